Source: an optimization exercise on an open RTL-to-GDS flow (aim: small area, a short achievable clock period and few clock cycles per item). Production flows keep margins and buffers that such runs may drop. The RTL was checked by simulation tests, not by an equivalence proof against the original design. Order is by start time. A run may have started before the one above it ended, and the first run may already hold edits. Not every run is shown, and edits may drop behaviour that the tests do not exercise. Power figures rest on the tool's default switching activity, not on a simulated workload.

File: flow/run.sh
#!/bin/bash
# synth_recipe.tcl (not shown) runs the flow's synth.tcl, then flattens the netlist and writes it again
# the make line also repeats each setting of config.mk as NAME=value (left out here)
make -C /OpenROAD-flow-scripts/flow DESIGN_CONFIG=/design/flow/config.mk WORK_HOME=/design/flow/orfs CLKGATE_MAP_FILE= SYNTH_SCRIPT=/design/flow/synth_recipe.tcl finish
File: flow/config.mk
export PLATFORM = sky130hd
export DESIGN_NAME = bq_cascade
export DESIGN_NICKNAME = bq_cascade
export VERILOG_FILES = /design/flow/design.v
export SDC_FILE = /design/flow/constraint.sdc
export NUM_CORES = 4
export LEC_CHECK = 0
export CAP_MARGIN = 20
export CORE_MARGIN = 2
export CORE_UTILIZATION = 40
export SLEW_MARGIN = 20
File: flow/constraint.sdc
create_clock -name core_clock -period 22.0 [get_ports {clk}]
set_input_delay 4.4000 -clock core_clock [delete_from_list [all_inputs] [get_ports {clk}]]
set_output_delay 4.4000 -clock core_clock [all_outputs]
set_load 0.01 [all_outputs]
File: flow/design.v
module fp32_mul (
    input  wire        clk,
    input  wire [31:0] a,
    input  wire [31:0] b,
    output reg  [31:0] y
);
    wire        sy = a[31] ^ b[31];
    wire [7:0]  ea = a[30:23];
    wire [7:0]  eb = b[30:23];
    wire [22:0] fa = a[22:0];
    wire [22:0] fb = b[22:0];
    wire a_sub  = (ea == 8'h00);
    wire b_sub  = (eb == 8'h00);
    wire a_max  = (ea == 8'hFF);
    wire b_max  = (eb == 8'hFF);
    wire a_fz   = (fa == 23'd0);
    wire b_fz   = (fb == 23'd0);
    wire a_nan  = a_max & ~a_fz;
    wire b_nan  = b_max & ~b_fz;
    wire a_inf  = a_max & a_fz;
    wire b_inf  = b_max & b_fz;
    wire a_zero = a_sub & a_fz;
    wire b_zero = b_sub & b_fz;
    wire [23:0] ma = {~a_sub, fa};
    wire [23:0] mb = {~b_sub, fb};
    wire [47:0] p = ma * mb;
    wire [22:0] fs = a_sub ? fa : fb;
    reg  [4:0]  lzs;
    integer i;
    always @* begin
        lzs = 5'd23;
        for (i = 0; i < 23; i = i + 1)
            if (fs[i]) lzs = 5'd23 - i[4:0];
    end
    wire [4:0] l0 = (a_sub | b_sub) ? lzs : 5'd0;
    reg [4:0] tza, tzb;
    always @* begin
        tza = 5'd23;
        for (i = 22; i >= 0; i = i - 1)
            if (ma[i]) tza = i[4:0];
        tzb = 5'd23;
        for (i = 22; i >= 0; i = i - 1)
            if (mb[i]) tzb = i[4:0];
    end
    wire [5:0] tzp = {1'b0, tza} + {1'b0, tzb};
    wire [7:0] xa = a_sub ? 8'd1 : ea;
    wire [7:0] xb = b_sub ? 8'd1 : eb;
    wire signed [10:0] e0 = $signed({3'b0, xa}) + $signed({3'b0, xb}) - 11'sd127;
    wire        nrm = e0 > $signed({6'b0, l0});           
    wire signed [10:0] s1 = nrm ? $signed({6'b0, l0}) : e0;
    wire signed [10:0] zr = 11'sd23 - s1;
    wire [6:0]  z  = (zr > 11'sd72) ? 7'd72 : zr[6:0];
    wire signed [10:0] st0 = $signed({5'b0, tzp}) + s1;
    wire        stk0 = st0 < 11'sd23;
    wire        stk1 = st0 < 11'sd22;
    wire [9:0]  eb0  = nrm ? (e0[9:0] - {5'b0, l0}) : 10'd0;
    wire nan_r  = a_nan | b_nan | (a_inf & b_zero) | (a_zero & b_inf);
    wire inf_r  = a_inf | b_inf;
    wire zero_r = a_zero | b_zero | (a_sub & b_sub);
    reg [47:0] p_q;
    reg [6:0]  z_q;
    reg [9:0]  eb0_q;
    reg        nrm_q, stk0_q, stk1_q, sy_q, nan_q, inf_q, zero_q;
    always @(posedge clk) begin
        p_q    <= p;
        z_q    <= z;
        eb0_q  <= eb0;
        nrm_q  <= nrm;
        stk0_q <= stk0;
        stk1_q <= stk1;
        sy_q   <= sy;
        nan_q  <= nan_r;
        inf_q  <= inf_r;
        zero_q <= zero_r;
    end
    wire [70:0] big = {p_q, 23'b0} >> z_q;
    wire [25:0] x   = big[47:22];
    wire        c    = nrm_q & ~x[25];
    wire [23:0] mant = c ? x[24:1] : x[25:2];
    wire        grd  = c ? x[0] : x[1];
    wire        stk  = c ? stk1_q : stk0_q;
    wire        inc  = grd & (stk | mant[0]);
    wire [9:0]  ebase = eb0_q - {9'b0, c};
    wire [33:0] sum   = {1'b0, ebase, 23'b0} + {10'b0, mant} + {33'b0, inc};
    always @(posedge clk) begin
        if (nan_q)
            y <= 32'h7FC00000;
        else if (inf_q)
            y <= {sy_q, 8'hFF, 23'b0};
        else if (zero_q)
            y <= {sy_q, 31'b0};
        else if (sum >= 34'h07F800000)
            y <= {sy_q, 8'hFF, 23'b0};
        else
            y <= {sy_q, sum[30:0]};
    end
endmodule
module fp32_add (
    input  wire        clk,
    input  wire [31:0] a,
    input  wire [31:0] b,
    output reg  [31:0] y
);
    wire a_max = (a[30:23] == 8'hFF);
    wire b_max = (b[30:23] == 8'hFF);
    wire a_fz  = (a[22:0] == 23'd0);
    wire b_fz  = (b[22:0] == 23'd0);
    wire a_nan = a_max & ~a_fz;
    wire b_nan = b_max & ~b_fz;
    wire a_inf = a_max & a_fz;
    wire b_inf = b_max & b_fz;
    wire a_sub  = (a[30:23] == 8'h00);
    wire b_sub  = (b[30:23] == 8'h00);
    wire a_zero = a_sub & a_fz;
    wire b_zero = b_sub & b_fz;
    wire [7:0]  xea = a_sub ? 8'd1 : a[30:23];
    wire [7:0]  xeb = b_sub ? 8'd1 : b[30:23];
    wire [23:0] ma  = {~a_sub, a[22:0]};
    wire [23:0] mb  = {~b_sub, b[22:0]};
    reg [4:0] tza, tzb;
    integer i;
    always @* begin
        tza = 5'd24;
        for (i = 23; i >= 0; i = i - 1)
            if (ma[i]) tza = i[4:0];
        tzb = 5'd24;
        for (i = 23; i >= 0; i = i - 1)
            if (mb[i]) tzb = i[4:0];
    end
    wire        swap = b[30:0] > a[30:0];
    wire        meq  = b[30:0] == a[30:0];
    wire        sx   = swap ? b[31] : a[31];
    wire        sub  = a[31] ^ b[31];
    wire [7:0]  ex   = swap ? xeb : xea;
    wire [23:0] mx   = swap ? mb : ma;
    wire [23:0] mz   = swap ? ma : mb;
    wire [4:0]  tzz  = swap ? tza : tzb;
    wire        zz   = swap ? a_zero : b_zero;
    wire [7:0]  dab  = xea - xeb;
    wire [7:0]  dba  = xeb - xea;
    wire [7:0]  d    = swap ? dba : dab;
    wire [4:0]  dsh = (d > 8'd27) ? 5'd27 : d[4:0];
    wire [26:0] zs  = {mz, 3'b000} >> dsh;
    wire        zst = ~zz & (({3'b0, tzz} + 8'd3) < d);
    wire [26:0] za  = {zs[26:1], zs[0] | zst};
    wire [26:0] xa  = {mx, 3'b000};
    wire [27:0] s = sub ? ({1'b0, xa} - {1'b0, za}) : ({1'b0, xa} + {1'b0, za});
    wire nan_r  = a_nan | b_nan | (a_inf & b_inf & sub);
    wire inf_r  = a_inf | b_inf;
    wire infs_r = a_inf ? a[31] : b[31];
    wire zero_r = (sub & meq) | (a_zero & b_zero);
    wire zs_r   = ~sub & sx;
    reg [27:0] s_q;
    reg [7:0]  ex_q;
    reg        sx_q, nan_q, inf_q, infs_q, zero_q, zs_q;
    always @(posedge clk) begin
        s_q    <= s;
        ex_q   <= ex;
        sx_q   <= sx;
        nan_q  <= nan_r;
        inf_q  <= inf_r;
        infs_q <= infs_r;
        zero_q <= zero_r;
        zs_q   <= zs_r;
    end
    reg [4:0] lz;
    always @* begin
        lz = 5'd27;
        for (i = 0; i < 27; i = i + 1)
            if (s_q[i]) lz = 5'd26 - i[4:0];
    end
    reg [26:0] n;       
    reg [8:0]  en;      
    reg [4:0]  lsh;
    always @* begin
        if (s_q[27]) begin
            n   = {s_q[27:2], s_q[1] | s_q[0]};
            en  = {1'b0, ex_q} + 9'd1;
            lsh = 5'd0;
        end else begin
            if ({1'b0, ex_q} - 9'd1 >= {4'b0, lz})
                lsh = lz;
            else
                lsh = ex_q[4:0] - 5'd1;
            n   = s_q[26:0] << lsh;
            en  = {1'b0, ex_q} - {4'b0, lsh};
        end
    end
    wire [23:0] mant   = n[26:3];
    wire        guard  = n[2];
    wire        sticky = n[1] | n[0];
    wire        inc    = guard & (sticky | mant[0]);
    wire [32:0] sum    = {en - 9'd1, 23'b0} + {9'b0, mant} + {32'b0, inc};
    always @(posedge clk) begin
        if (nan_q)
            y <= 32'h7FC00000;
        else if (inf_q)
            y <= {infs_q, 8'hFF, 23'b0};
        else if (zero_q)
            y <= {zs_q, 31'b0};
        else if (sum >= 33'h07F800000)
            y <= {sx_q, 8'hFF, 23'b0};
        else
            y <= {sx_q, sum[30:0]};
    end
endmodule
module bq_cascade (
    input  wire        clk,
    input  wire        rst,
    input  wire        cfg_we,
    input  wire [4:0]  cfg_addr,
    input  wire [31:0] cfg_wdata,
    output reg  [31:0] cfg_rdata,
    input  wire        in_valid,
    output wire        in_ready,
    input  wire [31:0] in_data,
    output reg         out_valid,
    output wire [31:0] out_data,
    output wire        busy
);
    reg [31:0] coef [0:19];    
    reg [31:0] st   [0:7];     
    reg [1:0]  nsec_m1;        
    reg [11:0] cv;             
    reg [1:0]  cs [0:11];      
    reg [2:0]  fw;             
    reg [3:0]  gap;            
    reg [1:0]  nsec;           
    reg [31:0] xin;            
    reg        xin_v;
    wire xin_free = cv[3] & (cs[3] == 2'd0);    
    assign in_ready = ~xin_v | xin_free;
    wire accept = in_valid & in_ready;
    wire one_sec = (nsec_m1 == 2'd0);
    wire next_gap5 = (gap == 4'd4);             
    wire next_gap8 = (gap >= 4'd7);             
    wire have_in   = xin_v | accept;
    wire start = (nsec != 2'd0) ? next_gap5
               : (have_in & (next_gap8 | (next_gap5 & ~one_sec)));
    assign busy = xin_v | (|cv) | (nsec != 2'd0);
    reg  [31:0] ma, mb, aa, ab;
    wire [31:0] mr, ar;
    fp32_mul u_mul (.clk(clk), .a(ma), .b(mb), .y(mr));
    fp32_add u_add (.clk(clk), .a(aa), .b(ab), .y(ar));
    assign out_data = ar;
    reg [31:0] yv;             
    reg [31:0] h1, h2;         
    reg  [4:0] caddr;
    wire [4:0] raddr = busy ? caddr : cfg_addr;
    wire [4:0] soff = raddr - 5'd20;
    reg  [31:0] rdata;
    always @* begin
        if (raddr < 5'd20)
            rdata = coef[raddr];
        else if (raddr < 5'd28)
            rdata = st[soff[2:0]];
        else if (raddr == 5'd28)
            rdata = {30'b0, nsec_m1};
        else
            rdata = 32'h0;
    end
    always @* cfg_rdata = rdata;
    reg [31:0] cr;
    always @(posedge clk) cr <= busy ? rdata : coef[0];
    reg [4:0] caddr_n;
    always @* begin
        if (start)      caddr_n = {1'b0, nsec, 2'b00}  + {3'b0, nsec}  + 5'd1;  
        else if (cv[1]) caddr_n = {1'b0, cs[1], 2'b00} + {3'b0, cs[1]} + 5'd2;  
        else if (cv[2]) caddr_n = {1'b0, cs[2], 2'b00} + {3'b0, cs[2]} + 5'd3;  
        else if (cv[5]) caddr_n = {1'b0, cs[5], 2'b00} + {3'b0, cs[5]} + 5'd4;  
        else            caddr_n = {1'b0, nsec, 2'b00}  + {3'b0, nsec};          
    end
    wire v_x = (cv[0] & (cs[0] == 2'd0)) | (cv[1] & (cs[1] == 2'd0)) | (cv[3] & (cs[3] == 2'd0));
    wire [31:0] vdat = v_x ? xin : yv;
    always @* begin
        ma = cr;
        mb = cv[4] ? ar : vdat;
    end
    reg [2:0] saddr;
    reg [1:0] bsel;      
    reg       asel;      
    always @(posedge clk) begin
        saddr <= cv[1] ? {cs[1], 1'b0} : {cs[7], 1'b1};
        bsel  <= cv[5] ? 2'd1 : cv[8] ? 2'd2 : (cv[1] & fw[1]) ? 2'd3 : 2'd0;
        asel  <= cv[7];
    end
    always @* begin
        aa = asel ? ar : mr;
        case (bsel)
            2'd0: ab = st[saddr];
            2'd1: ab = h1;
            2'd2: ab = h2;
            default: ab = ar;
        endcase
    end
    wire        wd1 = cv[10];
    wire        wd2 = cv[11];
    wire [2:0]  waddr = wd1 ? {cs[10], 1'b0} : {cs[11], 1'b1};
    wire [2:0]  cfg_soff = cfg_addr[2:0] - 3'd4;      
    integer k;
    always @(posedge clk) begin
        for (k = 0; k < 20; k = k + 1)
            if (rst)
                coef[k] <= 32'h0;
            else if (cfg_we && cfg_addr == k)
                coef[k] <= cfg_wdata;
        for (k = 0; k < 8; k = k + 1)
            if (rst)
                st[k] <= 32'h0;
            else if ((wd1 | wd2) && waddr == k)
                st[k] <= ar;
            else if (cfg_we && cfg_addr >= 5'd20 && cfg_addr < 5'd28 && cfg_soff == k)
                st[k] <= cfg_wdata;
        if (rst)
            nsec_m1 <= 2'd0;
        else if (cfg_we && cfg_addr == 5'd28)
            nsec_m1 <= cfg_wdata[1:0];
        if (cv[4]) yv <= ar;
        if (cv[3]) h1 <= mr;
        if (cv[5]) h2 <= mr;
        if (accept) xin <= in_data;
        caddr <= caddr_n;
        if (rst) begin
            cv        <= 12'd0;
            fw        <= 3'd0;
            gap       <= 4'd8;
            nsec      <= 2'd0;
            xin_v     <= 1'b0;
            out_valid <= 1'b0;
        end else begin
            cv   <= {cv[10:0], start};
            fw   <= {fw[1:0], start & one_sec & (gap == 4'd7)};
            gap  <= start ? 4'd0 : (gap == 4'd8) ? 4'd8 : gap + 4'd1;
            if (start)
                nsec <= (nsec == nsec_m1) ? 2'd0 : nsec + 2'd1;
            if (accept)
                xin_v <= 1'b1;
            else if (xin_free)
                xin_v <= 1'b0;
            out_valid <= cv[3] & (cs[3] == nsec_m1);
        end
        cs[0] <= nsec;
        for (k = 1; k < 12; k = k + 1)
            cs[k] <= cs[k-1];
    end
endmodule
==> results.txt, run 1 <==
----------------------------------------------------
[Place]
  Count of port buffers added during placement ... 139
  Final GP Congestion ... 0.975
  HPWL Detailed ... 242000 um

[STA]
  Accumulated negative setup slack ... 0 ns
  Share of the clock period used by the worst path ... 63.8%
  Slew @ Worst Pin ... 1.36 ns
  Final Max Slew Viols ... 0
  Worst setup skew after layout ... 0.0766 ns
  Normalized max-slew margin ... 9.06%
  Max Freq ... 71.2 MHz
  Setup violation total in the final timing report ... 0
  Count of endpoints failing hold in the final timing report ... 0
  Crit path time final ... 14.04 ns
  Setup repair after global routing missed its margin ... no

[Drt]
  DRC viols ... 0
  Per-cell via count in the routed design ... 6.11
  Number of nets with antenna violations after routing ... 0
  DRT Pass-1 Iters ... 8
  Post-detailed-routing wire length ... 364000 um
  Total number of vias ... 84200
  DR WL/cell ... 26.4 um
  Detailed router's first-iteration violation count ... 10200

[Floorplan]
  Area inside the core boundary ... 0.224 mm2
  I/O pin count ... 140
  DIE AREA ... 0.229 mm2
  Die span in x ... 479 um
  Std-Cell Rows ... 174
  Initial cell density of the core ... 40.2%
  Height of the die ... 479 um

[Hold path]
  HP Class ... flop to flop
  Worst hold path cell count ... 0

[Logic synthesis]
  Synthesized instance count ... 11000
  Main combinational cell family by area after synthesis ... compound AO/OA/AOI/OAI gates
  Post-synth cell types ... 124
  Fraction of synthesized area in multiplexers ... 8.43%
  Prevailing post-synth register cell ... sky130_fd_sc_hd__dfxtp_1
  Main area contributors after synthesis ... sky130_fd_sc_hd__dfxtp_1 (26%), sky130_fd_sc_hd__fa_1 (11%), sky130_fd_sc_hd__nand2_1 (9.1%)
  Number of synthesized register bits ... 1293
  Synth warn ... 6
  Simple-Gate Fraction of Synth Area ... 18.2%
  Number of nets in the synthesized netlist ... 11900
  Arithmetic-cell share of the synthesized area counting full adders, half adders and majority gates ... 15.6%
  Most area-hungry cell type in the Yosys netlist ... sky130_fd_sc_hd__dfxtp_1
  Syn avg cell area ... 8.19 um2
  Post-synth top area share ... 25.9%
  Share of synthesized flip-flops with an asynchronous set or reset ... 0%
  Synth Cell Area ... 0.0902 mm2
  Compound-gate portion of the synthesized area ... 18.8%
  EDFF count, synth ... 128
  Proportion of synthesized chip area in sequential cells ... 30.1%
  Xor and xnor fraction of the mapped netlist area ... 1.81%

[GRT]
  Largest net degree at the start of global routing ... 226
  Number of global-route vias before repair ... 81100
  Final global-route overflow total ... 0
  First-pass GRT wire length ... 536000 um
  Total track usage ... 30.8%
  Number of antenna violations at the first check in global routing ... 14

[Clock network]
  TritonCTS clock tree ... built
  Clock latency (worst-skew pair) ... 0.85 ns
  # hold bufs at CTS ... 0
  Clock sinks ... 1293
  Clock tree buffer depth ... 3
  Clock tree root driver cell ... sky130_fd_sc_hd__clkbuf_16
  Number of buffers added by the clock tree synthesis step ... 146
  Buffer count from post-CTS setup fixing ... 0
  Post_cts resized ... 0
  Deepest level of the CTS H-tree ... 4
  Clock-pin slew of the registers on the worst-case setup and hold paths ... 0.06 ns

[Critical path]
  Crit Path Category ... primary input to output port
  Data required time at the worst endpoint ... 17.60 ns
  Endpoint type of the worst setup path ... output port
  Biggest fanout along the worst timing path ... 58
  Worst-case reg-to-reg path depth ... 46
  Kind of start point of the critical path ... primary input
  Data arrival at the endpoint of the critical path ... 9.64 ns

[Final layout]
  Nets ... 11600
  Fraction of layout instances using a drive strength above 1 ... 7.96%
  Layout Area Growth over Synthesis ... 10.3%

[Run status]
  Status ... finished clean

[Run]
  Max Cap Viol ... 0

----------------------------------------------------
[final timing paths]
kind	end	from	slack, ns
setup / recovery	cfg_rdata[11]	cfg_addr[1]	7.96
hold / removal	cs[5][1]$_DFF_P_	cs[4][1]$_DFF_P_	0.33
setup reg to reg	u_add.s_q[27]$_DFF_P_	saddr[1]$_DFF_P_	8.85
hold reg to reg	cs[5][1]$_DFF_P_	cs[4][1]$_DFF_P_	0.33
[cells in the mapped netlist, types with 23 or more instances]
cell and instances:
sky130_fd_sc_hd__a211o_1 39, sky130_fd_sc_hd__a211oi_1 304, sky130_fd_sc_hd__a21o_1 71, sky130_fd_sc_hd__a21oi_1 1031
sky130_fd_sc_hd__a221oi_1 108, sky130_fd_sc_hd__a22o_1 84, sky130_fd_sc_hd__a22oi_1 190, sky130_fd_sc_hd__a31oi_1 72
sky130_fd_sc_hd__and2_1 211, sky130_fd_sc_hd__and3_1 33, sky130_fd_sc_hd__buf_1 73, sky130_fd_sc_hd__buf_2 41
sky130_fd_sc_hd__clkbuf_1 755, sky130_fd_sc_hd__dfxtp_1 1165, sky130_fd_sc_hd__edfxtp_1 128, sky130_fd_sc_hd__fa_1 490
sky130_fd_sc_hd__ha_1 338, sky130_fd_sc_hd__inv_1 718, sky130_fd_sc_hd__mux2_2 47, sky130_fd_sc_hd__mux2i_1 456
sky130_fd_sc_hd__mux4_2 103, sky130_fd_sc_hd__nand2_1 2180, sky130_fd_sc_hd__nand2b_1 68, sky130_fd_sc_hd__nand3_1 91
sky130_fd_sc_hd__nand4_1 100, sky130_fd_sc_hd__nor2_1 785, sky130_fd_sc_hd__nor2b_1 49, sky130_fd_sc_hd__nor3_1 106
sky130_fd_sc_hd__nor4_1 40, sky130_fd_sc_hd__o211ai_1 32, sky130_fd_sc_hd__o21a_1 23, sky130_fd_sc_hd__o21ai_0 297
sky130_fd_sc_hd__o21ai_1 28, sky130_fd_sc_hd__o21bai_1 44, sky130_fd_sc_hd__o221ai_1 23, sky130_fd_sc_hd__o22ai_1 83
sky130_fd_sc_hd__o31ai_1 28, sky130_fd_sc_hd__or2_2 27, sky130_fd_sc_hd__xnor2_1 128, sky130_fd_sc_hd__xor2_1 57
[stage by stage]
| stage | instances | cell area [um2] | hold slack (ns) | util (%) | setup slack, ns |
|---|---|---|---|---|---|
| floorplan | 11000 | 90200 | 0.310 | - | 10.95 |
| global placement | 13500 | 94300 | 0.312 | 42.0 | 8.10 |
| detailed placement | 13500 | 94300 | 0.314 | 42.0 | 8.14 |
| CTS | 13800 | 99400 | 0.326 | 44.3 | 8.14 |
| global route | 13800 | 99400 | 0.330 | 44.3 | 7.88 |
| finish | 13800 | 99400 | 0.327 | 44.3 | 7.96 |
[flip-flops by register name, indices dropped and copies added (netlist names), 32 cells and up]
signal / count
u_mul.y: 32
h2: 32
yv: 32
cr: 32
st: 256
u_mul.p_q: 48
coef: 640
h1: 32
u_add.y: 32
xin: 32
[layout make-up]
| cell class | instances | area (um2) |
|---|---|---|
| multi-input cells | 8086 | 57200 |
| flip-flops and latches | 1293 | 27200 |
| well taps | 2992 | 3740 |
| repair buffers | 398 | 3340 |
| clock inverters | 66 | 951 |
| inverters | 730 | 2750 |
| diodes | 7 | 17.5 |
| clock buffers | 204 | 4200 |
| fillers | 21800 | 125000 |
[metal layers]
| metal | track usage, % | part of all wire [%] | vias to the layer above |
|---|---|---|---|
| met5 | 0 | 0.010 | - |
| met4 | 14.1 | 5.1 | 6 |
| met3 | 7.12 | 11 | 1009 |
| met2 | 46.9 | 43 | 4961 |
| met1 | 41.4 | 40 | 41200 |
| li1 | - | - | 37000 |
[logic make-up (layout without fill, tap and decap cells)]
logic type / count (synthesis) / count (layout)
and+or+nand+nor: 3815 / 3815
AOI/OAI and AO/OA: 2642 / 2642
buffers and inverters: 1628 / 1398
DFF: 1293 / 1293
adders and majority gates: 828 / 828
muxes: 614 / 614
xor gates and xnor gates: 186 / 186
other: 1 / 8
[cell usage in the layout, fill, tap and decap left out, drive strengths merged, types with 58 or more instances in the layout]
cell / n
nand3: 94
buf: 263
nand2b: 69
dfxtp: 1165
clkdlybuf4s50: 134
a211oi: 305
nor2: 800
nand2: 2183
a22o: 84
a221oi: 109
ha: 338
nor3: 111
edfxtp: 128
mux2i: 456
o21ai: 325
inv: 731
a22oi: 190
a31oi: 73
mux4: 109
fa: 490
nand4: 102
clkbuf: 205
a21oi: 1033
o22ai: 83
a21o: 71
xor2: 58
xnor2: 128
and2: 214
[critical path, stage by stage]
cell	delay, ns
sky130_fd_sc_hd__clkdlybuf4s50_1	0.40
sky130_fd_sc_hd__buf_4	0.21
sky130_fd_sc_hd__mux2i_4	0.60
sky130_fd_sc_hd__buf_4	0.82
sky130_fd_sc_hd__nand3_1	0.47
sky130_fd_sc_hd__nor3_2	0.48
sky130_fd_sc_hd__buf_4	0.66
sky130_fd_sc_hd__a22oi_1	0.19
sky130_fd_sc_hd__nand4_1	0.13
sky130_fd_sc_hd__nor2_1	0.04
sky130_fd_sc_hd__a21oi_1	0.12
sky130_fd_sc_hd__inv_1	0.13
sky130_fd_sc_hd__nand2_1	0.32
sky130_fd_sc_hd__clkdlybuf4s50_1	0.61
Testbench counts, summed over its fixed seeds: cycles 55,852, items 4,096.
Power of run 1 is not shown: the default activity estimate is doubtful for this run.
==> run 2, diff against run 1 <==
--- a/flow/design.v
+++ b/flow/design.v
@@ -25,3 +25,4 @@
     wire [23:0] mb = {~b_sub, fb};
-    wire [47:0] p = ma * mb;
+    wire [47:0] p;
+    mul24 u_mul24 (.a(ma), .b(mb), .p(p));
     wire [22:0] fs = a_sub ? fa : fb;
@@ -97,2 +98,1019 @@
 endmodule
+module mul24 (input wire [23:0] a, input wire [23:0] b, output wire [47:0] p);
+    wire s1 = (a[19] & b[0]) ^ (a[18] & b[1]);
+    wire c2 = (a[19] & b[0]) & (a[18] & b[1]);
+    wire s3 = (a[20] & b[0]) ^ (a[19] & b[1]) ^ (a[18] & b[2]);
+    wire c4 = ((a[20] & b[0]) & (a[19] & b[1])) | ((a[20] & b[0]) & (a[18] & b[2])) | ((a[19] & b[1]) & (a[18] & b[2]));
+    wire s5 = (a[17] & b[3]) ^ (a[16] & b[4]);
+    wire c6 = (a[17] & b[3]) & (a[16] & b[4]);
+    wire s7 = (a[21] & b[0]) ^ (a[20] & b[1]) ^ (a[19] & b[2]);
+    wire c8 = ((a[21] & b[0]) & (a[20] & b[1])) | ((a[21] & b[0]) & (a[19] & b[2])) | ((a[20] & b[1]) & (a[19] & b[2]));
+    wire s9 = (a[18] & b[3]) ^ (a[17] & b[4]) ^ (a[16] & b[5]);
+    wire c10 = ((a[18] & b[3]) & (a[17] & b[4])) | ((a[18] & b[3]) & (a[16] & b[5])) | ((a[17] & b[4]) & (a[16] & b[5]));
+    wire s11 = (a[15] & b[6]) ^ (a[14] & b[7]);
+    wire c12 = (a[15] & b[6]) & (a[14] & b[7]);
+    wire s13 = (a[22] & b[0]) ^ (a[21] & b[1]) ^ (a[20] & b[2]);
+    wire c14 = ((a[22] & b[0]) & (a[21] & b[1])) | ((a[22] & b[0]) & (a[20] & b[2])) | ((a[21] & b[1]) & (a[20] & b[2]));
+    wire s15 = (a[19] & b[3]) ^ (a[18] & b[4]) ^ (a[17] & b[5]);
+    wire c16 = ((a[19] & b[3]) & (a[18] & b[4])) | ((a[19] & b[3]) & (a[17] & b[5])) | ((a[18] & b[4]) & (a[17] & b[5]));
+    wire s17 = (a[16] & b[6]) ^ (a[15] & b[7]) ^ (a[14] & b[8]);
+    wire c18 = ((a[16] & b[6]) & (a[15] & b[7])) | ((a[16] & b[6]) & (a[14] & b[8])) | ((a[15] & b[7]) & (a[14] & b[8]));
+    wire s19 = (a[13] & b[9]) ^ (a[12] & b[10]);
+    wire c20 = (a[13] & b[9]) & (a[12] & b[10]);
+    wire s21 = (a[23] & b[0]) ^ (a[22] & b[1]) ^ (a[21] & b[2]);
+    wire c22 = ((a[23] & b[0]) & (a[22] & b[1])) | ((a[23] & b[0]) & (a[21] & b[2])) | ((a[22] & b[1]) & (a[21] & b[2]));
+    wire s23 = (a[20] & b[3]) ^ (a[19] & b[4]) ^ (a[18] & b[5]);
+    wire c24 = ((a[20] & b[3]) & (a[19] & b[4])) | ((a[20] & b[3]) & (a[18] & b[5])) | ((a[19] & b[4]) & (a[18] & b[5]));
+    wire s25 = (a[17] & b[6]) ^ (a[16] & b[7]) ^ (a[15] & b[8]);
+    wire c26 = ((a[17] & b[6]) & (a[16] & b[7])) | ((a[17] & b[6]) & (a[15] & b[8])) | ((a[16] & b[7]) & (a[15] & b[8]));
+    wire s27 = (a[14] & b[9]) ^ (a[13] & b[10]) ^ (a[12] & b[11]);
+    wire c28 = ((a[14] & b[9]) & (a[13] & b[10])) | ((a[14] & b[9]) & (a[12] & b[11])) | ((a[13] & b[10]) & (a[12] & b[11]));
+    wire s29 = (a[11] & b[12]) ^ (a[10] & b[13]);
+    wire c30 = (a[11] & b[12]) & (a[10] & b[13]);
+    wire s31 = (a[23] & b[1]) ^ (a[22] & b[2]) ^ (a[21] & b[3]);
+    wire c32 = ((a[23] & b[1]) & (a[22] & b[2])) | ((a[23] & b[1]) & (a[21] & b[3])) | ((a[22] & b[2]) & (a[21] & b[3]));
+    wire s33 = (a[20] & b[4]) ^ (a[19] & b[5]) ^ (a[18] & b[6]);
+    wire c34 = ((a[20] & b[4]) & (a[19] & b[5])) | ((a[20] & b[4]) & (a[18] & b[6])) | ((a[19] & b[5]) & (a[18] & b[6]));
+    wire s35 = (a[17] & b[7]) ^ (a[16] & b[8]) ^ (a[15] & b[9]);
+    wire c36 = ((a[17] & b[7]) & (a[16] & b[8])) | ((a[17] & b[7]) & (a[15] & b[9])) | ((a[16] & b[8]) & (a[15] & b[9]));
+    wire s37 = (a[14] & b[10]) ^ (a[13] & b[11]) ^ (a[12] & b[12]);
+    wire c38 = ((a[14] & b[10]) & (a[13] & b[11])) | ((a[14] & b[10]) & (a[12] & b[12])) | ((a[13] & b[11]) & (a[12] & b[12]));
+    wire s39 = (a[11] & b[13]) ^ (a[10] & b[14]);
+    wire c40 = (a[11] & b[13]) & (a[10] & b[14]);
+    wire s41 = (a[23] & b[2]) ^ (a[22] & b[3]) ^ (a[21] & b[4]);
+    wire c42 = ((a[23] & b[2]) & (a[22] & b[3])) | ((a[23] & b[2]) & (a[21] & b[4])) | ((a[22] & b[3]) & (a[21] & b[4]));
+    wire s43 = (a[20] & b[5]) ^ (a[19] & b[6]) ^ (a[18] & b[7]);
+    wire c44 = ((a[20] & b[5]) & (a[19] & b[6])) | ((a[20] & b[5]) & (a[18] & b[7])) | ((a[19] & b[6]) & (a[18] & b[7]));
+    wire s45 = (a[17] & b[8]) ^ (a[16] & b[9]) ^ (a[15] & b[10]);
+    wire c46 = ((a[17] & b[8]) & (a[16] & b[9])) | ((a[17] & b[8]) & (a[15] & b[10])) | ((a[16] & b[9]) & (a[15] & b[10]));
+    wire s47 = (a[14] & b[11]) ^ (a[13] & b[12]) ^ (a[12] & b[13]);
+    wire c48 = ((a[14] & b[11]) & (a[13] & b[12])) | ((a[14] & b[11]) & (a[12] & b[13])) | ((a[13] & b[12]) & (a[12] & b[13]));
+    wire s49 = (a[23] & b[3]) ^ (a[22] & b[4]) ^ (a[21] & b[5]);
+    wire c50 = ((a[23] & b[3]) & (a[22] & b[4])) | ((a[23] & b[3]) & (a[21] & b[5])) | ((a[22] & b[4]) & (a[21] & b[5]));
+    wire s51 = (a[20] & b[6]) ^ (a[19] & b[7]) ^ (a[18] & b[8]);
+    wire c52 = ((a[20] & b[6]) & (a[19] & b[7])) | ((a[20] & b[6]) & (a[18] & b[8])) | ((a[19] & b[7]) & (a[18] & b[8]));
+    wire s53 = (a[17] & b[9]) ^ (a[16] & b[10]) ^ (a[15] & b[11]);
+    wire c54 = ((a[17] & b[9]) & (a[16] & b[10])) | ((a[17] & b[9]) & (a[15] & b[11])) | ((a[16] & b[10]) & (a[15] & b[11]));
+    wire s55 = (a[23] & b[4]) ^ (a[22] & b[5]) ^ (a[21] & b[6]);
+    wire c56 = ((a[23] & b[4]) & (a[22] & b[5])) | ((a[23] & b[4]) & (a[21] & b[6])) | ((a[22] & b[5]) & (a[21] & b[6]));
+    wire s57 = (a[20] & b[7]) ^ (a[19] & b[8]) ^ (a[18] & b[9]);
+    wire c58 = ((a[20] & b[7]) & (a[19] & b[8])) | ((a[20] & b[7]) & (a[18] & b[9])) | ((a[19] & b[8]) & (a[18] & b[9]));
+    wire s59 = (a[23] & b[5]) ^ (a[22] & b[6]) ^ (a[21] & b[7]);
+    wire c60 = ((a[23] & b[5]) & (a[22] & b[6])) | ((a[23] & b[5]) & (a[21] & b[7])) | ((a[22] & b[6]) & (a[21] & b[7]));
+    wire s61 = (a[13] & b[0]) ^ (a[12] & b[1]);
+    wire c62 = (a[13] & b[0]) & (a[12] & b[1]);
+    wire s63 = (a[14] & b[0]) ^ (a[13] & b[1]) ^ (a[12] & b[2]);
+    wire c64 = ((a[14] & b[0]) & (a[13] & b[1])) | ((a[14] & b[0]) & (a[12] & b[2])) | ((a[13] & b[1]) & (a[12] & b[2]));
+    wire s65 = (a[11] & b[3]) ^ (a[10] & b[4]);
+    wire c66 = (a[11] & b[3]) & (a[10] & b[4]);
+    wire s67 = (a[15] & b[0]) ^ (a[14] & b[1]) ^ (a[13] & b[2]);
+    wire c68 = ((a[15] & b[0]) & (a[14] & b[1])) | ((a[15] & b[0]) & (a[13] & b[2])) | ((a[14] & b[1]) & (a[13] & b[2]));
+    wire s69 = (a[12] & b[3]) ^ (a[11] & b[4]) ^ (a[10] & b[5]);
+    wire c70 = ((a[12] & b[3]) & (a[11] & b[4])) | ((a[12] & b[3]) & (a[10] & b[5])) | ((a[11] & b[4]) & (a[10] & b[5]));
+    wire s71 = (a[9] & b[6]) ^ (a[8] & b[7]);
+    wire c72 = (a[9] & b[6]) & (a[8] & b[7]);
+    wire s73 = (a[16] & b[0]) ^ (a[15] & b[1]) ^ (a[14] & b[2]);
+    wire c74 = ((a[16] & b[0]) & (a[15] & b[1])) | ((a[16] & b[0]) & (a[14] & b[2])) | ((a[15] & b[1]) & (a[14] & b[2]));
+    wire s75 = (a[13] & b[3]) ^ (a[12] & b[4]) ^ (a[11] & b[5]);
+    wire c76 = ((a[13] & b[3]) & (a[12] & b[4])) | ((a[13] & b[3]) & (a[11] & b[5])) | ((a[12] & b[4]) & (a[11] & b[5]));
+    wire s77 = (a[10] & b[6]) ^ (a[9] & b[7]) ^ (a[8] & b[8]);
+    wire c78 = ((a[10] & b[6]) & (a[9] & b[7])) | ((a[10] & b[6]) & (a[8] & b[8])) | ((a[9] & b[7]) & (a[8] & b[8]));
+    wire s79 = (a[7] & b[9]) ^ (a[6] & b[10]);
+    wire c80 = (a[7] & b[9]) & (a[6] & b[10]);
+    wire s81 = (a[17] & b[0]) ^ (a[16] & b[1]) ^ (a[15] & b[2]);
+    wire c82 = ((a[17] & b[0]) & (a[16] & b[1])) | ((a[17] & b[0]) & (a[15] & b[2])) | ((a[16] & b[1]) & (a[15] & b[2]));
+    wire s83 = (a[14] & b[3]) ^ (a[13] & b[4]) ^ (a[12] & b[5]);
+    wire c84 = ((a[14] & b[3]) & (a[13] & b[4])) | ((a[14] & b[3]) & (a[12] & b[5])) | ((a[13] & b[4]) & (a[12] & b[5]));
+    wire s85 = (a[11] & b[6]) ^ (a[10] & b[7]) ^ (a[9] & b[8]);
+    wire c86 = ((a[11] & b[6]) & (a[10] & b[7])) | ((a[11] & b[6]) & (a[9] & b[8])) | ((a[10] & b[7]) & (a[9] & b[8]));
+    wire s87 = (a[8] & b[9]) ^ (a[7] & b[10]) ^ (a[6] & b[11]);
+    wire c88 = ((a[8] & b[9]) & (a[7] & b[10])) | ((a[8] & b[9]) & (a[6] & b[11])) | ((a[7] & b[10]) & (a[6] & b[11]));
+    wire s89 = (a[5] & b[12]) ^ (a[4] & b[13]);
+    wire c90 = (a[5] & b[12]) & (a[4] & b[13]);
+    wire s91 = (a[18] & b[0]) ^ (a[17] & b[1]) ^ (a[16] & b[2]);
+    wire c92 = ((a[18] & b[0]) & (a[17] & b[1])) | ((a[18] & b[0]) & (a[16] & b[2])) | ((a[17] & b[1]) & (a[16] & b[2]));
+    wire s93 = (a[15] & b[3]) ^ (a[14] & b[4]) ^ (a[13] & b[5]);
+    wire c94 = ((a[15] & b[3]) & (a[14] & b[4])) | ((a[15] & b[3]) & (a[13] & b[5])) | ((a[14] & b[4]) & (a[13] & b[5]));
+    wire s95 = (a[12] & b[6]) ^ (a[11] & b[7]) ^ (a[10] & b[8]);
+    wire c96 = ((a[12] & b[6]) & (a[11] & b[7])) | ((a[12] & b[6]) & (a[10] & b[8])) | ((a[11] & b[7]) & (a[10] & b[8]));
+    wire s97 = (a[9] & b[9]) ^ (a[8] & b[10]) ^ (a[7] & b[11]);
+    wire c98 = ((a[9] & b[9]) & (a[8] & b[10])) | ((a[9] & b[9]) & (a[7] & b[11])) | ((a[8] & b[10]) & (a[7] & b[11]));
+    wire s99 = (a[6] & b[12]) ^ (a[5] & b[13]) ^ (a[4] & b[14]);
+    wire c100 = ((a[6] & b[12]) & (a[5] & b[13])) | ((a[6] & b[12]) & (a[4] & b[14])) | ((a[5] & b[13]) & (a[4] & b[14]));
+    wire s101 = (a[3] & b[15]) ^ (a[2] & b[16]);
+    wire c102 = (a[3] & b[15]) & (a[2] & b[16]);
+    wire s103 = (a[17] & b[2]) ^ (a[16] & b[3]) ^ (a[15] & b[4]);
+    wire c104 = ((a[17] & b[2]) & (a[16] & b[3])) | ((a[17] & b[2]) & (a[15] & b[4])) | ((a[16] & b[3]) & (a[15] & b[4]));
+    wire s105 = (a[14] & b[5]) ^ (a[13] & b[6]) ^ (a[12] & b[7]);
+    wire c106 = ((a[14] & b[5]) & (a[13] & b[6])) | ((a[14] & b[5]) & (a[12] & b[7])) | ((a[13] & b[6]) & (a[12] & b[7]));
+    wire s107 = (a[11] & b[8]) ^ (a[10] & b[9]) ^ (a[9] & b[10]);
+    wire c108 = ((a[11] & b[8]) & (a[10] & b[9])) | ((a[11] & b[8]) & (a[9] & b[10])) | ((a[10] & b[9]) & (a[9] & b[10]));
+    wire s109 = (a[8] & b[11]) ^ (a[7] & b[12]) ^ (a[6] & b[13]);
+    wire c110 = ((a[8] & b[11]) & (a[7] & b[12])) | ((a[8] & b[11]) & (a[6] & b[13])) | ((a[7] & b[12]) & (a[6] & b[13]));
+    wire s111 = (a[5] & b[14]) ^ (a[4] & b[15]) ^ (a[3] & b[16]);
+    wire c112 = ((a[5] & b[14]) & (a[4] & b[15])) | ((a[5] & b[14]) & (a[3] & b[16])) | ((a[4] & b[15]) & (a[3] & b[16]));
+    wire s113 = (a[2] & b[17]) ^ (a[1] & b[18]) ^ (a[0] & b[19]);
+    wire c114 = ((a[2] & b[17]) & (a[1] & b[18])) | ((a[2] & b[17]) & (a[0] & b[19])) | ((a[1] & b[18]) & (a[0] & b[19]));
+    wire s115 = (a[15] & b[5]) ^ (a[14] & b[6]) ^ (a[13] & b[7]);
+    wire c116 = ((a[15] & b[5]) & (a[14] & b[6])) | ((a[15] & b[5]) & (a[13] & b[7])) | ((a[14] & b[6]) & (a[13] & b[7]));
+    wire s117 = (a[12] & b[8]) ^ (a[11] & b[9]) ^ (a[10] & b[10]);
+    wire c118 = ((a[12] & b[8]) & (a[11] & b[9])) | ((a[12] & b[8]) & (a[10] & b[10])) | ((a[11] & b[9]) & (a[10] & b[10]));
+    wire s119 = (a[9] & b[11]) ^ (a[8] & b[12]) ^ (a[7] & b[13]);
+    wire c120 = ((a[9] & b[11]) & (a[8] & b[12])) | ((a[9] & b[11]) & (a[7] & b[13])) | ((a[8] & b[12]) & (a[7] & b[13]));
+    wire s121 = (a[6] & b[14]) ^ (a[5] & b[15]) ^ (a[4] & b[16]);
+    wire c122 = ((a[6] & b[14]) & (a[5] & b[15])) | ((a[6] & b[14]) & (a[4] & b[16])) | ((a[5] & b[15]) & (a[4] & b[16]));
+    wire s123 = (a[3] & b[17]) ^ (a[2] & b[18]) ^ (a[1] & b[19]);
+    wire c124 = ((a[3] & b[17]) & (a[2] & b[18])) | ((a[3] & b[17]) & (a[1] & b[19])) | ((a[2] & b[18]) & (a[1] & b[19]));
+    wire s125 = (a[0] & b[20]) ^ s3 ^ s5;
+    wire c126 = ((a[0] & b[20]) & s3) | ((a[0] & b[20]) & s5) | (s3 & s5);
+    wire s127 = (a[13] & b[8]) ^ (a[12] & b[9]) ^ (a[11] & b[10]);
+    wire c128 = ((a[13] & b[8]) & (a[12] & b[9])) | ((a[13] & b[8]) & (a[11] & b[10])) | ((a[12] & b[9]) & (a[11] & b[10]));
+    wire s129 = (a[10] & b[11]) ^ (a[9] & b[12]) ^ (a[8] & b[13]);
+    wire c130 = ((a[10] & b[11]) & (a[9] & b[12])) | ((a[10] & b[11]) & (a[8] & b[13])) | ((a[9] & b[12]) & (a[8] & b[13]));
+    wire s131 = (a[7] & b[14]) ^ (a[6] & b[15]) ^ (a[5] & b[16]);
+    wire c132 = ((a[7] & b[14]) & (a[6] & b[15])) | ((a[7] & b[14]) & (a[5] & b[16])) | ((a[6] & b[15]) & (a[5] & b[16]));
+    wire s133 = (a[4] & b[17]) ^ (a[3] & b[18]) ^ (a[2] & b[19]);
+    wire c134 = ((a[4] & b[17]) & (a[3] & b[18])) | ((a[4] & b[17]) & (a[2] & b[19])) | ((a[3] & b[18]) & (a[2] & b[19]));
+    wire s135 = (a[1] & b[20]) ^ (a[0] & b[21]) ^ s7;
+    wire c136 = ((a[1] & b[20]) & (a[0] & b[21])) | ((a[1] & b[20]) & s7) | ((a[0] & b[21]) & s7);
+    wire s137 = s9 ^ s11 ^ c4;
+    wire c138 = (s9 & s11) | (s9 & c4) | (s11 & c4);
+    wire s139 = (a[11] & b[11]) ^ (a[10] & b[12]) ^ (a[9] & b[13]);
+    wire c140 = ((a[11] & b[11]) & (a[10] & b[12])) | ((a[11] & b[11]) & (a[9] & b[13])) | ((a[10] & b[12]) & (a[9] & b[13]));
+    wire s141 = (a[8] & b[14]) ^ (a[7] & b[15]) ^ (a[6] & b[16]);
+    wire c142 = ((a[8] & b[14]) & (a[7] & b[15])) | ((a[8] & b[14]) & (a[6] & b[16])) | ((a[7] & b[15]) & (a[6] & b[16]));
+    wire s143 = (a[5] & b[17]) ^ (a[4] & b[18]) ^ (a[3] & b[19]);
+    wire c144 = ((a[5] & b[17]) & (a[4] & b[18])) | ((a[5] & b[17]) & (a[3] & b[19])) | ((a[4] & b[18]) & (a[3] & b[19]));
+    wire s145 = (a[2] & b[20]) ^ (a[1] & b[21]) ^ (a[0] & b[22]);
+    wire c146 = ((a[2] & b[20]) & (a[1] & b[21])) | ((a[2] & b[20]) & (a[0] & b[22])) | ((a[1] & b[21]) & (a[0] & b[22]));
+    wire s147 = s13 ^ s15 ^ s17;
+    wire c148 = (s13 & s15) | (s13 & s17) | (s15 & s17);
+    wire s149 = s19 ^ c8 ^ c10;
+    wire c150 = (s19 & c8) | (s19 & c10) | (c8 & c10);
+    wire s151 = (a[9] & b[14]) ^ (a[8] & b[15]) ^ (a[7] & b[16]);
+    wire c152 = ((a[9] & b[14]) & (a[8] & b[15])) | ((a[9] & b[14]) & (a[7] & b[16])) | ((a[8] & b[15]) & (a[7] & b[16]));
+    wire s153 = (a[6] & b[17]) ^ (a[5] & b[18]) ^ (a[4] & b[19]);
+    wire c154 = ((a[6] & b[17]) & (a[5] & b[18])) | ((a[6] & b[17]) & (a[4] & b[19])) | ((a[5] & b[18]) & (a[4] & b[19]));
+    wire s155 = (a[3] & b[20]) ^ (a[2] & b[21]) ^ (a[1] & b[22]);
+    wire c156 = ((a[3] & b[20]) & (a[2] & b[21])) | ((a[3] & b[20]) & (a[1] & b[22])) | ((a[2] & b[21]) & (a[1] & b[22]));
+    wire s157 = (a[0] & b[23]) ^ s21 ^ s23;
+    wire c158 = ((a[0] & b[23]) & s21) | ((a[0] & b[23]) & s23) | (s21 & s23);
+    wire s159 = s25 ^ s27 ^ s29;
+    wire c160 = (s25 & s27) | (s25 & s29) | (s27 & s29);
+    wire s161 = c14 ^ c16 ^ c18;
+    wire c162 = (c14 & c16) | (c14 & c18) | (c16 & c18);
+    wire s163 = (a[9] & b[15]) ^ (a[8] & b[16]) ^ (a[7] & b[17]);
+    wire c164 = ((a[9] & b[15]) & (a[8] & b[16])) | ((a[9] & b[15]) & (a[7] & b[17])) | ((a[8] & b[16]) & (a[7] & b[17]));
+    wire s165 = (a[6] & b[18]) ^ (a[5] & b[19]) ^ (a[4] & b[20]);
+    wire c166 = ((a[6] & b[18]) & (a[5] & b[19])) | ((a[6] & b[18]) & (a[4] & b[20])) | ((a[5] & b[19]) & (a[4] & b[20]));
+    wire s167 = (a[3] & b[21]) ^ (a[2] & b[22]) ^ (a[1] & b[23]);
+    wire c168 = ((a[3] & b[21]) & (a[2] & b[22])) | ((a[3] & b[21]) & (a[1] & b[23])) | ((a[2] & b[22]) & (a[1] & b[23]));
+    wire s169 = s31 ^ s33 ^ s35;
+    wire c170 = (s31 & s33) | (s31 & s35) | (s33 & s35);
+    wire s171 = s37 ^ s39 ^ c22;
+    wire c172 = (s37 & s39) | (s37 & c22) | (s39 & c22);
+    wire s173 = c24 ^ c26 ^ c28;
+    wire c174 = (c24 & c26) | (c24 & c28) | (c26 & c28);
+    wire s175 = (a[11] & b[14]) ^ (a[10] & b[15]) ^ (a[9] & b[16]);
+    wire c176 = ((a[11] & b[14]) & (a[10] & b[15])) | ((a[11] & b[14]) & (a[9] & b[16])) | ((a[10] & b[15]) & (a[9] & b[16]));
+    wire s177 = (a[8] & b[17]) ^ (a[7] & b[18]) ^ (a[6] & b[19]);
+    wire c178 = ((a[8] & b[17]) & (a[7] & b[18])) | ((a[8] & b[17]) & (a[6] & b[19])) | ((a[7] & b[18]) & (a[6] & b[19]));
+    wire s179 = (a[5] & b[20]) ^ (a[4] & b[21]) ^ (a[3] & b[22]);
+    wire c180 = ((a[5] & b[20]) & (a[4] & b[21])) | ((a[5] & b[20]) & (a[3] & b[22])) | ((a[4] & b[21]) & (a[3] & b[22]));
+    wire s181 = (a[2] & b[23]) ^ s41 ^ s43;
+    wire c182 = ((a[2] & b[23]) & s41) | ((a[2] & b[23]) & s43) | (s41 & s43);
+    wire s183 = s45 ^ s47 ^ c32;
+    wire c184 = (s45 & s47) | (s45 & c32) | (s47 & c32);
+    wire s185 = c34 ^ c36 ^ c38;
+    wire c186 = (c34 & c36) | (c34 & c38) | (c36 & c38);
+    wire s187 = (a[14] & b[12]) ^ (a[13] & b[13]) ^ (a[12] & b[14]);
+    wire c188 = ((a[14] & b[12]) & (a[13] & b[13])) | ((a[14] & b[12]) & (a[12] & b[14])) | ((a[13] & b[13]) & (a[12] & b[14]));
+    wire s189 = (a[11] & b[15]) ^ (a[10] & b[16]) ^ (a[9] & b[17]);
+    wire c190 = ((a[11] & b[15]) & (a[10] & b[16])) | ((a[11] & b[15]) & (a[9] & b[17])) | ((a[10] & b[16]) & (a[9] & b[17]));
+    wire s191 = (a[8] & b[18]) ^ (a[7] & b[19]) ^ (a[6] & b[20]);
+    wire c192 = ((a[8] & b[18]) & (a[7] & b[19])) | ((a[8] & b[18]) & (a[6] & b[20])) | ((a[7] & b[19]) & (a[6] & b[20]));
+    wire s193 = (a[5] & b[21]) ^ (a[4] & b[22]) ^ (a[3] & b[23]);
+    wire c194 = ((a[5] & b[21]) & (a[4] & b[22])) | ((a[5] & b[21]) & (a[3] & b[23])) | ((a[4] & b[22]) & (a[3] & b[23]));
+    wire s195 = s49 ^ s51 ^ s53;
+    wire c196 = (s49 & s51) | (s49 & s53) | (s51 & s53);
+    wire s197 = c42 ^ c44 ^ c46;
+    wire c198 = (c42 & c44) | (c42 & c46) | (c44 & c46);
+    wire s199 = (a[17] & b[10]) ^ (a[16] & b[11]) ^ (a[15] & b[12]);
+    wire c200 = ((a[17] & b[10]) & (a[16] & b[11])) | ((a[17] & b[10]) & (a[15] & b[12])) | ((a[16] & b[11]) & (a[15] & b[12]));
+    wire s201 = (a[14] & b[13]) ^ (a[13] & b[14]) ^ (a[12] & b[15]);
+    wire c202 = ((a[14] & b[13]) & (a[13] & b[14])) | ((a[14] & b[13]) & (a[12] & b[15])) | ((a[13] & b[14]) & (a[12] & b[15]));
+    wire s203 = (a[11] & b[16]) ^ (a[10] & b[17]) ^ (a[9] & b[18]);
+    wire c204 = ((a[11] & b[16]) & (a[10] & b[17])) | ((a[11] & b[16]) & (a[9] & b[18])) | ((a[10] & b[17]) & (a[9] & b[18]));
+    wire s205 = (a[8] & b[19]) ^ (a[7] & b[20]) ^ (a[6] & b[21]);
+    wire c206 = ((a[8] & b[19]) & (a[7] & b[20])) | ((a[8] & b[19]) & (a[6] & b[21])) | ((a[7] & b[20]) & (a[6] & b[21]));
+    wire s207 = (a[5] & b[22]) ^ (a[4] & b[23]) ^ s55;
+    wire c208 = ((a[5] & b[22]) & (a[4] & b[23])) | ((a[5] & b[22]) & s55) | ((a[4] & b[23]) & s55);
+    wire s209 = s57 ^ c50 ^ c52;
+    wire c210 = (s57 & c50) | (s57 & c52) | (c50 & c52);
+    wire s211 = (a[20] & b[8]) ^ (a[19] & b[9]) ^ (a[18] & b[10]);
+    wire c212 = ((a[20] & b[8]) & (a[19] & b[9])) | ((a[20] & b[8]) & (a[18] & b[10])) | ((a[19] & b[9]) & (a[18] & b[10]));
+    wire s213 = (a[17] & b[11]) ^ (a[16] & b[12]) ^ (a[15] & b[13]);
+    wire c214 = ((a[17] & b[11]) & (a[16] & b[12])) | ((a[17] & b[11]) & (a[15] & b[13])) | ((a[16] & b[12]) & (a[15] & b[13]));
+    wire s215 = (a[14] & b[14]) ^ (a[13] & b[15]) ^ (a[12] & b[16]);
+    wire c216 = ((a[14] & b[14]) & (a[13] & b[15])) | ((a[14] & b[14]) & (a[12] & b[16])) | ((a[13] & b[15]) & (a[12] & b[16]));
+    wire s217 = (a[11] & b[17]) ^ (a[10] & b[18]) ^ (a[9] & b[19]);
+    wire c218 = ((a[11] & b[17]) & (a[10] & b[18])) | ((a[11] & b[17]) & (a[9] & b[19])) | ((a[10] & b[18]) & (a[9] & b[19]));
+    wire s219 = (a[8] & b[20]) ^ (a[7] & b[21]) ^ (a[6] & b[22]);
+    wire c220 = ((a[8] & b[20]) & (a[7] & b[21])) | ((a[8] & b[20]) & (a[6] & b[22])) | ((a[7] & b[21]) & (a[6] & b[22]));
+    wire s221 = (a[5] & b[23]) ^ s59 ^ c56;
+    wire c222 = ((a[5] & b[23]) & s59) | ((a[5] & b[23]) & c56) | (s59 & c56);
+    wire s223 = (a[23] & b[6]) ^ (a[22] & b[7]) ^ (a[21] & b[8]);
+    wire c224 = ((a[23] & b[6]) & (a[22] & b[7])) | ((a[23] & b[6]) & (a[21] & b[8])) | ((a[22] & b[7]) & (a[21] & b[8]));
+    wire s225 = (a[20] & b[9]) ^ (a[19] & b[10]) ^ (a[18] & b[11]);
+    wire c226 = ((a[20] & b[9]) & (a[19] & b[10])) | ((a[20] & b[9]) & (a[18] & b[11])) | ((a[19] & b[10]) & (a[18] & b[11]));
+    wire s227 = (a[17] & b[12]) ^ (a[16] & b[13]) ^ (a[15] & b[14]);
+    wire c228 = ((a[17] & b[12]) & (a[16] & b[13])) | ((a[17] & b[12]) & (a[15] & b[14])) | ((a[16] & b[13]) & (a[15] & b[14]));
+    wire s229 = (a[14] & b[15]) ^ (a[13] & b[16]) ^ (a[12] & b[17]);
+    wire c230 = ((a[14] & b[15]) & (a[13] & b[16])) | ((a[14] & b[15]) & (a[12] & b[17])) | ((a[13] & b[16]) & (a[12] & b[17]));
+    wire s231 = (a[11] & b[18]) ^ (a[10] & b[19]) ^ (a[9] & b[20]);
+    wire c232 = ((a[11] & b[18]) & (a[10] & b[19])) | ((a[11] & b[18]) & (a[9] & b[20])) | ((a[10] & b[19]) & (a[9] & b[20]));
+    wire s233 = (a[8] & b[21]) ^ (a[7] & b[22]) ^ (a[6] & b[23]);
+    wire c234 = ((a[8] & b[21]) & (a[7] & b[22])) | ((a[8] & b[21]) & (a[6] & b[23])) | ((a[7] & b[22]) & (a[6] & b[23]));
+    wire s235 = (a[23] & b[7]) ^ (a[22] & b[8]) ^ (a[21] & b[9]);
+    wire c236 = ((a[23] & b[7]) & (a[22] & b[8])) | ((a[23] & b[7]) & (a[21] & b[9])) | ((a[22] & b[8]) & (a[21] & b[9]));
+    wire s237 = (a[20] & b[10]) ^ (a[19] & b[11]) ^ (a[18] & b[12]);
+    wire c238 = ((a[20] & b[10]) & (a[19] & b[11])) | ((a[20] & b[10]) & (a[18] & b[12])) | ((a[19] & b[11]) & (a[18] & b[12]));
+    wire s239 = (a[17] & b[13]) ^ (a[16] & b[14]) ^ (a[15] & b[15]);
+    wire c240 = ((a[17] & b[13]) & (a[16] & b[14])) | ((a[17] & b[13]) & (a[15] & b[15])) | ((a[16] & b[14]) & (a[15] & b[15]));
+    wire s241 = (a[14] & b[16]) ^ (a[13] & b[17]) ^ (a[12] & b[18]);
+    wire c242 = ((a[14] & b[16]) & (a[13] & b[17])) | ((a[14] & b[16]) & (a[12] & b[18])) | ((a[13] & b[17]) & (a[12] & b[18]));
+    wire s243 = (a[11] & b[19]) ^ (a[10] & b[20]) ^ (a[9] & b[21]);
+    wire c244 = ((a[11] & b[19]) & (a[10] & b[20])) | ((a[11] & b[19]) & (a[9] & b[21])) | ((a[10] & b[20]) & (a[9] & b[21]));
+    wire s245 = (a[23] & b[8]) ^ (a[22] & b[9]) ^ (a[21] & b[10]);
+    wire c246 = ((a[23] & b[8]) & (a[22] & b[9])) | ((a[23] & b[8]) & (a[21] & b[10])) | ((a[22] & b[9]) & (a[21] & b[10]));
+    wire s247 = (a[20] & b[11]) ^ (a[19] & b[12]) ^ (a[18] & b[13]);
+    wire c248 = ((a[20] & b[11]) & (a[19] & b[12])) | ((a[20] & b[11]) & (a[18] & b[13])) | ((a[19] & b[12]) & (a[18] & b[13]));
+    wire s249 = (a[17] & b[14]) ^ (a[16] & b[15]) ^ (a[15] & b[16]);
+    wire c250 = ((a[17] & b[14]) & (a[16] & b[15])) | ((a[17] & b[14]) & (a[15] & b[16])) | ((a[16] & b[15]) & (a[15] & b[16]));
+    wire s251 = (a[14] & b[17]) ^ (a[13] & b[18]) ^ (a[12] & b[19]);
+    wire c252 = ((a[14] & b[17]) & (a[13] & b[18])) | ((a[14] & b[17]) & (a[12] & b[19])) | ((a[13] & b[18]) & (a[12] & b[19]));
+    wire s253 = (a[23] & b[9]) ^ (a[22] & b[10]) ^ (a[21] & b[11]);
+    wire c254 = ((a[23] & b[9]) & (a[22] & b[10])) | ((a[23] & b[9]) & (a[21] & b[11])) | ((a[22] & b[10]) & (a[21] & b[11]));
+    wire s255 = (a[20] & b[12]) ^ (a[19] & b[13]) ^ (a[18] & b[14]);
+    wire c256 = ((a[20] & b[12]) & (a[19] & b[13])) | ((a[20] & b[12]) & (a[18] & b[14])) | ((a[19] & b[13]) & (a[18] & b[14]));
+    wire s257 = (a[17] & b[15]) ^ (a[16] & b[16]) ^ (a[15] & b[17]);
+    wire c258 = ((a[17] & b[15]) & (a[16] & b[16])) | ((a[17] & b[15]) & (a[15] & b[17])) | ((a[16] & b[16]) & (a[15] & b[17]));
+    wire s259 = (a[23] & b[10]) ^ (a[22] & b[11]) ^ (a[21] & b[12]);
+    wire c260 = ((a[23] & b[10]) & (a[22] & b[11])) | ((a[23] & b[10]) & (a[21] & b[12])) | ((a[22] & b[11]) & (a[21] & b[12]));
+    wire s261 = (a[20] & b[13]) ^ (a[19] & b[14]) ^ (a[18] & b[15]);
+    wire c262 = ((a[20] & b[13]) & (a[19] & b[14])) | ((a[20] & b[13]) & (a[18] & b[15])) | ((a[19] & b[14]) & (a[18] & b[15]));
+    wire s263 = (a[23] & b[11]) ^ (a[22] & b[12]) ^ (a[21] & b[13]);
+    wire c264 = ((a[23] & b[11]) & (a[22] & b[12])) | ((a[23] & b[11]) & (a[21] & b[13])) | ((a[22] & b[12]) & (a[21] & b[13]));
+    wire s265 = (a[9] & b[0]) ^ (a[8] & b[1]);
+    wire c266 = (a[9] & b[0]) & (a[8] & b[1]);
+    wire s267 = (a[10] & b[0]) ^ (a[9] & b[1]) ^ (a[8] & b[2]);
+    wire c268 = ((a[10] & b[0]) & (a[9] & b[1])) | ((a[10] & b[0]) & (a[8] & b[2])) | ((a[9] & b[1]) & (a[8] & b[2]));
+    wire s269 = (a[7] & b[3]) ^ (a[6] & b[4]);
+    wire c270 = (a[7] & b[3]) & (a[6] & b[4]);
+    wire s271 = (a[11] & b[0]) ^ (a[10] & b[1]) ^ (a[9] & b[2]);
+    wire c272 = ((a[11] & b[0]) & (a[10] & b[1])) | ((a[11] & b[0]) & (a[9] & b[2])) | ((a[10] & b[1]) & (a[9] & b[2]));
+    wire s273 = (a[8] & b[3]) ^ (a[7] & b[4]) ^ (a[6] & b[5]);
+    wire c274 = ((a[8] & b[3]) & (a[7] & b[4])) | ((a[8] & b[3]) & (a[6] & b[5])) | ((a[7] & b[4]) & (a[6] & b[5]));
+    wire s275 = (a[5] & b[6]) ^ (a[4] & b[7]);
+    wire c276 = (a[5] & b[6]) & (a[4] & b[7]);
+    wire s277 = (a[12] & b[0]) ^ (a[11] & b[1]) ^ (a[10] & b[2]);
+    wire c278 = ((a[12] & b[0]) & (a[11] & b[1])) | ((a[12] & b[0]) & (a[10] & b[2])) | ((a[11] & b[1]) & (a[10] & b[2]));
+    wire s279 = (a[9] & b[3]) ^ (a[8] & b[4]) ^ (a[7] & b[5]);
+    wire c280 = ((a[9] & b[3]) & (a[8] & b[4])) | ((a[9] & b[3]) & (a[7] & b[5])) | ((a[8] & b[4]) & (a[7] & b[5]));
+    wire s281 = (a[6] & b[6]) ^ (a[5] & b[7]) ^ (a[4] & b[8]);
+    wire c282 = ((a[6] & b[6]) & (a[5] & b[7])) | ((a[6] & b[6]) & (a[4] & b[8])) | ((a[5] & b[7]) & (a[4] & b[8]));
+    wire s283 = (a[3] & b[9]) ^ (a[2] & b[10]);
+    wire c284 = (a[3] & b[9]) & (a[2] & b[10]);
+    wire s285 = (a[11] & b[2]) ^ (a[10] & b[3]) ^ (a[9] & b[4]);
+    wire c286 = ((a[11] & b[2]) & (a[10] & b[3])) | ((a[11] & b[2]) & (a[9] & b[4])) | ((a[10] & b[3]) & (a[9] & b[4]));
+    wire s287 = (a[8] & b[5]) ^ (a[7] & b[6]) ^ (a[6] & b[7]);
+    wire c288 = ((a[8] & b[5]) & (a[7] & b[6])) | ((a[8] & b[5]) & (a[6] & b[7])) | ((a[7] & b[6]) & (a[6] & b[7]));
+    wire s289 = (a[5] & b[8]) ^ (a[4] & b[9]) ^ (a[3] & b[10]);
+    wire c290 = ((a[5] & b[8]) & (a[4] & b[9])) | ((a[5] & b[8]) & (a[3] & b[10])) | ((a[4] & b[9]) & (a[3] & b[10]));
+    wire s291 = (a[2] & b[11]) ^ (a[1] & b[12]) ^ (a[0] & b[13]);
+    wire c292 = ((a[2] & b[11]) & (a[1] & b[12])) | ((a[2] & b[11]) & (a[0] & b[13])) | ((a[1] & b[12]) & (a[0] & b[13]));
+    wire s293 = (a[9] & b[5]) ^ (a[8] & b[6]) ^ (a[7] & b[7]);
+    wire c294 = ((a[9] & b[5]) & (a[8] & b[6])) | ((a[9] & b[5]) & (a[7] & b[7])) | ((a[8] & b[6]) & (a[7] & b[7]));
+    wire s295 = (a[6] & b[8]) ^ (a[5] & b[9]) ^ (a[4] & b[10]);
+    wire c296 = ((a[6] & b[8]) & (a[5] & b[9])) | ((a[6] & b[8]) & (a[4] & b[10])) | ((a[5] & b[9]) & (a[4] & b[10]));
+    wire s297 = (a[3] & b[11]) ^ (a[2] & b[12]) ^ (a[1] & b[13]);
+    wire c298 = ((a[3] & b[11]) & (a[2] & b[12])) | ((a[3] & b[11]) & (a[1] & b[13])) | ((a[2] & b[12]) & (a[1] & b[13]));
+    wire s299 = (a[0] & b[14]) ^ s63 ^ s65;
+    wire c300 = ((a[0] & b[14]) & s63) | ((a[0] & b[14]) & s65) | (s63 & s65);
+    wire s301 = (a[7] & b[8]) ^ (a[6] & b[9]) ^ (a[5] & b[10]);
+    wire c302 = ((a[7] & b[8]) & (a[6] & b[9])) | ((a[7] & b[8]) & (a[5] & b[10])) | ((a[6] & b[9]) & (a[5] & b[10]));
+    wire s303 = (a[4] & b[11]) ^ (a[3] & b[12]) ^ (a[2] & b[13]);
+    wire c304 = ((a[4] & b[11]) & (a[3] & b[12])) | ((a[4] & b[11]) & (a[2] & b[13])) | ((a[3] & b[12]) & (a[2] & b[13]));
+    wire s305 = (a[1] & b[14]) ^ (a[0] & b[15]) ^ s67;
+    wire c306 = ((a[1] & b[14]) & (a[0] & b[15])) | ((a[1] & b[14]) & s67) | ((a[0] & b[15]) & s67);
+    wire s307 = s69 ^ s71 ^ c64;
+    wire c308 = (s69 & s71) | (s69 & c64) | (s71 & c64);
+    wire s309 = (a[5] & b[11]) ^ (a[4] & b[12]) ^ (a[3] & b[13]);
+    wire c310 = ((a[5] & b[11]) & (a[4] & b[12])) | ((a[5] & b[11]) & (a[3] & b[13])) | ((a[4] & b[12]) & (a[3] & b[13]));
+    wire s311 = (a[2] & b[14]) ^ (a[1] & b[15]) ^ (a[0] & b[16]);
+    wire c312 = ((a[2] & b[14]) & (a[1] & b[15])) | ((a[2] & b[14]) & (a[0] & b[16])) | ((a[1] & b[15]) & (a[0] & b[16]));
+    wire s313 = s73 ^ s75 ^ s77;
+    wire c314 = (s73 & s75) | (s73 & s77) | (s75 & s77);
+    wire s315 = s79 ^ c68 ^ c70;
+    wire c316 = (s79 & c68) | (s79 & c70) | (c68 & c70);
+    wire s317 = (a[3] & b[14]) ^ (a[2] & b[15]) ^ (a[1] & b[16]);
+    wire c318 = ((a[3] & b[14]) & (a[2] & b[15])) | ((a[3] & b[14]) & (a[1] & b[16])) | ((a[2] & b[15]) & (a[1] & b[16]));
+    wire s319 = (a[0] & b[17]) ^ s81 ^ s83;
+    wire c320 = ((a[0] & b[17]) & s81) | ((a[0] & b[17]) & s83) | (s81 & s83);
+    wire s321 = s85 ^ s87 ^ s89;
+    wire c322 = (s85 & s87) | (s85 & s89) | (s87 & s89);
+    wire s323 = c74 ^ c76 ^ c78;
+    wire c324 = (c74 & c76) | (c74 & c78) | (c76 & c78);
+    wire s325 = (a[1] & b[17]) ^ (a[0] & b[18]) ^ s91;
+    wire c326 = ((a[1] & b[17]) & (a[0] & b[18])) | ((a[1] & b[17]) & s91) | ((a[0] & b[18]) & s91);
+    wire s327 = s93 ^ s95 ^ s97;
+    wire c328 = (s93 & s95) | (s93 & s97) | (s95 & s97);
+    wire s329 = s99 ^ s101 ^ c82;
+    wire c330 = (s99 & s101) | (s99 & c82) | (s101 & c82);
+    wire s331 = c84 ^ c86 ^ c88;
+    wire c332 = (c84 & c86) | (c84 & c88) | (c86 & c88);
+    wire s333 = s1 ^ s103 ^ s105;
+    wire c334 = (s1 & s103) | (s1 & s105) | (s103 & s105);
+    wire s335 = s107 ^ s109 ^ s111;
+    wire c336 = (s107 & s109) | (s107 & s111) | (s109 & s111);
+    wire s337 = s113 ^ c92 ^ c94;
+    wire c338 = (s113 & c92) | (s113 & c94) | (c92 & c94);
+    wire s339 = c96 ^ c98 ^ c100;
+    wire c340 = (c96 & c98) | (c96 & c100) | (c98 & c100);
+    wire s341 = c2 ^ s115 ^ s117;
+    wire c342 = (c2 & s115) | (c2 & s117) | (s115 & s117);
+    wire s343 = s119 ^ s121 ^ s123;
+    wire c344 = (s119 & s121) | (s119 & s123) | (s121 & s123);
+    wire s345 = s125 ^ c104 ^ c106;
+    wire c346 = (s125 & c104) | (s125 & c106) | (c104 & c106);
+    wire s347 = c108 ^ c110 ^ c112;
+    wire c348 = (c108 & c110) | (c108 & c112) | (c110 & c112);
+    wire s349 = c6 ^ s127 ^ s129;
+    wire c350 = (c6 & s127) | (c6 & s129) | (s127 & s129);
+    wire s351 = s131 ^ s133 ^ s135;
+    wire c352 = (s131 & s133) | (s131 & s135) | (s133 & s135);
+    wire s353 = s137 ^ c116 ^ c118;
+    wire c354 = (s137 & c116) | (s137 & c118) | (c116 & c118);
+    wire s355 = c120 ^ c122 ^ c124;
+    wire c356 = (c120 & c122) | (c120 & c124) | (c122 & c124);
+    wire s357 = c12 ^ s139 ^ s141;
+    wire c358 = (c12 & s139) | (c12 & s141) | (s139 & s141);
+    wire s359 = s143 ^ s145 ^ s147;
+    wire c360 = (s143 & s145) | (s143 & s147) | (s145 & s147);
+    wire s361 = s149 ^ c128 ^ c130;
+    wire c362 = (s149 & c128) | (s149 & c130) | (c128 & c130);
+    wire s363 = c132 ^ c134 ^ c136;
+    wire c364 = (c132 & c134) | (c132 & c136) | (c134 & c136);
+    wire s365 = c20 ^ s151 ^ s153;
+    wire c366 = (c20 & s151) | (c20 & s153) | (s151 & s153);
+    wire s367 = s155 ^ s157 ^ s159;
+    wire c368 = (s155 & s157) | (s155 & s159) | (s157 & s159);
+    wire s369 = s161 ^ c140 ^ c142;
+    wire c370 = (s161 & c140) | (s161 & c142) | (c140 & c142);
+    wire s371 = c144 ^ c146 ^ c148;
+    wire c372 = (c144 & c146) | (c144 & c148) | (c146 & c148);
+    wire s373 = c30 ^ s163 ^ s165;
+    wire c374 = (c30 & s163) | (c30 & s165) | (s163 & s165);
+    wire s375 = s167 ^ s169 ^ s171;
+    wire c376 = (s167 & s169) | (s167 & s171) | (s169 & s171);
+    wire s377 = s173 ^ c152 ^ c154;
+    wire c378 = (s173 & c152) | (s173 & c154) | (c152 & c154);
+    wire s379 = c156 ^ c158 ^ c160;
+    wire c380 = (c156 & c158) | (c156 & c160) | (c158 & c160);
+    wire s381 = c40 ^ s175 ^ s177;
+    wire c382 = (c40 & s175) | (c40 & s177) | (s175 & s177);
+    wire s383 = s179 ^ s181 ^ s183;
+    wire c384 = (s179 & s181) | (s179 & s183) | (s181 & s183);
+    wire s385 = s185 ^ c164 ^ c166;
+    wire c386 = (s185 & c164) | (s185 & c166) | (c164 & c166);
+    wire s387 = c168 ^ c170 ^ c172;
+    wire c388 = (c168 & c170) | (c168 & c172) | (c170 & c172);
+    wire s389 = c48 ^ s187 ^ s189;
+    wire c390 = (c48 & s187) | (c48 & s189) | (s187 & s189);
+    wire s391 = s191 ^ s193 ^ s195;
+    wire c392 = (s191 & s193) | (s191 & s195) | (s193 & s195);
+    wire s393 = s197 ^ c176 ^ c178;
+    wire c394 = (s197 & c176) | (s197 & c178) | (c176 & c178);
+    wire s395 = c180 ^ c182 ^ c184;
+    wire c396 = (c180 & c182) | (c180 & c184) | (c182 & c184);
+    wire s397 = c54 ^ s199 ^ s201;
+    wire c398 = (c54 & s199) | (c54 & s201) | (s199 & s201);
+    wire s399 = s203 ^ s205 ^ s207;
+    wire c400 = (s203 & s205) | (s203 & s207) | (s205 & s207);
+    wire s401 = s209 ^ c188 ^ c190;
+    wire c402 = (s209 & c188) | (s209 & c190) | (c188 & c190);
+    wire s403 = c192 ^ c194 ^ c196;
+    wire c404 = (c192 & c194) | (c192 & c196) | (c194 & c196);
+    wire s405 = c58 ^ s211 ^ s213;
+    wire c406 = (c58 & s211) | (c58 & s213) | (s211 & s213);
+    wire s407 = s215 ^ s217 ^ s219;
+    wire c408 = (s215 & s217) | (s215 & s219) | (s217 & s219);
+    wire s409 = s221 ^ c200 ^ c202;
+    wire c410 = (s221 & c200) | (s221 & c202) | (c200 & c202);
+    wire s411 = c204 ^ c206 ^ c208;
+    wire c412 = (c204 & c206) | (c204 & c208) | (c206 & c208);
+    wire s413 = c60 ^ s223 ^ s225;
+    wire c414 = (c60 & s223) | (c60 & s225) | (s223 & s225);
+    wire s415 = s227 ^ s229 ^ s231;
+    wire c416 = (s227 & s229) | (s227 & s231) | (s229 & s231);
+    wire s417 = s233 ^ c212 ^ c214;
+    wire c418 = (s233 & c212) | (s233 & c214) | (c212 & c214);
+    wire s419 = c216 ^ c218 ^ c220;
+    wire c420 = (c216 & c218) | (c216 & c220) | (c218 & c220);
+    wire s421 = (a[8] & b[22]) ^ (a[7] & b[23]) ^ s235;
+    wire c422 = ((a[8] & b[22]) & (a[7] & b[23])) | ((a[8] & b[22]) & s235) | ((a[7] & b[23]) & s235);
+    wire s423 = s237 ^ s239 ^ s241;
+    wire c424 = (s237 & s239) | (s237 & s241) | (s239 & s241);
+    wire s425 = s243 ^ c224 ^ c226;
+    wire c426 = (s243 & c224) | (s243 & c226) | (c224 & c226);
+    wire s427 = c228 ^ c230 ^ c232;
+    wire c428 = (c228 & c230) | (c228 & c232) | (c230 & c232);
+    wire s429 = (a[11] & b[20]) ^ (a[10] & b[21]) ^ (a[9] & b[22]);
+    wire c430 = ((a[11] & b[20]) & (a[10] & b[21])) | ((a[11] & b[20]) & (a[9] & b[22])) | ((a[10] & b[21]) & (a[9] & b[22]));
+    wire s431 = (a[8] & b[23]) ^ s245 ^ s247;
+    wire c432 = ((a[8] & b[23]) & s245) | ((a[8] & b[23]) & s247) | (s245 & s247);
+    wire s433 = s249 ^ s251 ^ c236;
+    wire c434 = (s249 & s251) | (s249 & c236) | (s251 & c236);
+    wire s435 = c238 ^ c240 ^ c242;
+    wire c436 = (c238 & c240) | (c238 & c242) | (c240 & c242);
+    wire s437 = (a[14] & b[18]) ^ (a[13] & b[19]) ^ (a[12] & b[20]);
+    wire c438 = ((a[14] & b[18]) & (a[13] & b[19])) | ((a[14] & b[18]) & (a[12] & b[20])) | ((a[13] & b[19]) & (a[12] & b[20]));
+    wire s439 = (a[11] & b[21]) ^ (a[10] & b[22]) ^ (a[9] & b[23]);
+    wire c440 = ((a[11] & b[21]) & (a[10] & b[22])) | ((a[11] & b[21]) & (a[9] & b[23])) | ((a[10] & b[22]) & (a[9] & b[23]));
+    wire s441 = s253 ^ s255 ^ s257;
+    wire c442 = (s253 & s255) | (s253 & s257) | (s255 & s257);
+    wire s443 = c246 ^ c248 ^ c250;
+    wire c444 = (c246 & c248) | (c246 & c250) | (c248 & c250);
+    wire s445 = (a[17] & b[16]) ^ (a[16] & b[17]) ^ (a[15] & b[18]);
+    wire c446 = ((a[17] & b[16]) & (a[16] & b[17])) | ((a[17] & b[16]) & (a[15] & b[18])) | ((a[16] & b[17]) & (a[15] & b[18]));
+    wire s447 = (a[14] & b[19]) ^ (a[13] & b[20]) ^ (a[12] & b[21]);
+    wire c448 = ((a[14] & b[19]) & (a[13] & b[20])) | ((a[14] & b[19]) & (a[12] & b[21])) | ((a[13] & b[20]) & (a[12] & b[21]));
+    wire s449 = (a[11] & b[22]) ^ (a[10] & b[23]) ^ s259;
+    wire c450 = ((a[11] & b[22]) & (a[10] & b[23])) | ((a[11] & b[22]) & s259) | ((a[10] & b[23]) & s259);
+    wire s451 = s261 ^ c254 ^ c256;
+    wire c452 = (s261 & c254) | (s261 & c256) | (c254 & c256);
+    wire s453 = (a[20] & b[14]) ^ (a[19] & b[15]) ^ (a[18] & b[16]);
+    wire c454 = ((a[20] & b[14]) & (a[19] & b[15])) | ((a[20] & b[14]) & (a[18] & b[16])) | ((a[19] & b[15]) & (a[18] & b[16]));
+    wire s455 = (a[17] & b[17]) ^ (a[16] & b[18]) ^ (a[15] & b[19]);
+    wire c456 = ((a[17] & b[17]) & (a[16] & b[18])) | ((a[17] & b[17]) & (a[15] & b[19])) | ((a[16] & b[18]) & (a[15] & b[19]));
+    wire s457 = (a[14] & b[20]) ^ (a[13] & b[21]) ^ (a[12] & b[22]);
+    wire c458 = ((a[14] & b[20]) & (a[13] & b[21])) | ((a[14] & b[20]) & (a[12] & b[22])) | ((a[13] & b[21]) & (a[12] & b[22]));
+    wire s459 = (a[11] & b[23]) ^ s263 ^ c260;
+    wire c460 = ((a[11] & b[23]) & s263) | ((a[11] & b[23]) & c260) | (s263 & c260);
+    wire s461 = (a[23] & b[12]) ^ (a[22] & b[13]) ^ (a[21] & b[14]);
+    wire c462 = ((a[23] & b[12]) & (a[22] & b[13])) | ((a[23] & b[12]) & (a[21] & b[14])) | ((a[22] & b[13]) & (a[21] & b[14]));
+    wire s463 = (a[20] & b[15]) ^ (a[19] & b[16]) ^ (a[18] & b[17]);
+    wire c464 = ((a[20] & b[15]) & (a[19] & b[16])) | ((a[20] & b[15]) & (a[18] & b[17])) | ((a[19] & b[16]) & (a[18] & b[17]));
+    wire s465 = (a[17] & b[18]) ^ (a[16] & b[19]) ^ (a[15] & b[20]);
+    wire c466 = ((a[17] & b[18]) & (a[16] & b[19])) | ((a[17] & b[18]) & (a[15] & b[20])) | ((a[16] & b[19]) & (a[15] & b[20]));
+    wire s467 = (a[14] & b[21]) ^ (a[13] & b[22]) ^ (a[12] & b[23]);
+    wire c468 = ((a[14] & b[21]) & (a[13] & b[22])) | ((a[14] & b[21]) & (a[12] & b[23])) | ((a[13] & b[22]) & (a[12] & b[23]));
+    wire s469 = (a[23] & b[13]) ^ (a[22] & b[14]) ^ (a[21] & b[15]);
+    wire c470 = ((a[23] & b[13]) & (a[22] & b[14])) | ((a[23] & b[13]) & (a[21] & b[15])) | ((a[22] & b[14]) & (a[21] & b[15]));
+    wire s471 = (a[20] & b[16]) ^ (a[19] & b[17]) ^ (a[18] & b[18]);
+    wire c472 = ((a[20] & b[16]) & (a[19] & b[17])) | ((a[20] & b[16]) & (a[18] & b[18])) | ((a[19] & b[17]) & (a[18] & b[18]));
+    wire s473 = (a[17] & b[19]) ^ (a[16] & b[20]) ^ (a[15] & b[21]);
+    wire c474 = ((a[17] & b[19]) & (a[16] & b[20])) | ((a[17] & b[19]) & (a[15] & b[21])) | ((a[16] & b[20]) & (a[15] & b[21]));
+    wire s475 = (a[23] & b[14]) ^ (a[22] & b[15]) ^ (a[21] & b[16]);
+    wire c476 = ((a[23] & b[14]) & (a[22] & b[15])) | ((a[23] & b[14]) & (a[21] & b[16])) | ((a[22] & b[15]) & (a[21] & b[16]));
+    wire s477 = (a[20] & b[17]) ^ (a[19] & b[18]) ^ (a[18] & b[19]);
+    wire c478 = ((a[20] & b[17]) & (a[19] & b[18])) | ((a[20] & b[17]) & (a[18] & b[19])) | ((a[19] & b[18]) & (a[18] & b[19]));
+    wire s479 = (a[23] & b[15]) ^ (a[22] & b[16]) ^ (a[21] & b[17]);
+    wire c480 = ((a[23] & b[15]) & (a[22] & b[16])) | ((a[23] & b[15]) & (a[21] & b[17])) | ((a[22] & b[16]) & (a[21] & b[17]));
+    wire s481 = (a[6] & b[0]) ^ (a[5] & b[1]);
+    wire c482 = (a[6] & b[0]) & (a[5] & b[1]);
+    wire s483 = (a[7] & b[0]) ^ (a[6] & b[1]) ^ (a[5] & b[2]);
+    wire c484 = ((a[7] & b[0]) & (a[6] & b[1])) | ((a[7] & b[0]) & (a[5] & b[2])) | ((a[6] & b[1]) & (a[5] & b[2]));
+    wire s485 = (a[4] & b[3]) ^ (a[3] & b[4]);
+    wire c486 = (a[4] & b[3]) & (a[3] & b[4]);
+    wire s487 = (a[8] & b[0]) ^ (a[7] & b[1]) ^ (a[6] & b[2]);
+    wire c488 = ((a[8] & b[0]) & (a[7] & b[1])) | ((a[8] & b[0]) & (a[6] & b[2])) | ((a[7] & b[1]) & (a[6] & b[2]));
+    wire s489 = (a[5] & b[3]) ^ (a[4] & b[4]) ^ (a[3] & b[5]);
+    wire c490 = ((a[5] & b[3]) & (a[4] & b[4])) | ((a[5] & b[3]) & (a[3] & b[5])) | ((a[4] & b[4]) & (a[3] & b[5]));
+    wire s491 = (a[2] & b[6]) ^ (a[1] & b[7]);
+    wire c492 = (a[2] & b[6]) & (a[1] & b[7]);
+    wire s493 = (a[7] & b[2]) ^ (a[6] & b[3]) ^ (a[5] & b[4]);
+    wire c494 = ((a[7] & b[2]) & (a[6] & b[3])) | ((a[7] & b[2]) & (a[5] & b[4])) | ((a[6] & b[3]) & (a[5] & b[4]));
+    wire s495 = (a[4] & b[5]) ^ (a[3] & b[6]) ^ (a[2] & b[7]);
+    wire c496 = ((a[4] & b[5]) & (a[3] & b[6])) | ((a[4] & b[5]) & (a[2] & b[7])) | ((a[3] & b[6]) & (a[2] & b[7]));
+    wire s497 = (a[1] & b[8]) ^ (a[0] & b[9]) ^ s265;
+    wire c498 = ((a[1] & b[8]) & (a[0] & b[9])) | ((a[1] & b[8]) & s265) | ((a[0] & b[9]) & s265);
+    wire s499 = (a[5] & b[5]) ^ (a[4] & b[6]) ^ (a[3] & b[7]);
+    wire c500 = ((a[5] & b[5]) & (a[4] & b[6])) | ((a[5] & b[5]) & (a[3] & b[7])) | ((a[4] & b[6]) & (a[3] & b[7]));
+    wire s501 = (a[2] & b[8]) ^ (a[1] & b[9]) ^ (a[0] & b[10]);
+    wire c502 = ((a[2] & b[8]) & (a[1] & b[9])) | ((a[2] & b[8]) & (a[0] & b[10])) | ((a[1] & b[9]) & (a[0] & b[10]));
+    wire s503 = s267 ^ s269 ^ c266;
+    wire c504 = (s267 & s269) | (s267 & c266) | (s269 & c266);
+    wire s505 = (a[3] & b[8]) ^ (a[2] & b[9]) ^ (a[1] & b[10]);
+    wire c506 = ((a[3] & b[8]) & (a[2] & b[9])) | ((a[3] & b[8]) & (a[1] & b[10])) | ((a[2] & b[9]) & (a[1] & b[10]));
+    wire s507 = (a[0] & b[11]) ^ s271 ^ s273;
+    wire c508 = ((a[0] & b[11]) & s271) | ((a[0] & b[11]) & s273) | (s271 & s273);
+    wire s509 = s275 ^ c268 ^ c270;
+    wire c510 = (s275 & c268) | (s275 & c270) | (c268 & c270);
+    wire s511 = (a[1] & b[11]) ^ (a[0] & b[12]) ^ s277;
+    wire c512 = ((a[1] & b[11]) & (a[0] & b[12])) | ((a[1] & b[11]) & s277) | ((a[0] & b[12]) & s277);
+    wire s513 = s279 ^ s281 ^ s283;
+    wire c514 = (s279 & s281) | (s279 & s283) | (s281 & s283);
+    wire s515 = c272 ^ c274 ^ c276;
+    wire c516 = (c272 & c274) | (c272 & c276) | (c274 & c276);
+    wire s517 = s61 ^ s285 ^ s287;
+    wire c518 = (s61 & s285) | (s61 & s287) | (s285 & s287);
+    wire s519 = s289 ^ s291 ^ c278;
+    wire c520 = (s289 & s291) | (s289 & c278) | (s291 & c278);
+    wire s521 = c280 ^ c282 ^ c284;
+    wire c522 = (c280 & c282) | (c280 & c284) | (c282 & c284);
+    wire s523 = c62 ^ s293 ^ s295;
+    wire c524 = (c62 & s293) | (c62 & s295) | (s293 & s295);
+    wire s525 = s297 ^ s299 ^ c286;
+    wire c526 = (s297 & s299) | (s297 & c286) | (s299 & c286);
+    wire s527 = c288 ^ c290 ^ c292;
+    wire c528 = (c288 & c290) | (c288 & c292) | (c290 & c292);
+    wire s529 = c66 ^ s301 ^ s303;
+    wire c530 = (c66 & s301) | (c66 & s303) | (s301 & s303);
+    wire s531 = s305 ^ s307 ^ c294;
+    wire c532 = (s305 & s307) | (s305 & c294) | (s307 & c294);
+    wire s533 = c296 ^ c298 ^ c300;
+    wire c534 = (c296 & c298) | (c296 & c300) | (c298 & c300);
+    wire s535 = c72 ^ s309 ^ s311;
+    wire c536 = (c72 & s309) | (c72 & s311) | (s309 & s311);
+    wire s537 = s313 ^ s315 ^ c302;
+    wire c538 = (s313 & s315) | (s313 & c302) | (s315 & c302);
+    wire s539 = c304 ^ c306 ^ c308;
+    wire c540 = (c304 & c306) | (c304 & c308) | (c306 & c308);
+    wire s541 = c80 ^ s317 ^ s319;
+    wire c542 = (c80 & s317) | (c80 & s319) | (s317 & s319);
+    wire s543 = s321 ^ s323 ^ c310;
+    wire c544 = (s321 & s323) | (s321 & c310) | (s323 & c310);
+    wire s545 = c312 ^ c314 ^ c316;
+    wire c546 = (c312 & c314) | (c312 & c316) | (c314 & c316);
+    wire s547 = c90 ^ s325 ^ s327;
+    wire c548 = (c90 & s325) | (c90 & s327) | (s325 & s327);
+    wire s549 = s329 ^ s331 ^ c318;
+    wire c550 = (s329 & s331) | (s329 & c318) | (s331 & c318);
+    wire s551 = c320 ^ c322 ^ c324;
+    wire c552 = (c320 & c322) | (c320 & c324) | (c322 & c324);
+    wire s553 = c102 ^ s333 ^ s335;
+    wire c554 = (c102 & s333) | (c102 & s335) | (s333 & s335);
+    wire s555 = s337 ^ s339 ^ c326;
+    wire c556 = (s337 & s339) | (s337 & c326) | (s339 & c326);
+    wire s557 = c328 ^ c330 ^ c332;
+    wire c558 = (c328 & c330) | (c328 & c332) | (c330 & c332);
+    wire s559 = c114 ^ s341 ^ s343;
+    wire c560 = (c114 & s341) | (c114 & s343) | (s341 & s343);
+    wire s561 = s345 ^ s347 ^ c334;
+    wire c562 = (s345 & s347) | (s345 & c334) | (s347 & c334);
+    wire s563 = c336 ^ c338 ^ c340;
+    wire c564 = (c336 & c338) | (c336 & c340) | (c338 & c340);
+    wire s565 = c126 ^ s349 ^ s351;
+    wire c566 = (c126 & s349) | (c126 & s351) | (s349 & s351);
+    wire s567 = s353 ^ s355 ^ c342;
+    wire c568 = (s353 & s355) | (s353 & c342) | (s355 & c342);
+    wire s569 = c344 ^ c346 ^ c348;
+    wire c570 = (c344 & c346) | (c344 & c348) | (c346 & c348);
+    wire s571 = c138 ^ s357 ^ s359;
+    wire c572 = (c138 & s357) | (c138 & s359) | (s357 & s359);
+    wire s573 = s361 ^ s363 ^ c350;
+    wire c574 = (s361 & s363) | (s361 & c350) | (s363 & c350);
+    wire s575 = c352 ^ c354 ^ c356;
+    wire c576 = (c352 & c354) | (c352 & c356) | (c354 & c356);
+    wire s577 = c150 ^ s365 ^ s367;
+    wire c578 = (c150 & s365) | (c150 & s367) | (s365 & s367);
+    wire s579 = s369 ^ s371 ^ c358;
+    wire c580 = (s369 & s371) | (s369 & c358) | (s371 & c358);
+    wire s581 = c360 ^ c362 ^ c364;
+    wire c582 = (c360 & c362) | (c360 & c364) | (c362 & c364);
+    wire s583 = c162 ^ s373 ^ s375;
+    wire c584 = (c162 & s373) | (c162 & s375) | (s373 & s375);
+    wire s585 = s377 ^ s379 ^ c366;
+    wire c586 = (s377 & s379) | (s377 & c366) | (s379 & c366);
+    wire s587 = c368 ^ c370 ^ c372;
+    wire c588 = (c368 & c370) | (c368 & c372) | (c370 & c372);
+    wire s589 = c174 ^ s381 ^ s383;
+    wire c590 = (c174 & s381) | (c174 & s383) | (s381 & s383);
+    wire s591 = s385 ^ s387 ^ c374;
+    wire c592 = (s385 & s387) | (s385 & c374) | (s387 & c374);
+    wire s593 = c376 ^ c378 ^ c380;
+    wire c594 = (c376 & c378) | (c376 & c380) | (c378 & c380);
+    wire s595 = c186 ^ s389 ^ s391;
+    wire c596 = (c186 & s389) | (c186 & s391) | (s389 & s391);
+    wire s597 = s393 ^ s395 ^ c382;
+    wire c598 = (s393 & s395) | (s393 & c382) | (s395 & c382);
+    wire s599 = c384 ^ c386 ^ c388;
+    wire c600 = (c384 & c386) | (c384 & c388) | (c386 & c388);
+    wire s601 = c198 ^ s397 ^ s399;
+    wire c602 = (c198 & s397) | (c198 & s399) | (s397 & s399);
+    wire s603 = s401 ^ s403 ^ c390;
+    wire c604 = (s401 & s403) | (s401 & c390) | (s403 & c390);
+    wire s605 = c392 ^ c394 ^ c396;
+    wire c606 = (c392 & c394) | (c392 & c396) | (c394 & c396);
+    wire s607 = c210 ^ s405 ^ s407;
+    wire c608 = (c210 & s405) | (c210 & s407) | (s405 & s407);
+    wire s609 = s409 ^ s411 ^ c398;
+    wire c610 = (s409 & s411) | (s409 & c398) | (s411 & c398);
+    wire s611 = c400 ^ c402 ^ c404;
+    wire c612 = (c400 & c402) | (c400 & c404) | (c402 & c404);
+    wire s613 = c222 ^ s413 ^ s415;
+    wire c614 = (c222 & s413) | (c222 & s415) | (s413 & s415);
+    wire s615 = s417 ^ s419 ^ c406;
+    wire c616 = (s417 & s419) | (s417 & c406) | (s419 & c406);
+    wire s617 = c408 ^ c410 ^ c412;
+    wire c618 = (c408 & c410) | (c408 & c412) | (c410 & c412);
+    wire s619 = c234 ^ s421 ^ s423;
+    wire c620 = (c234 & s421) | (c234 & s423) | (s421 & s423);
+    wire s621 = s425 ^ s427 ^ c414;
+    wire c622 = (s425 & s427) | (s425 & c414) | (s427 & c414);
+    wire s623 = c416 ^ c418 ^ c420;
+    wire c624 = (c416 & c418) | (c416 & c420) | (c418 & c420);
+    wire s625 = c244 ^ s429 ^ s431;
+    wire c626 = (c244 & s429) | (c244 & s431) | (s429 & s431);
+    wire s627 = s433 ^ s435 ^ c422;
+    wire c628 = (s433 & s435) | (s433 & c422) | (s435 & c422);
+    wire s629 = c424 ^ c426 ^ c428;
+    wire c630 = (c424 & c426) | (c424 & c428) | (c426 & c428);
+    wire s631 = c252 ^ s437 ^ s439;
+    wire c632 = (c252 & s437) | (c252 & s439) | (s437 & s439);
+    wire s633 = s441 ^ s443 ^ c430;
+    wire c634 = (s441 & s443) | (s441 & c430) | (s443 & c430);
+    wire s635 = c432 ^ c434 ^ c436;
+    wire c636 = (c432 & c434) | (c432 & c436) | (c434 & c436);
+    wire s637 = c258 ^ s445 ^ s447;
+    wire c638 = (c258 & s445) | (c258 & s447) | (s445 & s447);
+    wire s639 = s449 ^ s451 ^ c438;
+    wire c640 = (s449 & s451) | (s449 & c438) | (s451 & c438);
+    wire s641 = c440 ^ c442 ^ c444;
+    wire c642 = (c440 & c442) | (c440 & c444) | (c442 & c444);
+    wire s643 = c262 ^ s453 ^ s455;
+    wire c644 = (c262 & s453) | (c262 & s455) | (s453 & s455);
+    wire s645 = s457 ^ s459 ^ c446;
+    wire c646 = (s457 & s459) | (s457 & c446) | (s459 & c446);
+    wire s647 = c448 ^ c450 ^ c452;
+    wire c648 = (c448 & c450) | (c448 & c452) | (c450 & c452);
+    wire s649 = c264 ^ s461 ^ s463;
+    wire c650 = (c264 & s461) | (c264 & s463) | (s461 & s463);
+    wire s651 = s465 ^ s467 ^ c454;
+    wire c652 = (s465 & s467) | (s465 & c454) | (s467 & c454);
+    wire s653 = c456 ^ c458 ^ c460;
+    wire c654 = (c456 & c458) | (c456 & c460) | (c458 & c460);
+    wire s655 = (a[14] & b[22]) ^ (a[13] & b[23]) ^ s469;
+    wire c656 = ((a[14] & b[22]) & (a[13] & b[23])) | ((a[14] & b[22]) & s469) | ((a[13] & b[23]) & s469);
+    wire s657 = s471 ^ s473 ^ c462;
+    wire c658 = (s471 & s473) | (s471 & c462) | (s473 & c462);
+    wire s659 = c464 ^ c466 ^ c468;
+    wire c660 = (c464 & c466) | (c464 & c468) | (c466 & c468);
+    wire s661 = (a[17] & b[20]) ^ (a[16] & b[21]) ^ (a[15] & b[22]);
+    wire c662 = ((a[17] & b[20]) & (a[16] & b[21])) | ((a[17] & b[20]) & (a[15] & b[22])) | ((a[16] & b[21]) & (a[15] & b[22]));
+    wire s663 = (a[14] & b[23]) ^ s475 ^ s477;
+    wire c664 = ((a[14] & b[23]) & s475) | ((a[14] & b[23]) & s477) | (s475 & s477);
+    wire s665 = c470 ^ c472 ^ c474;
+    wire c666 = (c470 & c472) | (c470 & c474) | (c472 & c474);
+    wire s667 = (a[20] & b[18]) ^ (a[19] & b[19]) ^ (a[18] & b[20]);
+    wire c668 = ((a[20] & b[18]) & (a[19] & b[19])) | ((a[20] & b[18]) & (a[18] & b[20])) | ((a[19] & b[19]) & (a[18] & b[20]));
+    wire s669 = (a[17] & b[21]) ^ (a[16] & b[22]) ^ (a[15] & b[23]);
+    wire c670 = ((a[17] & b[21]) & (a[16] & b[22])) | ((a[17] & b[21]) & (a[15] & b[23])) | ((a[16] & b[22]) & (a[15] & b[23]));
+    wire s671 = s479 ^ c476 ^ c478;
+    wire c672 = (s479 & c476) | (s479 & c478) | (c476 & c478);
+    wire s673 = (a[23] & b[16]) ^ (a[22] & b[17]) ^ (a[21] & b[18]);
+    wire c674 = ((a[23] & b[16]) & (a[22] & b[17])) | ((a[23] & b[16]) & (a[21] & b[18])) | ((a[22] & b[17]) & (a[21] & b[18]));
+    wire s675 = (a[20] & b[19]) ^ (a[19] & b[20]) ^ (a[18] & b[21]);
+    wire c676 = ((a[20] & b[19]) & (a[19] & b[20])) | ((a[20] & b[19]) & (a[18] & b[21])) | ((a[19] & b[20]) & (a[18] & b[21]));
+    wire s677 = (a[17] & b[22]) ^ (a[16] & b[23]) ^ c480;
+    wire c678 = ((a[17] & b[22]) & (a[16] & b[23])) | ((a[17] & b[22]) & c480) | ((a[16] & b[23]) & c480);
+    wire s679 = (a[23] & b[17]) ^ (a[22] & b[18]) ^ (a[21] & b[19]);
+    wire c680 = ((a[23] & b[17]) & (a[22] & b[18])) | ((a[23] & b[17]) & (a[21] & b[19])) | ((a[22] & b[18]) & (a[21] & b[19]));
+    wire s681 = (a[20] & b[20]) ^ (a[19] & b[21]) ^ (a[18] & b[22]);
+    wire c682 = ((a[20] & b[20]) & (a[19] & b[21])) | ((a[20] & b[20]) & (a[18] & b[22])) | ((a[19] & b[21]) & (a[18] & b[22]));
+    wire s683 = (a[23] & b[18]) ^ (a[22] & b[19]) ^ (a[21] & b[20]);
+    wire c684 = ((a[23] & b[18]) & (a[22] & b[19])) | ((a[23] & b[18]) & (a[21] & b[20])) | ((a[22] & b[19]) & (a[21] & b[20]));
+    wire s685 = (a[4] & b[0]) ^ (a[3] & b[1]);
+    wire c686 = (a[4] & b[0]) & (a[3] & b[1]);
+    wire s687 = (a[5] & b[0]) ^ (a[4] & b[1]) ^ (a[3] & b[2]);
+    wire c688 = ((a[5] & b[0]) & (a[4] & b[1])) | ((a[5] & b[0]) & (a[3] & b[2])) | ((a[4] & b[1]) & (a[3] & b[2]));
+    wire s689 = (a[2] & b[3]) ^ (a[1] & b[4]);
+    wire c690 = (a[2] & b[3]) & (a[1] & b[4]);
+    wire s691 = (a[4] & b[2]) ^ (a[3] & b[3]) ^ (a[2] & b[4]);
+    wire c692 = ((a[4] & b[2]) & (a[3] & b[3])) | ((a[4] & b[2]) & (a[2] & b[4])) | ((a[3] & b[3]) & (a[2] & b[4]));
+    wire s693 = (a[1] & b[5]) ^ (a[0] & b[6]) ^ s481;
+    wire c694 = ((a[1] & b[5]) & (a[0] & b[6])) | ((a[1] & b[5]) & s481) | ((a[0] & b[6]) & s481);
+    wire s695 = (a[2] & b[5]) ^ (a[1] & b[6]) ^ (a[0] & b[7]);
+    wire c696 = ((a[2] & b[5]) & (a[1] & b[6])) | ((a[2] & b[5]) & (a[0] & b[7])) | ((a[1] & b[6]) & (a[0] & b[7]));
+    wire s697 = s483 ^ s485 ^ c482;
+    wire c698 = (s483 & s485) | (s483 & c482) | (s485 & c482);
+    wire s699 = (a[0] & b[8]) ^ s487 ^ s489;
+    wire c700 = ((a[0] & b[8]) & s487) | ((a[0] & b[8]) & s489) | (s487 & s489);
+    wire s701 = s491 ^ c484 ^ c486;
+    wire c702 = (s491 & c484) | (s491 & c486) | (c484 & c486);
+    wire s703 = s493 ^ s495 ^ s497;
+    wire c704 = (s493 & s495) | (s493 & s497) | (s495 & s497);
+    wire s705 = c488 ^ c490 ^ c492;
+    wire c706 = (c488 & c490) | (c488 & c492) | (c490 & c492);
+    wire s707 = s499 ^ s501 ^ s503;
+    wire c708 = (s499 & s501) | (s499 & s503) | (s501 & s503);
+    wire s709 = c494 ^ c496 ^ c498;
+    wire c710 = (c494 & c496) | (c494 & c498) | (c496 & c498);
+    wire s711 = s505 ^ s507 ^ s509;
+    wire c712 = (s505 & s507) | (s505 & s509) | (s507 & s509);
+    wire s713 = c500 ^ c502 ^ c504;
+    wire c714 = (c500 & c502) | (c500 & c504) | (c502 & c504);
+    wire s715 = s511 ^ s513 ^ s515;
+    wire c716 = (s511 & s513) | (s511 & s515) | (s513 & s515);
+    wire s717 = c506 ^ c508 ^ c510;
+    wire c718 = (c506 & c508) | (c506 & c510) | (c508 & c510);
+    wire s719 = s517 ^ s519 ^ s521;
+    wire c720 = (s517 & s519) | (s517 & s521) | (s519 & s521);
+    wire s721 = c512 ^ c514 ^ c516;
+    wire c722 = (c512 & c514) | (c512 & c516) | (c514 & c516);
+    wire s723 = s523 ^ s525 ^ s527;
+    wire c724 = (s523 & s525) | (s523 & s527) | (s525 & s527);
+    wire s725 = c518 ^ c520 ^ c522;
+    wire c726 = (c518 & c520) | (c518 & c522) | (c520 & c522);
+    wire s727 = s529 ^ s531 ^ s533;
+    wire c728 = (s529 & s531) | (s529 & s533) | (s531 & s533);
+    wire s729 = c524 ^ c526 ^ c528;
+    wire c730 = (c524 & c526) | (c524 & c528) | (c526 & c528);
+    wire s731 = s535 ^ s537 ^ s539;
+    wire c732 = (s535 & s537) | (s535 & s539) | (s537 & s539);
+    wire s733 = c530 ^ c532 ^ c534;
+    wire c734 = (c530 & c532) | (c530 & c534) | (c532 & c534);
+    wire s735 = s541 ^ s543 ^ s545;
+    wire c736 = (s541 & s543) | (s541 & s545) | (s543 & s545);
+    wire s737 = c536 ^ c538 ^ c540;
+    wire c738 = (c536 & c538) | (c536 & c540) | (c538 & c540);
+    wire s739 = s547 ^ s549 ^ s551;
+    wire c740 = (s547 & s549) | (s547 & s551) | (s549 & s551);
+    wire s741 = c542 ^ c544 ^ c546;
+    wire c742 = (c542 & c544) | (c542 & c546) | (c544 & c546);
+    wire s743 = s553 ^ s555 ^ s557;
+    wire c744 = (s553 & s555) | (s553 & s557) | (s555 & s557);
+    wire s745 = c548 ^ c550 ^ c552;
+    wire c746 = (c548 & c550) | (c548 & c552) | (c550 & c552);
+    wire s747 = s559 ^ s561 ^ s563;
+    wire c748 = (s559 & s561) | (s559 & s563) | (s561 & s563);
+    wire s749 = c554 ^ c556 ^ c558;
+    wire c750 = (c554 & c556) | (c554 & c558) | (c556 & c558);
+    wire s751 = s565 ^ s567 ^ s569;
+    wire c752 = (s565 & s567) | (s565 & s569) | (s567 & s569);
+    wire s753 = c560 ^ c562 ^ c564;
+    wire c754 = (c560 & c562) | (c560 & c564) | (c562 & c564);
+    wire s755 = s571 ^ s573 ^ s575;
+    wire c756 = (s571 & s573) | (s571 & s575) | (s573 & s575);
+    wire s757 = c566 ^ c568 ^ c570;
+    wire c758 = (c566 & c568) | (c566 & c570) | (c568 & c570);
+    wire s759 = s577 ^ s579 ^ s581;
+    wire c760 = (s577 & s579) | (s577 & s581) | (s579 & s581);
+    wire s761 = c572 ^ c574 ^ c576;
+    wire c762 = (c572 & c574) | (c572 & c576) | (c574 & c576);
+    wire s763 = s583 ^ s585 ^ s587;
+    wire c764 = (s583 & s585) | (s583 & s587) | (s585 & s587);
+    wire s765 = c578 ^ c580 ^ c582;
+    wire c766 = (c578 & c580) | (c578 & c582) | (c580 & c582);
+    wire s767 = s589 ^ s591 ^ s593;
+    wire c768 = (s589 & s591) | (s589 & s593) | (s591 & s593);
+    wire s769 = c584 ^ c586 ^ c588;
+    wire c770 = (c584 & c586) | (c584 & c588) | (c586 & c588);
+    wire s771 = s595 ^ s597 ^ s599;
+    wire c772 = (s595 & s597) | (s595 & s599) | (s597 & s599);
+    wire s773 = c590 ^ c592 ^ c594;
+    wire c774 = (c590 & c592) | (c590 & c594) | (c592 & c594);
+    wire s775 = s601 ^ s603 ^ s605;
+    wire c776 = (s601 & s603) | (s601 & s605) | (s603 & s605);
+    wire s777 = c596 ^ c598 ^ c600;
+    wire c778 = (c596 & c598) | (c596 & c600) | (c598 & c600);
+    wire s779 = s607 ^ s609 ^ s611;
+    wire c780 = (s607 & s609) | (s607 & s611) | (s609 & s611);
+    wire s781 = c602 ^ c604 ^ c606;
+    wire c782 = (c602 & c604) | (c602 & c606) | (c604 & c606);
+    wire s783 = s613 ^ s615 ^ s617;
+    wire c784 = (s613 & s615) | (s613 & s617) | (s615 & s617);
+    wire s785 = c608 ^ c610 ^ c612;
+    wire c786 = (c608 & c610) | (c608 & c612) | (c610 & c612);
+    wire s787 = s619 ^ s621 ^ s623;
+    wire c788 = (s619 & s621) | (s619 & s623) | (s621 & s623);
+    wire s789 = c614 ^ c616 ^ c618;
+    wire c790 = (c614 & c616) | (c614 & c618) | (c616 & c618);
+    wire s791 = s625 ^ s627 ^ s629;
+    wire c792 = (s625 & s627) | (s625 & s629) | (s627 & s629);
+    wire s793 = c620 ^ c622 ^ c624;
+    wire c794 = (c620 & c622) | (c620 & c624) | (c622 & c624);
+    wire s795 = s631 ^ s633 ^ s635;
+    wire c796 = (s631 & s633) | (s631 & s635) | (s633 & s635);
+    wire s797 = c626 ^ c628 ^ c630;
+    wire c798 = (c626 & c628) | (c626 & c630) | (c628 & c630);
+    wire s799 = s637 ^ s639 ^ s641;
+    wire c800 = (s637 & s639) | (s637 & s641) | (s639 & s641);
+    wire s801 = c632 ^ c634 ^ c636;
+    wire c802 = (c632 & c634) | (c632 & c636) | (c634 & c636);
+    wire s803 = s643 ^ s645 ^ s647;
+    wire c804 = (s643 & s645) | (s643 & s647) | (s645 & s647);
+    wire s805 = c638 ^ c640 ^ c642;
+    wire c806 = (c638 & c640) | (c638 & c642) | (c640 & c642);
+    wire s807 = s649 ^ s651 ^ s653;
+    wire c808 = (s649 & s651) | (s649 & s653) | (s651 & s653);
+    wire s809 = c644 ^ c646 ^ c648;
+    wire c810 = (c644 & c646) | (c644 & c648) | (c646 & c648);
+    wire s811 = s655 ^ s657 ^ s659;
+    wire c812 = (s655 & s657) | (s655 & s659) | (s657 & s659);
+    wire s813 = c650 ^ c652 ^ c654;
+    wire c814 = (c650 & c652) | (c650 & c654) | (c652 & c654);
+    wire s815 = s661 ^ s663 ^ s665;
+    wire c816 = (s661 & s663) | (s661 & s665) | (s663 & s665);
+    wire s817 = c656 ^ c658 ^ c660;
+    wire c818 = (c656 & c658) | (c656 & c660) | (c658 & c660);
+    wire s819 = s667 ^ s669 ^ s671;
+    wire c820 = (s667 & s669) | (s667 & s671) | (s669 & s671);
+    wire s821 = c662 ^ c664 ^ c666;
+    wire c822 = (c662 & c664) | (c662 & c666) | (c664 & c666);
+    wire s823 = s673 ^ s675 ^ s677;
+    wire c824 = (s673 & s675) | (s673 & s677) | (s675 & s677);
+    wire s825 = c668 ^ c670 ^ c672;
+    wire c826 = (c668 & c670) | (c668 & c672) | (c670 & c672);
+    wire s827 = (a[17] & b[23]) ^ s679 ^ s681;
+    wire c828 = ((a[17] & b[23]) & s679) | ((a[17] & b[23]) & s681) | (s679 & s681);
+    wire s829 = c674 ^ c676 ^ c678;
+    wire c830 = (c674 & c676) | (c674 & c678) | (c676 & c678);
+    wire s831 = (a[20] & b[21]) ^ (a[19] & b[22]) ^ (a[18] & b[23]);
+    wire c832 = ((a[20] & b[21]) & (a[19] & b[22])) | ((a[20] & b[21]) & (a[18] & b[23])) | ((a[19] & b[22]) & (a[18] & b[23]));
+    wire s833 = s683 ^ c680 ^ c682;
+    wire c834 = (s683 & c680) | (s683 & c682) | (c680 & c682);
+    wire s835 = (a[23] & b[19]) ^ (a[22] & b[20]) ^ (a[21] & b[21]);
+    wire c836 = ((a[23] & b[19]) & (a[22] & b[20])) | ((a[23] & b[19]) & (a[21] & b[21])) | ((a[22] & b[20]) & (a[21] & b[21]));
+    wire s837 = (a[20] & b[22]) ^ (a[19] & b[23]) ^ c684;
+    wire c838 = ((a[20] & b[22]) & (a[19] & b[23])) | ((a[20] & b[22]) & c684) | ((a[19] & b[23]) & c684);
+    wire s839 = (a[23] & b[20]) ^ (a[22] & b[21]) ^ (a[21] & b[22]);
+    wire c840 = ((a[23] & b[20]) & (a[22] & b[21])) | ((a[23] & b[20]) & (a[21] & b[22])) | ((a[22] & b[21]) & (a[21] & b[22]));
+    wire s841 = (a[3] & b[0]) ^ (a[2] & b[1]);
+    wire c842 = (a[3] & b[0]) & (a[2] & b[1]);
+    wire s843 = (a[2] & b[2]) ^ (a[1] & b[3]) ^ (a[0] & b[4]);
+    wire c844 = ((a[2] & b[2]) & (a[1] & b[3])) | ((a[2] & b[2]) & (a[0] & b[4])) | ((a[1] & b[3]) & (a[0] & b[4]));
+    wire s845 = (a[0] & b[5]) ^ s687 ^ s689;
+    wire c846 = ((a[0] & b[5]) & s687) | ((a[0] & b[5]) & s689) | (s687 & s689);
+    wire s847 = s691 ^ s693 ^ c688;
+    wire c848 = (s691 & s693) | (s691 & c688) | (s693 & c688);
+    wire s849 = s695 ^ s697 ^ c692;
+    wire c850 = (s695 & s697) | (s695 & c692) | (s697 & c692);
+    wire s851 = s699 ^ s701 ^ c696;
+    wire c852 = (s699 & s701) | (s699 & c696) | (s701 & c696);
+    wire s853 = s703 ^ s705 ^ c700;
+    wire c854 = (s703 & s705) | (s703 & c700) | (s705 & c700);
+    wire s855 = s707 ^ s709 ^ c704;
+    wire c856 = (s707 & s709) | (s707 & c704) | (s709 & c704);
+    wire s857 = s711 ^ s713 ^ c708;
+    wire c858 = (s711 & s713) | (s711 & c708) | (s713 & c708);
+    wire s859 = s715 ^ s717 ^ c712;
+    wire c860 = (s715 & s717) | (s715 & c712) | (s717 & c712);
+    wire s861 = s719 ^ s721 ^ c716;
+    wire c862 = (s719 & s721) | (s719 & c716) | (s721 & c716);
+    wire s863 = s723 ^ s725 ^ c720;
+    wire c864 = (s723 & s725) | (s723 & c720) | (s725 & c720);
+    wire s865 = s727 ^ s729 ^ c724;
+    wire c866 = (s727 & s729) | (s727 & c724) | (s729 & c724);
+    wire s867 = s731 ^ s733 ^ c728;
+    wire c868 = (s731 & s733) | (s731 & c728) | (s733 & c728);
+    wire s869 = s735 ^ s737 ^ c732;
+    wire c870 = (s735 & s737) | (s735 & c732) | (s737 & c732);
+    wire s871 = s739 ^ s741 ^ c736;
+    wire c872 = (s739 & s741) | (s739 & c736) | (s741 & c736);
+    wire s873 = s743 ^ s745 ^ c740;
+    wire c874 = (s743 & s745) | (s743 & c740) | (s745 & c740);
+    wire s875 = s747 ^ s749 ^ c744;
+    wire c876 = (s747 & s749) | (s747 & c744) | (s749 & c744);
+    wire s877 = s751 ^ s753 ^ c748;
+    wire c878 = (s751 & s753) | (s751 & c748) | (s753 & c748);
+    wire s879 = s755 ^ s757 ^ c752;
+    wire c880 = (s755 & s757) | (s755 & c752) | (s757 & c752);
+    wire s881 = s759 ^ s761 ^ c756;
+    wire c882 = (s759 & s761) | (s759 & c756) | (s761 & c756);
+    wire s883 = s763 ^ s765 ^ c760;
+    wire c884 = (s763 & s765) | (s763 & c760) | (s765 & c760);
+    wire s885 = s767 ^ s769 ^ c764;
+    wire c886 = (s767 & s769) | (s767 & c764) | (s769 & c764);
+    wire s887 = s771 ^ s773 ^ c768;
+    wire c888 = (s771 & s773) | (s771 & c768) | (s773 & c768);
+    wire s889 = s775 ^ s777 ^ c772;
+    wire c890 = (s775 & s777) | (s775 & c772) | (s777 & c772);
+    wire s891 = s779 ^ s781 ^ c776;
+    wire c892 = (s779 & s781) | (s779 & c776) | (s781 & c776);
+    wire s893 = s783 ^ s785 ^ c780;
+    wire c894 = (s783 & s785) | (s783 & c780) | (s785 & c780);
+    wire s895 = s787 ^ s789 ^ c784;
+    wire c896 = (s787 & s789) | (s787 & c784) | (s789 & c784);
+    wire s897 = s791 ^ s793 ^ c788;
+    wire c898 = (s791 & s793) | (s791 & c788) | (s793 & c788);
+    wire s899 = s795 ^ s797 ^ c792;
+    wire c900 = (s795 & s797) | (s795 & c792) | (s797 & c792);
+    wire s901 = s799 ^ s801 ^ c796;
+    wire c902 = (s799 & s801) | (s799 & c796) | (s801 & c796);
+    wire s903 = s803 ^ s805 ^ c800;
+    wire c904 = (s803 & s805) | (s803 & c800) | (s805 & c800);
+    wire s905 = s807 ^ s809 ^ c804;
+    wire c906 = (s807 & s809) | (s807 & c804) | (s809 & c804);
+    wire s907 = s811 ^ s813 ^ c808;
+    wire c908 = (s811 & s813) | (s811 & c808) | (s813 & c808);
+    wire s909 = s815 ^ s817 ^ c812;
+    wire c910 = (s815 & s817) | (s815 & c812) | (s817 & c812);
+    wire s911 = s819 ^ s821 ^ c816;
+    wire c912 = (s819 & s821) | (s819 & c816) | (s821 & c816);
+    wire s913 = s823 ^ s825 ^ c820;
+    wire c914 = (s823 & s825) | (s823 & c820) | (s825 & c820);
+    wire s915 = s827 ^ s829 ^ c824;
+    wire c916 = (s827 & s829) | (s827 & c824) | (s829 & c824);
+    wire s917 = s831 ^ s833 ^ c828;
+    wire c918 = (s831 & s833) | (s831 & c828) | (s833 & c828);
+    wire s919 = s835 ^ s837 ^ c832;
+    wire c920 = (s835 & s837) | (s835 & c832) | (s837 & c832);
+    wire s921 = (a[20] & b[23]) ^ s839 ^ c836;
+    wire c922 = ((a[20] & b[23]) & s839) | ((a[20] & b[23]) & c836) | (s839 & c836);
+    wire s923 = (a[23] & b[21]) ^ (a[22] & b[22]) ^ (a[21] & b[23]);
+    wire c924 = ((a[23] & b[21]) & (a[22] & b[22])) | ((a[23] & b[21]) & (a[21] & b[23])) | ((a[22] & b[22]) & (a[21] & b[23]));
+    wire s925 = (a[2] & b[0]) ^ (a[1] & b[1]);
+    wire c926 = (a[2] & b[0]) & (a[1] & b[1]);
+    wire s927 = (a[1] & b[2]) ^ (a[0] & b[3]) ^ s841;
+    wire c928 = ((a[1] & b[2]) & (a[0] & b[3])) | ((a[1] & b[2]) & s841) | ((a[0] & b[3]) & s841);
+    wire s929 = s685 ^ s843 ^ c842;
+    wire c930 = (s685 & s843) | (s685 & c842) | (s843 & c842);
+    wire s931 = c686 ^ s845 ^ c844;
+    wire c932 = (c686 & s845) | (c686 & c844) | (s845 & c844);
+    wire s933 = c690 ^ s847 ^ c846;
+    wire c934 = (c690 & s847) | (c690 & c846) | (s847 & c846);
+    wire s935 = c694 ^ s849 ^ c848;
+    wire c936 = (c694 & s849) | (c694 & c848) | (s849 & c848);
+    wire s937 = c698 ^ s851 ^ c850;
+    wire c938 = (c698 & s851) | (c698 & c850) | (s851 & c850);
+    wire s939 = c702 ^ s853 ^ c852;
+    wire c940 = (c702 & s853) | (c702 & c852) | (s853 & c852);
+    wire s941 = c706 ^ s855 ^ c854;
+    wire c942 = (c706 & s855) | (c706 & c854) | (s855 & c854);
+    wire s943 = c710 ^ s857 ^ c856;
+    wire c944 = (c710 & s857) | (c710 & c856) | (s857 & c856);
+    wire s945 = c714 ^ s859 ^ c858;
+    wire c946 = (c714 & s859) | (c714 & c858) | (s859 & c858);
+    wire s947 = c718 ^ s861 ^ c860;
+    wire c948 = (c718 & s861) | (c718 & c860) | (s861 & c860);
+    wire s949 = c722 ^ s863 ^ c862;
+    wire c950 = (c722 & s863) | (c722 & c862) | (s863 & c862);
+    wire s951 = c726 ^ s865 ^ c864;
+    wire c952 = (c726 & s865) | (c726 & c864) | (s865 & c864);
+    wire s953 = c730 ^ s867 ^ c866;
+    wire c954 = (c730 & s867) | (c730 & c866) | (s867 & c866);
+    wire s955 = c734 ^ s869 ^ c868;
+    wire c956 = (c734 & s869) | (c734 & c868) | (s869 & c868);
+    wire s957 = c738 ^ s871 ^ c870;
+    wire c958 = (c738 & s871) | (c738 & c870) | (s871 & c870);
+    wire s959 = c742 ^ s873 ^ c872;
+    wire c960 = (c742 & s873) | (c742 & c872) | (s873 & c872);
+    wire s961 = c746 ^ s875 ^ c874;
+    wire c962 = (c746 & s875) | (c746 & c874) | (s875 & c874);
+    wire s963 = c750 ^ s877 ^ c876;
+    wire c964 = (c750 & s877) | (c750 & c876) | (s877 & c876);
+    wire s965 = c754 ^ s879 ^ c878;
+    wire c966 = (c754 & s879) | (c754 & c878) | (s879 & c878);
+    wire s967 = c758 ^ s881 ^ c880;
+    wire c968 = (c758 & s881) | (c758 & c880) | (s881 & c880);
+    wire s969 = c762 ^ s883 ^ c882;
+    wire c970 = (c762 & s883) | (c762 & c882) | (s883 & c882);
+    wire s971 = c766 ^ s885 ^ c884;
+    wire c972 = (c766 & s885) | (c766 & c884) | (s885 & c884);
+    wire s973 = c770 ^ s887 ^ c886;
+    wire c974 = (c770 & s887) | (c770 & c886) | (s887 & c886);
+    wire s975 = c774 ^ s889 ^ c888;
+    wire c976 = (c774 & s889) | (c774 & c888) | (s889 & c888);
+    wire s977 = c778 ^ s891 ^ c890;
+    wire c978 = (c778 & s891) | (c778 & c890) | (s891 & c890);
+    wire s979 = c782 ^ s893 ^ c892;
+    wire c980 = (c782 & s893) | (c782 & c892) | (s893 & c892);
+    wire s981 = c786 ^ s895 ^ c894;
+    wire c982 = (c786 & s895) | (c786 & c894) | (s895 & c894);
+    wire s983 = c790 ^ s897 ^ c896;
+    wire c984 = (c790 & s897) | (c790 & c896) | (s897 & c896);
+    wire s985 = c794 ^ s899 ^ c898;
+    wire c986 = (c794 & s899) | (c794 & c898) | (s899 & c898);
+    wire s987 = c798 ^ s901 ^ c900;
+    wire c988 = (c798 & s901) | (c798 & c900) | (s901 & c900);
+    wire s989 = c802 ^ s903 ^ c902;
+    wire c990 = (c802 & s903) | (c802 & c902) | (s903 & c902);
+    wire s991 = c806 ^ s905 ^ c904;
+    wire c992 = (c806 & s905) | (c806 & c904) | (s905 & c904);
+    wire s993 = c810 ^ s907 ^ c906;
+    wire c994 = (c810 & s907) | (c810 & c906) | (s907 & c906);
+    wire s995 = c814 ^ s909 ^ c908;
+    wire c996 = (c814 & s909) | (c814 & c908) | (s909 & c908);
+    wire s997 = c818 ^ s911 ^ c910;
+    wire c998 = (c818 & s911) | (c818 & c910) | (s911 & c910);
+    wire s999 = c822 ^ s913 ^ c912;
+    wire c1000 = (c822 & s913) | (c822 & c912) | (s913 & c912);
+    wire s1001 = c826 ^ s915 ^ c914;
+    wire c1002 = (c826 & s915) | (c826 & c914) | (s915 & c914);
+    wire s1003 = c830 ^ s917 ^ c916;
+    wire c1004 = (c830 & s917) | (c830 & c916) | (s917 & c916);
+    wire s1005 = c834 ^ s919 ^ c918;
+    wire c1006 = (c834 & s919) | (c834 & c918) | (s919 & c918);
+    wire s1007 = c838 ^ s921 ^ c920;
+    wire c1008 = (c838 & s921) | (c838 & c920) | (s921 & c920);
+    wire s1009 = c840 ^ s923 ^ c922;
+    wire c1010 = (c840 & s923) | (c840 & c922) | (s923 & c922);
+    wire s1011 = (a[23] & b[22]) ^ (a[22] & b[23]) ^ c924;
+    wire c1012 = ((a[23] & b[22]) & (a[22] & b[23])) | ((a[23] & b[22]) & c924) | ((a[22] & b[23]) & c924);
+    wire [47:0] ra = {1'b0, (a[23] & b[23]), s1011, s1009, s1007, s1005, s1003, s1001, s999, s997, s995, s993, s991, s989, s987, s985, s983, s981, s979, s977, s975, s973, s971, s969, s967, s965, s963, s961, s959, s957, s955, s953, s951, s949, s947, s945, s943, s941, s939, s937, s935, s933, s931, s929, s927, (a[0] & b[2]), (a[1] & b[0]), (a[0] & b[0])};
+    wire [47:0] rb = {1'b0, c1012, c1010, c1008, c1006, c1004, c1002, c1000, c998, c996, c994, c992, c990, c988, c986, c984, c982, c980, c978, c976, c974, c972, c970, c968, c966, c964, c962, c960, c958, c956, c954, c952, c950, c948, c946, c944, c942, c940, c938, c936, c934, c932, c930, c928, c926, s925, (a[0] & b[1]), 1'b0};
+    assign p = ra + rb;
+endmodule
 module fp32_add (
--- a/flow/config.mk
+++ b/flow/config.mk
@@ -7,2 +7,3 @@
 export LEC_CHECK = 0
+export ABC_AREA = 1
 export CAP_MARGIN = 20
==> results.txt, run 2 <==
----------------------------------------------------
[Run status]
  Status ... finished clean

[GRT]
  Largest net degree at the start of global routing ... 178
  Met3 Resource Use GR ... 9.30%
  Final global-route overflow total ... 0
  Number of global-route vias before repair ... 82500
  First-pass GRT wire length ... 555000 um
  GR Layer Usage met1 ... 46.5%
  Peak-usage layer in the global routing report ... met2
  Total track usage ... 34.0%
  Number of antenna violations at the first check in global routing ... 20
  Met2 Usage GRT ... 49.4%

[Logic synthesis]
  Synth Cell Area ... 0.0861 mm2
  Proportion of synthesized chip area in sequential cells ... 31.6%
  Share of synthesized flip-flops with an asynchronous set or reset ... 0%
  Synth warn ... 6
  Synth cell count leaders ... sky130_fd_sc_hd__nand2_1 (2093), sky130_fd_sc_hd__inv_1 (1533), sky130_fd_sc_hd__o21ai_0 (1166)
  Main area contributors after synthesis ... sky130_fd_sc_hd__dfxtp_1 (27%), sky130_fd_sc_hd__fa_1 (11%), sky130_fd_sc_hd__nand2_1 (9.1%)
  Prevailing post-synth register cell ... sky130_fd_sc_hd__dfxtp_1
  Syn avg cell area ... 7.22 um2
  EDFF count, synth ... 128
  Most area-hungry cell type in the Yosys netlist ... sky130_fd_sc_hd__dfxtp_1
  Post-synth cell types ... 77
  Post-synth top area share ... 27.1%
  Synthesized instance count ... 11900
  Number of nets in the synthesized netlist ... 12700
  Most numerous cell in the Yosys netlist ... sky130_fd_sc_hd__nand2_1
  Number of synthesized register bits ... 1293

[Final layout]
  Fraction of layout instances using a drive strength above 1 ... 5.73%
  Layout Area Growth over Synthesis ... 10.6%
  Flip-flop count of the largest register, all copies and words added ... 640
  Nets ... 12400
  Largest regs ... coef (640), st (256), u_mul.p_q (48)
  Leading cell type in the layout, fill and taps excluded ... sky130_fd_sc_hd__nand2_1
  Number of standard cells in the final layout excluding fillers ... 14600
  Final core utilization ... 44.5%
  Number of filler instances in the final layout ... 21700
  Final Instance Area ... 0.0952 mm2
  Most frequent cells in the layout ... sky130_fd_sc_hd__nand2_1 (2077), sky130_fd_sc_hd__inv_1 (1525), sky130_fd_sc_hd__dfxtp_1 (1161)
  Largest reg by FF count ... coef

[Place]
  Count of port buffers added during placement ... 139
  Final GP Congestion ... 0.976
  HPWL Detailed ... 266000 um
  Area of placed instances ... 0.0901 mm2
  Number of cells after detailed placement ... 14300

[Floorplan]
  Initial cell density of the core ... 40.2%
  Die span in x ... 468 um
  I/O pin count ... 140
  DIE AREA ... 0.219 mm2
  Height of the die ... 468 um
  Std-Cell Rows ... 170
  Area inside the core boundary ... 0.214 mm2

[Clock network]
  Number of buffers added by the clock tree synthesis step ... 149
  Clock latency (worst-skew pair) ... 0.85 ns
  Clock tree buffer depth ... 3
  Clock sinks ... 1293
  Post_cts resized ... 0
  # hold bufs at CTS ... 0
  Clock tree root driver cell ... sky130_fd_sc_hd__clkbuf_16
  Deepest level of the CTS H-tree ... 4
  Clock-pin slew of the registers on the worst-case setup and hold paths ... 0.06 ns
  TritonCTS clock tree ... built
  Buffer count from post-CTS setup fixing ... 0

[Drt]
  Total number of vias ... 87200
  DRT Pass-1 Iters ... 9
  Per-cell via count in the routed design ... 5.97
  Number of nets with antenna violations after routing ... 0
  DR WL/cell ... 26.2 um
  Post-detailed-routing wire length ... 383000 um
  Detailed router's first-iteration violation count ... 11800
  DRC viols ... 0

[Run]
  Max Cap Viol ... 0

[Critical path]
  Largest incremental delay on the critical path ... 0.91 ns
  Crit Path Category ... primary input to output port
  Crit path buf inv count ... 7
  Largest delay share family, worst path ... buffers and inverters
  Biggest fanout along the worst timing path ... 24
  Kind of start point of the critical path ... primary input
  Data required time at the worst endpoint ... 17.60 ns
  Cell-by-cell listing of the critical path ... clkdlybuf4s50_1 -> inv_1 -> o21ai_1 -> clkinv_1 -> nor2_1 -> inv_1 -> nor2_2 -> buf_4 -> clkinv_1 -> o22ai_1 -> a221oi_1 -> nand4_1 -> a2111oi_1 -> o21ai_0 -> clkdlybuf4s50_1
  Endpoint type of the worst setup path ... output port
  Slowest stage cell, crit path ... sky130_fd_sc_hd__o21ai_0
  Data arrival at the endpoint of the critical path ... 10.59 ns

[STA]
  Setup repair after global routing missed its margin ... no
  Normalized max-slew margin ... 12.5%
  Worst setup skew after layout ... 0.0600 ns
  Max Freq ... 66.7 MHz
  Setup violation total in the final timing report ... 0
  Crit path time final ... 14.99 ns
  Slew @ Worst Pin ... 1.31 ns
  Share of the clock period used by the worst path ... 68.1%
  Accumulated negative setup slack ... 0 ns
  Final Max Slew Viols ... 0
  Count of endpoints failing hold in the final timing report ... 0

[Hold path]
  HP Class ... flop to flop

----------------------------------------------------
==> run 2: cell count changes after synthesis, sizes merged, moves of 115 or more <==
cell | before | now
a211oi | 305 | 107
a22oi | 190 | 75
a31oi | 73 | 213
and2 | 214 | 8
inv | 725 | 1550
mux2i | 456 | 13
nand3 | 94 | 651
nor2 | 800 | 1094
o21ai | 325 | 1265
==> run 2: worst reg2reg max path: cells and delay by family (launching register included) <==
| kind | cells | cell delay [ns] |
|---|---|---|
| adder cells (fa/ha/maj) | 2 | 0.80 |
| AO/OA/AOI/OAI | 18 | 4.05 |
| XOR/XNOR | 1 | 0.22 |
| AND/OR/NAND/NOR | 26 | 3.88 |
| flip-flops | 1 | 0.64 |
| buffers and inverters | 9 | 2.74 |
==> run 2: path summary, 6_finish.rpt <==
check | startpoint | to | slack (ns) | cells past startpoint
hold / removal | cs[8][1]$_DFF_P_ | cs[9][1]$_DFF_P_ | 0.31 | 0
hold reg to reg | cs[8][1]$_DFF_P_ | cs[9][1]$_DFF_P_ | 0.31 | 0
setup / recovery | cfg_addr[2] | cfg_rdata[8] | 7.01 | 15
setup reg to reg | saddr[1]$_DFF_P_ | u_add.s_q[26]$_DFF_P_ | 9.53 | 56
==> run 2: metrics by stage <==
stage / hold slack, ns / worst slack [ns]
floorplan: 0.310 / 10.57
global placement: 0.311 / 7.38
detailed placement: 0.312 / 7.34
CTS: 0.310 / 7.28
global route: 0.314 / 6.91
finish: 0.305 / 7.01
==> run 2: kinds of logic (layout without fill, tap and decap cells) <==
group           count (synthesis)  in the layout  synth area share [%]
simple gates                 4118           4118                  19.8
compound gates               3195           3195                  21.3
buf+inv                      2413           2265                  10.7
flops                        1293           1293                  31.6
fa+ha+maj                     725            725                  14.8
xor+xnor                      159            159                  1.62
mux                            13             13                 0.151
other cells                     1             13               0.00436
==> run 2: final cells by class <==
class,count,area [um2],share of cell area (%)
antenna,12,30.0,0.0315
tap,2838,3550,3.73
inverter,1593,5990,6.29
multi-input combinational,8211,50100,52.6
timing repair buffer,399,3350,3.52
sequential,1293,27200,28.5
clock inverter,76,936,0.983
clock buffer,197,4140,4.35
==> run 2: layer usage <==
layer / routed length, um / part of all wire, %
met1: 157000 / 41
met4: 19600 / 5.1
met2: 159000 / 41
met5: 138 / 0.036
met3: 47600 / 12
Testbench counts for the RTL of run 2, summed over its fixed seeds: cycles 55,852, items 4,096.
Power of run 2 is not shown: the default activity estimate is doubtful for this run.
==> run 3, diff against run 2 <==
--- a/flow/design.v
+++ b/flow/design.v
@@ -1164,3 +1164,3 @@
     wire [26:0] xa  = {mx, 3'b000};
-    wire [27:0] s = sub ? ({1'b0, xa} - {1'b0, za}) : ({1'b0, xa} + {1'b0, za});
+    wire [27:0] s = {1'b0, xa} + ({1'b0, za} ^ {28{sub}}) + {27'b0, sub};
     wire nan_r  = a_nan | b_nan | (a_inf & b_inf & sub);
@@ -1296,9 +1296,12 @@
     end
-    reg [2:0] saddr;
-    reg [1:0] bsel;      
-    reg       asel;      
+    reg [31:0] bq;
+    reg        bfw;      
+    reg        asel;     
     always @(posedge clk) begin
-        saddr <= cv[1] ? {cs[1], 1'b0} : {cs[7], 1'b1};
-        bsel  <= cv[5] ? 2'd1 : cv[8] ? 2'd2 : (cv[1] & fw[1]) ? 2'd3 : 2'd0;
-        asel  <= cv[7];
+        if (cv[1])      bq <= (cv[10] & (cs[10] == cs[1])) ? ar : st[{cs[1], 1'b0}];
+        else if (cv[5]) bq <= h1;
+        else if (cv[7]) bq <= st[{cs[7], 1'b1}];
+        else            bq <= h2;
+        bfw  <= cv[1] & fw[1];
+        asel <= cv[7];
     end
@@ -1306,8 +1309,3 @@
         aa = asel ? ar : mr;
-        case (bsel)
-            2'd0: ab = st[saddr];
-            2'd1: ab = h1;
-            2'd2: ab = h2;
-            default: ab = ar;
-        endcase
+        ab = bfw ? ar : bq;
     end
@@ -1317,3 +1315,10 @@
     wire [2:0]  cfg_soff = cfg_addr[2:0] - 3'd4;      
+    wire [31:0] st_wd = (wd1 | wd2) ? ar : cfg_wdata;
+    wire        cfg_st = cfg_we & (cfg_addr >= 5'd20) & (cfg_addr < 5'd28);
+    reg  [7:0]  st_we;
     integer k;
+    always @* begin
+        for (k = 0; k < 8; k = k + 1)
+            st_we[k] = ((wd1 | wd2) & (waddr == k)) | (cfg_st & (cfg_soff == k));
+    end
     always @(posedge clk) begin
@@ -1327,6 +1332,4 @@
                 st[k] <= 32'h0;
-            else if ((wd1 | wd2) && waddr == k)
-                st[k] <= ar;
-            else if (cfg_we && cfg_addr >= 5'd20 && cfg_addr < 5'd28 && cfg_soff == k)
-                st[k] <= cfg_wdata;
+            else if (st_we[k])
+                st[k] <= st_wd;
         if (rst)
==> flow/flow/run.sh (new file) <==
#!/bin/bash
set -euo pipefail
bash standard.sh \
  SETUP_SLACK_MARGIN=10 \
  "BUFFER_PORTS_ARGS=-buffer_cell sky130_fd_sc_hd__buf_2" \
  "CTS_ARGS=-sink_clustering_enable -repair_clock_nets -dont_use_dummy_load" \
  finish > flow_make.log 2>&1
==> flow/standard.sh (new file) <==
#!/bin/bash
# synth_recipe.tcl (not shown) runs the flow's synth.tcl, then flattens the netlist and writes it again
# the make line also repeats each setting of config.mk as NAME=value (left out here)
make -C /OpenROAD-flow-scripts/flow DESIGN_CONFIG=/design/flow/config.mk WORK_HOME=/design/flow/orfs CLKGATE_MAP_FILE= SYNTH_SCRIPT=/design/flow/synth_recipe.tcl "${@:-finish}"
removed: flow/run.sh
==> results.txt, run 3 <==
----------------------------------------------------
[Drt]
  Post-detailed-routing wire length ... 360000 um
  Number of nets with antenna violations after routing ... 0
  Detailed router's first-iteration violation count ... 11300
  Total number of vias ... 83300
  DRT Pass-1 Iters ... 8
  Per-cell via count in the routed design ... 5.84
  DRC viols ... 0
  DR WL/cell ... 25.2 um

[Logic synthesis]
  EDFF count, synth ... 128
  Synth Cell Area ... 0.0849 mm2
  Most numerous cell in the Yosys netlist ... sky130_fd_sc_hd__nand2_1
  Proportion of synthesized chip area in sequential cells ... 32.6%
  Number of synthesized register bits ... 1321
  Number of nets in the synthesized netlist ... 12400
  Main area contributors after synthesis ... sky130_fd_sc_hd__dfxtp_1 (28%), sky130_fd_sc_hd__fa_1 (12%), sky130_fd_sc_hd__nand2_1 (8.6%)
  Post-synth top area share ... 28.1%
  Most area-hungry cell type in the Yosys netlist ... sky130_fd_sc_hd__dfxtp_1
  Synth cell count leaders ... sky130_fd_sc_hd__nand2_1 (1941), sky130_fd_sc_hd__inv_1 (1397), sky130_fd_sc_hd__nor2_1 (1281)
  Prevailing post-synth register cell ... sky130_fd_sc_hd__dfxtp_1
  Synth warn ... 6
  Syn avg cell area ... 7.29 um2
  Share of synthesized flip-flops with an asynchronous set or reset ... 0%
  Post-synth cell types ... 83
  Synthesized instance count ... 11600

[GRT]
  Total track usage ... 32.3%
  Largest net degree at the start of global routing ... 160
  Final global-route overflow total ... 0
  Number of global-route vias before repair ... 79200
  First-pass GRT wire length ... 524000 um
  Number of antenna violations at the first check in global routing ... 28

[Place]
  HPWL Detailed ... 251000 um
  Count of port buffers added during placement ... 139
  Final GP Congestion ... 0.985
  Number of cells after detailed placement ... 14100

[Hold path]
  Hold endpoint ... cs[9][1]$_DFF_P_
  Startpoint of the most critical hold path ... cs[8][1]$_DFF_P_
  Worst hold path cell count ... 0
  HP Class ... flop to flop

[Floorplan]
  Initial cell density of the core ... 40.1%
  Std-Cell Rows ... 169
  DIE AREA ... 0.216 mm2
  I/O pin count ... 140
  Height of the die ... 465 um
  Die span in x ... 465 um
  Area inside the core boundary ... 0.212 mm2

[Critical path]
  Biggest fanout along the worst timing path ... 22
  Worst-case reg-to-reg path depth ... 39
  Crit path buf inv count ... 6
  Cell-by-cell listing of the critical path ... clkbuf_4 -> clkinvlp_4 -> o21ai_4 -> clkinvlp_4 -> nor2_2 -> buf_4 -> inv_1 -> o21ai_0 -> a21oi_1 -> o2111ai_1 -> a21oi_1 -> o31ai_1 -> buf_2
  Endpoint of the worst-slack reg-to-reg timing path ... u_mul.p_q[46]$_DFF_P_
  Data arrival at the endpoint of the critical path ... 7.75 ns
  Slowest stage cell, crit path ... sky130_fd_sc_hd__o31ai_1
  Largest delay share family, worst path ... buffers and inverters
  Register-to-register path setup slack ... 11.02 ns
  Kind of start point of the critical path ... primary input
  Endpoint type of the worst setup path ... output port
  Largest incremental delay on the critical path ... 0.87 ns
  Crit Path Category ... primary input to output port
  Data required time at the worst endpoint ... 17.60 ns
  Worst reg2reg startpoint ... cv[3]$_SDFF_PP0_

[Run status]
  Status ... finished clean

[STA]
  Setup repair after global routing missed its margin ... yes
  Max Freq ... 82.3 MHz
  Worst setup skew after layout ... 0.110 ns
  Final Max Slew Viols ... 0
  Crit path time final ... 12.15 ns
  Normalized max-slew margin ... 21.4%
  Share of the clock period used by the worst path ... 55.2%
  Setup violation total in the final timing report ... 0
  Slew @ Worst Pin ... 1.17 ns
  Count of endpoints failing hold in the final timing report ... 0
  Accumulated negative setup slack ... 0 ns

[Final layout]
  Number of standard cells in the final layout excluding fillers ... 14300
  Largest regs ... coef (640), st (256), u_mul.p_q (48)
  Leading cell type in the layout, fill and taps excluded ... sky130_fd_sc_hd__nand2_1
  Nets ... 12200
  Most frequent cells in the layout ... sky130_fd_sc_hd__nand2_1 (1918), sky130_fd_sc_hd__inv_1 (1383), sky130_fd_sc_hd__nor2_1 (1247)
  Largest reg by FF count ... coef
  Flip-flop count of the largest register, all copies and words added ... 640
  Fraction of layout instances using a drive strength above 1 ... 7.40%
  Layout Area Growth over Synthesis ... 9.05%

[Clock network]
  TritonCTS clock tree ... built
  Clock tree root driver cell ... sky130_fd_sc_hd__clkbuf_16
  Clock latency (worst-skew pair) ... 0.84 ns
  Number of buffers added by the clock tree synthesis step ... 149
  Clock-pin slew of the registers on the worst-case setup and hold paths ... 0.05 ns
  Clock sinks ... 1321
  Deepest level of the CTS H-tree ... 4
  Clock tree buffer depth ... 3

[Run]
  Max Cap Viol ... 0

----------------------------------------------------
==> run 3: kinds of logic after synthesis <==
group,after synthesis,synth area share [%]
AOI/OAI and AO/OA,3060,20.0
xor gates and xnor gates,176,1.81
adders and majority gates,705,14.7
muxes,19,0.224
buffers and inverters,2212,10.0
and+or+nand+nor,4154,20.5
other,1,0.00442
DFF,1321,32.6
==> run 3: repair_timing <==
action	CTS	global route
setup buffers	19	9
pin swaps	7	15
setup endpoints to repair	32	32
hold buffers	0	0
gates cloned	1	3
endpoints found under the hold margin	0	0
resized for setup	67	53
==> run 3: layer usage <==
| metal | global-route usage (%) | wire length (um) | up-vias |
|---|---|---|---|
| met5 | 0 | 83 | - |
| met4 | 18.8 | 24300 | 12 |
| met3 | 6.50 | 37900 | 1066 |
| met2 | 49.0 | 154000 | 4840 |
| met1 | 42.5 | 143000 | 39700 |
| li1 | - | - | 37700 |
==> run 3: worst max path at each step <==
| stage | start | to | slack [ns] | cells after the start |
|---|---|---|---|---|
| CTS | cfg_addr[3] | cfg_rdata[0] | 9.92 | 12 |
| global placement | cfg_addr[0] | cfg_rdata[28] | 7.66 | 17 |
| finish | cfg_addr[2] | cfg_rdata[2] | 9.85 | 13 |
| floorplan | cfg_addr[0] | cfg_rdata[31] | 10.71 | 15 |
| detailed placement | cfg_addr[2] | cfg_rdata[28] | 7.69 | 14 |
| global route | cfg_addr[2] | cfg_rdata[22] | 9.89 | 18 |
==> run 3: metrics by stage <==
step           util, %  hold slack, ns  worst slack [ns]  cell area, um2
3_3_place_gp      41.6           0.311              7.66           88100
2_1_floorplan        -           0.310             10.71           84900
4_1_cts           43.6           0.322              9.92           92200
6_report          43.8           0.316              9.85           92600
3_5_place_dp      41.6           0.314              7.69           88100
5_1_grt           43.7           0.325              9.89           92600
==> run 3: layout make-up <==
class	instances	area (um2)
inverters	1463	5550
repair buffers	381	2720
fillers	21400	119000
well taps	2821	3530
diodes	13	32.5
multi-input cells	8116	49300
clock buffers	149	3730
flip-flops and latches	1321	27700
Testbench counts for the RTL of run 3, summed over its fixed seeds: cycles 55,852, items 4,096.
Power of run 3 is not shown: the default activity estimate is doubtful for this run.
==> run 4, diff against run 3 <==
--- a/flow/design.v
+++ b/flow/design.v
@@ -25,4 +25,4 @@
     wire [23:0] mb = {~b_sub, fb};
-    wire [47:0] p;
-    mul24 u_mul24 (.a(ma), .b(mb), .p(p));
+    wire [47:0] pa, pb;
+    mul24cs u_mul24 (.a(ma), .b(mb), .ra(pa), .rb(pb));
     wire [22:0] fs = a_sub ? fa : fb;
@@ -60,3 +60,3 @@
     wire zero_r = a_zero | b_zero | (a_sub & b_sub);
-    reg [47:0] p_q;
+    reg [47:0] pa_q, pb_q;
     reg [6:0]  z_q;
@@ -65,3 +65,4 @@
     always @(posedge clk) begin
-        p_q    <= p;
+        pa_q   <= pa;
+        pb_q   <= pb;
         z_q    <= z;
@@ -76,2 +77,3 @@
     end
+    wire [47:0] p_q = pa_q + pb_q;
     wire [70:0] big = {p_q, 23'b0} >> z_q;
@@ -98,3 +100,3 @@
 endmodule
-module mul24 (input wire [23:0] a, input wire [23:0] b, output wire [47:0] p);
+module mul24cs (input wire [23:0] a, input wire [23:0] b, output wire [47:0] ra, output wire [47:0] rb);
     wire s1 = (a[19] & b[0]) ^ (a[18] & b[1]);
@@ -1111,5 +1113,4 @@
     wire c1012 = ((a[23] & b[22]) & (a[22] & b[23])) | ((a[23] & b[22]) & c924) | ((a[22] & b[23]) & c924);
-    wire [47:0] ra = {1'b0, (a[23] & b[23]), s1011, s1009, s1007, s1005, s1003, s1001, s999, s997, s995, s993, s991, s989, s987, s985, s983, s981, s979, s977, s975, s973, s971, s969, s967, s965, s963, s961, s959, s957, s955, s953, s951, s949, s947, s945, s943, s941, s939, s937, s935, s933, s931, s929, s927, (a[0] & b[2]), (a[1] & b[0]), (a[0] & b[0])};
-    wire [47:0] rb = {1'b0, c1012, c1010, c1008, c1006, c1004, c1002, c1000, c998, c996, c994, c992, c990, c988, c986, c984, c982, c980, c978, c976, c974, c972, c970, c968, c966, c964, c962, c960, c958, c956, c954, c952, c950, c948, c946, c944, c942, c940, c938, c936, c934, c932, c930, c928, c926, s925, (a[0] & b[1]), 1'b0};
-    assign p = ra + rb;
+    assign ra = {1'b0, (a[23] & b[23]), s1011, s1009, s1007, s1005, s1003, s1001, s999, s997, s995, s993, s991, s989, s987, s985, s983, s981, s979, s977, s975, s973, s971, s969, s967, s965, s963, s961, s959, s957, s955, s953, s951, s949, s947, s945, s943, s941, s939, s937, s935, s933, s931, s929, s927, (a[0] & b[2]), (a[1] & b[0]), (a[0] & b[0])};
+    assign rb = {1'b0, c1012, c1010, c1008, c1006, c1004, c1002, c1000, c998, c996, c994, c992, c990, c988, c986, c984, c982, c980, c978, c976, c974, c972, c970, c968, c966, c964, c962, c960, c958, c956, c954, c952, c950, c948, c946, c944, c942, c940, c938, c936, c934, c932, c930, c928, c926, s925, (a[0] & b[1]), 1'b0};
 endmodule
==> results.txt, run 4 <==
----------------------------------------------------
[STA]
  Slew @ Worst Pin ... 1.33 ns
  Setup repair after global routing missed its margin ... no
  Crit path setup slack, layout ... 9.97 ns
  Max Freq ... 83.1 MHz
  Crit path time final ... 12.03 ns
  Share of the clock period used by the worst path ... 54.7%
  Setup violation total in the final timing report ... 0
  Count of endpoints failing hold in the final timing report ... 0
  Normalized max-slew margin ... 11.0%
  Accumulated negative setup slack ... 0 ns
  Final Max Slew Viols ... 0
  Worst setup skew after layout ... 0.0953 ns

[Drt]
  Number of nets with antenna violations after routing ... 0
  Per-cell via count in the routed design ... 5.85
  DR WL/cell ... 26.0 um
  Post-detailed-routing wire length ... 382000 um
  DRT Pass-1 Iters ... 9
  DRC viols ... 0
  Total number of vias ... 85900
  Detailed router's first-iteration violation count ... 10600

[Pwr]
  Share of total power consumed by net switching ... 51.1%
  Power per cell area ... 151 mW/mm2
  Internal power ... 7.06 mW
  Sequential share of power ... 21.7%
  Power share of the combinational group ... 62.8%
  Reported net switching power ... 7.37 mW
  Leakage component of the power ... 38.7 nW
  Clk network pwr share ... 15.5%
  Peak supply drop ... 0.000169 V
  Post-layout power ... 14.4 mW

[Final layout]
  Flip-flop count of the largest register, all copies and words added ... 640
  Number of standard cells in the final layout excluding fillers ... 14700
  Largest regs ... coef (640), st (256), u_mul.pa_q (47)
  Largest reg by FF count ... coef
  Final Instance Area ... 0.0958 mm2
  Fraction of layout instances using a drive strength above 1 ... 7.91%
  Leading cell type in the layout, fill and taps excluded ... sky130_fd_sc_hd__nand2_1
  Layout Area Growth over Synthesis ... 9.68%
  Most frequent cells in the layout ... sky130_fd_sc_hd__nand2_1 (1933), sky130_fd_sc_hd__inv_1 (1467), sky130_fd_sc_hd__nor2_1 (1341)
  Nets ... 12600

[Logic synthesis]
  Prevailing post-synth register cell ... sky130_fd_sc_hd__dfxtp_1
  Number of nets in the synthesized netlist ... 12800
  Synth cell count leaders ... sky130_fd_sc_hd__nand2_1 (1945), sky130_fd_sc_hd__inv_1 (1498), sky130_fd_sc_hd__nor2_1 (1374)
  Number of synthesized register bits ... 1366
  Synth Cell Area ... 0.0874 mm2
  Post-synth top area share ... 28.4%
  Main area contributors after synthesis ... sky130_fd_sc_hd__dfxtp_1 (28%), sky130_fd_sc_hd__fa_1 (11%), sky130_fd_sc_hd__nand2_1 (8.4%)
  EDFF count, synth ... 128
  Syn avg cell area ... 7.26 um2
  Post-synth cell types ... 86
  Most area-hungry cell type in the Yosys netlist ... sky130_fd_sc_hd__dfxtp_1
  Synthesized instance count ... 12000
  Most numerous cell in the Yosys netlist ... sky130_fd_sc_hd__nand2_1
  Share of synthesized flip-flops with an asynchronous set or reset ... 0%
  Synth warn ... 6
  Proportion of synthesized chip area in sequential cells ... 32.8%

[Critical path]
  Kind of start point of the critical path ... primary input
  Endpoint of the worst-slack reg-to-reg timing path ... u_mul.stk0_q$_DFF_P_
  Register-to-register path setup slack ... 11.96 ns
  Critical Path Start ... cfg_addr[0]
  Crit Path Category ... primary input to output port
  Worst-case reg-to-reg path depth ... 40
  Data required time at the worst endpoint ... 17.60 ns
  Data arrival at the endpoint of the critical path ... 7.63 ns
  Worst reg2reg startpoint ... cv[3]$_SDFF_PP0_
  Endpoint type of the worst setup path ... output port
  Biggest fanout along the worst timing path ... 30

[Hold path]
  HP Class ... flop to flop
  Worst hold path cell count ... 0
  Hold endpoint ... cs[10][0]$_DFF_P_
  Startpoint of the most critical hold path ... cs[9][0]$_DFF_P_

[Clock network]
  Deepest level of the CTS H-tree ... 4
  Clock sinks ... 1366
  Number of buffers added by the clock tree synthesis step ... 155
  Clock tree buffer depth ... 3
  Clock-pin slew of the registers on the worst-case setup and hold paths ... 0.06 ns
  TritonCTS clock tree ... built
  Clock tree root driver cell ... sky130_fd_sc_hd__clkbuf_16
  Clock latency (worst-skew pair) ... 0.84 ns
  # hold bufs at CTS ... 0

[Floorplan]
  Height of the die ... 471 um
  Area inside the core boundary ... 0.217 mm2
  I/O pin count ... 140
  Std-Cell Rows ... 171
  DIE AREA ... 0.222 mm2
  Die span in x ... 471 um
  Initial cell density of the core ... 40.2%

[Run status]
  Status ... finished clean

[GRT]
  First-pass GRT wire length ... 553000 um
  Final global-route overflow total ... 0
  Number of antenna violations at the first check in global routing ... 28
  Largest net degree at the start of global routing ... 221
  Total track usage ... 33.3%
  Number of global-route vias before repair ... 81700

[Place]
  Final GP Congestion ... 1.03
  Number of cells after detailed placement ... 14500
  Setup slack at placement ... 7.51 ns
  Area of placed instances ... 0.0906 mm2
  HPWL Detailed ... 272000 um
  Count of port buffers added during placement ... 139

[Run]
  Max Cap Viol ... 0

----------------------------------------------------
## run 4: cell count changes after synthesis, moves of 29 or more
cell                       change
sky130_fd_sc_hd__nand3_1      +59
sky130_fd_sc_hd__inv_1       +101
sky130_fd_sc_hd__a221oi_1     -58
sky130_fd_sc_hd__nor2_1       +93
sky130_fd_sc_hd__a22oi_1      +58
sky130_fd_sc_hd__o211ai_1     -29
sky130_fd_sc_hd__a21oi_1      +39
sky130_fd_sc_hd__clkbuf_1     +50
sky130_fd_sc_hd__dfxtp_1      +45
sky130_fd_sc_hd__o21ai_0      +52
## run 4: worst max path at each step
stage | end | cells past startpoint
2_1_floorplan | cfg_rdata[1] | 15
3_3_place_gp | cfg_rdata[29] | 17
3_5_place_dp | cfg_rdata[29] | 17
4_1_cts | cfg_rdata[26] | 19
5_1_grt | cfg_rdata[26] | 21
6_report | cfg_rdata[29] | 18
## run 4: power groups by stage
| stage | Sequential [mW] | Combinational [mW] | Clock (mW) |
|---|---|---|---|
| global placement | 3.17 | 8.85 | 0 |
| CTS | 3.12 | 8.98 | 2.25 |
| finish | 3.13 | 9.07 | 2.23 |
| detailed placement | 3.17 | 8.90 | 0 |
| floorplan | 3.01 | 5.98 | 0 |
| global route | 3.14 | 10.1 | 2.34 |
## run 4: metal layers
layer	global-route usage [%]	routed length, um
met2	48.9	159000
met3	8.78	43200
met5	0	79
met1	44.9	158000
met4	17.0	22000
## run 4: critical path, stage by stage
cell                       delay (ns)
sky130_fd_sc_hd__clkbuf_4        0.16
sky130_fd_sc_hd__inv_4           0.05
sky130_fd_sc_hd__o21ai_4         0.26
sky130_fd_sc_hd__buf_4           0.18
sky130_fd_sc_hd__nor2_4          0.05
sky130_fd_sc_hd__clkinv_4        0.08
sky130_fd_sc_hd__nor2_2          0.05
sky130_fd_sc_hd__buf_12          0.19
sky130_fd_sc_hd__inv_1           0.07
sky130_fd_sc_hd__nor2_1          0.06
sky130_fd_sc_hd__bufinv_8        0.24
sky130_fd_sc_hd__buf_12          0.16
sky130_fd_sc_hd__o22ai_1         0.11
sky130_fd_sc_hd__nor4_4          0.41
sky130_fd_sc_hd__nand4_1         0.38
sky130_fd_sc_hd__a21oi_4         0.34
sky130_fd_sc_hd__o22ai_4         0.20
sky130_fd_sc_hd__buf_2           0.19
## run 4: area by class of cell
cell class / instances / area [um2]
repair buffers: 406 / 3050
diodes: 18 / 45.0
clock buffers: 155 / 3880
multi-input cells: 8370 / 50800
inverters: 1531 / 5860
flip-flops and latches: 1366 / 28600
fillers: 21900 / 121000
repair inverters: 1 / 5.00
well taps: 2854 / 3570
## run 4: through the flow
stage                     util [%]  hold WS (ns)
after floorplan                  -         0.310
after global placement        41.7         0.312
after detailed placement      41.7         0.312
after CTS                     43.8         0.326
after global routing          44.1         0.330
final                         44.1         0.321
## run 4: kinds of logic after synthesis
group,after synthesis,share of synthesized area [%]
simple gates,4366,21.2
compound gates,3125,19.9
buf+inv,2294,10.1
flops,1366,32.8
fa+ha+maj,705,14.3
xor+xnor,166,1.67
mux,7,0.0802
other cells,1,0.00429
## run 4: repair_timing
action | CTS | global route
gates cloned | 1 | 5
setup endpoints to repair | 32 | 31
resized for setup | 120 | 61
setup buffers | 24 | 21
pin swaps | 11 | 13
Testbench counts for the RTL of run 4, summed over its fixed seeds: cycles 55,852, items 4,096.
==> run 5, diff against run 4 <==
--- a/flow/design.v
+++ b/flow/design.v
@@ -1266,19 +1266,16 @@
     reg [31:0] h1, h2;         
-    reg  [4:0] caddr;
-    wire [4:0] raddr = busy ? caddr : cfg_addr;
-    wire [4:0] soff = raddr - 5'd20;
-    reg  [31:0] rdata;
+    wire [4:0] soff = cfg_addr - 5'd20;
     always @* begin
-        if (raddr < 5'd20)
-            rdata = coef[raddr];
-        else if (raddr < 5'd28)
-            rdata = st[soff[2:0]];
-        else if (raddr == 5'd28)
-            rdata = {30'b0, nsec_m1};
+        if (cfg_addr < 5'd20)
+            cfg_rdata = coef[cfg_addr];
+        else if (cfg_addr < 5'd28)
+            cfg_rdata = st[soff[2:0]];
+        else if (cfg_addr == 5'd28)
+            cfg_rdata = {30'b0, nsec_m1};
         else
-            rdata = 32'h0;
+            cfg_rdata = 32'h0;
     end
-    always @* cfg_rdata = rdata;
-    reg [31:0] cr;
-    always @(posedge clk) cr <= busy ? rdata : coef[0];
+    reg  [4:0]  caddr;
+    reg  [31:0] cr;
+    always @(posedge clk) cr <= coef[caddr];
     reg [4:0] caddr_n;
@@ -1343,3 +1340,3 @@
         if (accept) xin <= in_data;
-        caddr <= caddr_n;
+        caddr <= rst ? 5'd0 : caddr_n;
         if (rst) begin
--- a/flow/flow/run.sh
+++ b/flow/flow/run.sh
@@ -3,3 +3,3 @@
 bash standard.sh \
-  SETUP_SLACK_MARGIN=10 \
+  SETUP_SLACK_MARGIN=11 \
   "BUFFER_PORTS_ARGS=-buffer_cell sky130_fd_sc_hd__buf_2" \
--- a/flow/config.mk
+++ b/flow/config.mk
@@ -10,3 +10,3 @@
 export CORE_MARGIN = 2
-export CORE_UTILIZATION = 40
+export CORE_UTILIZATION = 55
 export SLEW_MARGIN = 20
==> results.txt, run 5 <==
----------------------------------------------------
[Run status]
  Status ... finished clean

[Logic synthesis]
  Prevailing post-synth register cell ... sky130_fd_sc_hd__dfxtp_1
  Synthesized instance count ... 12500
  Synth warn ... 6
  Share of synthesized flip-flops with an asynchronous set or reset ... 0%
  Synth Cell Area ... 0.0897 mm2
  Main area contributors after synthesis ... sky130_fd_sc_hd__dfxtp_1 (28%), sky130_fd_sc_hd__fa_1 (11%), sky130_fd_sc_hd__nand2_1 (8.2%)
  Post-synth top area share ... 27.6%
  Syn avg cell area ... 7.16 um2
  Synth cell count leaders ... sky130_fd_sc_hd__nand2_1 (1964), sky130_fd_sc_hd__inv_1 (1646), sky130_fd_sc_hd__o21ai_0 (1446)
  Most numerous cell in the Yosys netlist ... sky130_fd_sc_hd__nand2_1
  EDFF count, synth ... 128
  Proportion of synthesized chip area in sequential cells ... 31.9%
  Most area-hungry cell type in the Yosys netlist ... sky130_fd_sc_hd__dfxtp_1
  Number of nets in the synthesized netlist ... 13300
  Post-synth cell types ... 72
  Number of synthesized register bits ... 1366

[Final layout]
  Largest regs ... coef (640), st (256), u_mul.pa_q (47)
  Largest reg by FF count ... coef
  Nets ... 13200
  Leading cell type in the layout, fill and taps excluded ... sky130_fd_sc_hd__nand2_1
  Reg area ... 0.0286 mm2
  Layout Area Growth over Synthesis ... 12.1%
  Fraction of layout instances using a drive strength above 1 ... 9.08%
  Footprint of the multi-input gates ... 0.0540 mm2
  Final Instance Area ... 0.101 mm2
  Most frequent cells in the layout ... sky130_fd_sc_hd__nand2_1 (1936), sky130_fd_sc_hd__inv_1 (1609), sky130_fd_sc_hd__o21ai_0 (1398)
  Flip-flop count of the largest register, all copies and words added ... 640
  Number of filler instances in the final layout ... 14800
  Number of standard cells in the final layout excluding fillers ... 14600
  Final core utilization ... 61.9%

[Critical path]
  Endpoint of the worst-slack reg-to-reg timing path ... u_mul.stk1_q$_DFF_P_
  Worst-case reg-to-reg path depth ... 44
  Worst reg2reg startpoint ... cs[1][0]$_DFF_P_
  Crit Path Category ... primary input to output port
  Crit path buf inv count ... 8
  Biggest fanout along the worst timing path ... 7
  Slowest stage cell, crit path ... sky130_fd_sc_hd__nor4_4
  Kind of start point of the critical path ... primary input
  Cell-by-cell listing of the critical path ... buf_12 -> clkinvlp_4 -> nor2_4 -> inv_4 -> buf_6 -> nor2_4 -> inv_4 -> buf_6 -> buf_16 -> o22ai_1 -> nor4_4 -> nand4_1 -> a21oi_2 -> o21ai_2 -> buf_2
  Largest delay share family, worst path ... simple AND/OR/NAND/NOR gates
  Largest incremental delay on the critical path ... 0.48 ns
  Register-to-register path setup slack ... 11.98 ns
  Data required time at the worst endpoint ... 17.60 ns
  Endpoint type of the worst setup path ... output port
  Data arrival at the endpoint of the critical path ... 6.92 ns

[Place]
  Number of cells after detailed placement ... 14300
  Count of port buffers added during placement ... 139
  Final GP Congestion ... 1.04
  Area of placed instances ... 0.0919 mm2
  HPWL Detailed ... 268000 um

[Floorplan]
  Initial cell density of the core ... 55.2%
  Area inside the core boundary ... 0.162 mm2
  Die span in x ... 408 um
  Std-Cell Rows ... 148
  DIE AREA ... 0.166 mm2
  Height of the die ... 408 um
  I/O pin count ... 140

[Drt]
  Total number of vias ... 94100
  DR WL/cell ... 27.0 um
  DRT Pass-1 Iters ... 10
  Per-cell via count in the routed design ... 6.44
  Post-detailed-routing wire length ... 395000 um
  DRC viols ... 0
  Detailed router's first-iteration violation count ... 15200
  Number of nets with antenna violations after routing ... 0

[Clock network]
  Clock-pin slew of the registers on the worst-case setup and hold paths ... 0.05 ns
  Clock sinks ... 1366
  Clock tree root driver cell ... sky130_fd_sc_hd__clkbuf_16
  TritonCTS clock tree ... built
  Clock tree buffer depth ... 3
  Deepest level of the CTS H-tree ... 4
  # hold bufs at CTS ... 0
  Clock latency (worst-skew pair) ... 0.83 ns
  Number of buffers added by the clock tree synthesis step ... 149

[STA]
  Setup repair after global routing missed its margin ... yes
  Worst setup skew after layout ... 0.0725 ns
  Slew @ Worst Pin ... 1.30 ns
  Count of endpoints failing hold in the final timing report ... 0
  Accumulated negative setup slack ... 0 ns
  Crit path time final ... 11.32 ns
  Share of the clock period used by the worst path ... 51.5%
  Final Max Slew Viols ... 0
  Setup violation total in the final timing report ... 0
  Normalized max-slew margin ... 13.2%
  Max Freq ... 88.3 MHz

[GRT]
  Largest net degree at the start of global routing ... 183
  Number of antenna violations at the first check in global routing ... 39
  Total track usage ... 45.6%
  First-pass GRT wire length ... 572000 um
  Final global-route overflow total ... 0
  Number of global-route vias before repair ... 88800

[Pwr]
  Peak supply drop ... 0.000208 V
  Leakage component of the power ... 39.9 nW
  Power per cell area ... 111 mW/mm2

[Hold path]
  Worst hold path cell count ... 0
  Hold endpoint ... cs[9][0]$_DFF_P_
  HP Class ... flop to flop
  Startpoint of the most critical hold path ... cs[8][0]$_DFF_P_

[Run]
  Max Cap Viol ... 0

----------------------------------------------------
run 5: cell types whose count changed after synthesis, sizes merged, moves of 57 or more:
cell | before | now
a221oi | 59 | 116
a22oi | 73 | 15
inv | 1515 | 1663
nand3 | 698 | 556
o21ai | 1374 | 1545
o22ai | 151 | 356
run 5: final cells by class:
| type | count | share of cell area [%] |
|---|---|---|
| well taps | 2175 | 2.71 |
| repair buffers | 516 | 4.96 |
| clock buffers | 149 | 3.71 |
| multi-input cells | 8686 | 53.7 |
| flip-flops and latches | 1366 | 28.5 |
| diodes | 18 | 0.0448 |
| inverters | 1688 | 6.44 |
| repair inverters | 3 | 0.0224 |
run 5: cells by family after synthesis:
family | Yosys count | synth area share (%)
AND/OR/NAND/NOR | 4203 | 19.3
AO/OA/AOI/OAI | 3583 | 22.4
buffers and inverters | 2484 | 10.5
flip-flops | 1366 | 31.9
adder cells (fa/ha/maj) | 706 | 14.0
XOR/XNOR | 184 | 1.80
multiplexers | 9 | 0.100
other | 1 | 0.00418
run 5: worst register-to-register path: cells and delay by family, from the launching register on:
family	cells	cell delay, ns
and+or+nand+nor	17	2.72
adders and majority gates	6	1.86
DFF	1	0.54
xor gates and xnor gates	3	0.76
buffers and inverters	9	1.82
AOI/OAI and AO/OA	9	2.19
run 5: how the worst max path moves through the flow:
stage / to / depth (start not counted) / startpoint
2_1_floorplan: cfg_rdata[11] / 11 / cfg_addr[1]
3_3_place_gp: cfg_rdata[12] / 12 / cfg_addr[2]
3_5_place_dp: cfg_rdata[12] / 12 / cfg_addr[2]
4_1_cts: cfg_rdata[5] / 14 / cfg_addr[2]
5_1_grt: cfg_rdata[28] / 14 / cfg_addr[2]
6_report: cfg_rdata[27] / 15 / cfg_addr[2]
run 5: metal layers:
layer  up-vias  track usage (%)  routed length, um
met1     44100             58.3             147000
li1      41200                -                  -
met3      1771             16.6              58000
met4        24             27.1              28700
met2      7000             65.7             161000
met5         -                0                355
run 5: per-stage QoR:
stage               hold slack [ns]  power (mW)  setup WS [ns]
floorplan                     0.310        6.99          11.20
global placement              0.312        8.76           9.21
detailed placement            0.315        8.80           9.15
CTS                           0.327        11.0          10.86
global route                  0.328        11.9          10.74
finish                        0.325        11.2          10.68
run 5: where the power goes:
part           leakage, nW  internal (mW)  total [mW]  switching [mW]
sequential            11.2           2.75        3.00           0.244
clock                 1.84           1.18        2.18           0.995
combinational         26.8           1.79        6.02            4.23
total                 39.9           5.73        11.2            5.47
run 5: repair_timing:
item	CTS	global route
endpoints found under the setup margin	32	34
gates resized for setup	424	172
setup buffers	107	36
pin swaps	93	88
cloned	26	4
Testbench counts for the RTL of run 5, summed over its fixed seeds: cycles 55,852, items 4,096.
==> run 6, diff against run 5 <==
--- a/flow/design.v
+++ b/flow/design.v
@@ -25,4 +25,4 @@
     wire [23:0] mb = {~b_sub, fb};
-    wire [47:0] pa, pb;
-    mul24cs u_mul24 (.a(ma), .b(mb), .ra(pa), .rb(pb));
+    wire [47:0] p;
+    mul24 u_mul24 (.a(ma), .b(mb), .p(p));
     wire [22:0] fs = a_sub ? fa : fb;
@@ -60,3 +60,3 @@
     wire zero_r = a_zero | b_zero | (a_sub & b_sub);
-    reg [47:0] pa_q, pb_q;
+    reg [47:0] p_q;
     reg [6:0]  z_q;
@@ -65,4 +65,3 @@
     always @(posedge clk) begin
-        pa_q   <= pa;
-        pb_q   <= pb;
+        p_q    <= p;
         z_q    <= z;
@@ -77,3 +76,2 @@
     end
-    wire [47:0] p_q = pa_q + pb_q;
     wire [70:0] big = {p_q, 23'b0} >> z_q;
@@ -100,3 +98,3 @@
 endmodule
-module mul24cs (input wire [23:0] a, input wire [23:0] b, output wire [47:0] ra, output wire [47:0] rb);
+module mul24 (input wire [23:0] a, input wire [23:0] b, output wire [47:0] p);
     wire s1 = (a[19] & b[0]) ^ (a[18] & b[1]);
@@ -1113,4 +1111,5 @@
     wire c1012 = ((a[23] & b[22]) & (a[22] & b[23])) | ((a[23] & b[22]) & c924) | ((a[22] & b[23]) & c924);
-    assign ra = {1'b0, (a[23] & b[23]), s1011, s1009, s1007, s1005, s1003, s1001, s999, s997, s995, s993, s991, s989, s987, s985, s983, s981, s979, s977, s975, s973, s971, s969, s967, s965, s963, s961, s959, s957, s955, s953, s951, s949, s947, s945, s943, s941, s939, s937, s935, s933, s931, s929, s927, (a[0] & b[2]), (a[1] & b[0]), (a[0] & b[0])};
-    assign rb = {1'b0, c1012, c1010, c1008, c1006, c1004, c1002, c1000, c998, c996, c994, c992, c990, c988, c986, c984, c982, c980, c978, c976, c974, c972, c970, c968, c966, c964, c962, c960, c958, c956, c954, c952, c950, c948, c946, c944, c942, c940, c938, c936, c934, c932, c930, c928, c926, s925, (a[0] & b[1]), 1'b0};
+    wire [47:0] ra = {1'b0, (a[23] & b[23]), s1011, s1009, s1007, s1005, s1003, s1001, s999, s997, s995, s993, s991, s989, s987, s985, s983, s981, s979, s977, s975, s973, s971, s969, s967, s965, s963, s961, s959, s957, s955, s953, s951, s949, s947, s945, s943, s941, s939, s937, s935, s933, s931, s929, s927, (a[0] & b[2]), (a[1] & b[0]), (a[0] & b[0])};
+    wire [47:0] rb = {1'b0, c1012, c1010, c1008, c1006, c1004, c1002, c1000, c998, c996, c994, c992, c990, c988, c986, c984, c982, c980, c978, c976, c974, c972, c970, c968, c966, c964, c962, c960, c958, c956, c954, c952, c950, c948, c946, c944, c942, c940, c938, c936, c934, c932, c930, c928, c926, s925, (a[0] & b[1]), 1'b0};
+    assign p = ra + rb;
 endmodule
--- a/flow/config.mk
+++ b/flow/config.mk
@@ -11,2 +11,3 @@
 export CORE_UTILIZATION = 55
+export CTS_BUF_LIST = sky130_fd_sc_hd__clkbuf_8
 export SLEW_MARGIN = 20
==> results.txt, run 6 <==
----------------------------------------------------
[STA]
  Final Max Slew Viols ... 0
  Smallest hold slack ... 0.320 ns
  Count of endpoints failing hold in the final timing report ... 0
  Crit path time final ... 11.19 ns
  Normalized max-slew margin ... 12.9%
  Accumulated negative setup slack ... 0 ns
  Worst setup skew after layout ... 0.0851 ns
  Setup repair after global routing missed its margin ... yes
  Share of the clock period used by the worst path ... 50.9%
  Setup violation total in the final timing report ... 0
  Slew @ Worst Pin ... 1.30 ns
  Max Freq ... 89.3 MHz

[GRT]
  Met2 Usage GRT ... 63.4%
  Number of antenna violations at the first check in global routing ... 29
  Largest net degree at the start of global routing ... 196
  Number of global-route vias before repair ... 85300
  Met3 Resource Use GR ... 14.3%
  Peak-usage layer in the global routing report ... met2
  Total track usage ... 44.6%
  First-pass GRT wire length ... 546000 um
  GR Layer Usage met1 ... 59.6%
  Final global-route overflow total ... 0

[Logic synthesis]
  Post-synth cell types ... 87
  Number of synthesized register bits ... 1321
  Proportion of synthesized chip area in sequential cells ... 31.6%
  Most area-hungry cell type in the Yosys netlist ... sky130_fd_sc_hd__dfxtp_1
  Synthesized instance count ... 12200
  Most numerous cell in the Yosys netlist ... sky130_fd_sc_hd__nand2_1
  Syn avg cell area ... 7.19 um2
  Share of synthesized flip-flops with an asynchronous set or reset ... 0%
  Synth warn ... 6
  EDFF count, synth ... 128
  Main area contributors after synthesis ... sky130_fd_sc_hd__dfxtp_1 (27%), sky130_fd_sc_hd__fa_1 (11%), sky130_fd_sc_hd__o21ai_0 (8.2%)
  Synth Cell Area ... 0.0877 mm2
  Number of nets in the synthesized netlist ... 13000
  Post-synth top area share ... 27.2%
  Prevailing post-synth register cell ... sky130_fd_sc_hd__dfxtp_1
  Synth cell count leaders ... sky130_fd_sc_hd__nand2_1 (1806), sky130_fd_sc_hd__inv_1 (1664), sky130_fd_sc_hd__o21ai_0 (1438)

[Drt]
  Detailed router's first-iteration violation count ... 14000
  DRT Pass-1 Iters ... 14
  DRC viols ... 0
  Total number of vias ... 90600
  Per-cell via count in the routed design ... 6.42
  Post-detailed-routing wire length ... 375000 um
  Number of nets with antenna violations after routing ... 0
  DR WL/cell ... 26.6 um

[Critical path]
  Biggest fanout along the worst timing path ... 14
  Crit Path Category ... primary input to output port
  Critical Path Start ... cfg_addr[2]
  Kind of start point of the critical path ... primary input
  Worst-case reg-to-reg path depth ... 38
  Endpoint type of the worst setup path ... output port
  Endpoint of the worst-slack reg-to-reg timing path ... u_add.s_q[27]$_DFF_P_
  Data arrival at the endpoint of the critical path ... 6.79 ns
  Worst reg2reg startpoint ... u_add.y[22]$_SDFF_PP1_
  Data required time at the worst endpoint ... 17.60 ns
  Register-to-register path setup slack ... 11.89 ns

[Clock network]
  Clock tree buffer depth ... 3
  Clock-pin slew of the registers on the worst-case setup and hold paths ... 0.06 ns
  Clock latency (worst-skew pair) ... 0.84 ns
  TritonCTS clock tree ... built
  Clock sinks ... 1321
  Clock tree root driver cell ... sky130_fd_sc_hd__clkbuf_16
  # hold bufs at CTS ... 0
  Deepest level of the CTS H-tree ... 4
  Number of buffers added by the clock tree synthesis step ... 148

[Place]
  Area of placed instances ... 0.0896 mm2
  HPWL Detailed ... 258000 um
  Count of port buffers added during placement ... 139
  Final GP Congestion ... 1.07

[Final layout]
  Reg area ... 0.0277 mm2
  Largest regs ... coef (640), st (256), u_mul.p_q (48)
  Leading cell type in the layout, fill and taps excluded ... sky130_fd_sc_hd__nand2_1
  Most frequent cells in the layout ... sky130_fd_sc_hd__nand2_1 (1780), sky130_fd_sc_hd__inv_1 (1626), sky130_fd_sc_hd__o21ai_0 (1403)
  Footprint of the multi-input gates ... 0.0517 mm2
  Number of filler instances in the final layout ... 14600
  Largest reg by FF count ... coef
  Fraction of layout instances using a drive strength above 1 ... 8.26%
  Layout Area Growth over Synthesis ... 9.92%
  Final Instance Area ... 0.0964 mm2
  Flip-flop count of the largest register, all copies and words added ... 640
  Final core utilization ... 60.9%
  Nets ... 12800

[Hold path]
  Hold endpoint ... cs[7][0]$_DFF_P_
  Startpoint of the most critical hold path ... cs[6][0]$_DFF_P_
  Worst hold path cell count ... 0
  HP Class ... flop to flop

[Pwr]
  Peak supply drop ... 0.000190 V
  Power per cell area ... 107 mW/mm2
  Leakage component of the power ... 38.6 nW

[Floorplan]
  Area inside the core boundary ... 0.158 mm2
  DIE AREA ... 0.163 mm2
  Initial cell density of the core ... 55.4%
  Std-Cell Rows ... 146
  Height of the die ... 403 um
  I/O pin count ... 140
  Die span in x ... 403 um

[Run]
  Max Cap Viol ... 0

[Run status]
  Status ... finished clean

----------------------------------------------------
run 6: cell type report:
cell class | count | share of cell area, %
Antenna cell | 11 | 0.0286
Clock buffer | 148 | 3.84
Inverter | 1716 | 6.77
Multi-Input combinational cell | 8373 | 53.7
Sequential cell | 1321 | 28.8
Tap cell | 2072 | 2.69
Timing Repair Buffer | 454 | 4.21
Timing Repair inverter | 1 | 0.00779
run 6: worst max path at each step:
| stage | end | slack, ns | cells after the start |
|---|---|---|---|
| 2_1_floorplan | cfg_rdata[23] | 11.48 | 12 |
| 3_3_place_gp | cfg_rdata[17] | 9.22 | 16 |
| 3_5_place_dp | cfg_rdata[17] | 9.23 | 16 |
| 4_1_cts | cfg_rdata[29] | 10.92 | 14 |
| 5_1_grt | cfg_rdata[8] | 10.83 | 17 |
| 6_report | cfg_rdata[29] | 10.81 | 14 |
run 6: kinds of logic (layout without fill, tap and decap cells):
family | Yosys count | in the layout | synth area share, %
buf+inv | 2508 | 2319 | 11.0
flops | 1321 | 1321 | 31.6
compound gates | 3519 | 3519 | 22.3
mux | 16 | 16 | 0.183
xor+xnor | 181 | 181 | 1.81
other cells | 1 | 12 | 0.00428
fa+ha+maj | 705 | 705 | 14.3
simple gates | 3951 | 3951 | 18.9
run 6: power breakdown:
part | leakage, nW | internal (mW) | switching (mW)
Clock | 1.82 | 1.17 | 0.972
Combinational | 25.9 | 1.60 | 3.67
Sequential | 10.9 | 2.64 | 0.255
Total | 38.6 | 5.42 | 4.90
run 6: stage by stage:
stage	total power, mW	setup WS (ns)	cells
final	10.3	10.81	14100
after global routing	11.0	10.83	14100
after CTS	10.2	10.92	14000
after detailed placement	8.02	9.23	13800
after global placement	7.97	9.22	13800
after floorplan	6.57	11.48	12200
run 6: timing repair:
item | in CTS | in global routing
pin swaps | 51 | 57
endpoints found under the setup margin | 32 | 32
gates resized for setup | 252 | 118
setup buffers | 35 | 46
gates cloned | 14 | 8
run 6: worst max-delay path, cell delays in order:
cell and delay (ns):
sky130_fd_sc_hd__buf_12 0.12, sky130_fd_sc_hd__clkinvlp_4 0.15, sky130_fd_sc_hd__nor2_2 0.05, sky130_fd_sc_hd__inv_2 0.09, sky130_fd_sc_hd__nor2_1 0.10, sky130_fd_sc_hd__inv_2 0.07, sky130_fd_sc_hd__buf_4 0.17, sky130_fd_sc_hd__buf_12 0.21
sky130_fd_sc_hd__o22ai_1 0.13, sky130_fd_sc_hd__nor4_4 0.34, sky130_fd_sc_hd__nand4_1 0.24, sky130_fd_sc_hd__o21ai_4 0.37, sky130_fd_sc_hd__o31ai_4 0.15, sky130_fd_sc_hd__buf_2 0.18
run 6: layer usage:
layer | wire [um] | part of all wire (%)
met1 | 144000 | 38
met2 | 150000 | 40
met3 | 55000 | 15
met4 | 25900 | 6.9
met5 | 189 | 0.050
Testbench counts for the RTL of run 6, summed over its fixed seeds: cycles 55,852, items 4,096.
==> run 7, diff against run 6 <==
--- a/flow/flow/run.sh
+++ b/flow/flow/run.sh
@@ -3,3 +3,3 @@
 bash standard.sh \
-  SETUP_SLACK_MARGIN=11 \
+  SETUP_SLACK_MARGIN=10.6 \
   "BUFFER_PORTS_ARGS=-buffer_cell sky130_fd_sc_hd__buf_2" \
==> results.txt, run 7 <==
----------------------------------------------------
[Logic synthesis]
  Post-synth top area share ... 27.2%
  EDFF count, synth ... 128
  Share of synthesized flip-flops with an asynchronous set or reset ... 0%
  Most numerous cell in the Yosys netlist ... sky130_fd_sc_hd__nand2_1
  Synth Cell Area ... 0.0877 mm2
  Synth cell count leaders ... sky130_fd_sc_hd__nand2_1 (1806), sky130_fd_sc_hd__inv_1 (1664), sky130_fd_sc_hd__o21ai_0 (1438)
  Post-synth cell types ... 87
  Main area contributors after synthesis ... sky130_fd_sc_hd__dfxtp_1 (27%), sky130_fd_sc_hd__fa_1 (11%), sky130_fd_sc_hd__o21ai_0 (8.2%)
  Number of nets in the synthesized netlist ... 13000
  Synth warn ... 6
  Number of synthesized register bits ... 1321
  Syn avg cell area ... 7.19 um2
  Prevailing post-synth register cell ... sky130_fd_sc_hd__dfxtp_1
  Synthesized instance count ... 12200
  Proportion of synthesized chip area in sequential cells ... 31.6%
  Most area-hungry cell type in the Yosys netlist ... sky130_fd_sc_hd__dfxtp_1

[GRT]
  Number of global-route vias before repair ... 84700
  Final global-route overflow total ... 0
  Largest net degree at the start of global routing ... 196
  GR Layer Usage met1 ... 58.8%
  First-pass GRT wire length ... 540000 um
  Peak-usage layer in the global routing report ... met2
  Number of antenna violations at the first check in global routing ... 35
  Met3 Resource Use GR ... 13.9%
  Met2 Usage GRT ... 62.8%
  Total track usage ... 44.0%

[Critical path]
  Crit path buf inv count ... 6
  Crit Path Category ... primary input to output port
  Critical Path Start ... cfg_addr[1]
  Kind of start point of the critical path ... primary input
  Largest delay share family, worst path ... simple AND/OR/NAND/NOR gates
  Endpoint type of the worst setup path ... output port
  Data required time at the worst endpoint ... 17.60 ns
  Worst reg2reg startpoint ... u_add.y[22]$_SDFF_PP1_
  Slowest stage cell, crit path ... sky130_fd_sc_hd__nor4_4
  Biggest fanout along the worst timing path ... 17
  Cell-by-cell listing of the critical path ... buf_2 -> nand2_1 -> nor2_1 -> inv_1 -> nor2_1 -> buf_4 -> clkinvlp_4 -> buf_8 -> o22ai_1 -> nor4_4 -> nand4_1 -> a21oi_4 -> o21ai_2 -> buf_2
  Data arrival at the endpoint of the critical path ... 7.10 ns
  Largest incremental delay on the critical path ... 0.55 ns

[Clock network]
  Deepest level of the CTS H-tree ... 4
  Clock sinks ... 1321
  Clock-pin slew of the registers on the worst-case setup and hold paths ... 0.06 ns
  Clock tree buffer depth ... 3
  TritonCTS clock tree ... built
  Clock latency (worst-skew pair) ... 0.81 ns
  Clock tree root driver cell ... sky130_fd_sc_hd__clkbuf_16
  # hold bufs at CTS ... 0
  Number of buffers added by the clock tree synthesis step ... 148

[Place]
  Area of placed instances ... 0.0896 mm2
  HPWL Detailed ... 258000 um
  Setup slack at placement ... 9.23 ns
  Final GP Congestion ... 1.07
  Count of port buffers added during placement ... 139

[Final layout]
  Nets ... 12700
  Leading cell type in the layout, fill and taps excluded ... sky130_fd_sc_hd__nand2_1
  Number of filler instances in the final layout ... 14800
  Final core utilization ... 59.7%
  Largest reg by FF count ... coef
  Layout Area Growth over Synthesis ... 7.81%
  Largest regs ... coef (640), st (256), u_mul.p_q (48)
  Flip-flop count of the largest register, all copies and words added ... 640
  Fraction of layout instances using a drive strength above 1 ... 7.00%
  Most frequent cells in the layout ... sky130_fd_sc_hd__nand2_1 (1787), sky130_fd_sc_hd__inv_1 (1643), sky130_fd_sc_hd__o21ai_0 (1408)
  Final Instance Area ... 0.0945 mm2

[Drt]
  Number of nets with antenna violations after routing ... 0
  Post-detailed-routing wire length ... 368000 um
  DRC viols ... 0
  Total number of vias ... 89500
  DRT Pass-1 Iters ... 9
  Detailed router's first-iteration violation count ... 13000
  Per-cell via count in the routed design ... 6.38
  DR WL/cell ... 26.3 um

[Pwr]
  Power per cell area ... 109 mW/mm2
  Post-layout power ... 10.3 mW
  Leakage component of the power ... 37.8 nW
  Peak supply drop ... 0.000189 V

[Hold path]
  Startpoint of the most critical hold path ... cs[6][0]$_DFF_P_
  HP Class ... flop to flop

[STA]
  Worst setup skew after layout ... 0.0727 ns
  Accumulated negative setup slack ... 0 ns
  Crit path setup slack, layout ... 10.50 ns
  Slew @ Worst Pin ... 1.25 ns
  Share of the clock period used by the worst path ... 52.3%
  Max Freq ... 87.0 MHz
  Normalized max-slew margin ... 16.0%
  Setup violation total in the final timing report ... 0
  Count of endpoints failing hold in the final timing report ... 0
  Final Max Slew Viols ... 0
  Setup repair after global routing missed its margin ... yes
  Crit path time final ... 11.50 ns

[Floorplan]
  Die span in x ... 403 um
  Area inside the core boundary ... 0.158 mm2
  DIE AREA ... 0.163 mm2
  I/O pin count ... 140
  Height of the die ... 403 um
  Initial cell density of the core ... 55.4%
  Std-Cell Rows ... 146

[Run status]
  Status ... finished clean

[Run]
  Max Cap Viol ... 0

----------------------------------------------------
==> run 7: path summary, 6_finish.rpt <==
| kind | depth (start not counted) | end | slack [ns] |
|---|---|---|---|
| max | 14 | cfg_rdata[9] | 10.50 |
| min | 0 | cs[7][0]$_DFF_P_ | 0.32 |
| max reg2reg | 38 | u_add.s_q[27]$_DFF_P_ | 12.00 |
| min reg2reg | 0 | cs[7][0]$_DFF_P_ | 0.32 |
==> run 7: cell type report <==
type / count / area [um2] / share of cell area [%]
Timing Repair Buffer: 381 / 2870 / 3.04
Antenna cell: 12 / 30.0 / 0.0318
Multi-Input combinational cell: 8373 / 51100 / 54.1
Tap cell: 2072 / 2590 / 2.74
Inverter: 1716 / 6490 / 6.86
Sequential cell: 1321 / 27700 / 29.3
Timing Repair inverter: 1 / 7.51 / 0.00794
Clock buffer: 148 / 3700 / 3.92
==> run 7: metrics by stage <==
step	hold slack, ns	cells
2_1_floorplan	0.310	12200
3_3_place_gp	0.310	13800
3_5_place_dp	0.312	13800
4_1_cts	0.326	14000
5_1_grt	0.333	14000
6_report	0.321	14000
==> run 7: power breakdown <==
group          internal [mW]  total (mW)  switching, mW  leakage [nW]
Clock                   1.17        2.14          0.968          1.82
Combinational           1.59        5.26           3.67          25.1
Sequential              2.64        2.90          0.255          10.9
Total                   5.41        10.3           4.89          37.8
==> run 7: cells by family (layout without fill, tap and decap cells) <==
family | Yosys count | in the layout | synth area share (%)
AO/OA/AOI/OAI | 3519 | 3519 | 22.3
flip-flops | 1321 | 1321 | 31.6
multiplexers | 16 | 16 | 0.183
other | 1 | 13 | 0.00428
XOR/XNOR | 181 | 181 | 1.81
adder cells (fa/ha/maj) | 705 | 705 | 14.3
buffers and inverters | 2508 | 2246 | 11.0
AND/OR/NAND/NOR | 3951 | 3951 | 18.9
==> run 7: metal layers <==
layer	wire, um	vias to the layer above
met5	213	-
met2	150000	6213
met1	143000	42000
met3	50900	1480
li1	-	39700
met4	24400	22
==> run 7: what timing repair did <==
item,CTS,global route
setup endpoints to repair,32,32
cloned,2,5
gates resized for setup,114,62
pin swaps,11,18
setup buffers,11,13
==> run 8, diff against run 7 <==
--- a/flow/design.v
+++ b/flow/design.v
@@ -1312,4 +1312,6 @@
     wire [2:0]  cfg_soff = cfg_addr[2:0] - 3'd4;      
-    wire [31:0] st_wd = (wd1 | wd2) ? ar : cfg_wdata;
-    wire        cfg_st = cfg_we & (cfg_addr >= 5'd20) & (cfg_addr < 5'd28);
+    wire [31:0] coef_wd = cfg_wdata & {32{~rst}};
+    wire [31:0] st_wd   = ((wd1 | wd2) ? ar : cfg_wdata) & {32{~rst}};
+    wire        cfg_st  = cfg_we & (cfg_addr >= 5'd20) & (cfg_addr < 5'd28);
+    reg  [19:0] coef_we;
     reg  [7:0]  st_we;
@@ -1317,4 +1319,6 @@
     always @* begin
+        for (k = 0; k < 20; k = k + 1)
+            coef_we[k] = rst | (cfg_we & (cfg_addr == k));
         for (k = 0; k < 8; k = k + 1)
-            st_we[k] = ((wd1 | wd2) & (waddr == k)) | (cfg_st & (cfg_soff == k));
+            st_we[k] = rst | ((wd1 | wd2) & (waddr == k)) | (cfg_st & (cfg_soff == k));
     end
@@ -1322,10 +1326,6 @@
         for (k = 0; k < 20; k = k + 1)
-            if (rst)
-                coef[k] <= 32'h0;
-            else if (cfg_we && cfg_addr == k)
-                coef[k] <= cfg_wdata;
+            if (coef_we[k])
+                coef[k] <= coef_wd;
         for (k = 0; k < 8; k = k + 1)
-            if (rst)
-                st[k] <= 32'h0;
-            else if (st_we[k])
+            if (st_we[k])
                 st[k] <= st_wd;
--- a/flow/flow/run.sh
+++ b/flow/flow/run.sh
@@ -3,3 +3,3 @@
 bash standard.sh \
-  SETUP_SLACK_MARGIN=10.6 \
+  SETUP_SLACK_MARGIN=11 \
   "BUFFER_PORTS_ARGS=-buffer_cell sky130_fd_sc_hd__buf_2" \
==> results.txt, run 8 <==
----------------------------------------------------
[Run status]
  Status ... finished clean

[Clock network]
  Clock sinks ... 1321
  Clock-pin slew of the registers on the worst-case setup and hold paths ... 0.06 ns
  TritonCTS clock tree ... built
  Clock tree buffer depth ... 3
  # hold bufs at CTS ... 0
  Clock latency (worst-skew pair) ... 0.83 ns
  Clock tree root driver cell ... sky130_fd_sc_hd__clkbuf_16
  Deepest level of the CTS H-tree ... 4
  Number of buffers added by the clock tree synthesis step ... 142

[Logic synthesis]
  Syn avg cell area ... 8.86 um2
  Number of nets in the synthesized netlist ... 10500
  Share of synthesized flip-flops with an asynchronous set or reset ... 0%
  Post-synth cell types ... 88
  Synth cell count leaders ... sky130_fd_sc_hd__nand2_1 (1917), sky130_fd_sc_hd__inv_1 (1396), sky130_fd_sc_hd__edfxtp_1 (1024)
  Prevailing post-synth register cell ... sky130_fd_sc_hd__edfxtp_1
  EDFF count, synth ... 1024
  Most numerous cell in the Yosys netlist ... sky130_fd_sc_hd__nand2_1
  Main area contributors after synthesis ... sky130_fd_sc_hd__edfxtp_1 (36%), sky130_fd_sc_hd__fa_1 (11%), sky130_fd_sc_hd__nand2_1 (8.4%)
  Synth warn ... 6
  Synth Cell Area ... 0.0857 mm2
  Most area-hungry cell type in the Yosys netlist ... sky130_fd_sc_hd__edfxtp_1
  Number of synthesized register bits ... 1321
  Synthesized instance count ... 9680
  Post-synth top area share ... 35.9%
  Proportion of synthesized chip area in sequential cells ... 42.8%

[GRT]
  Number of global-route vias before repair ... 74400
  Largest net degree at the start of global routing ... 81
  Number of antenna violations at the first check in global routing ... 27
  First-pass GRT wire length ... 508000 um
  Total track usage ... 44.5%
  Final global-route overflow total ... 0

[STA]
  Final Max Slew Viols ... 0
  Crit path setup slack, layout ... 10.76 ns
  Crit path time final ... 11.24 ns
  Worst setup skew after layout ... 0.133 ns
  Accumulated negative setup slack ... 0 ns
  Normalized max-slew margin ... 14.6%
  Share of the clock period used by the worst path ... 51.1%
  Count of endpoints failing hold in the final timing report ... 0
  Slew @ Worst Pin ... 1.27 ns
  Setup violation total in the final timing report ... 0
  Max Freq ... 89.0 MHz
  Setup repair after global routing missed its margin ... yes

[Floorplan]
  DIE AREA ... 0.159 mm2
  Initial cell density of the core ... 55.5%
  Std-Cell Rows ... 144
  Height of the die ... 399 um
  I/O pin count ... 140
  Area inside the core boundary ... 0.154 mm2
  Die span in x ... 399 um

[Run]
  Max Cap Viol ... 0

[Hold path]
  Worst hold path cell count ... 0
  Startpoint of the most critical hold path ... cs[4][0]$_DFF_P_
  HP Class ... flop to flop
  Hold endpoint ... cs[5][0]$_DFF_P_

[Critical path]
  Endpoint type of the worst setup path ... output port
  Worst-case reg-to-reg path depth ... 35
  Endpoint of the worst-slack reg-to-reg timing path ... u_mul.p_q[47]$_DFF_P_
  Crit Path Category ... primary input to output port
  Data required time at the worst endpoint ... 17.60 ns
  Biggest fanout along the worst timing path ... 6
  Register-to-register path setup slack ... 11.85 ns
  Worst reg2reg startpoint ... cv[3]$_SDFF_PP0_
  Kind of start point of the critical path ... primary input
  Data arrival at the endpoint of the critical path ... 6.84 ns

[Drt]
  DRC viols ... 0
  Number of nets with antenna violations after routing ... 0
  Per-cell via count in the routed design ... 6.52
  DRT Pass-1 Iters ... 9
  Detailed router's first-iteration violation count ... 12200
  Total number of vias ... 77600
  DR WL/cell ... 30.0 um
  Post-detailed-routing wire length ... 357000 um

[Place]
  Final GP Congestion ... 0.996
  HPWL Detailed ... 240000 um
  Setup slack at placement ... 8.94 ns
  Count of port buffers added during placement ... 139

[Final layout]
  Leading cell type in the layout, fill and taps excluded ... sky130_fd_sc_hd__nand2_1
  Flip-flop count of the largest register, all copies and words added ... 640
  Fraction of layout instances using a drive strength above 1 ... 10.7%
  Most frequent cells in the layout ... sky130_fd_sc_hd__nand2_1 (1901), sky130_fd_sc_hd__inv_1 (1370), sky130_fd_sc_hd__edfxtp_1 (1024)
  Layout Area Growth over Synthesis ... 12.2%
  Largest regs ... coef (640), st (256), u_mul.p_q (48)
  Largest reg by FF count ... coef
  Nets ... 10600

----------------------------------------------------
## run 8: cell types whose count changed in the layout (fill, tap and decap cells not counted), sizes merged, moves of 31 or more
cell / previous run / this run
nand3: 532 / 501
edfxtp: 128 / 1024
inv: 1676 / 1415
nand2: 1820 / 1933
nor4: 124 / 56
nand4: 63 / 118
a21oi: 1108 / 411
o22ai: 452 / 200
nor2: 1310 / 904
buf: 374 / 471
o21ai: 1545 / 674
a221oi: 74 / 213
dfxtp: 1193 / 297
## run 8: repair_timing
| action | 4_1_cts | 5_1_grt |
|---|---|---|
| pin swaps | 78 | 73 |
| setup buffers | 84 | 18 |
| endpoints found under the setup margin | 32 | 33 |
| resized for setup | 357 | 75 |
| gates cloned | 15 | 2 |
## run 8: worst max-delay path, stage by stage
cell and delay [ns]:
sky130_fd_sc_hd__buf_12 0.12, sky130_fd_sc_hd__clkinv_8 0.05, sky130_fd_sc_hd__nor2_4 0.03, sky130_fd_sc_hd__inv_4 0.08, sky130_fd_sc_hd__nor2_4 0.05, sky130_fd_sc_hd__buf_12 0.13
sky130_fd_sc_hd__clkinv_8 0.04, sky130_fd_sc_hd__nor2_4 0.02, sky130_fd_sc_hd__buf_6 0.12, sky130_fd_sc_hd__clkinvlp_4 0.15, sky130_fd_sc_hd__buf_6 0.14, sky130_fd_sc_hd__buf_12 0.14
sky130_fd_sc_hd__buf_12 0.13, sky130_fd_sc_hd__buf_4 0.12, sky130_fd_sc_hd__o22ai_1 0.07, sky130_fd_sc_hd__a221oi_2 0.21, sky130_fd_sc_hd__nand4_1 0.20, sky130_fd_sc_hd__a21oi_4 0.30
sky130_fd_sc_hd__o22ai_2 0.15, sky130_fd_sc_hd__buf_2 0.17
## run 8: area by class of cell
cell class | count | area, um2
Timing Repair inverter | 1 | 7.51
Fill cell | 13100 | 58200
Clock buffer | 142 | 3550
Sequential cell | 1321 | 36700
Inverter | 1461 | 5600
Tap cell | 2044 | 2560
Antenna cell | 16 | 40.0
Timing Repair Buffer | 481 | 4360
Multi-Input combinational cell | 6444 | 43400
## run 8: kinds of logic (layout without fill, tap and decap cells)
logic type / count (synthesis) / after routing / share of synthesized area, %
AOI/OAI and AO/OA: 1934 / 1934 / 14.1
other: 1 / 17 / 0.00437
muxes: 19 / 19 / 0.226
adders and majority gates: 706 / 706 / 14.6
buffers and inverters: 1915 / 2085 / 8.63
and+or+nand+nor: 3600 / 3600 / 17.7
DFF: 1321 / 1321 / 42.8
xor gates and xnor gates: 184 / 184 / 1.89
## run 8: layer usage
metal	wire length, um	track usage (%)	vias to the layer above
li1	-	-	32900
met1	129000	56.5	36900
met2	148000	64.5	6261
met3	54300	17.3	1554
met4	25900	25.6	10
met5	66	0.151	-
## run 8: through the flow
step / instance area, um2 / utilization [%] / std cells / hold WS [ns]
6_report: 96200 / 62.3 / 11900 / 0.326
3_5_place_dp: 89300 / 57.8 / 11600 / 0.313
4_1_cts: 95500 / 61.9 / 11900 / 0.327
5_1_grt: 96100 / 62.3 / 11900 / 0.329
3_3_place_gp: 89300 / 57.8 / 11600 / 0.310
2_1_floorplan: 85700 / - / 9680 / 0.310
## run 8: worst max path at each step
stage           startpoint             to  slack [ns]  depth (start not counted)
5_1_grt        cfg_addr[0]   cfg_rdata[8]       10.76                         19
6_report       cfg_addr[0]  cfg_rdata[31]       10.76                         20
4_1_cts        cfg_addr[0]  cfg_rdata[19]       10.81                         19
2_1_floorplan  cfg_addr[2]  cfg_rdata[22]       11.22                         12
3_5_place_dp   cfg_addr[0]   cfg_rdata[4]        8.94                         17
3_3_place_gp   cfg_addr[0]   cfg_rdata[4]        8.96                         17
Testbench counts for the RTL of run 8, summed over its fixed seeds: cycles 55,852, items 4,096.
Power of run 8 is not shown: default switching activity piles up to over one toggle a cycle in this logic, so the estimate is an artifact.
==> run 9, diff against run 8 <==
==> flow/flow/run.sh (replaced) <==
#!/bin/bash
set -euo pipefail
bash standard.sh \
  SETUP_SLACK_MARGIN=11 \
  "BUFFER_PORTS_ARGS=-buffer_cell sky130_fd_sc_hd__buf_2" \
  "CTS_ARGS=-sink_clustering_enable -repair_clock_nets -dont_use_dummy_load -buf_list sky130_fd_sc_hd__clkbuf_8" \
  finish > flow_make.log 2>&1
--- a/flow/config.mk
+++ b/flow/config.mk
@@ -11,3 +11,2 @@
 export CORE_UTILIZATION = 55
-export CTS_BUF_LIST = sky130_fd_sc_hd__clkbuf_8
 export SLEW_MARGIN = 20
==> results.txt, run 9 <==
----------------------------------------------------
[Drt]
  Post-detailed-routing wire length ... 357000 um
  Number of nets with antenna violations after routing ... 0
  Per-cell via count in the routed design ... 6.50
  DRT Pass-1 Iters ... 9
  Total number of vias ... 77900
  Detailed router's first-iteration violation count ... 11700
  DRC viols ... 0
  DR WL/cell ... 29.8 um

[Run]
  Max Cap Viol ... 0

[Clock network]
  Number of buffers added by the clock tree synthesis step ... 215
  Clock latency (worst-skew pair) ... 0.98 ns
  TritonCTS clock tree ... built
  Clock tree root driver cell ... sky130_fd_sc_hd__clkbuf_8
  Clock tree buffer depth ... 3
  Clock sinks ... 1321
  Deepest level of the CTS H-tree ... 4
  Clock-pin slew of the registers on the worst-case setup and hold paths ... 0.06 ns

[Floorplan]
  Area inside the core boundary ... 0.154 mm2
  DIE AREA ... 0.159 mm2
  Std-Cell Rows ... 144
  Die span in x ... 399 um
  Height of the die ... 399 um
  I/O pin count ... 140
  Initial cell density of the core ... 55.5%

[Logic synthesis]
  Most area-hungry cell type in the Yosys netlist ... sky130_fd_sc_hd__edfxtp_1
  Syn avg cell area ... 8.86 um2
  Prevailing post-synth register cell ... sky130_fd_sc_hd__edfxtp_1
  Main area contributors after synthesis ... sky130_fd_sc_hd__edfxtp_1 (36%), sky130_fd_sc_hd__fa_1 (11%), sky130_fd_sc_hd__nand2_1 (8.4%)
  Share of synthesized flip-flops with an asynchronous set or reset ... 0%
  Post-synth cell types ... 88
  Synthesized instance count ... 9680
  Most numerous cell in the Yosys netlist ... sky130_fd_sc_hd__nand2_1
  Post-synth top area share ... 35.9%
  Synth Cell Area ... 0.0857 mm2
  Synth warn ... 6
  Number of nets in the synthesized netlist ... 10500
  Proportion of synthesized chip area in sequential cells ... 42.8%
  Synth cell count leaders ... sky130_fd_sc_hd__nand2_1 (1917), sky130_fd_sc_hd__inv_1 (1396), sky130_fd_sc_hd__edfxtp_1 (1024)
  Number of synthesized register bits ... 1321
  EDFF count, synth ... 1024

[Critical path]
  Biggest fanout along the worst timing path ... 17
  Crit path buf inv count ... 5
  Data required time at the worst endpoint ... 17.60 ns
  Cell-by-cell listing of the critical path ... buf_6 -> nor2_2 -> nand2_1 -> nor2_1 -> buf_6 -> clkinv_4 -> buf_12 -> o22ai_1 -> a211oi_2 -> a21oi_4 -> a31o_4 -> buf_6
  Endpoint type of the worst setup path ... output port
  Path length in cells of the critical path ... 12
  Worst-case reg-to-reg path depth ... 40
  Slowest stage cell, crit path ... sky130_fd_sc_hd__a21oi_4
  Top cell by count, worst path ... sky130_fd_sc_hd__buf_6
  Crit Path Category ... primary input to output port
  Largest incremental delay on the critical path ... 0.47 ns
  Data arrival at the endpoint of the critical path ... 6.84 ns
  Kind of start point of the critical path ... primary input
  Largest delay share family, worst path ... compound AO/OA/AOI/OAI gates

[GRT]
  Total track usage ... 44.3%
  Number of global-route vias before repair ... 74700
  Number of antenna violations at the first check in global routing ... 28
  First-pass GRT wire length ... 506000 um
  Largest net degree at the start of global routing ... 81
  Final global-route overflow total ... 0

[Final layout]
  Largest regs ... coef (640), st (256), u_mul.p_q (48)
  Largest reg by FF count ... coef
  Leading cell type in the layout, fill and taps excluded ... sky130_fd_sc_hd__nand2_1
  Final core utilization ... 62.0%
  Nets ... 10700
  Layout Area Growth over Synthesis ... 11.7%
  Flip-flop count of the largest register, all copies and words added ... 640
  Number of filler instances in the final layout ... 13300
  Fraction of layout instances using a drive strength above 1 ... 11.5%
  Most frequent cells in the layout ... sky130_fd_sc_hd__nand2_1 (1901), sky130_fd_sc_hd__inv_1 (1370), sky130_fd_sc_hd__edfxtp_1 (1024)

[STA]
  Max Freq ... 89.0 MHz
  Smallest hold slack ... 0.326 ns
  Accumulated negative setup slack ... 0 ns
  Crit path setup slack, layout ... 10.76 ns
  Final Max Slew Viols ... 0
  Slew @ Worst Pin ... 1.29 ns
  Worst setup skew after layout ... 0.167 ns
  Crit path time final ... 11.24 ns
  Normalized max-slew margin ... 13.4%
  Setup violation total in the final timing report ... 0
  Setup repair after global routing missed its margin ... yes
  Share of the clock period used by the worst path ... 51.1%
  Count of endpoints failing hold in the final timing report ... 0

[Place]
  Count of port buffers added during placement ... 139
  HPWL Detailed ... 240000 um
  Setup slack at placement ... 8.94 ns
  Final GP Congestion ... 0.996

[Hold path]
  Worst hold path cell count ... 0
  HP Class ... flop to flop

[Run status]
  Status ... finished clean

----------------------------------------------------
## run 9: cell type report
cell class                      instances  area, um2  share of cell area (%)
Sequential cell                      1321      36700                    38.3
Timing Repair Buffer                  486       4390                    4.59
Inverter                             1461       5610                    5.86
Antenna cell                           13       32.5                  0.0340
Clock buffer                          215       2960                    3.09
Tap cell                             2044       2560                    2.67
Multi-Input combinational cell       6444      43500                    45.4
## run 9: cells by family (layout without fill, tap and decap cells)
group / count (synthesis) / after routing / synth area share, %
compound gates: 1934 / 1934 / 14.1
xor+xnor: 184 / 184 / 1.89
fa+ha+maj: 706 / 706 / 14.6
buf+inv: 1915 / 2162 / 8.63
flops: 1321 / 1321 / 42.8
mux: 19 / 19 / 0.226
other cells: 1 / 14 / 0.00437
simple gates: 3600 / 3600 / 17.7
## run 9: timing repair
item / in CTS / in global routing
gates resized for setup: 360 / 91
cloned: 11 / 5
endpoints found under the setup margin: 32 / 33
pin swaps: 72 / 73
hold endpoints to repair: 0 / 0
hold buffers: 0 / 0
setup buffers: 78 / 28
## run 9: final timing paths
check | start | endpoint | slack [ns]
worst max register to register | cv[3]$_SDFF_PP0_ | u_mul.p_q[46]$_DFF_P_ | 11.84
worst min-delay path | cs[4][0]$_DFF_P_ | cs[5][0]$_DFF_P_ | 0.33
worst max-delay path | cfg_addr[3] | cfg_rdata[8] | 10.76
worst min register to register | cs[4][0]$_DFF_P_ | cs[5][0]$_DFF_P_ | 0.33
## run 9: metrics by stage
stage                     cells  cell area (um2)
after floorplan            9680            85700
after global placement    11600            89300
after detailed placement  11600            89300
after CTS                 11900            94800
after global routing      12000            95700
final                     12000            95700
## run 9: routing by layer
metal	global-route usage (%)	vias up	share of wire, %	wire, um
met5	0.151	-	0.049	175
met4	25.7	20	7.5	26800
met3	16.3	1621	15	54300
met2	64.5	6237	41	147000
met1	56.6	36900	36	128000
li1	-	33100	-	-
Power of run 9 is left out for the same reason.
==> run 10, diff against run 9 <==
==> flow/flow/run.sh (replaced) <==
#!/bin/bash
set -euo pipefail
bash standard.sh \
  SETUP_SLACK_MARGIN=11 \
  "BUFFER_PORTS_ARGS=-buffer_cell sky130_fd_sc_hd__buf_2" \
  "CTS_ARGS=-sink_clustering_enable -repair_clock_nets -dont_use_dummy_load -buf_list sky130_fd_sc_hd__clkbuf_4" \
  finish > flow_make.log 2>&1
==> results.txt, run 10 <==
----------------------------------------------------
[Critical path]
  Crit Path Category ... primary input to output port
  Data arrival at the endpoint of the critical path ... 6.88 ns
  Data required time at the worst endpoint ... 17.60 ns
  Kind of start point of the critical path ... primary input
  Register-to-register path setup slack ... 11.81 ns
  Endpoint type of the worst setup path ... output port
  Biggest fanout along the worst timing path ... 17

[Drt]
  DRC viols ... 0
  Per-cell via count in the routed design ... 6.49
  Total number of vias ... 78700
  Number of nets with antenna violations after routing ... 0
  Post-detailed-routing wire length ... 358000 um
  Detailed router's first-iteration violation count ... 11500
  DR WL/cell ... 29.5 um
  DRT Pass-1 Iters ... 10

[STA]
  Normalized max-slew margin ... 7.67%
  Count of endpoints failing hold in the final timing report ... 0
  Max Freq ... 88.7 MHz
  Setup violation total in the final timing report ... 0
  Accumulated negative setup slack ... 0 ns
  Final Max Slew Viols ... 0
  Setup repair after global routing missed its margin ... yes
  Worst setup skew after layout ... 0.191 ns
  Share of the clock period used by the worst path ... 51.3%
  Slew @ Worst Pin ... 1.37 ns
  Crit path time final ... 11.28 ns

[Final layout]
  Flip-flop count of the largest register, all copies and words added ... 640
  Reg area ... 0.0367 mm2
  Leading cell type in the layout, fill and taps excluded ... sky130_fd_sc_hd__nand2_1
  Largest reg by FF count ... coef
  Most frequent cells in the layout ... sky130_fd_sc_hd__nand2_1 (1899), sky130_fd_sc_hd__inv_1 (1370), sky130_fd_sc_hd__edfxtp_1 (1024)
  Footprint of the multi-input gates ... 0.0434 mm2
  Number of standard cells in the final layout excluding fillers ... 12100
  Largest regs ... coef (640), st (256), u_mul.p_q (48)
  Nets ... 10900
  Layout Area Growth over Synthesis ... 11.1%
  Fraction of layout instances using a drive strength above 1 ... 12.7%
  Final Instance Area ... 0.0953 mm2
  Final core utilization ... 61.7%
  Number of filler instances in the final layout ... 13400

[Logic synthesis]
  Post-synth cell types ... 88
  Number of synthesized register bits ... 1321
  Prevailing post-synth register cell ... sky130_fd_sc_hd__edfxtp_1
  Proportion of synthesized chip area in sequential cells ... 42.8%
  Number of nets in the synthesized netlist ... 10500
  Most numerous cell in the Yosys netlist ... sky130_fd_sc_hd__nand2_1
  Most area-hungry cell type in the Yosys netlist ... sky130_fd_sc_hd__edfxtp_1
  Synth warn ... 6
  Synth Cell Area ... 0.0857 mm2
  Syn avg cell area ... 8.86 um2
  Main area contributors after synthesis ... sky130_fd_sc_hd__edfxtp_1 (36%), sky130_fd_sc_hd__fa_1 (11%), sky130_fd_sc_hd__nand2_1 (8.4%)
  Synth cell count leaders ... sky130_fd_sc_hd__nand2_1 (1917), sky130_fd_sc_hd__inv_1 (1396), sky130_fd_sc_hd__edfxtp_1 (1024)
  EDFF count, synth ... 1024
  Share of synthesized flip-flops with an asynchronous set or reset ... 0%
  Synthesized instance count ... 9680
  Post-synth top area share ... 35.9%

[Hold path]
  HP Class ... flop to flop

[Place]
  Number of cells after detailed placement ... 11600
  HPWL Detailed ... 240000 um
  Final GP Congestion ... 0.996
  Count of port buffers added during placement ... 139
  Area of placed instances ... 0.0893 mm2

[Clock network]
  Number of buffers added by the clock tree synthesis step ... 359
  Clock tree root driver cell ... sky130_fd_sc_hd__clkbuf_4
  Clock-pin slew of the registers on the worst-case setup and hold paths ... 0.07 ns
  Clock tree buffer depth ... 4
  TritonCTS clock tree ... built
  Clock latency (worst-skew pair) ... 1.39 ns
  Deepest level of the CTS H-tree ... 5
  Clock sinks ... 1321

[Floorplan]
  Die span in x ... 399 um
  DIE AREA ... 0.159 mm2
  Area inside the core boundary ... 0.154 mm2
  Initial cell density of the core ... 55.5%
  Height of the die ... 399 um
  Std-Cell Rows ... 144
  I/O pin count ... 140

[Run]
  Max Cap Viol ... 0

[Run status]
  Status ... finished clean

[GRT]
  Number of antenna violations at the first check in global routing ... 21
  Final global-route overflow total ... 0
  Number of global-route vias before repair ... 76000
  Largest net degree at the start of global routing ... 81
  Total track usage ... 44.5%
  First-pass GRT wire length ... 509000 um

----------------------------------------------------
[run 10: cell counts after synthesis]
Identical to the previous run, type by type.
[run 10: what timing repair did]
item                                    CTS  global route
endpoints found under the setup margin   32            33
pin swaps                                75            77
gates resized for setup                 329           100
setup buffers                            75            33
hold buffers                              0             0
gates cloned                             11             5
[run 10: per-layer routing]
| metal | up-vias | track usage, % | share of wire (%) |
|---|---|---|---|
| met4 | 14 | 26.9 | 7.7 |
| met1 | 37100 | 56.0 | 36 |
| met3 | 1677 | 17.1 | 15 |
| met5 | - | 0.333 | 0.039 |
| li1 | 33500 | - | - |
| met2 | 6406 | 64.7 | 41 |
[run 10: cell families (layout without fill, tap and decap cells)]
| kind of cell | after synthesis | in the layout | synth area share [%] |
|---|---|---|---|
| other | 1 | 14 | 0.00437 |
| adder cells (fa/ha/maj) | 706 | 706 | 14.6 |
| multiplexers | 19 | 19 | 0.226 |
| buffers and inverters | 1915 | 2307 | 8.63 |
| AO/OA/AOI/OAI | 1934 | 1934 | 14.1 |
| AND/OR/NAND/NOR | 3600 | 3600 | 17.7 |
| flip-flops | 1321 | 1321 | 42.8 |
| XOR/XNOR | 184 | 184 | 1.89 |
[run 10: critical path, cell delays in order]
cell and delay, ns:
sky130_fd_sc_hd__buf_4 0.16, sky130_fd_sc_hd__inv_1 0.06, sky130_fd_sc_hd__nor2_1 0.04, sky130_fd_sc_hd__inv_2 0.10, sky130_fd_sc_hd__buf_4 0.13, sky130_fd_sc_hd__nor2_4 0.05, sky130_fd_sc_hd__buf_4 0.26, sky130_fd_sc_hd__a22o_1 0.32
sky130_fd_sc_hd__nor4_4 0.47, sky130_fd_sc_hd__nand4_1 0.23, sky130_fd_sc_hd__a21oi_4 0.27, sky130_fd_sc_hd__o22ai_1 0.17, sky130_fd_sc_hd__buf_2 0.18
[run 10: layout make-up]
type | instances | share of cell area [%]
repair buffers | 487 | 4.49
multi-input cells | 6444 | 45.5
inverters | 1461 | 5.89
flip-flops and latches | 1321 | 38.5
diodes | 13 | 0.0342
well taps | 2044 | 2.68
clock buffers | 359 | 2.83
[run 10: worst paths after layout]
path / startpoint / endpoint / cells after the start
min: cs[6][1]$_DFF_P_ / cs[7][1]$_DFF_P_ / 0
min reg2reg: cs[6][1]$_DFF_P_ / cs[7][1]$_DFF_P_ / 0
max: cfg_addr[3] / cfg_rdata[31] / 13
max reg2reg: cv[3]$_SDFF_PP0_ / u_mul.p_q[47]$_DFF_P_ / 35
[run 10: metrics by stage]
step,hold WS [ns],worst slack [ns]
final,0.310,10.72
after detailed placement,0.313,8.94
after global placement,0.310,8.96
after CTS,0.308,10.83
after global routing,0.322,10.73
after floorplan,0.310,11.22
Power of run 10 is left out for the same reason.
==> run 11, diff against run 10 <==
==> flow/flow/run.sh (replaced) <==
#!/bin/bash
set -euo pipefail
bash standard.sh \
  SETUP_SLACK_MARGIN=11 \
  "BUFFER_PORTS_ARGS=-buffer_cell sky130_fd_sc_hd__buf_2" \
  "CTS_ARGS=-sink_clustering_enable -repair_clock_nets -dont_use_dummy_load -buf_list sky130_fd_sc_hd__clkbuf_8" \
  finish > flow_make.log 2>&1
--- a/flow/config.mk
+++ b/flow/config.mk
@@ -10,3 +10,3 @@
 export CORE_MARGIN = 2
-export CORE_UTILIZATION = 55
+export CORE_UTILIZATION = 62
 export SLEW_MARGIN = 20
==> results.txt, run 11 <==
----------------------------------------------------
[Logic synthesis]
  Number of synthesized register bits ... 1321
  Post-synth top area share ... 35.9%
  Most numerous cell in the Yosys netlist ... sky130_fd_sc_hd__nand2_1
  Synth cell count leaders ... sky130_fd_sc_hd__nand2_1 (1917), sky130_fd_sc_hd__inv_1 (1396), sky130_fd_sc_hd__edfxtp_1 (1024)
  EDFF count, synth ... 1024
  Synth warn ... 6
  Synth Cell Area ... 0.0857 mm2
  Most area-hungry cell type in the Yosys netlist ... sky130_fd_sc_hd__edfxtp_1
  Share of synthesized flip-flops with an asynchronous set or reset ... 0%
  Syn avg cell area ... 8.86 um2
  Number of nets in the synthesized netlist ... 10500
  Proportion of synthesized chip area in sequential cells ... 42.8%
  Synthesized instance count ... 9680
  Prevailing post-synth register cell ... sky130_fd_sc_hd__edfxtp_1
  Post-synth cell types ... 88
  Main area contributors after synthesis ... sky130_fd_sc_hd__edfxtp_1 (36%), sky130_fd_sc_hd__fa_1 (11%), sky130_fd_sc_hd__nand2_1 (8.4%)

[Clock network]
  Clock tree buffer depth ... 3
  Deepest level of the CTS H-tree ... 4
  TritonCTS clock tree ... built
  # hold bufs at CTS ... 0
  Number of buffers added by the clock tree synthesis step ... 212
  Clock tree root driver cell ... sky130_fd_sc_hd__clkbuf_8
  Clock sinks ... 1321
  Clock-pin slew of the registers on the worst-case setup and hold paths ... 0.06 ns
  Clock latency (worst-skew pair) ... 1.01 ns

[Floorplan]
  Die span in x ... 376 um
  Height of the die ... 376 um
  Area inside the core boundary ... 0.137 mm2
  Initial cell density of the core ... 62.4%
  DIE AREA ... 0.141 mm2
  I/O pin count ... 140
  Std-Cell Rows ... 136

[GRT]
  Met2 Usage GRT ... 69.7%
  GR Layer Usage met1 ... 59.8%
  Met3 Resource Use GR ... 22.8%
  Total track usage ... 49.1%
  Number of antenna violations at the first check in global routing ... 32
  Largest net degree at the start of global routing ... 71
  Number of global-route vias before repair ... 76200
  Peak-usage layer in the global routing report ... met2
  Final global-route overflow total ... 0
  First-pass GRT wire length ... 503000 um

[STA]
  Slew @ Worst Pin ... 1.23 ns
  Crit path setup slack, layout ... 10.64 ns
  Final Max Slew Viols ... 0
  Share of the clock period used by the worst path ... 51.6%
  Count of endpoints failing hold in the final timing report ... 0
  Worst setup skew after layout ... 0.179 ns
  Setup repair after global routing missed its margin ... yes
  Max Freq ... 88.1 MHz
  Smallest hold slack ... 0.320 ns
  Crit path time final ... 11.36 ns
  Setup violation total in the final timing report ... 0
  Normalized max-slew margin ... 17.0%
  Accumulated negative setup slack ... 0 ns

[Run status]
  Status ... finished clean

[Drt]
  Detailed router's first-iteration violation count ... 13900
  DR WL/cell ... 30.2 um
  DRT Pass-1 Iters ... 11
  Post-detailed-routing wire length ... 355000 um
  Total number of vias ... 79600
  Number of nets with antenna violations after routing ... 0
  DRC viols ... 0
  Per-cell via count in the routed design ... 6.79

[Place]
  Count of port buffers added during placement ... 139
  Final GP Congestion ... 1.05
  Area of placed instances ... 0.0889 mm2
  Setup slack at placement ... 8.97 ns
  HPWL Detailed ... 234000 um

[Critical path]
  Biggest fanout along the worst timing path ... 13
  Kind of start point of the critical path ... primary input
  Endpoint type of the worst setup path ... output port
  Crit Path Category ... primary input to output port
  Data required time at the worst endpoint ... 17.60 ns
  Data arrival at the endpoint of the critical path ... 6.96 ns

[Final layout]
  Fraction of layout instances using a drive strength above 1 ... 10.9%
  Layout Area Growth over Synthesis ... 10.5%
  Largest regs ... coef (640), st (256), u_mul.p_q (48)
  Largest reg by FF count ... coef
  Final Instance Area ... 0.0948 mm2
  Leading cell type in the layout, fill and taps excluded ... sky130_fd_sc_hd__nand2_1
  Most frequent cells in the layout ... sky130_fd_sc_hd__nand2_1 (1905), sky130_fd_sc_hd__inv_1 (1373), sky130_fd_sc_hd__edfxtp_1 (1024)
  Flip-flop count of the largest register, all copies and words added ... 640
  Nets ... 10700

[Hold path]
  HP Class ... flop to flop

[Run]
  Max Cap Viol ... 0

----------------------------------------------------
run 11: cell counts after synthesis:
No cell type changed its count.
run 11: what timing repair did:
item                       in CTS  in global routing
gates resized for setup       238                105
gates cloned                   12                  5
setup endpoints to repair      32                 32
setup buffers                  67                 33
pin swaps                      44                 52
run 11: logic make-up (layout without fill, tap and decap cells):
logic type | after synthesis | count (layout) | share of synthesized area [%]
and+or+nand+nor | 3600 | 3600 | 17.7
AOI/OAI and AO/OA | 1934 | 1934 | 14.1
buffers and inverters | 1915 | 2146 | 8.63
DFF | 1321 | 1321 | 42.8
adders and majority gates | 706 | 706 | 14.6
xor gates and xnor gates | 184 | 184 | 1.89
muxes | 19 | 19 | 0.226
other | 1 | 22 | 0.00437
run 11: path summary, 6_finish.rpt:
path / slack [ns] / start / to / cells past startpoint
hold / removal: 0.32 / cs[9][1]$_DFF_P_ / cs[10][1]$_DFF_P_ / 0
setup / recovery: 10.64 / cfg_addr[3] / cfg_rdata[18] / 11
hold reg to reg: 0.32 / cs[9][1]$_DFF_P_ / cs[10][1]$_DFF_P_ / 0
setup reg to reg: 11.62 / cv[3]$_SDFF_PP0_ / u_mul.p_q[47]$_DFF_P_ / 35
run 11: layer usage:
| metal | vias to the layer above | share of wire, % |
|---|---|---|
| li1 | 33000 | - |
| met1 | 37100 | 33 |
| met2 | 7300 | 40 |
| met3 | 2096 | 17 |
| met4 | 28 | 9.0 |
| met5 | - | 0.078 |
run 11: cell type report:
| class | count | area [um2] |
|---|---|---|
| antenna | 21 | 52.6 |
| clock buffer | 212 | 2920 |
| fill | 10800 | 42600 |
| inverter | 1461 | 5610 |
| multi-input combinational | 6444 | 43100 |
| sequential | 1321 | 36700 |
| tap | 1794 | 2240 |
| timing repair buffer | 473 | 4140 |
run 11: stage by stage:
step                      std cells  utilization, %
final                         11700            69.0
after global routing          11700            69.0
after CTS                     11700            68.3
after detailed placement      11400            64.8
after global placement        11400            64.7
after floorplan                9680               -
run 11: worst max-delay path, stage by stage:
cell,delay [ns]
sky130_fd_sc_hd__buf_4,0.16
sky130_fd_sc_hd__nor2_2,0.20
sky130_fd_sc_hd__nand2_1,0.17
sky130_fd_sc_hd__nor2_1,0.15
sky130_fd_sc_hd__buf_4,0.26
sky130_fd_sc_hd__clkinv_2,0.21
sky130_fd_sc_hd__bufbuf_16,0.37
sky130_fd_sc_hd__o221ai_1,0.35
sky130_fd_sc_hd__a211oi_4,0.12
sky130_fd_sc_hd__o21ai_2,0.34
sky130_fd_sc_hd__buf_2,0.21
Power of run 11 is left out for the same reason.

static timing again, ports no longer ideal:
The flow's constraints put no driver on any port. The routed layouts listed below were extracted and timed again, unchanged, in two steps. Step 1 sets driving cells, clkbuf_16 on the clock port and buf_2 on the other inputs (assumed; they add their load-dependent delay and slew). Step 2 times the ports against the registers' clock, not the clock port: input delays grow and output delays shrink by t, the midpoint of the rising clock arrivals with the driver on. a / b / c = ideal ports / drivers / drivers and shift; a / b = the first two.
| run | t, ns | setup WS [ns] | worst data-port slew with drivers (ns) |
|---|---|---|---|
| run 1 | 0.895 | 7.958 / 7.933 / 7.933 | 0.11 |
| run 2 | 0.913 | 7.010 / 6.985 / 6.985 | 0.07 |
| run 3 | 0.886 | 9.849 / 9.825 / 9.825 | 0.17 |
| run 4 | 0.888 | 9.973 / 9.918 / 9.918 | 0.07 |
| run 5 | 0.889 | 10.679 / 10.610 / 10.610 | 0.16 |
| run 6 | 0.869 | 10.806 / 10.700 / 10.700 | 0.14 |
| run 7 | 0.859 | 10.501 / 10.438 / 10.438 | 0.14 |
| run 8 | 0.857 | 10.762 / 10.710 / 10.710 | 0.08 |
| run 9 | 0.990 | 10.759 / 10.706 / 10.706 | 0.08 |
| run 10 | 1.377 | 10.723 / 10.686 / 10.686 | 0.09 |
| run 11 | 1.000 | 10.643 / 10.618 / 10.618 | 0.12 |
After both steps setup and hold are still met in every run listed. For run 6, which loses most, drivers alone change the setup slack by -0.106 ns; drivers and shift together by -0.106 ns.
